Context: an optimization exercise on an open-source flow, tuned for a short achievable clock period and few clock cycles per item. The choices shown serve that exercise and are no tape-out recipe.
At most, simulation tests tie the RTL to the original design; equivalence was not proved.
The runs stand in the order in which they began. Some may have run side by side, so a run need not build on the results above it, and the first need not be the original design.
Some runs may be left out. An edit can pass the tests and still lose a function that they never use.
Function not checked in runs 1, 3 and 4: the RTL went through the layout flow alone.

===== design/flow/design.v =====
module nezoba_maptab (
    input  wire [3:0] cfg,
    input  wire [3:0] btn,
    input  wire [1:0] slot,    
    output reg  [6:0] word
);
    always @(*) begin
        word = 7'h2B;
        case ({cfg, btn, slot})
            {4'd0, 4'd0,  2'd1}: word = 7'h11;    
            {4'd0, 4'd1,  2'd1}: word = 7'h15;    
            {4'd0, 4'd2,  2'd1}: word = 7'h17;    
            {4'd0, 4'd3,  2'd1}: word = 7'h13;    
            {4'd0, 4'd4,  2'd1}: word = 7'h00;    
            {4'd0, 4'd5,  2'd1}: word = 7'h01;
            {4'd0, 4'd6,  2'd1}: word = 7'h02;
            {4'd0, 4'd7,  2'd1}: word = 7'h03;
            {4'd0, 4'd8,  2'd1}: word = 7'h04;
            {4'd0, 4'd9,  2'd1}: word = 7'h05;
            {4'd0, 4'd10, 2'd1}: word = 7'h06;
            {4'd0, 4'd11, 2'd1}: word = 7'h07;
            {4'd0, 4'd12, 2'd1}: word = 7'h08;
            {4'd0, 4'd13, 2'd1}: word = 7'h09;
            {4'd0, 4'd14, 2'd1}: word = 7'h0A;    
            {4'd1, 4'd8,  2'd1}: word = 7'h40;    
            {4'd1, 4'd9,  2'd1}: word = 7'h01;    
            {4'd1, 4'd9,  2'd2}: word = 7'h02;    
            {4'd1, 4'd9,  2'd3}: word = 7'h43;    
            {4'd2, 4'd0,  2'd1}: word = 7'h13;    
            {4'd2, 4'd1,  2'd1}: word = 7'h13;    
            {4'd2, 4'd2,  2'd1}: word = 7'h13;    
            {4'd2, 4'd3,  2'd1}: word = 7'h17;    
            {4'd2, 4'd4,  2'd1}: word = 7'h12;    
            {4'd2, 4'd5,  2'd1}: word = 7'h16;    
            {4'd2, 4'd6,  2'd1}: word = 7'h11;    
            {4'd2, 4'd6,  2'd2}: word = 7'h11;
            {4'd2, 4'd6,  2'd3}: word = 7'h11;
            {4'd2, 4'd7,  2'd1}: word = 7'h10;    
            {4'd2, 4'd8,  2'd1}: word = 7'h1A;    
            {4'd2, 4'd9,  2'd1}: word = 7'h27;    
            {4'd2, 4'd9,  2'd2}: word = 7'h05;    
            {4'd2, 4'd10, 2'd1}: word = 7'h17;    
            {4'd15, 4'd0, 2'd1}: word = 7'h51;    
            {4'd15, 4'd1, 2'd1}: word = 7'h01;    
            {4'd15, 4'd1, 2'd2}: word = 7'h2C;    
            {4'd15, 4'd1, 2'd3}: word = 7'h02;    
            default: word = 7'h2B;
        endcase
    end
endmodule
module nezoba_debounce #(
    parameter [31:0] DEBOUNCE_TICKS = 32'd5000
) (
    input  wire        clk,
    input  wire        rst,
    input  wire        sample,    
    input  wire [7:0]  raw,
    input  wire [31:0] t,
    output reg  [7:0]  acc
);
    reg [7:0]  prev;
    reg [31:0] ts;
    wire        changed = (raw != prev);
    wire [31:0] ts1     = changed ? t : ts;
    wire [31:0] el      = t - ts1;
    wire        promote = (el > DEBOUNCE_TICKS) && (raw != acc);
    always @(posedge clk) begin
        if (rst) begin
            acc  <= 8'hFF;
            prev <= 8'hFF;
            ts   <= 32'd0;
        end else if (sample) begin
            ts   <= ts1;
            prev <= raw;
            if (promote)
                acc <= raw;
        end
    end
endmodule
module nezoba_core #(
    parameter integer N_BUTTONS          = 15,
    parameter [31:0]  DEBOUNCE_TICKS     = 32'd5000,
    parameter [31:0]  TURBO_PERIOD_TICKS = 32'd13300,
    parameter [31:0]  CFG_DEBOUNCE_TICKS = 32'd5000,
    parameter integer CFG_MAX_READS      = 0,
    parameter [0:0]   TURBO_PHASE_INIT   = 1'b0
) (
    input  wire        clk,
    input  wire        rst,           
    input  wire [31:0] now,
    output reg  [1:0]  exp_op,
    input  wire [7:0]  exp_data,
    input  wire        exp_done,
    output reg  [2:0]  pin_pullup,
    input  wire [2:0]  cfg_pin,
    output reg  [7:0]  evt,
    output reg         evt_valid,
    output wire        halted,
    output wire [1:0]  fault
);
    localparam [3:0] PH_PINMODE = 4'd0,  PH_EXPINIT = 4'd1,  PH_CFGDIR  = 4'd2,
                     PH_CFGEXP  = 4'd3,  PH_LOAD    = 4'd4,  PH_BEGIN   = 4'd5,
                     PH_RELALL  = 4'd8,  PH_TURBO   = 4'd9,  PH_SAMPLEA = 4'd10,
                     PH_SAMPLEB = 4'd11, PH_RESOLVE = 4'd12, PH_DPADOUT = 4'd13,
                     PH_COMMIT  = 4'd14, PH_HALT    = 4'd15;
    localparam [1:0] OP_NONE = 2'd0, OP_INIT = 2'd1, OP_READA = 2'd2, OP_READB = 2'd3;
    localparam [2:0] EV_BEGIN = 3'd0, EV_RELALL = 3'd1, EV_PRESS = 3'd2,
                     EV_DPAD  = 3'd3, EV_COMMIT = 3'd4, EV_DIAG  = 3'd7;
    localparam [1:0] F_CFGRANGE = 2'd1, F_NONCONVERGE = 2'd2, F_BADSLOT = 2'd3;
    localparam integer N_SLOTWORDS = 3 * N_BUTTONS;
    reg  [3:0] phase;
    reg  [3:0] pc_b;
    reg  [1:0] pc_s;
    reg  [1:0] fault_r;
    reg  [3:0] cfg_index;
    reg  [2:0] cfg_dir;
    reg        cfg_prev;
    reg        cfg_prev_v;
    reg        cfg_wait;        
    reg [31:0] cfg_t;           
    reg  [7:0] cfg_reads;
    reg [7*N_SLOTWORDS-1:0] keys;    
    reg signed [7:0] acc_x, acc_y;
    reg        turbo_phase;
    reg [31:0] turbo_ts;
    assign halted = (phase == PH_HALT);
    assign fault  = fault_r;
    always @(*) begin
        case (phase)
            PH_EXPINIT: exp_op = OP_INIT;
            PH_CFGEXP:  exp_op = cfg_wait ? OP_NONE : OP_READB;
            PH_SAMPLEA: exp_op = OP_READA;
            PH_SAMPLEB: exp_op = OP_READB;
            default:    exp_op = OP_NONE;
        endcase
    end
    wire [7:0] acc_a, acc_b;
    nezoba_debounce #(.DEBOUNCE_TICKS(DEBOUNCE_TICKS)) u_bank_a (
        .clk(clk), .rst(rst),
        .sample(phase == PH_SAMPLEA && exp_done),
        .raw(exp_data), .t(now), .acc(acc_a)
    );
    nezoba_debounce #(.DEBOUNCE_TICKS(DEBOUNCE_TICKS)) u_bank_b (
        .clk(clk), .rst(rst),
        .sample(phase == PH_SAMPLEB && exp_done),
        .raw(exp_data), .t(now), .acc(acc_b)
    );
    wire [15:0] accepted = {acc_b, acc_a};
    wire        pressed  = (accepted[pc_b] == 1'b0);
    wire [7*N_SLOTWORDS-1:0] load_words;
    genvar gb, gs;
    generate
        for (gb = 0; gb < N_BUTTONS; gb = gb + 1) begin : g_btn
            for (gs = 1; gs <= 3; gs = gs + 1) begin : g_slot
                nezoba_maptab u_rom (
                    .cfg(cfg_index), .btn(gb[3:0]), .slot(gs[1:0]),
                    .word(load_words[7*(gb*3 + gs-1) +: 7])
                );
            end
        end
    endgenerate
    wire [6:0] sw    = keys[7*({4'd0, pc_b}*8'd3 + {6'd0, pc_s} - 8'd1) +: 7];
    wire       sw_t  = sw[6];
    wire [5:0] sw_k  = sw[5:0];
    wire       is_btn  = (sw_k < 6'd16);
    wire       is_dpad = (sw_k >= 6'd16) && (sw_k <= 6'd24);
    wire       is_bad  = (sw_k >= 6'd44);
    wire       legal   = !is_bad && (!sw_t || is_btn);
    reg signed [1:0] dx, dy;
    always @(*) begin
        case (sw_k - 6'd16)
            6'd1:    begin dx =  2'sd0; dy =  2'sd1; end    
            6'd2:    begin dx =  2'sd1; dy =  2'sd1; end    
            6'd3:    begin dx =  2'sd1; dy =  2'sd0; end    
            6'd4:    begin dx =  2'sd1; dy = -2'sd1; end    
            6'd5:    begin dx =  2'sd0; dy = -2'sd1; end    
            6'd6:    begin dx = -2'sd1; dy = -2'sd1; end    
            6'd7:    begin dx = -2'sd1; dy =  2'sd0; end    
            6'd8:    begin dx = -2'sd1; dy =  2'sd1; end    
            default: begin dx =  2'sd0; dy =  2'sd0; end    
        endcase
    end
    wire signed [1:0] cx = (acc_x > 8'sd0) ? 2'sd1 : (acc_x < 8'sd0) ? -2'sd1 : 2'sd0;
    wire signed [1:0] cy = (acc_y > 8'sd0) ? 2'sd1 : (acc_y < 8'sd0) ? -2'sd1 : 2'sd0;
    reg [3:0] dlut;
    always @(*) begin
        case ({cx, cy})
            {2'sd0,  2'sd1}:  dlut = 4'd1;    
            {2'sd1,  2'sd1}:  dlut = 4'd2;    
            {2'sd1,  2'sd0}:  dlut = 4'd3;    
            {2'sd1, -2'sd1}:  dlut = 4'd4;    
            {2'sd0, -2'sd1}:  dlut = 4'd5;    
            {-2'sd1, -2'sd1}: dlut = 4'd6;    
            {-2'sd1, 2'sd0}:  dlut = 4'd7;    
            {-2'sd1, 2'sd1}:  dlut = 4'd8;    
            default:          dlut = 4'd0;    
        endcase
    end
    wire        cfg_r     = ~exp_data[7];             
    wire [31:0] turbo_el  = now - turbo_ts;
    wire [31:0] cfg_el    = now - cfg_t;
    wire        last_btn  = (pc_b == N_BUTTONS[3:0] - 4'd1);
    always @(posedge clk) begin
        evt_valid <= 1'b0;
        if (rst) begin
            phase       <= PH_PINMODE;
            pc_b        <= 4'd0;
            pc_s        <= 2'd0;
            fault_r     <= 2'd0;
            pin_pullup  <= 3'b000;
            turbo_phase <= TURBO_PHASE_INIT;
            cfg_prev_v  <= 1'b0;
            cfg_wait    <= 1'b0;
            cfg_reads   <= 8'd0;
            evt         <= 8'd0;
        end else begin
            case (phase)
                PH_PINMODE: begin
                    pin_pullup <= 3'b111;
                    phase      <= PH_EXPINIT;
                end
                PH_EXPINIT: begin
                    if (exp_done)
                        phase <= PH_CFGDIR;
                end
                PH_CFGDIR: begin
                    cfg_dir <= ~cfg_pin;             
                    phase   <= PH_CFGEXP;
                end
                PH_CFGEXP: begin
                    if (cfg_wait) begin
                        if (cfg_el >= CFG_DEBOUNCE_TICKS)
                            cfg_wait <= 1'b0;
                    end else if (exp_done) begin
                        cfg_reads <= cfg_reads + 8'd1;
                        if (cfg_prev_v && cfg_r == cfg_prev) begin
                            cfg_index <= {cfg_dir[0], cfg_dir[1], cfg_dir[2], cfg_r};
                            phase     <= PH_LOAD;
                        end else if (CFG_MAX_READS > 0 && {24'd0, cfg_reads} + 32'd1 >= CFG_MAX_READS) begin
                            fault_r   <= F_NONCONVERGE;
                            evt       <= {EV_DIAG, 3'b000, F_NONCONVERGE};
                            evt_valid <= 1'b1;
                            phase     <= PH_HALT;
                        end else begin
                            cfg_prev   <= cfg_r;
                            cfg_prev_v <= 1'b1;
                            cfg_t      <= now;
                            cfg_wait   <= 1'b1;
                        end
                    end
                end
                PH_LOAD: begin
                    if ({1'b0, cfg_index} >= 5'd16) begin
                        fault_r   <= F_CFGRANGE;
                        evt       <= {EV_DIAG, 3'b000, F_CFGRANGE};
                        evt_valid <= 1'b1;
                        phase     <= PH_HALT;
                    end else begin
                        keys  <= load_words;
                        phase <= PH_BEGIN;
                    end
                end
                PH_BEGIN: begin
                    evt       <= {EV_BEGIN, 5'd0};
                    evt_valid <= 1'b1;
                    turbo_ts  <= now;
                    phase     <= PH_RELALL;
                end
                PH_RELALL: begin
                    evt       <= {EV_RELALL, 5'd0};
                    evt_valid <= 1'b1;
                    acc_x     <= 8'sd0;
                    acc_y     <= 8'sd0;
                    phase     <= PH_TURBO;
                end
                PH_TURBO: begin
                    if (turbo_el >= TURBO_PERIOD_TICKS) begin
                        turbo_phase <= ~turbo_phase;
                        turbo_ts    <= now;
                    end
                    phase <= PH_SAMPLEA;
                end
                PH_SAMPLEA: begin
                    if (exp_done)
                        phase <= PH_SAMPLEB;
                end
                PH_SAMPLEB: begin
                    if (exp_done) begin
                        phase <= PH_RESOLVE;
                        pc_b  <= 4'd0;
                        pc_s  <= 2'd1;
                    end
                end
                PH_RESOLVE: begin
                    if (pressed && !legal) begin
                        fault_r   <= F_BADSLOT;
                        evt       <= {EV_DIAG, 3'b000, F_BADSLOT};
                        evt_valid <= 1'b1;
                        phase     <= PH_HALT;
                        pc_b      <= 4'd0;
                        pc_s      <= 2'd0;
                    end else begin
                        if (pressed) begin
                            if (is_btn && (!sw_t || turbo_phase)) begin
                                evt       <= {EV_PRESS, 1'b0, sw_k[3:0]};
                                evt_valid <= 1'b1;
                            end
                            if (is_dpad) begin
                                acc_x <= acc_x + {{6{dx[1]}}, dx};
                                acc_y <= acc_y + {{6{dy[1]}}, dy};
                            end
                        end
                        if (pressed && pc_s != 2'd3) begin
                            pc_s <= pc_s + 2'd1;
                        end else if (!last_btn) begin
                            pc_b <= pc_b + 4'd1;
                            pc_s <= 2'd1;
                        end else begin
                            phase <= PH_DPADOUT;
                            pc_b  <= 4'd0;
                            pc_s  <= 2'd0;
                        end
                    end
                end
                PH_DPADOUT: begin
                    acc_x     <= {{6{cx[1]}}, cx};
                    acc_y     <= {{6{cy[1]}}, cy};
                    evt       <= {EV_DPAD, 1'b0, dlut};
                    evt_valid <= 1'b1;
                    phase     <= PH_COMMIT;
                end
                PH_COMMIT: begin
                    evt       <= {EV_COMMIT, 5'd0};
                    evt_valid <= 1'b1;
                    phase     <= PH_RELALL;
                end
                default: begin    
                    phase <= PH_HALT;
                end
            endcase
        end
    end
endmodule

===== design/flow/constraint.sdc =====
create_clock -name core_clock -period 11.0 [get_ports {clk}]
set_input_delay 2.2000 -clock core_clock [delete_from_list [all_inputs] [get_ports {clk}]]
set_output_delay 2.2000 -clock core_clock [all_outputs]
set_load 0.01 [all_outputs]

===== design/flow/config.mk =====
export PLATFORM = sky130hd
export DESIGN_NAME = nezoba_core
export DESIGN_NICKNAME = nezoba_core
export VERILOG_FILES = /design/flow/design.v
export SDC_FILE = /design/flow/constraint.sdc
export NUM_CORES = 4
export LEC_CHECK = 0
export CAP_MARGIN = 20
export CORE_MARGIN = 2
export CORE_UTILIZATION = 40
export PLACE_DENSITY = 0.6
export SLEW_MARGIN = 20

===== design/flow/run.sh =====
#!/bin/bash
# synth_recipe.tcl (not shown) runs the flow's synth.tcl, then flattens the netlist and writes it again
# the make line also repeats each setting of config.mk as NAME=value (left out here)
make -C /OpenROAD-flow-scripts/flow DESIGN_CONFIG=/design/flow/config.mk WORK_HOME=/design/flow/orfs CLKGATE_MAP_FILE= SYNTH_SCRIPT=/design/flow/synth_recipe.tcl finish

==> key figures, run 1 <==
Timing
  • Final setup violation count: 0
  • Max-slew violations: 0
  • Fmax: around 100 MHz
  • Max Clock Skew: 20.1 ps
  • Final Hold Viols: 0
  • Slew headroom: 0.272
  • Tcrit/Tclk final: 0.900
  • Setup tns final: 0 ps
  • Min Clock Period, post-route: 9890 ps
  • RSZ-0062 raised after global routing: no
  • Worst slew pin tran: between 1000 and 1500 ps

Floorplan
  • Die Span Y: 251 um
  • Die W: approximately 250 um
  • Starting density of the core: 0.404
  • Ports: 63
  • Core Area: roughly 60000 um^2
  • Die area: approximately 63000 um^2
  • FP Rows: 90

Synthesis
  • Synth async-reset ratio: 0
  • Number of flops mapped to enable cells by yosys: ~110
  • Top_reg_cell synth: dfxtp_1
  • Syn Inst Count: roughly 3200
  • Syn Area/Cell: 7.65 um^2
  • Post-synth cell types: 101
  • Sequential area share after synthesis: 0.238
  • Post-synthesis cell area: ~24000 um^2
  • Synth Register Bits: between 200 and 250
  • YS warnings: 3

Min path
  • Hold path start: cfg_dir[2]
  • Hold path endpoint: cfg_index[1]
  • Hold path depth: 0
  • Hold Crit Class: flop to flop

Global route
  • Largest net degree at the start of global routing: roughly 90
  • Initial antenna violation count: 5
  • GRT Total Usage: 0.294
  • Total gr overflow: 0
  • Vias in the first global route: 24200
  • Global-route wire length before repair: 146000 um

Place
  • Final HPWL DP: between 60000 and 70000 um
  • Area after DPL: roughly 26000 um^2
  • IO buf count: between 60 and 70
  • RD Place Congestion: approximately 1.1

Setup path
  • Register-to-Register Setup Slack: around 1100 ps
  • Critical path depth: 31
  • Cell mode on critical path: ha_1
  • Critical path class: flop to flop
  • R2r startpoint: pc_b[0]
  • R2R cell count: 31
  • Startpoint types: flop
  • Worst-path fanout max: just under 60
  • Crit-path max cell delay: roughly 900 ps
  • CP top delay family: adder cells
  • Worst path buffer plus inverter count: 4
  • Worst Setup End Kind: flop
  • Crit Reg-Reg Endpoint: acc_x[7]
  • CP required: approximately 11000 ps
  • Crit path DAT: roughly 10000 ps
  • Max stage delay cell, worst path: a311oi_1

Detailed routing
  • Post-route ant nets: 0
  • DRC viols: 0
  • Drt initial violations: 2833
  • DR pass1 iterations: 8
  • Vias per cell: around 6.5
  • DR vias: between 20000 and 30000
  • Final wirelength: 95600 um
  • Mean routed wirelength per cell: approximately 24 um

Clocking
  • Maximum root-to-sink buffer count: 3
  • Hold Buf Count CTS: 0
  • Clk slew on worst S/H paths: around 60 ps
  • Later-pin clock latency in the skew report: between 500 and 600 ps
  • CTS tree: done
  • Root buffer selected by CTS: clkbuf_16
  • Htree depth: 1
  • Post-CTS Setup Inserts: 0
  • Resize count post-CTS: 0
  • Inserted Clock Buffers: 29
  • CTS sink cnt: around 230

Run
  • Max Cap Violations: 0

Cells and area
  • Utilization after layout: 0.445
  • Nets: roughly 3400
  • FILL cells: approximately 6000
  • Synthesis-to-layout area growth: 10.0%
  • Layout cell share with drive strength beyond 1: 0.0667
  • Design area: roughly 27000 um^2

Outcome
  • Status: timing/DRC/antenna clean
==> kinds of logic (layout without fill, tap and decap cells) <==
logic type	after synthesis	in the layout	share of synthesized area
compound gates	1132	1132	0.307
simple gates	1015	1015	0.194
buf+inv	377	349	0.0604
flops	233	233	0.238
fa+ha+maj	191	191	0.102
mux	124	124	0.0562
xor+xnor	117	117	0.0426
other cells	1	2	0.000154
==> sequential cells by signal, summed over array words and instances (netlist names), 2 cells and up <==
name           flops
u_bank_b.prev      8
cfg_index          4
pc_s               2
cfg_dir            3
keys              25
u_bank_b.acc       8
u_bank_a.ts       32
cfg_t             32
u_bank_a.acc       8
acc_x              8
fault_r            2
phase              4
evt                7
u_bank_a.prev      8
u_bank_b.ts       32
pc_b               4
acc_y              8
turbo_ts          32
==> layer usage <==
metal / GRT usage / wire length, um / vias up
li1: - / - / 11800
met1: 0.370 / 39200 / 12200
met2: 0.484 / 43100 / 1230
met3: 0.0490 / 7560 / 312
met4: 0.157 / 5730 / 6
met5: 0 / 42 / -
==> worst max-delay path by stage <==
stage / startpoint / endpoint / slack [ps]
after floorplan: pc_b[0] / acc_y[7] / 1410
after global placement: pc_b[0] / acc_x[7] / 1380
after detailed placement: pc_b[0] / acc_y[7] / 1280
after CTS: pc_b[0] / acc_y[7] / 1240
after global routing: pc_b[0] / acc_y[7] / 500
final: pc_b[0] / acc_x[7] / 1110
==> cell type report <==
class / instances / area, um^2 / share of cell area
inverter: 161 / 604 / 0.0225
clock inverter: 21 / 234 / 0.00872
sequential: 233 / 5800 / 0.216
timing repair buffer: 134 / 1190 / 0.0443
clock buffer: 33 / 761 / 0.0283
antenna: 1 / 2.50 / 0.0000932
tap: 782 / 978 / 0.0365
multi-input combinational: 2580 / 17300 / 0.644
==> through the flow <==
stage          std cells  hold WS (ps)  setup WS (ps)
2_1_floorplan       3190           400           1410
3_3_place_gp        3889           406           1380
3_5_place_dp        3890           407           1280
4_1_cts             3944           420           1240
5_1_grt             3944           429            496
6_report            3945           418           1110
==> placed cells by master, fill, tap and decap left out, drive strengths merged, types with 64 or more instances in the layout <==
master / n
nand3: 85
mux2i: 101
o21ai: 255
nor2: 288
buf: 74
ha: 177
a211oi: 72
inv: 162
a21oi: 272
nand2: 335
nand2b: 64
dfxtp: 120
edfxtp: 113
==> cells in the mapped netlist, types with 11 or more instances <==
cell type | instances | area (um^2)
a311oi_1 | 18 | 158
o221ai_1 | 17 | 149
o311ai_0 | 11 | 96.3
o31a_1 | 11 | 96.3
o2111ai_1 | 17 | 149
buf_1 | 33 | 124
a31oi_1 | 61 | 382
or3_1 | 17 | 106
a211oi_1 | 70 | 526
nand2_1 | 335 | 1260
a211o_1 | 15 | 131
a2111oi_0 | 22 | 193
nor3_1 | 61 | 305
nor2_1 | 287 | 1080
or2_2 | 11 | 68.8
o211ai_1 | 49 | 368
clkbuf_1 | 159 | 597
dfxtp_1 | 120 | 2400
xnor2_1 | 62 | 543
buf_2 | 17 | 85.1
xor2_1 | 54 | 473
fa_1 | 13 | 260
nand3_1 | 81 | 405
a21oi_1 | 271 | 1360
and2_1 | 13 | 81.3
a221oi_1 | 22 | 193
a21boi_0 | 15 | 113
nor4_1 | 30 | 188
mux2i_1 | 101 | 1010
edfxtp_1 | 113 | 3390
o21ai_0 | 249 | 1250
mux2_2 | 14 | 158
o21bai_1 | 20 | 150
ha_1 | 177 | 2210
nor2b_1 | 46 | 288
o22ai_1 | 34 | 213
a21o_1 | 59 | 443
nand4_1 | 14 | 87.6
and3_1 | 20 | 125
o21a_1 | 35 | 263
o31ai_1 | 14 | 105
inv_1 | 158 | 593
nand2b_1 | 64 | 400
Power of run 1 is not shown: the default activity estimate is doubtful for this run.
==> run 2: changes to the inputs <==
==> design/flow/design.v (replaced) <==
module nezoba_maptab (
    input  wire [3:0] cfg,
    input  wire [3:0] btn,
    input  wire [1:0] slot,    
    output reg  [6:0] word
);
    always @(*) begin
        word = 7'h2B;
        case ({cfg, btn, slot})
            {4'd0, 4'd0,  2'd1}: word = 7'h11;    
            {4'd0, 4'd1,  2'd1}: word = 7'h15;    
            {4'd0, 4'd2,  2'd1}: word = 7'h17;    
            {4'd0, 4'd3,  2'd1}: word = 7'h13;    
            {4'd0, 4'd4,  2'd1}: word = 7'h00;    
            {4'd0, 4'd5,  2'd1}: word = 7'h01;
            {4'd0, 4'd6,  2'd1}: word = 7'h02;
            {4'd0, 4'd7,  2'd1}: word = 7'h03;
            {4'd0, 4'd8,  2'd1}: word = 7'h04;
            {4'd0, 4'd9,  2'd1}: word = 7'h05;
            {4'd0, 4'd10, 2'd1}: word = 7'h06;
            {4'd0, 4'd11, 2'd1}: word = 7'h07;
            {4'd0, 4'd12, 2'd1}: word = 7'h08;
            {4'd0, 4'd13, 2'd1}: word = 7'h09;
            {4'd0, 4'd14, 2'd1}: word = 7'h0A;    
            {4'd1, 4'd8,  2'd1}: word = 7'h40;    
            {4'd1, 4'd9,  2'd1}: word = 7'h01;    
            {4'd1, 4'd9,  2'd2}: word = 7'h02;    
            {4'd1, 4'd9,  2'd3}: word = 7'h43;    
            {4'd2, 4'd0,  2'd1}: word = 7'h13;    
            {4'd2, 4'd1,  2'd1}: word = 7'h13;    
            {4'd2, 4'd2,  2'd1}: word = 7'h13;    
            {4'd2, 4'd3,  2'd1}: word = 7'h17;    
            {4'd2, 4'd4,  2'd1}: word = 7'h12;    
            {4'd2, 4'd5,  2'd1}: word = 7'h16;    
            {4'd2, 4'd6,  2'd1}: word = 7'h11;    
            {4'd2, 4'd6,  2'd2}: word = 7'h11;
            {4'd2, 4'd6,  2'd3}: word = 7'h11;
            {4'd2, 4'd7,  2'd1}: word = 7'h10;    
            {4'd2, 4'd8,  2'd1}: word = 7'h1A;    
            {4'd2, 4'd9,  2'd1}: word = 7'h27;    
            {4'd2, 4'd9,  2'd2}: word = 7'h05;    
            {4'd2, 4'd10, 2'd1}: word = 7'h17;    
            {4'd15, 4'd0, 2'd1}: word = 7'h51;    
            {4'd15, 4'd1, 2'd1}: word = 7'h01;    
            {4'd15, 4'd1, 2'd2}: word = 7'h2C;    
            {4'd15, 4'd1, 2'd3}: word = 7'h02;    
            default: word = 7'h2B;
        endcase
    end
endmodule
module nezoba_debounce #(
    parameter [31:0] DEBOUNCE_TICKS = 32'd5000,
    parameter        PRECOMP        = 0
) (
    input  wire        clk,
    input  wire        rst,
    input  wire        sample,
    input  wire [7:0]  raw,
    input  wire        arm,
    input  wire        settle,
    input  wire [31:0] t,
    output wire [7:0]  acc_cur
);
    reg [7:0]  prev;
    reg [7:0]  acc;
    reg        prom;
    reg        same;
    reg        el_r;
    reg [31:0] ts;
    wire el_now = (t - ts) > DEBOUNCE_TICKS;
    wire eq     = (raw == prev);
    assign acc_cur = prom ? prev : acc;
    always @(posedge clk) begin
        if (arm)
            el_r <= el_now;
        if (settle && !same)
            ts <= t;
        if (rst) begin
            acc  <= 8'hFF;
            prev <= 8'hFF;
            prom <= 1'b0;
            same <= 1'b0;
        end else if (sample) begin
            prev <= raw;
            same <= eq;
            acc  <= acc_cur;
            prom <= PRECOMP ? (eq && el_r) : 1'b0;
        end else if (settle && !PRECOMP) begin
            prom <= same && el_now;
        end
    end
endmodule
module nezoba_core #(
    parameter integer N_BUTTONS          = 15,
    parameter [31:0]  DEBOUNCE_TICKS     = 32'd5000,
    parameter [31:0]  TURBO_PERIOD_TICKS = 32'd13300,
    parameter [31:0]  CFG_DEBOUNCE_TICKS = 32'd5000,
    parameter integer CFG_MAX_READS      = 0,
    parameter [0:0]   TURBO_PHASE_INIT   = 1'b0
) (
    input  wire        clk,
    input  wire        rst,           
    input  wire [31:0] now,
    output reg  [1:0]  exp_op,
    input  wire [7:0]  exp_data,
    input  wire        exp_done,
    output reg  [2:0]  pin_pullup,
    input  wire [2:0]  cfg_pin,
    output reg  [7:0]  evt,
    output reg         evt_valid,
    output wire        halted,
    output wire [1:0]  fault
);
    localparam [1:0] OP_NONE = 2'd0, OP_INIT = 2'd1, OP_READA = 2'd2, OP_READB = 2'd3;
    localparam [2:0] S_INIT = 3'd0, S_CFG = 3'd1, S_WAIT = 3'd2, S_BEGIN = 3'd3,
                     S_RUN  = 3'd4, S_HALT = 3'd5;
    localparam [7:0] EV_BEGIN = 8'h00, EV_RELALL = 8'h20, EV_PRESS = 8'h40,
                     EV_DPAD  = 8'h60, EV_COMMIT = 8'h80, EV_DIAG  = 8'hE3;
    localparam integer NS  = 3 * N_BUTTONS;    
    localparam integer NSA = 24;               
    reg  [2:0]  st;
    reg         halt_r;
    reg  [31:0] now_r;           
    reg         cfg_prev;
    reg         cfg_prev_v;
    reg  [31:0] cfg_t;           
    reg  [3:0]  cfg_index;
    reg         turbo_phase;
    reg  [31:0] turbo_ts;
    reg         relall_pend;     
    reg         a_s1;            
    reg         a_rdy;           
    reg         b_s1;            
    reg         b_done;          
    reg         dpad_done;       
    reg  [NS-1:0] allow;         
    assign halted = halt_r;
    assign fault  = {halt_r, halt_r};
    always @(posedge clk) now_r <= now;
    wire run      = (st == S_RUN);
    wire sample_a = run && exp_op == OP_READA && exp_done;
    wire sample_b = run && exp_op == OP_READB && exp_done;
    wire b_rdy    = b_s1 || b_done;
    wire [7:0] acc_a, acc_b;
    nezoba_debounce #(.DEBOUNCE_TICKS(DEBOUNCE_TICKS), .PRECOMP(0)) u_bank_a (
        .clk(clk), .rst(rst), .sample(sample_a), .raw(exp_data),
        .arm(1'b0), .settle(a_s1), .t(now_r), .acc_cur(acc_a)
    );
    nezoba_debounce #(.DEBOUNCE_TICKS(DEBOUNCE_TICKS), .PRECOMP(1)) u_bank_b (
        .clk(clk), .rst(rst), .sample(sample_b), .raw(exp_data),
        .arm(a_s1), .settle(b_s1), .t(now_r), .acc_cur(acc_b)
    );
    wire [15:0] accepted = {acc_b, acc_a};
    wire [7*NS-1:0] words;
    wire [NS-1:0]   emit, bad, pr;
    wire [4*NS-1:0] pkey;
    wire signed [7:0] sdx [0:NS];
    wire signed [7:0] sdy [0:NS];
    assign sdx[0] = 8'sd0;
    assign sdy[0] = 8'sd0;
    genvar gb, gs;
    generate
        for (gb = 0; gb < N_BUTTONS; gb = gb + 1) begin : g_btn
            for (gs = 1; gs <= 3; gs = gs + 1) begin : g_slot
                localparam integer J = gb*3 + gs-1;
                wire [6:0] w;
                nezoba_maptab u_rom (
                    .cfg(cfg_index), .btn(gb[3:0]), .slot(gs[1:0]), .word(w)
                );
                wire [5:0] k      = w[5:0];
                wire       is_btn = (k < 6'd16);
                wire       is_dp  = (k >= 6'd16) && (k <= 6'd24);
                wire       illeg  = (k >= 6'd44) || (w[6] && !is_btn);
                wire       p      = !accepted[gb];
                assign pr[J]   = p;
                assign emit[J] = p && is_btn && (!w[6] || turbo_phase);
                assign bad[J]  = p && illeg;
                assign pkey[4*J +: 4] = k[3:0];
                reg signed [1:0] dx, dy;
                always @(*) begin
                    case (k)
                        6'd17:   begin dx =  2'sd0; dy =  2'sd1; end    
                        6'd18:   begin dx =  2'sd1; dy =  2'sd1; end    
                        6'd19:   begin dx =  2'sd1; dy =  2'sd0; end    
                        6'd20:   begin dx =  2'sd1; dy = -2'sd1; end    
                        6'd21:   begin dx =  2'sd0; dy = -2'sd1; end    
                        6'd22:   begin dx = -2'sd1; dy = -2'sd1; end    
                        6'd23:   begin dx = -2'sd1; dy =  2'sd0; end    
                        6'd24:   begin dx = -2'sd1; dy =  2'sd1; end    
                        default: begin dx =  2'sd0; dy =  2'sd0; end    
                    endcase
                end
                assign sdx[J+1] = sdx[J] + ((p && is_dp) ? {{6{dx[1]}}, dx} : 8'sd0);
                assign sdy[J+1] = sdy[J] + ((p && is_dp) ? {{6{dy[1]}}, dy} : 8'sd0);
            end
        end
    endgenerate
    wire [NS-1:0] cand;
    wire [NS:0]   cand_below;      
    wire [NS:0]   bad_below;
    assign cand_below[0] = 1'b0;
    assign bad_below[0]  = 1'b0;
    generate
        genvar gj;
        for (gj = 0; gj < NS; gj = gj + 1) begin : g_walk
            wire first = (gj == 0) || (gj == NSA);
            wire cb = first ? 1'b0 : cand_below[gj];
            wire bb = first ? 1'b0 : bad_below[gj];
            assign cand[gj]         = emit[gj] && allow[gj] && !bb;
            assign cand_below[gj+1] = cb || cand[gj];
            assign bad_below[gj+1]  = bb || bad[gj];
        end
    endgenerate
    wire any_a = cand_below[NSA];
    wire any_b = cand_below[NS];
    wire bad_a = bad_below[NSA];
    wire bad_b = bad_below[NS];
    reg [3:0] key_a, key_b;
    integer j;
    always @(*) begin
        key_a = 4'd0;
        for (j = NSA-1; j >= 0; j = j - 1)
            if (cand[j]) key_a = pkey[4*j +: 4];
        key_b = 4'd0;
        for (j = NS-1; j >= NSA; j = j - 1)
            if (cand[j]) key_b = pkey[4*j +: 4];
    end
    wire [NS-1:0] allow_pass_a, allow_pass_b;
    generate
        for (gj = 0; gj < NS; gj = gj + 1) begin : g_allow
            if (gj < NSA) begin : g_a
                assign allow_pass_a[gj] = allow[gj] && (gj != 0) && cand_below[gj];
                assign allow_pass_b[gj] = allow[gj];
            end else begin : g_b
                assign allow_pass_a[gj] = allow[gj];
                assign allow_pass_b[gj] = allow[gj] && (gj != NSA) && cand_below[gj];
            end
        end
    endgenerate
    wire signed [7:0] acc_x = sdx[NS];
    wire signed [7:0] acc_y = sdy[NS];
    wire signed [1:0] cx = (acc_x > 8'sd0) ? 2'sd1 : (acc_x < 8'sd0) ? -2'sd1 : 2'sd0;
    wire signed [1:0] cy = (acc_y > 8'sd0) ? 2'sd1 : (acc_y < 8'sd0) ? -2'sd1 : 2'sd0;
    reg [3:0] dlut;
    always @(*) begin
        case ({cx, cy})
            {2'sd0,  2'sd1}:  dlut = 4'd1;    
            {2'sd1,  2'sd1}:  dlut = 4'd2;    
            {2'sd1,  2'sd0}:  dlut = 4'd3;    
            {2'sd1, -2'sd1}:  dlut = 4'd4;    
            {2'sd0, -2'sd1}:  dlut = 4'd5;    
            {-2'sd1, -2'sd1}: dlut = 4'd6;    
            {-2'sd1, 2'sd0}:  dlut = 4'd7;    
            {-2'sd1, 2'sd1}:  dlut = 4'd8;    
            default:          dlut = 4'd0;    
        endcase
    end
    wire        cfg_r    = ~exp_data[7];             
    wire [31:0] cfg_el   = now_r - cfg_t;
    wire [31:0] turbo_el = now_r - turbo_ts;
    always @(posedge clk) begin
        evt_valid <= 1'b0;
        a_s1      <= 1'b0;
        b_s1      <= 1'b0;
        if (rst) begin
            st          <= S_INIT;
            exp_op      <= OP_INIT;
            pin_pullup  <= 3'b111;
            halt_r      <= 1'b0;
            cfg_prev_v  <= 1'b0;
            turbo_phase <= TURBO_PHASE_INIT;
            relall_pend <= 1'b0;
            a_rdy       <= 1'b0;
            b_done      <= 1'b0;
            dpad_done   <= 1'b0;
            evt         <= 8'd0;
        end else begin
            case (st)
                S_INIT: begin
                    if (exp_done) begin
                        exp_op <= OP_READB;
                        st     <= S_CFG;
                    end
                end
                S_CFG: begin
                    if (exp_done) begin
                        exp_op <= OP_NONE;
                        if (cfg_prev_v && cfg_r == cfg_prev) begin
                            cfg_index <= {~cfg_pin[0], ~cfg_pin[1], ~cfg_pin[2], cfg_r};
                            st        <= S_BEGIN;
                        end else begin
                            cfg_prev   <= cfg_r;
                            cfg_prev_v <= 1'b1;
                            cfg_t      <= now;
                            st         <= S_WAIT;
                        end
                    end
                end
                S_WAIT: begin
                    if (cfg_el >= CFG_DEBOUNCE_TICKS) begin
                        exp_op <= OP_READB;
                        st     <= S_CFG;
                    end
                end
                S_BEGIN: begin
                    evt         <= EV_BEGIN;
                    evt_valid   <= 1'b1;
                    turbo_ts    <= now;
                    exp_op      <= OP_READA;
                    relall_pend <= 1'b1;
                    allow       <= {NS{1'b1}};
                    st          <= S_RUN;
                end
                S_RUN: begin
                    if (exp_op == OP_READA && exp_done) begin
                        exp_op <= OP_READB;
                        a_s1   <= 1'b1;
                    end
                    if (exp_op == OP_READB && exp_done) begin
                        exp_op <= OP_NONE;
                        b_s1   <= 1'b1;
                    end
                    if (a_s1) begin
                        a_rdy <= 1'b1;
                        if (turbo_el >= TURBO_PERIOD_TICKS) begin
                            turbo_phase <= ~turbo_phase;
                            turbo_ts    <= now_r;
                        end
                    end
                    if (b_s1)
                        b_done <= 1'b1;
                    if (relall_pend) begin
                        evt         <= EV_RELALL;
                        evt_valid   <= 1'b1;
                        relall_pend <= 1'b0;
                    end else if (dpad_done) begin
                        evt         <= EV_COMMIT;
                        evt_valid   <= 1'b1;
                        exp_op      <= OP_READA;
                        relall_pend <= 1'b1;
                        a_rdy       <= 1'b0;
                        b_done      <= 1'b0;
                        dpad_done   <= 1'b0;
                        allow       <= {NS{1'b1}};
                    end else if (a_rdy) begin
                        if (any_a) begin
                            evt       <= EV_PRESS | {4'd0, key_a};
                            evt_valid <= 1'b1;
                            allow     <= allow_pass_a;
                        end else if (bad_a || (b_rdy && bad_b && !any_b)) begin
                            if (b_rdy) begin
                                evt       <= EV_DIAG;
                                evt_valid <= 1'b1;
                                halt_r    <= 1'b1;
                                exp_op    <= OP_NONE;
                                st        <= S_HALT;
                            end
                        end else if (b_rdy) begin
                            if (any_b) begin
                                evt       <= EV_PRESS | {4'd0, key_b};
                                evt_valid <= 1'b1;
                                allow     <= allow_pass_b;
                            end else begin
                                evt       <= EV_DPAD | {4'd0, dlut};
                                evt_valid <= 1'b1;
                                dpad_done <= 1'b1;
                            end
                        end
                    end
                end
                default: ;    
            endcase
        end
    end
endmodule
==> run 2 against run 1 <==
  * Worst setup slack improved by 4700 ps
  * Highest routed layer is now met4
  * Die area down 27%
  * Maximum frequency rose by 91%
  * Final area decreased by 26%
  * Final cell count shrank 32%
  * Clock skew decreased by 8.7 ps
  * Critical path type unchanged
==> key figures, run 2 <==
Timing
  • Worst slew pin tran: 992 ps (was 1090 ps)
  • Max Clock Skew: 11.5 ps (was 20.1 ps)
  • Fmax: 193 MHz (was 101 MHz)
  • Tcrit/Tclk final: 0.472 (was 0.900)
  • Final setup violation count: 0 (unchanged)
  • Min Clock Period, post-route: 5190 ps (was 9890 ps)
  • Max-slew violations: 0 (unchanged)
  • Final Hold Viols: 0 (unchanged)
  • Slew headroom: 0.339 (was 0.272)
  • Setup tns final: 0 ps (unchanged)
  • RSZ-0062 raised after global routing: no (unchanged)

Setup path
  • Register-to-Register Setup Slack: 5810 ps (was 1110 ps)
  • CP required: 11470 ps (was 11410 ps)
  • Crit path DAT: 5660 ps (was 10300 ps)
  • Worst Setup End Kind: flop (unchanged)
  • Startpoint types: flop (unchanged)
  • Critical path class: flop to flop (unchanged)
  • Worst-path fanout max: 8 (was 59)

Cells and area
  • Synthesis-to-layout area growth: 11.2% (was 10.0%)
  • Layout cell share with drive strength beyond 1: 0.0394 (was 0.0667)
  • Antenna cells: 0 (was 1)
  • Nets: 2298 (was 3375)
  • FILL cells: 4349 (was 5964)
  • Most common library cell in the layout ignoring fill and taps: nand2_1 (unchanged)
  • Most frequent cells in the layout: 253 x nand2_1, 206 x inv_1, 166 x a21oi_1, 148 x edfxtp_1, 140 x ha_1 (was 333 x nand2_1, 285 x nor2_1, 270 x a21oi_1, 249 x o21ai_0, 174 x ha_1)

Clocking
  • Root buffer selected by CTS: clkbuf_16 (unchanged)
  • CTS tree: done (unchanged)
  • CTS sink cnt: 237 (was 233)
  • Later-pin clock latency in the skew report: 540 ps (was 580 ps)
  • Clk slew on worst S/H paths: 60 ps (about the same)
  • Maximum root-to-sink buffer count: 3 (unchanged)
  • Resize count post-CTS: 0 (unchanged)
  • Htree depth: 1 (unchanged)
  • Post-CTS Setup Inserts: 0 (unchanged)
  • Hold Buf Count CTS: 0 (unchanged)
  • Inserted Clock Buffers: 26 (was 29)

Global route
  • Total gr overflow: 0 (unchanged)
  • GRT Total Usage: 0.187 (was 0.294)
  • Initial antenna violation count: 0 (was 5)
  • Largest net degree at the start of global routing: 48 (was 88)
  • Vias in the first global route: 14100 (was 24200)
  • Global-route wire length before repair: 71800 um (was 146000 um)

Floorplan
  • Die Span Y: 215 um (was 251 um)
  • FP Rows: 77 (was 90)
  • Die W: 215 um (was 251 um)
  • Core Area: 44000 um^2 (was 60400 um^2)
  • Die area: 46100 um^2 (was 63000 um^2)
  • Starting density of the core: 0.403 (was 0.404)
  • Ports: 63 (unchanged)

Synthesis
  • Post-synth top cells: 253 x nand2_1, 206 x inv_1, 167 x a21oi_1 (was 335 x nand2_1, 287 x nor2_1, 271 x a21oi_1)
  • Syn Inst Count: 2056 (was 3190)
  • Syn Area/Cell: 8.64 um^2 (was 7.65 um^2)
  • Sequential area share after synthesis: 0.351 (was 0.238)
  • Most common cell in the synthesized netlist: nand2_1 (unchanged)
  • YS warnings: 4 (was 3)
  • Synth async-reset ratio: 0 (unchanged)
  • Largest area contributor in the netlist: edfxtp_1 (unchanged)
  • Post-synth cell types: 87 (was 101)
  • Top cells by area, synth: edfxtp_1 25%, dfxtp_1 10%, ha_1 9.9% (was edfxtp_1 14%, dfxtp_1 9.8%, ha_1 9.1%)
  • Synth top area share: 0.250 (was 0.139)
  • Number of flops mapped to enable cells by yosys: 148 (was 113)
  • Post-synthesis cell area: 17800 um^2 (was 24400 um^2)
  • Top_reg_cell synth: edfxtp_1 (was dfxtp_1)
  • Synth Register Bits: 237 (was 233)

Detailed routing
  • DR vias: 14900 (was 25500)
  • DR pass1 iterations: 5 (was 8)
  • DRC viols: 0 (unchanged)
  • Post-route ant nets: 0 (unchanged)
  • Mean routed wirelength per cell: 16.3 um (was 24.2 um)
  • Drt initial violations: 982 (was 2833)
  • Vias per cell: 5.51 (was 6.47)
  • Final wirelength: 43900 um (was 95600 um)

Place
  • RD Place Congestion: 0.880 (was 1.07)
  • IO buf count: 58 (was 61)
  • Final HPWL DP: 34300 um (was 68600 um)

Outcome
  • Status: timing/DRC/antenna clean (unchanged)

Min path
  • Hold Crit Class: flop to flop (unchanged)

Run
  • Max Cap Violations: 0 (unchanged)
run 2: cell type report:
type | instances | area (um^2) | area share
flip-flops and latches | 237 | 6230 | 0.315
repair buffers | 68 | 671 | 0.0340
multi-input cells | 1549 | 10500 | 0.531
inverters | 206 | 773 | 0.0392
clock inverters | 11 | 97.6 | 0.00494
well taps | 592 | 741 | 0.0375
clock buffers | 37 | 754 | 0.0382
run 2: path summary, 6_finish.rpt:
| kind | from | endpoint | cells past startpoint |
|---|---|---|---|
| min | evt[2] | evt[2] | 2 |
| min reg2reg | evt[2] | evt[2] | 2 |
| max reg2reg | cfg_index[0] | evt[1] | 19 |
| max | cfg_index[0] | evt[1] | 19 |
run 2: through the flow:
stage	std cells	util	hold slack [ps]	area, um^2	setup WS, ps
final	2700	0.449	463	19700	5810
after global routing	2700	0.449	477	19700	5460
after CTS	2699	0.448	465	19700	5510
after detailed placement	2651	0.428	450	18900	5550
after global placement	2651	0.428	444	18900	5700
after floorplan	2069	-	424	17800	5380
run 2: per-layer routing:
layer,vias up,wire (um),track usage,share of wire
met5,-,0,0,0
li1,7498,-,-,-
met3,41,1730,0.0166,0.039
met4,0,776,0.0417,0.018
met1,7037,22200,0.278,0.51
met2,307,19200,0.296,0.44
run 2: worst max-delay path, cell delays in order, from the launching register on:
cell,delay [ps]
edfxtp_1,500
nor4_2,660
nand2_1,160
fa_1,610
inv_1,80
fa_1,530
inv_1,60
fa_1,530
inv_1,70
ha_1,290
a21o_1,150
a21oi_1,190
nand2b_1,130
nand3b_1,80
mux2i_1,260
nand4b_1,210
o211ai_1,110
a311oi_1,320
a21oi_1,70
nor2_1,110
run 2: logic make-up (layout without fill, tap and decap cells):
kind of cell,after synthesis,count (layout),share of synthesized area
and+or+nand+nor,687,687,0.191
DFF,237,237,0.351
buffers and inverters,283,322,0.0636
other,2,15,0.000423
muxes,31,31,0.0175
AOI/OAI and AO/OA,571,571,0.212
adders and majority gates,164,164,0.126
xor gates and xnor gates,81,81,0.0399
Testbench counts for the RTL of run 2, summed over its fixed seeds: cycles 4,169, iterations 480.
Power of run 2 is not shown: the default activity estimate is doubtful for this run.
==> run 3: changes to the inputs <==
==> design/flow/design.v (replaced) <==
module nezoba_maptab (
    input  wire [3:0] cfg,
    input  wire [3:0] btn,
    input  wire [1:0] slot,    
    output reg  [6:0] word
);
    always @(*) begin
        word = 7'h2B;
        case ({cfg, btn, slot})
            {4'd0, 4'd0,  2'd1}: word = 7'h11;    
            {4'd0, 4'd1,  2'd1}: word = 7'h15;    
            {4'd0, 4'd2,  2'd1}: word = 7'h17;    
            {4'd0, 4'd3,  2'd1}: word = 7'h13;    
            {4'd0, 4'd4,  2'd1}: word = 7'h00;    
            {4'd0, 4'd5,  2'd1}: word = 7'h01;
            {4'd0, 4'd6,  2'd1}: word = 7'h02;
            {4'd0, 4'd7,  2'd1}: word = 7'h03;
            {4'd0, 4'd8,  2'd1}: word = 7'h04;
            {4'd0, 4'd9,  2'd1}: word = 7'h05;
            {4'd0, 4'd10, 2'd1}: word = 7'h06;
            {4'd0, 4'd11, 2'd1}: word = 7'h07;
            {4'd0, 4'd12, 2'd1}: word = 7'h08;
            {4'd0, 4'd13, 2'd1}: word = 7'h09;
            {4'd0, 4'd14, 2'd1}: word = 7'h0A;    
            {4'd1, 4'd8,  2'd1}: word = 7'h40;    
            {4'd1, 4'd9,  2'd1}: word = 7'h01;    
            {4'd1, 4'd9,  2'd2}: word = 7'h02;    
            {4'd1, 4'd9,  2'd3}: word = 7'h43;    
            {4'd2, 4'd0,  2'd1}: word = 7'h13;    
            {4'd2, 4'd1,  2'd1}: word = 7'h13;    
            {4'd2, 4'd2,  2'd1}: word = 7'h13;    
            {4'd2, 4'd3,  2'd1}: word = 7'h17;    
            {4'd2, 4'd4,  2'd1}: word = 7'h12;    
            {4'd2, 4'd5,  2'd1}: word = 7'h16;    
            {4'd2, 4'd6,  2'd1}: word = 7'h11;    
            {4'd2, 4'd6,  2'd2}: word = 7'h11;
            {4'd2, 4'd6,  2'd3}: word = 7'h11;
            {4'd2, 4'd7,  2'd1}: word = 7'h10;    
            {4'd2, 4'd8,  2'd1}: word = 7'h1A;    
            {4'd2, 4'd9,  2'd1}: word = 7'h27;    
            {4'd2, 4'd9,  2'd2}: word = 7'h05;    
            {4'd2, 4'd10, 2'd1}: word = 7'h17;    
            {4'd15, 4'd0, 2'd1}: word = 7'h51;    
            {4'd15, 4'd1, 2'd1}: word = 7'h01;    
            {4'd15, 4'd1, 2'd2}: word = 7'h2C;    
            {4'd15, 4'd1, 2'd3}: word = 7'h02;    
            default: word = 7'h2B;
        endcase
    end
endmodule
module nezoba_debounce #(
    parameter [31:0] DEBOUNCE_TICKS = 32'd5000,
    parameter        PRECOMP        = 0        
) (
    input  wire        clk,
    input  wire        rst,
    input  wire        first,     
    input  wire        el_go,     
    input  wire [31:0] t_cmp,
    input  wire [31:0] t_now,     
    input  wire        sample,    
    input  wire [7:0]  raw,
    output reg  [7:0]  acc,
    output reg         res,
    output reg         chg        
);
    reg [7:0]  prev;
    reg        same;
    reg        ans;       
    reg        tsu;       
    reg        elk;       
    reg        el_r;      
    reg [31:0] ts;
    reg [31:0] tsv;
    reg        tsw;
    wire ge_ts  = (t_cmp >= ts);
    wire lt_tsv = (t_cmp < tsv);
    wire in_win = tsw ? (ge_ts || lt_tsv) : (ge_ts && lt_tsv);
    wire eq     = (raw == prev);
    always @(posedge clk) begin
        chg <= 1'b0;
        if (tsu) begin
            if (!same) begin
                ts         <= t_now;
                {tsw, tsv} <= {1'b0, t_now} + {1'b0, DEBOUNCE_TICKS} + 33'd1;
            end
        end
        if (rst) begin
            acc  <= 8'hFF;
            prev <= 8'hFF;
            res  <= 1'b0;
            ans  <= 1'b0;
            tsu  <= 1'b0;
            elk  <= 1'b0;
        end else begin
            tsu <= 1'b0;
            if (el_go && !elk) begin
                el_r <= !in_win;
                elk  <= 1'b1;
            end
            if (first) begin
                res <= (prev == acc);
                ans <= 1'b0;
                elk <= 1'b0;
            end else if (elk && !res) begin
                if (!el_r)
                    res <= 1'b1;
                else if (ans) begin
                    res <= 1'b1;
                    if (same && prev != acc) begin
                        acc <= prev;
                        chg <= 1'b1;
                    end
                end
            end
            if (sample) begin
                prev <= raw;
                same <= eq;
                ans  <= 1'b1;
                tsu  <= 1'b1;
                if (PRECOMP && !first && elk && el_r && !res) begin
                    res <= 1'b1;
                    if (eq && raw != acc) begin
                        acc <= raw;
                        chg <= 1'b1;
                    end
                end
            end
        end
    end
endmodule
module nezoba_core #(
    parameter integer N_BUTTONS          = 15,
    parameter [31:0]  DEBOUNCE_TICKS     = 32'd5000,
    parameter [31:0]  TURBO_PERIOD_TICKS = 32'd13300,
    parameter [31:0]  CFG_DEBOUNCE_TICKS = 32'd5000,
    parameter integer CFG_MAX_READS      = 0,
    parameter [0:0]   TURBO_PHASE_INIT   = 1'b0,
    parameter         EARLY_NOW          = 1       
) (
    input  wire        clk,
    input  wire        rst,           
    input  wire [31:0] now,
    output reg  [1:0]  exp_op,
    input  wire [7:0]  exp_data,
    input  wire        exp_done,
    output reg  [2:0]  pin_pullup,
    input  wire [2:0]  cfg_pin,
    output reg  [7:0]  evt,
    output reg         evt_valid,
    output wire        halted,
    output wire [1:0]  fault
);
    localparam [1:0] OP_NONE = 2'd0, OP_INIT = 2'd1, OP_READA = 2'd2, OP_READB = 2'd3;
    localparam [2:0] S_INIT = 3'd0, S_CFG = 3'd1, S_WAIT = 3'd2, S_PRE = 3'd3,
                     S_BEGIN = 3'd4, S_RUN = 3'd5, S_HALT = 3'd6;
    localparam [7:0] EV_BEGIN = 8'h00, EV_RELALL = 8'h20, EV_PRESS = 8'h40,
                     EV_DPAD  = 8'h60, EV_COMMIT = 8'h80, EV_DIAG  = 8'hE3;
    localparam integer NS  = 3 * N_BUTTONS;    
    localparam integer NSA = 24;               
    reg  [2:0]  st;
    reg         halt_r;
    reg  [31:0] now_r;           
    reg         cfg_prev;
    reg         cfg_prev_v;
    reg  [31:0] cfg_t;           
    reg  [3:0]  cfg_index;
    reg         turbo_phase;
    reg  [31:0] turbo_ts;
    reg  [31:0] turbo_tv;        
    reg         turbo_tw;        
    reg         turbo_upd;       
    reg         tk;              
    reg         relall_pend;     
    reg         c1;              
    reg         nv;              
    reg         b_ans;           
    reg         dpad_done;       
    reg  [NS-1:0] allow;         
    assign halted = halt_r;
    assign fault  = {halt_r, halt_r};
    always @(posedge clk) now_r <= now;
    wire run      = (st == S_RUN);
    wire sample_a = run && exp_op == OP_READA && exp_done;
    wire sample_b = run && exp_op == OP_READB && exp_done;
    wire el_go    = EARLY_NOW ? c1 : nv;
    wire [31:0] t_cmp = EARLY_NOW ? now : now_r;
    wire [7:0] acc_a, acc_b;
    wire       res_a, res_b, chg_a, chg_b;
    nezoba_debounce #(.DEBOUNCE_TICKS(DEBOUNCE_TICKS), .PRECOMP(0)) u_bank_a (
        .clk(clk), .rst(rst), .first(relall_pend),
        .el_go(el_go), .t_cmp(t_cmp), .t_now(now_r),
        .sample(sample_a), .raw(exp_data),
        .acc(acc_a), .res(res_a), .chg(chg_a)
    );
    nezoba_debounce #(.DEBOUNCE_TICKS(DEBOUNCE_TICKS), .PRECOMP(1)) u_bank_b (
        .clk(clk), .rst(rst), .first(relall_pend),
        .el_go(el_go), .t_cmp(t_cmp), .t_now(now_r),
        .sample(sample_b), .raw(exp_data),
        .acc(acc_b), .res(res_b), .chg(chg_b)
    );
    wire [15:0] accepted = {acc_b, acc_a};
    wire tb_ge  = (t_cmp >= turbo_ts);
    wire tb_lt  = (t_cmp < turbo_tv);
    wire tb_in  = turbo_tw ? (tb_ge || tb_lt) : (tb_ge && tb_lt);
    wire [NS-1:0]   pr, isb, tt, ill;
    wire [4*NS-1:0] pkey;
    wire [NS*2-1:0] sdx, sdy;
    genvar gb, gs, gj;
    generate
        for (gb = 0; gb < N_BUTTONS; gb = gb + 1) begin : g_btn
            for (gs = 1; gs <= 3; gs = gs + 1) begin : g_slot
                localparam integer J = gb*3 + gs-1;
                wire [6:0] w;
                nezoba_maptab u_rom (
                    .cfg(cfg_index), .btn(gb[3:0]), .slot(gs[1:0]), .word(w)
                );
                wire [5:0] k = w[5:0];
                assign pr[J]  = !accepted[gb];
                assign isb[J] = (k < 6'd16);
                assign tt[J]  = w[6];
                assign ill[J] = (k >= 6'd44) || (w[6] && k >= 6'd16);
                assign pkey[4*J +: 4] = k[3:0];
                reg [1:0] dx, dy;     
                always @(*) begin
                    case (k)
                        6'd17:   begin dx = 2'b00; dy = 2'b01; end    
                        6'd18:   begin dx = 2'b01; dy = 2'b01; end    
                        6'd19:   begin dx = 2'b01; dy = 2'b00; end    
                        6'd20:   begin dx = 2'b01; dy = 2'b11; end    
                        6'd21:   begin dx = 2'b00; dy = 2'b11; end    
                        6'd22:   begin dx = 2'b11; dy = 2'b11; end    
                        6'd23:   begin dx = 2'b11; dy = 2'b00; end    
                        6'd24:   begin dx = 2'b11; dy = 2'b01; end    
                        default: begin dx = 2'b00; dy = 2'b00; end    
                    endcase
                end
                assign sdx[2*J +: 2] = (pr[J] && !w[6]) ? dx : 2'b00;
                assign sdy[2*J +: 2] = (pr[J] && !w[6]) ? dy : 2'b00;
            end
        end
    endgenerate
    reg signed [7:0] sx, sy;
    integer j;
    always @(*) begin
        sx = 8'sd0;
        sy = 8'sd0;
        for (j = 0; j < NS; j = j + 1) begin
            sx = sx + {{6{sdx[2*j+1]}}, sdx[2*j +: 2]};
            sy = sy + {{6{sdy[2*j+1]}}, sdy[2*j +: 2]};
        end
    end
    wire signed [1:0] cx = (sx > 8'sd0) ? 2'sd1 : (sx < 8'sd0) ? -2'sd1 : 2'sd0;
    wire signed [1:0] cy = (sy > 8'sd0) ? 2'sd1 : (sy < 8'sd0) ? -2'sd1 : 2'sd0;
    reg [3:0] dlut;
    always @(*) begin
        case ({cx, cy})
            {2'sd0,  2'sd1}:  dlut = 4'd1;    
            {2'sd1,  2'sd1}:  dlut = 4'd2;    
            {2'sd1,  2'sd0}:  dlut = 4'd3;    
            {2'sd1, -2'sd1}:  dlut = 4'd4;    
            {2'sd0, -2'sd1}:  dlut = 4'd5;    
            {-2'sd1, -2'sd1}: dlut = 4'd6;    
            {-2'sd1, 2'sd0}:  dlut = 4'd7;    
            {-2'sd1, 2'sd1}:  dlut = 4'd8;    
            default:          dlut = 4'd0;    
        endcase
    end
    reg [3:0] dpad_r;
    always @(posedge clk) dpad_r <= dlut;
    wire dpad_ok = !chg_a && !chg_b;
    wire [NS-1:0] act;
    wire [NS:0]   act_below;
    assign act_below[0] = 1'b0;
    generate
        for (gj = 0; gj < NS; gj = gj + 1) begin : g_walk
            wire first = (gj == 0) || (gj == NSA);
            wire ab    = first ? 1'b0 : act_below[gj];
            assign act[gj] = allow[gj] && pr[gj] &&
                             ((isb[gj] && (!tt[gj] || !tk || turbo_phase)) || ill[gj]);
            assign act_below[gj+1] = ab || act[gj];
        end
    endgenerate
    wire any_a = act_below[NSA];
    wire any_b = act_below[NS];
    reg [3:0] key_a, key_b;
    reg       ill_a, ill_b, wt_a, wt_b;
    always @(*) begin
        key_a = 4'd0; ill_a = 1'b0; wt_a = 1'b0;
        for (j = NSA-1; j >= 0; j = j - 1)
            if (act[j]) begin
                key_a = pkey[4*j +: 4];
                ill_a = ill[j];
                wt_a  = tt[j] && !tk;
            end
        key_b = 4'd0; ill_b = 1'b0; wt_b = 1'b0;
        for (j = NS-1; j >= NSA; j = j - 1)
            if (act[j]) begin
                key_b = pkey[4*j +: 4];
                ill_b = ill[j];
                wt_b  = tt[j] && !tk;
            end
    end
    wire [NS-1:0] allow_pass_a, allow_pass_b;
    generate
        for (gj = 0; gj < NS; gj = gj + 1) begin : g_allow
            if (gj < NSA) begin : g_a
                assign allow_pass_a[gj] = allow[gj] && (gj != 0) && act_below[gj];
                assign allow_pass_b[gj] = allow[gj];
            end else begin : g_b
                assign allow_pass_a[gj] = allow[gj];
                assign allow_pass_b[gj] = allow[gj] && (gj != NSA) && act_below[gj];
            end
        end
    endgenerate
    wire        cfg_r    = ~exp_data[7];             
    wire [31:0] cfg_el   = now_r - cfg_t;
    wire        b_done   = b_ans || sample_b;
    always @(posedge clk) begin
        evt_valid <= 1'b0;
        c1        <= relall_pend;
        if (rst) begin
            st          <= S_INIT;
            exp_op      <= OP_INIT;
            pin_pullup  <= 3'b111;
            halt_r      <= 1'b0;
            cfg_prev_v  <= 1'b0;
            turbo_phase <= TURBO_PHASE_INIT;
            turbo_upd   <= 1'b0;
            tk          <= 1'b0;
            relall_pend <= 1'b0;
            c1          <= 1'b0;
            nv          <= 1'b0;
            b_ans       <= 1'b0;
            dpad_done   <= 1'b0;
            evt         <= 8'd0;
        end else begin
            turbo_upd <= 1'b0;
            if (turbo_upd) begin
                turbo_ts             <= now_r;
                {turbo_tw, turbo_tv} <= {1'b0, now_r} + {1'b0, TURBO_PERIOD_TICKS};
            end
            case (st)
                S_INIT: begin
                    if (exp_done) begin
                        exp_op <= OP_READB;
                        st     <= S_CFG;
                    end
                end
                S_CFG: begin
                    if (exp_done) begin
                        exp_op <= OP_NONE;
                        if (cfg_prev_v && cfg_r == cfg_prev) begin
                            cfg_index <= {~cfg_pin[0], ~cfg_pin[1], ~cfg_pin[2], cfg_r};
                            st        <= S_PRE;
                        end else begin
                            cfg_prev   <= cfg_r;
                            cfg_prev_v <= 1'b1;
                            cfg_t      <= now;
                            st         <= S_WAIT;
                        end
                    end
                end
                S_WAIT: begin
                    if (cfg_el >= CFG_DEBOUNCE_TICKS) begin
                        exp_op <= OP_READB;
                        st     <= S_CFG;
                    end
                end
                S_PRE: begin
                    turbo_upd <= 1'b1;
                    st        <= S_BEGIN;
                end
                S_BEGIN: begin
                    evt         <= EV_BEGIN;
                    evt_valid   <= 1'b1;
                    exp_op      <= OP_READA;
                    relall_pend <= 1'b1;
                    nv          <= 1'b0;
                    tk          <= 1'b0;
                    b_ans       <= 1'b0;
                    dpad_done   <= 1'b0;
                    allow       <= {NS{1'b1}};
                    st          <= S_RUN;
                end
                S_RUN: begin
                    if (exp_op == OP_READA && exp_done)
                        exp_op <= OP_READB;
                    if (exp_op == OP_READB && exp_done) begin
                        exp_op <= OP_NONE;
                        b_ans  <= 1'b1;
                    end
                    if (c1)
                        nv <= 1'b1;
                    if (el_go && !tk) begin
                        tk <= 1'b1;
                        if (!tb_in) begin
                            turbo_phase <= ~turbo_phase;
                            turbo_upd   <= 1'b1;
                        end
                    end
                    if (relall_pend) begin
                        evt         <= EV_RELALL;
                        evt_valid   <= 1'b1;
                        relall_pend <= 1'b0;
                    end else if (dpad_done) begin
                        if (b_done) begin
                            evt         <= EV_COMMIT;
                            evt_valid   <= 1'b1;
                            exp_op      <= OP_READA;
                                    relall_pend <= 1'b1;
                            nv          <= 1'b0;
                            tk          <= 1'b0;
                            b_ans       <= 1'b0;
                            dpad_done   <= 1'b0;
                            allow       <= {NS{1'b1}};
                        end
                    end else if (res_a) begin
                        if (any_a) begin
                            if (ill_a) begin
                                if (b_ans) begin
                                    evt       <= EV_DIAG;
                                    evt_valid <= 1'b1;
                                    halt_r    <= 1'b1;
                                    exp_op    <= OP_NONE;
                                    st        <= S_HALT;
                                end
                            end else if (!wt_a) begin
                                evt       <= EV_PRESS | {4'd0, key_a};
                                evt_valid <= 1'b1;
                                allow     <= allow_pass_a;
                            end
                        end else if (res_b) begin
                            if (any_b) begin
                                if (ill_b) begin
                                    if (b_ans) begin
                                        evt       <= EV_DIAG;
                                        evt_valid <= 1'b1;
                                        halt_r    <= 1'b1;
                                        exp_op    <= OP_NONE;
                                        st        <= S_HALT;
                                    end
                                end else if (!wt_b) begin
                                    evt       <= EV_PRESS | {4'd0, key_b};
                                    evt_valid <= 1'b1;
                                    allow     <= allow_pass_b;
                                end
                            end else if (dpad_ok) begin
                                evt       <= EV_DPAD | {4'd0, dpad_r};
                                evt_valid <= 1'b1;
                                dpad_done <= 1'b1;
                            end
                        end
                    end
                end
                default: ;    
            endcase
        end
    end
endmodule
==> design/flow/flow/run.sh (new file) <==
#!/bin/bash
set -euo pipefail
bash standard.sh SETUP_SLACK_MARGIN=7.8 finish > standard_make.log 2>&1
==> design/flow/standard.sh (new file) <==
#!/bin/bash
# synth_recipe.tcl (not shown) runs the flow's synth.tcl, then flattens the netlist and writes it again
# the make line also repeats each setting of config.mk as NAME=value (left out here)
make -C /OpenROAD-flow-scripts/flow DESIGN_CONFIG=/design/flow/config.mk WORK_HOME=/design/flow/orfs CLKGATE_MAP_FILE= SYNTH_SCRIPT=/design/flow/synth_recipe.tcl "${@:-finish}"
--- a/design/flow/config.mk
+++ b/design/flow/config.mk
@@ -6,4 +6,5 @@
 export NUM_CORES = 4
 export LEC_CHECK = 0
+export ABC_CLOCK_PERIOD_IN_PS = 3000
 export CAP_MARGIN = 20
 export CORE_MARGIN = 2
removed: design/flow/run.sh
==> run 3 against run 2 <==
  * Worst hold slack better by 10 ps
  * Still clean on timing, DRC and antenna
  * Synthesized area up 21%
  * Critical path depth down 4
  * Die area up 20%
  * Via count up 6.0%
==> key figures, run 3 <==
Timing
  • Slew headroom: 0.277 (was 0.339)
  • Max Clock Skew: 29.2 ps (was 11.5 ps)
  • RSZ-0062 raised after global routing: yes (was no)
  • Max-slew violations: 0 (unchanged)
  • Tcrit/Tclk final: 0.389 (was 0.472)
  • Final setup violation count: 0 (unchanged)
  • Min Clock Period, post-route: 4270 ps (was 5190 ps)
  • Worst slew pin tran: 1090 ps (was 992 ps)
  • Setup tns final: 0 ps (unchanged)
  • Final Hold Viols: 0 (unchanged)
  • Fmax: 234 MHz (was 193 MHz)

Detailed routing
  • Mean routed wirelength per cell: 19.0 um (was 16.3 um)
  • DRC viols: 0 (unchanged)
  • Drt initial violations: 882 (was 982)
  • DR vias: 15800 (was 14900)
  • DR pass1 iterations: 5 (unchanged)
  • Post-route ant nets: 0 (unchanged)
  • Vias per cell: 5.36 (was 5.51)
  • Final wirelength: 55900 um (was 43900 um)

Floorplan
  • Ports: 63 (unchanged)
  • Die W: 235 um (was 215 um)
  • Die area: 55400 um^2 (was 46100 um^2)
  • Die Span Y: 235 um (was 215 um)
  • Starting density of the core: 0.406 (was 0.403)
  • FP Rows: 84 (was 77)
  • Core Area: 52800 um^2 (was 44000 um^2)

Setup path
  • Crit path DAT: 4740 ps (was 5660 ps)
  • CP cell instances: or3_4, or3_4, fa_1, inv_1, fa_1, inv_1, fa_1, inv_1, ha_1, a21o_1, a21oi_2, xnor2_1, nor4b_1, nand3_1, xor2_1 (was nor4_2, nand2_1, fa_1, inv_1, fa_1, inv_1, fa_1, inv_1, ha_1, a21o_1, a21oi_1, nand2b_1, nand3b_1, mux2i_1, nand4b_1, o211ai_1, a311oi_1, a21oi_1, nor2_1)
  • CP required: 11470 ps (about the same)
  • Register-to-Register Setup Slack: 6730 ps (was 5810 ps)
  • Crit Reg-Reg Endpoint: dpad_r[0] (was evt[1])
  • Setup crit end: dpad_r[0] (was evt[1])
  • Max stage delay cell, worst path: fa_1 (was nor4_2)
  • Crit-path max cell delay: 570 ps (was 660 ps)
  • R2R cell count: 15 (was 19)
  • Worst setup path startpoint: cfg_index[3] (was cfg_index[0])
  • Critical path class: flop to flop (unchanged)
  • Worst-path fanout max: 2 (was 8)
  • Worst Setup End Kind: flop (unchanged)
  • Startpoint types: flop (unchanged)
  • R2r startpoint: cfg_index[3] (was cfg_index[0])

Clocking
  • Inserted Clock Buffers: 42 (was 26)
  • Hold Buf Count CTS: 0 (unchanged)
  • Maximum root-to-sink buffer count: 3 (unchanged)
  • Htree depth: 2 (was 1)
  • Clk slew on worst S/H paths: 60 ps (about the same)
  • CTS sink cnt: 352 (was 237)
  • CTS tree: done (unchanged)
  • Root buffer selected by CTS: clkbuf_16 (unchanged)
  • Later-pin clock latency in the skew report: 600 ps (was 540 ps)

Synthesis
  • XOR/XNOR Fraction of Synth Area: 0.0454 (was 0.0399)
  • Post-synth cell types: 77 (was 87)
  • Most common cell in the synthesized netlist: inv_1 (was nand2_1)
  • Synth top area share: 0.352 (was 0.250)
  • Syn Inst Count: 2107 (was 2056)
  • Syn Area/Cell: 10.2 um^2 (was 8.64 um^2)
  • Synth async-reset ratio: 0 (unchanged)
  • Sequential area share after synthesis: 0.447 (was 0.351)
  • Main combinational cell family by area after synthesis: adder cells (was compound AO/OA/AOI/OAI gates)
  • Post-synthesis mux area share: 0.00620 (was 0.0175)
  • Top_reg_cell synth: edfxtp_1 (unchanged)
  • YS warnings: 4 (unchanged)
  • Post-synth top cells: 296 x inv_1, 251 x edfxtp_1, 238 x ha_1 (was 253 x nand2_1, 206 x inv_1, 167 x a21oi_1)
  • Post-synthesis compound-gate area fraction: 0.143 (was 0.212)
  • Simple-gate share of the synthesized area: 0.131 (was 0.191)
  • Largest area contributor in the netlist: edfxtp_1 (unchanged)
  • Synth Register Bits: 352 (was 237)
  • Number of flops mapped to enable cells by yosys: 251 (was 148)
  • Post-synthesis cell area: 21400 um^2 (was 17800 um^2)
  • Top cells by area, synth: edfxtp_1 35%, ha_1 14%, dfxtp_1 9.4% (was edfxtp_1 25%, dfxtp_1 10%, ha_1 9.9%)
  • Adder-Cell Fraction of Synth Area: 0.160 (was 0.126)

Min path
  • Hold Crit Class: flop to flop (unchanged)
  • Hold path start: evt[1] (was evt[2])

Cells and area
  • Synthesis-to-layout area growth: 20.4% (was 11.2%)
  • Storage cell area: 9630 um^2 (was 6230 um^2)
  • Nets: 2527 (was 2298)
  • FILL cells: 4849 (was 4349)
  • Most common library cell in the layout ignoring fill and taps: inv_1 (was nand2_1)
  • Area occupied by multi-input gates: 11600 um^2 (was 10500 um^2)
  • Most frequent cells in the layout: 291 x inv_1, 251 x edfxtp_1, 207 x ha_1, 122 x nor2_1, 110 x nand2_1 (was 253 x nand2_1, 206 x inv_1, 166 x a21oi_1, 148 x edfxtp_1, 140 x ha_1)
  • Antenna cells: 0 (unchanged)
  • Layout cell share with drive strength beyond 1: 0.184 (was 0.0394)

Place
  • IO buf count: 59 (was 58)
  • Final HPWL DP: 40400 um (was 34300 um)
  • RD Place Congestion: 0.899 (was 0.880)

Global route
  • Global-route wire length before repair: 88300 um (was 71800 um)
  • GRT Total Usage: 0.202 (was 0.187)
  • Largest net degree at the start of global routing: 69 (was 48)
  • Vias in the first global route: 16000 (was 14100)
  • Initial antenna violation count: 0 (unchanged)
  • Total gr overflow: 0 (unchanged)

Outcome
  • Status: timing/DRC/antenna clean (unchanged)

Run
  • Max Cap Violations: 0 (unchanged)
## run 3: cell count changes in the layout (fill, tap and decap cells not counted), sizes merged, moves of 21 or more
cell and change:
nand2 -137, xnor2 +25, clkbuf +29, ha +98, buf +99, clkdlybuf4s50 -54
a21o +23, nand3 -21, edfxtp +103, a21oi -56, inv +89
## run 3: worst min path at each step
| stage | end | slack (ps) | cells past startpoint |
|---|---|---|---|
| after detailed placement | evt[1] | 460 | 2 |
| final | evt[1] | 470 | 2 |
| after global routing | evt[6] | 490 | 2 |
| after floorplan | u_bank_a.ans | 450 | 2 |
| after CTS | evt[1] | 480 | 2 |
| after global placement | evt[1] | 460 | 2 |
## run 3: cells by family after synthesis
family,after synthesis
xor gates and xnor gates,111
AOI/OAI and AO/OA,459
buffers and inverters,360
and+or+nand+nor,549
DFF,352
muxes,13
other,2
adders and majority gates,261
## run 3: per-stage QoR
stage	setup WS, ps	hold slack, ps	std cells	instance area [um^2]	util
floorplan	6930	453	2119	22000	-
global route	6520	493	2944	25800	0.488
finish	6730	473	2944	25800	0.488
CTS	6730	479	2921	25300	0.480
global placement	5730	456	2813	23100	0.437
detailed placement	5680	464	2813	23100	0.437
## run 3: metal layers
metal / track usage / vias up / part of all wire
met5: 0 / - / 0
met4: 0.0585 / 0 / 0.026
met3: 0.0235 / 94 / 0.036
met2: 0.356 / 296 / 0.49
met1: 0.260 / 7679 / 0.44
li1: - / 7713 / -
## run 3: cell type report
cell class	instances	area share
inverters	296	0.0432
flip-flops and latches	352	0.374
repair buffers	121	0.0408
clock inverters	14	0.00811
well taps	688	0.0334
clock buffers	64	0.0488
multi-input cells	1409	0.452
## run 3: critical path, delay by kind of cell (launching register included)
kind | cells | cell delay [ps]
fa+ha+maj | 4 | 1820
simple gates | 4 | 1170
flops | 1 | 420
compound gates | 2 | 320
xor+xnor | 2 | 270
buf+inv | 3 | 160
## run 3: repair_timing
| item | CTS | global route |
|---|---|---|
| setup endpoints to repair | 121 | 58 |
| pin swaps | 62 | 53 |
| setup buffers | 29 | 21 |
| resized for setup | 426 | 82 |
| cloned | 1 | 2 |
| hold endpoints to repair | 0 | 0 |
Power of run 3 is not shown: the default activity estimate is doubtful for this run.
==> run 4: changes to the inputs <==
==> design/flow/run.sh (new file) <==
#!/bin/bash
# synth_recipe.tcl (not shown) runs the flow's synth.tcl, then flattens the netlist and writes it again
# the make line also repeats each setting of config.mk as NAME=value (left out here)
make -C /OpenROAD-flow-scripts/flow DESIGN_CONFIG=/design/flow/config.mk WORK_HOME=/design/flow/orfs CLKGATE_MAP_FILE= SYNTH_SCRIPT=/design/flow/synth_recipe.tcl finish
removed: design/flow/flow/run.sh
removed: design/flow/standard.sh
==> run 4 against run 3 <==
  * Maximum frequency fell by 16%
  * Critical endpoint is now turbo_phase
  * Synthesized cell count did not move
  * Count of clock-buffer cells in the layout fell by 4
  * Worst hold slack improved by 3.2 ps
==> key figures, run 4 <==
Outcome
  • Status: timing/DRC/antenna clean (unchanged)

Synthesis
  • Sequential area share after synthesis: 0.447 (unchanged)
  • Top cells by area, synth: edfxtp_1 35%, ha_1 14%, dfxtp_1 9.4% (unchanged)
  • Post-synthesis cell area: 21400 um^2 (unchanged)
  • Number of flops mapped to enable cells by yosys: 251 (unchanged)
  • XOR/XNOR Fraction of Synth Area: 0.0454 (unchanged)
  • Post-synth cell types: 77 (unchanged)
  • Adder-Cell Fraction of Synth Area: 0.160 (unchanged)
  • Synth top area share: 0.352 (unchanged)
  • Post-synthesis mux area share: 0.00620 (unchanged)
  • Largest area contributor in the netlist: edfxtp_1 (unchanged)
  • Simple-gate share of the synthesized area: 0.131 (unchanged)
  • YS warnings: 4 (unchanged)
  • Most common cell in the synthesized netlist: inv_1 (unchanged)
  • Post-synth top cells: 296 x inv_1, 251 x edfxtp_1, 238 x ha_1 (unchanged)
  • Post-synthesis compound-gate area fraction: 0.143 (unchanged)
  • Main combinational cell family by area after synthesis: adder cells (unchanged)
  • Syn Area/Cell: 10.2 um^2 (unchanged)
  • Synth Register Bits: 352 (unchanged)
  • Synth async-reset ratio: 0 (unchanged)
  • Syn Inst Count: 2107 (unchanged)
  • Top_reg_cell synth: edfxtp_1 (unchanged)

Setup path
  • Max stage delay cell, worst path: clkdlybuf4s50_1 (was fa_1)
  • CP required: 11460 ps (was 11470 ps)
  • R2R cell count: 16 (was 15)
  • Critical path class: input pin to flop (was flop to flop)
  • Crit-path max cell delay: 690 ps (was 570 ps)
  • Worst Setup End Kind: flop (unchanged)
  • CP cell instances: clkdlybuf4s50_1, ha_1, a21o_1, a211o_1, a2111oi_0, a2111oi_0, o22ai_1, nor4_1, a31oi_1, mux2_2 (was or3_4, or3_4, fa_1, inv_1, fa_1, inv_1, fa_1, inv_1, ha_1, a21o_1, a21oi_2, xnor2_1, nor4b_1, nand3_1, xor2_1)
  • Worst-path fanout max: 8 (was 2)
  • Cell mode on critical path: a2111oi_0
  • Startpoint types: input pin (was flop)
  • Register-to-Register Setup Slack: 6020 ps (was 6730 ps)
  • Crit path DAT: 5520 ps (was 4740 ps)

Place
  • IO buf count: 59 (unchanged)
  • RD Place Congestion: 0.869 (was 0.899)
  • Final HPWL DP: 39700 um (was 40400 um)

Timing
  • Final setup violation count: 0 (unchanged)
  • Fmax: 197 MHz (was 234 MHz)
  • Slew headroom: 0.280 (was 0.277)
  • Worst slew pin tran: 1070 ps (was 1090 ps)
  • Tcrit/Tclk final: 0.461 (was 0.389)
  • Setup tns final: 0 ps (unchanged)
  • Max-slew violations: 0 (unchanged)
  • Final Hold Viols: 0 (unchanged)
  • Max Clock Skew: 31.8 ps (was 29.2 ps)
  • RSZ-0062 raised after global routing: no (was yes)
  • Min Clock Period, post-route: 5070 ps (was 4270 ps)

Global route
  • Largest net degree at the start of global routing: 66 (was 69)
  • Vias in the first global route: 15900 (was 16000)
  • Total gr overflow: 0 (unchanged)
  • Initial antenna violation count: 0 (unchanged)
  • GRT Total Usage: 0.192 (was 0.202)
  • Global-route wire length before repair: 84800 um (was 88300 um)

Run
  • Max Cap Violations: 0 (unchanged)

Cells and area
  • Utilization after layout: 0.456 (was 0.488)
  • Nets: 2470 (was 2527)
  • Storage cell area: 9560 um^2 (was 9630 um^2)
  • Most frequent cells in the layout: 296 x inv_1, 251 x edfxtp_1, 238 x ha_1, 132 x nor2_1, 116 x nand2_1 (was 291 x inv_1, 251 x edfxtp_1, 207 x ha_1, 122 x nor2_1, 110 x nand2_1)
  • Antenna cells: 0 (unchanged)
  • FILL cells: 4946 (was 4849)
  • Area occupied by multi-input gates: 10500 um^2 (was 11600 um^2)
  • Synthesis-to-layout area growth: 12.4% (was 20.4%)
  • Most common library cell in the layout ignoring fill and taps: inv_1 (unchanged)
  • Layout cell share with drive strength beyond 1: 0.0482 (was 0.184)

Detailed routing
  • DR pass1 iterations: 5 (unchanged)
  • Final wirelength: 53100 um (was 55900 um)
  • Drt initial violations: 876 (was 882)
  • Mean routed wirelength per cell: 18.4 um (was 19.0 um)
  • DR vias: 15500 (was 15800)
  • DRC viols: 0 (unchanged)
  • Post-route ant nets: 0 (unchanged)
  • Vias per cell: 5.38 (was 5.36)

Min path
  • Hold path depth: 2 (unchanged)
  • Hold Crit Class: flop to flop (unchanged)

Clocking
  • Root buffer selected by CTS: clkbuf_16 (unchanged)
  • Clk slew on worst S/H paths: 60 ps (about the same)
  • CTS sink cnt: 352 (unchanged)
  • Inserted Clock Buffers: 42 (unchanged)
  • Later-pin clock latency in the skew report: 600 ps (about the same)
  • Hold Buf Count CTS: 0 (unchanged)
  • Htree depth: 2 (unchanged)
  • CTS tree: done (unchanged)
  • Resize count post-CTS: 0 (was 426)
  • Maximum root-to-sink buffer count: 3 (unchanged)
  • Post-CTS Setup Inserts: 0 (was 29)

Floorplan
  • Die area: 55400 um^2 (unchanged)
  • Core Area: 52800 um^2 (unchanged)
  • Die Span Y: 235 um (unchanged)
  • FP Rows: 84 (unchanged)
  • Ports: 63 (unchanged)
  • Starting density of the core: 0.406 (unchanged)
  • Die W: 235 um (unchanged)
## run 4: path summary, 6_finish.rpt
path	endpoint	start
worst min register to register	evt[6]	evt[6]
worst max-delay path	turbo_phase	now[14]
worst max register to register	dpad_r[0]	cfg_index[0]
worst min-delay path	evt[6]	evt[6]
## run 4: final cells by class
type / count / area share
clock inverters: 16 / 0.00843
inverters: 296 / 0.0462
flip-flops and latches: 352 / 0.397
clock buffers: 60 / 0.0499
repair buffers: 66 / 0.0265
multi-input cells: 1407 / 0.436
well taps: 688 / 0.0358
## run 4: cells by family after synthesis
| logic type | after synthesis |
|---|---|
| AOI/OAI and AO/OA | 459 |
| DFF | 352 |
| muxes | 13 |
| adders and majority gates | 261 |
| other | 2 |
| xor gates and xnor gates | 111 |
| and+or+nand+nor | 549 |
| buffers and inverters | 360 |
## run 4: per-stage QoR
stage               instances  worst slack, ps  area (um^2)  hold slack [ps]
floorplan                2119             5360        21500              453
global placement         2809             5320        22600              439
CTS                      2885             5880        24100              479
detailed placement       2809             5290        22600              447
finish                   2885             5930        24100              476
global route             2885             5620        24100              501
## run 4: routing by layer
layer / routed length, um / track usage / vias to the layer above
li1: - / - / 7584
met3: 2750 / 0.0344 / 106
met2: 25000 / 0.328 / 376
met4: 1810 / 0.0664 / 0
met1: 23500 / 0.245 / 7468
met5: 0 / 0 / -
## run 4: worst max-delay path: cells and delay by family
family	cells	cell delay, ps
simple gates	1	80
fa+ha+maj	1	330
buf+inv	1	690
mux	1	360
compound gates	6	1850
Power of run 4 is not shown: the default activity estimate is doubtful for this run.
==> run 5: changes to the inputs <==
==> design/flow/design.v (replaced) <==
module nezoba_maptab (
    input  wire [3:0] cfg,
    input  wire [3:0] btn,
    input  wire [1:0] slot,    
    output reg  [6:0] word
);
    always @(*) begin
        word = 7'h2B;
        case ({cfg, btn, slot})
            {4'd0, 4'd0,  2'd1}: word = 7'h11;    
            {4'd0, 4'd1,  2'd1}: word = 7'h15;    
            {4'd0, 4'd2,  2'd1}: word = 7'h17;    
            {4'd0, 4'd3,  2'd1}: word = 7'h13;    
            {4'd0, 4'd4,  2'd1}: word = 7'h00;    
            {4'd0, 4'd5,  2'd1}: word = 7'h01;
            {4'd0, 4'd6,  2'd1}: word = 7'h02;
            {4'd0, 4'd7,  2'd1}: word = 7'h03;
            {4'd0, 4'd8,  2'd1}: word = 7'h04;
            {4'd0, 4'd9,  2'd1}: word = 7'h05;
            {4'd0, 4'd10, 2'd1}: word = 7'h06;
            {4'd0, 4'd11, 2'd1}: word = 7'h07;
            {4'd0, 4'd12, 2'd1}: word = 7'h08;
            {4'd0, 4'd13, 2'd1}: word = 7'h09;
            {4'd0, 4'd14, 2'd1}: word = 7'h0A;    
            {4'd1, 4'd8,  2'd1}: word = 7'h40;    
            {4'd1, 4'd9,  2'd1}: word = 7'h01;    
            {4'd1, 4'd9,  2'd2}: word = 7'h02;    
            {4'd1, 4'd9,  2'd3}: word = 7'h43;    
            {4'd2, 4'd0,  2'd1}: word = 7'h13;    
            {4'd2, 4'd1,  2'd1}: word = 7'h13;    
            {4'd2, 4'd2,  2'd1}: word = 7'h13;    
            {4'd2, 4'd3,  2'd1}: word = 7'h17;    
            {4'd2, 4'd4,  2'd1}: word = 7'h12;    
            {4'd2, 4'd5,  2'd1}: word = 7'h16;    
            {4'd2, 4'd6,  2'd1}: word = 7'h11;    
            {4'd2, 4'd6,  2'd2}: word = 7'h11;
            {4'd2, 4'd6,  2'd3}: word = 7'h11;
            {4'd2, 4'd7,  2'd1}: word = 7'h10;    
            {4'd2, 4'd8,  2'd1}: word = 7'h1A;    
            {4'd2, 4'd9,  2'd1}: word = 7'h27;    
            {4'd2, 4'd9,  2'd2}: word = 7'h05;    
            {4'd2, 4'd10, 2'd1}: word = 7'h17;    
            {4'd15, 4'd0, 2'd1}: word = 7'h51;    
            {4'd15, 4'd1, 2'd1}: word = 7'h01;    
            {4'd15, 4'd1, 2'd2}: word = 7'h2C;    
            {4'd15, 4'd1, 2'd3}: word = 7'h02;    
            default: word = 7'h2B;
        endcase
    end
endmodule
module nezoba_debounce #(
    parameter [31:0] DEBOUNCE_TICKS = 32'd5000,
    parameter        PRECOMP        = 0        
) (
    input  wire        clk,
    input  wire        rst,
    input  wire        first,     
    input  wire        nv,        
    input  wire [31:0] now,
    input  wire [31:0] t_now,     
    input  wire        sample,    
    input  wire [7:0]  raw,
    output reg  [7:0]  acc,
    output reg         res,
    output wire        res_eff,
    output reg         chg        
);
    reg [7:0]  prev;
    reg        same;
    reg        ans;       
    reg        tsu;       
    reg [31:0] ts;
    reg [31:0] tsv;
    reg        tsw;
    wire in_win;
    nezoba_window u_win (
        .clk(clk), .t(now), .lo(ts), .hi(tsv), .wrap(tsw), .in_win(in_win)
    );
    wire el  = !in_win;                  
    wire eq  = (raw == prev);
    assign res_eff = res || (nv && !el);
    wire       pre_ok = PRECOMP && nv && el && !res;
    wire [7:0] acc_if = eq ? raw : acc;
    always @(posedge clk) begin
        if (tsu && !same) begin
            ts         <= t_now;
            {tsw, tsv} <= {1'b0, t_now} + {1'b0, DEBOUNCE_TICKS} + 33'd1;
        end
        if (sample)
            same <= eq;
    end
    always @(posedge clk) begin
        chg <= 1'b0;
        if (rst) begin
            acc  <= 8'hFF;
            prev <= 8'hFF;
            res  <= 1'b0;
            ans  <= 1'b0;
            tsu  <= 1'b0;
        end else begin
            tsu <= sample;
            if (first) begin
                res <= (prev == acc);
                ans <= 1'b0;
            end else if (nv && !res) begin
                if (!el)
                    res <= 1'b1;
                else if (ans) begin
                    res <= 1'b1;
                    if (same && prev != acc) begin
                        acc <= prev;
                        chg <= 1'b1;
                    end
                end
            end
            if (sample) begin
                prev <= raw;
                ans  <= 1'b1;
                if (pre_ok) begin
                    res <= 1'b1;
                    acc <= acc_if;
                    chg <= eq && raw != acc;
                end
            end
        end
    end
endmodule
module nezoba_window (
    input  wire        clk,
    input  wire [31:0] t,
    input  wire [31:0] lo,
    input  wire [31:0] hi,
    input  wire        wrap,
    output wire        in_win
);
    reg [7:0] gt_lo, eq_lo, lt_hi, eq_hi;
    reg       wrap_r;
    integer i;
    always @(posedge clk) begin
        for (i = 0; i < 8; i = i + 1) begin
            gt_lo[i] <= (t[4*i +: 4] >  lo[4*i +: 4]);
            eq_lo[i] <= (t[4*i +: 4] == lo[4*i +: 4]);
            lt_hi[i] <= (t[4*i +: 4] <  hi[4*i +: 4]);
            eq_hi[i] <= (t[4*i +: 4] == hi[4*i +: 4]);
        end
        wrap_r <= wrap;
    end
    reg ge, lt;
    always @(*) begin
        ge = 1'b1;
        lt = 1'b0;
        for (i = 0; i < 8; i = i + 1) begin
            ge = gt_lo[i] | (eq_lo[i] & ge);
            lt = lt_hi[i] | (eq_hi[i] & lt);
        end
    end
    assign in_win = wrap_r ? (ge | lt) : (ge & lt);
endmodule
module nezoba_core #(
    parameter integer N_BUTTONS          = 15,
    parameter [31:0]  DEBOUNCE_TICKS     = 32'd5000,
    parameter [31:0]  TURBO_PERIOD_TICKS = 32'd13300,
    parameter [31:0]  CFG_DEBOUNCE_TICKS = 32'd5000,
    parameter integer CFG_MAX_READS      = 0,
    parameter [0:0]   TURBO_PHASE_INIT   = 1'b0
) (
    input  wire        clk,
    input  wire        rst,           
    input  wire [31:0] now,
    output reg  [1:0]  exp_op,
    input  wire [7:0]  exp_data,
    input  wire        exp_done,
    output reg  [2:0]  pin_pullup,
    input  wire [2:0]  cfg_pin,
    output reg  [7:0]  evt,
    output reg         evt_valid,
    output wire        halted,
    output wire [1:0]  fault
);
    localparam [1:0] OP_NONE = 2'd0, OP_INIT = 2'd1, OP_READA = 2'd2, OP_READB = 2'd3;
    localparam [2:0] S_INIT = 3'd0, S_CFG = 3'd1, S_WAIT = 3'd2,
                     S_BEGIN = 3'd4, S_RUN = 3'd5, S_HALT = 3'd6;
    localparam [7:0] EV_BEGIN = 8'h00, EV_RELALL = 8'h20, EV_PRESS = 8'h40,
                     EV_DPAD  = 8'h60, EV_COMMIT = 8'h80, EV_DIAG  = 8'hE3;
    localparam integer NS  = 3 * N_BUTTONS;    
    localparam integer NSA = 24;               
    reg  [2:0]  st;
    reg         halt_r;
    reg  [31:0] now_r;           
    reg         cfg_prev;
    reg         cfg_prev_v;
    reg  [31:0] cfg_t;           
    reg  [31:0] cfg_tv;          
    reg         cfg_tw;          
    reg  [1:0]  cfg_wt;          
    reg  [3:0]  cfg_index;
    reg         turbo_phase;
    reg  [31:0] turbo_ts;
    reg  [31:0] turbo_tv;        
    reg         turbo_tw;        
    reg         turbo_upd;       
    reg         turbo_tvu;       
    reg         relall_pend;     
    reg         c1;              
    reg         c2;              
    reg         nv;              
    reg         b_ans;           
    reg         dpad_done;       
    reg  [NS-1:0] allow;         
    assign halted = halt_r;
    assign fault  = {halt_r, halt_r};
    always @(posedge clk) now_r <= now;
    wire run      = (st == S_RUN);
    wire sample_a = run && exp_op == OP_READA && exp_done;
    wire sample_b = run && exp_op == OP_READB && exp_done;
    wire [7:0] acc_a, acc_b;
    wire       res_a, res_b, chg_a, chg_b, rese_a, rese_b;
    nezoba_debounce #(.DEBOUNCE_TICKS(DEBOUNCE_TICKS), .PRECOMP(0)) u_bank_a (
        .clk(clk), .rst(rst), .first(relall_pend), .nv(nv),
        .now(now), .t_now(now_r),
        .sample(sample_a), .raw(exp_data),
        .acc(acc_a), .res(res_a), .res_eff(rese_a), .chg(chg_a)
    );
    nezoba_debounce #(.DEBOUNCE_TICKS(DEBOUNCE_TICKS), .PRECOMP(0)) u_bank_b (
        .clk(clk), .rst(rst), .first(relall_pend), .nv(nv),
        .now(now), .t_now(now_r),
        .sample(sample_b), .raw(exp_data),
        .acc(acc_b), .res(res_b), .res_eff(rese_b), .chg(chg_b)
    );
    wire [15:0] accepted = {acc_b, acc_a};
    wire tb_in;
    nezoba_window u_turbo_win (
        .clk(clk), .t(now), .lo(turbo_ts), .hi(turbo_tv), .wrap(turbo_tw), .in_win(tb_in)
    );
    wire tb_flip = c2 && !tb_in;                        
    wire turbo   = turbo_phase ^ tb_flip;               
    wire cfg_in;
    nezoba_window u_cfg_win (
        .clk(clk), .t(now), .lo(cfg_t), .hi(cfg_tv), .wrap(cfg_tw), .in_win(cfg_in)
    );
    wire [NS-1:0]   pr, isb, tt, ill;
    wire [4*NS-1:0] pkey;
    wire [NS*2-1:0] sdx, sdy;
    genvar gb, gs, gj;
    generate
        for (gb = 0; gb < N_BUTTONS; gb = gb + 1) begin : g_btn
            for (gs = 1; gs <= 3; gs = gs + 1) begin : g_slot
                localparam integer J = gb*3 + gs-1;
                wire [6:0] w;
                nezoba_maptab u_rom (
                    .cfg(cfg_index), .btn(gb[3:0]), .slot(gs[1:0]), .word(w)
                );
                wire [5:0] k = w[5:0];
                assign pr[J]  = !accepted[gb];
                assign isb[J] = (k < 6'd16);
                assign tt[J]  = w[6];
                assign ill[J] = (k >= 6'd44) || (w[6] && k >= 6'd16);
                assign pkey[4*J +: 4] = k[3:0];
                reg [1:0] dx, dy;     
                always @(*) begin
                    case (k)
                        6'd17:   begin dx = 2'b00; dy = 2'b01; end    
                        6'd18:   begin dx = 2'b01; dy = 2'b01; end    
                        6'd19:   begin dx = 2'b01; dy = 2'b00; end    
                        6'd20:   begin dx = 2'b01; dy = 2'b11; end    
                        6'd21:   begin dx = 2'b00; dy = 2'b11; end    
                        6'd22:   begin dx = 2'b11; dy = 2'b11; end    
                        6'd23:   begin dx = 2'b11; dy = 2'b00; end    
                        6'd24:   begin dx = 2'b11; dy = 2'b01; end    
                        default: begin dx = 2'b00; dy = 2'b00; end    
                    endcase
                end
                assign sdx[2*J +: 2] = (pr[J] && !w[6]) ? dx : 2'b00;
                assign sdy[2*J +: 2] = (pr[J] && !w[6]) ? dy : 2'b00;
            end
        end
    endgenerate
    reg [NS:0] px, mx, py, my;
    integer j;
    always @(*) begin
        px = {{NS{1'b0}}, 1'b1};
        mx = {{NS{1'b0}}, 1'b1};
        py = {{NS{1'b0}}, 1'b1};
        my = {{NS{1'b0}}, 1'b1};
        for (j = 0; j < NS; j = j + 1) begin
            px = px | ({px[NS-1:0], 1'b0} & {(NS+1){sdx[2*j +: 2] == 2'b01}});
            mx = mx | ({mx[NS-1:0], 1'b0} & {(NS+1){sdx[2*j +: 2] == 2'b11}});
            py = py | ({py[NS-1:0], 1'b0} & {(NS+1){sdy[2*j +: 2] == 2'b01}});
            my = my | ({my[NS-1:0], 1'b0} & {(NS+1){sdy[2*j +: 2] == 2'b11}});
        end
    end
    wire xp = |(px[NS:1] & ~mx[NS:1]);
    wire xm = |(mx[NS:1] & ~px[NS:1]);
    wire yp = |(py[NS:1] & ~my[NS:1]);
    wire ym = |(my[NS:1] & ~py[NS:1]);
    wire signed [1:0] cx = xp ? 2'sd1 : xm ? -2'sd1 : 2'sd0;
    wire signed [1:0] cy = yp ? 2'sd1 : ym ? -2'sd1 : 2'sd0;
    reg [3:0] dlut;
    always @(*) begin
        case ({cx, cy})
            {2'sd0,  2'sd1}:  dlut = 4'd1;    
            {2'sd1,  2'sd1}:  dlut = 4'd2;    
            {2'sd1,  2'sd0}:  dlut = 4'd3;    
            {2'sd1, -2'sd1}:  dlut = 4'd4;    
            {2'sd0, -2'sd1}:  dlut = 4'd5;    
            {-2'sd1, -2'sd1}: dlut = 4'd6;    
            {-2'sd1, 2'sd0}:  dlut = 4'd7;    
            {-2'sd1, 2'sd1}:  dlut = 4'd8;    
            default:          dlut = 4'd0;    
        endcase
    end
    reg [3:0] dpad_r;
    always @(posedge clk) dpad_r <= dlut;
    wire dpad_ok = !chg_a && !chg_b;
    wire [NS-1:0] act;
    wire [NS:0]   act_below;
    assign act_below[0] = 1'b0;
    generate
        for (gj = 0; gj < NS; gj = gj + 1) begin : g_walk
            wire first = (gj == 0) || (gj == NSA);
            wire ab    = first ? 1'b0 : act_below[gj];
            assign act[gj] = allow[gj] && pr[gj] &&
                             ((isb[gj] && (!tt[gj] || !nv || turbo)) || ill[gj]);
            assign act_below[gj+1] = ab || act[gj];
        end
    endgenerate
    wire any_a = act_below[NSA];
    wire any_b = act_below[NS];
    reg [3:0] key_a, key_b;
    reg       ill_a, ill_b, wt_a, wt_b;
    always @(*) begin
        key_a = 4'd0; ill_a = 1'b0; wt_a = 1'b0;
        for (j = NSA-1; j >= 0; j = j - 1)
            if (act[j]) begin
                key_a = pkey[4*j +: 4];
                ill_a = ill[j];
                wt_a  = tt[j] && !nv;
            end
        key_b = 4'd0; ill_b = 1'b0; wt_b = 1'b0;
        for (j = NS-1; j >= NSA; j = j - 1)
            if (act[j]) begin
                key_b = pkey[4*j +: 4];
                ill_b = ill[j];
                wt_b  = tt[j] && !nv;
            end
    end
    wire [NS-1:0] allow_pass_a, allow_pass_b;
    generate
        for (gj = 0; gj < NS; gj = gj + 1) begin : g_allow
            if (gj < NSA) begin : g_a
                assign allow_pass_a[gj] = allow[gj] && (gj != 0) && act_below[gj];
                assign allow_pass_b[gj] = allow[gj];
            end else begin : g_b
                assign allow_pass_a[gj] = allow[gj];
                assign allow_pass_b[gj] = allow[gj] && (gj != NSA) && act_below[gj];
            end
        end
    endgenerate
    wire cfg_r = ~exp_data[7];                         
    reg       w_v, w_diag, w_pa, w_pb, w_dpad;
    reg [7:0] w_evt;
    always @(*) begin
        w_v = 1'b0; w_diag = 1'b0; w_pa = 1'b0; w_pb = 1'b0; w_dpad = 1'b0;
        if (rese_a) begin
            if (any_a) begin
                if (ill_a)
                    w_diag = b_ans;
                else
                    w_pa = !wt_a;
            end else if (rese_b) begin
                if (any_b) begin
                    if (ill_b)
                        w_diag = b_ans;
                    else
                        w_pb = !wt_b;
                end else
                    w_dpad = dpad_ok;
            end
        end
        w_v   = w_diag || w_pa || w_pb || w_dpad;
        w_evt = w_diag ? EV_DIAG :
                w_dpad ? (EV_DPAD | {4'd0, dpad_r}) :
                         (EV_PRESS | {4'd0, w_pa ? key_a : key_b});
    end
    wire cm_now  = dpad_done && b_ans;
    wire cm_done = dpad_done && !b_ans && exp_op == OP_READB;
    wire commit  = cm_now || (cm_done && exp_done);
    always @(posedge clk) begin
        if (st == S_CFG && exp_done) begin
            cfg_prev  <= cfg_r;
            cfg_t     <= now;
            cfg_index <= {~cfg_pin[0], ~cfg_pin[1], ~cfg_pin[2], cfg_r};
        end
        {cfg_tw, cfg_tv} <= {1'b0, cfg_t} + {1'b0, CFG_DEBOUNCE_TICKS};
        if (st == S_BEGIN)
            turbo_ts <= now;          
        else if (turbo_upd)
            turbo_ts <= now_r;        
        if (turbo_tvu)
            {turbo_tw, turbo_tv} <= {1'b0, turbo_ts} + {1'b0, TURBO_PERIOD_TICKS};
        if (relall_pend)
            allow <= {NS{1'b1}};
        else if (w_pa)
            allow <= allow_pass_a;
        else if (w_pb)
            allow <= allow_pass_b;
        if (st == S_BEGIN)
            evt <= EV_BEGIN;
        else if (dpad_done)
            evt <= EV_COMMIT;
        else
            evt <= relall_pend ? EV_RELALL : w_evt;
        c1 <= relall_pend;
        c2 <= c1;
        turbo_tvu <= turbo_upd || st == S_BEGIN;
    end
    always @(posedge clk) begin
        if (rst) begin
            st          <= S_INIT;
            exp_op      <= OP_INIT;
            pin_pullup  <= 3'b111;
            halt_r      <= 1'b0;
            cfg_prev_v  <= 1'b0;
            cfg_wt      <= 2'd0;
            turbo_phase <= TURBO_PHASE_INIT;
            turbo_upd   <= 1'b0;
            relall_pend <= 1'b0;
            nv          <= 1'b0;
            b_ans       <= 1'b0;
            dpad_done   <= 1'b0;
            evt_valid   <= 1'b0;
        end else begin
            evt_valid <= 1'b0;
            turbo_upd <= 1'b0;
            case (st)
                S_INIT: begin
                    if (exp_done) begin
                        exp_op <= OP_READB;
                        st     <= S_CFG;
                    end
                end
                S_CFG: begin
                    if (exp_done) begin
                        exp_op     <= OP_NONE;
                        cfg_prev_v <= 1'b1;
                        cfg_wt     <= 2'd2;
                        st         <= (cfg_prev_v && cfg_r == cfg_prev) ? S_BEGIN : S_WAIT;
                    end
                end
                S_WAIT: begin
                    if (cfg_wt != 2'd0)
                        cfg_wt <= cfg_wt - 2'd1;
                    else if (!cfg_in) begin
                        exp_op <= OP_READB;
                        st     <= S_CFG;
                    end
                end
                S_BEGIN: begin
                    evt_valid   <= 1'b1;        
                    exp_op      <= OP_READA;
                    relall_pend <= 1'b1;
                    st          <= S_RUN;
                end
                S_RUN: begin
                    if (exp_done) begin
                        if (exp_op == OP_READA)
                            exp_op <= OP_READB;
                        else if (exp_op == OP_READB)
                            exp_op <= dpad_done ? OP_READA : OP_NONE;
                    end
                    if (cm_now)
                        exp_op <= OP_READA;
                    if (sample_b)
                        b_ans <= 1'b1;
                    if (relall_pend) begin
                        nv    <= 1'b0;
                        b_ans <= 1'b0;
                    end
                    if (c1)
                        nv <= 1'b1;
                    if (tb_flip) begin
                        turbo_phase <= ~turbo_phase;
                        turbo_upd   <= 1'b1;
                    end
                    relall_pend <= commit;
                    if (relall_pend)
                        evt_valid <= 1'b1;
                    else if (dpad_done) begin
                        evt_valid <= commit;
                        dpad_done <= !commit;
                    end else begin
                        evt_valid <= w_v;
                        dpad_done <= w_dpad;
                        if (w_diag) begin
                            halt_r <= 1'b1;
                            exp_op <= OP_NONE;
                            st     <= S_HALT;
                        end
                    end
                end
                default: ;    
            endcase
        end
    end
endmodule
==> design/flow/flow/run.sh (new file) <==
#!/bin/bash
set -euo pipefail
bash standard.sh SETUP_SLACK_MARGIN=7.8 MATCH_CELL_FOOTPRINT=0 \
    "BUFFER_PORTS_ARGS=-buffer_cell sky130_fd_sc_hd__buf_4" finish > standard_make.log 2>&1
==> design/flow/standard.sh (new file) <==
#!/bin/bash
# synth_recipe.tcl (not shown) runs the flow's synth.tcl, then flattens the netlist and writes it again
# the make line also repeats each setting of config.mk as NAME=value (left out here)
make -C /OpenROAD-flow-scripts/flow DESIGN_CONFIG=/design/flow/config.mk WORK_HOME=/design/flow/orfs CLKGATE_MAP_FILE= SYNTH_SCRIPT=/design/flow/synth_recipe.tcl "${@:-finish}"
--- a/design/flow/config.mk
+++ b/design/flow/config.mk
@@ -6,5 +6,4 @@
 export NUM_CORES = 4
 export LEC_CHECK = 0
-export ABC_CLOCK_PERIOD_IN_PS = 3000
 export CAP_MARGIN = 20
 export CORE_MARGIN = 2
removed: design/flow/run.sh
==> run 5 against run 4 <==
  * Still clean
  * Core utilization rose by 0.24 points
  * First-iteration DRC count fell by 4.5%
  * Critical path depth decreased by 9
  * Largest cell class is now flip-flops and latches
  * Highest routed layer unchanged
==> key figures, run 5 <==
Outcome
  • Status: timing/DRC/antenna clean (unchanged)

Floorplan
  • FP Rows: 89 (was 84)
  • Die Span Y: 248 um (was 235 um)
  • Ports: 63 (unchanged)
  • Starting density of the core: 0.404 (was 0.406)
  • Die W: 248 um (was 235 um)
  • Core Area: 59000 um^2 (was 52800 um^2)
  • Die area: 61600 um^2 (was 55400 um^2)

Detailed routing
  • DR pass1 iterations: 7 (was 5)
  • Post-route ant nets: 0 (unchanged)
  • DR vias: 15900 (was 15500)
  • Mean routed wirelength per cell: 17.6 um (was 18.4 um)
  • Drt initial violations: 837 (was 876)
  • DRC viols: 0 (unchanged)
  • Final wirelength: 54200 um (was 53100 um)
  • Vias per cell: 5.17 (was 5.38)

Global route
  • Vias in the first global route: 16100 (was 15900)
  • GRT Total Usage: 0.179 (was 0.192)
  • Total gr overflow: 0 (unchanged)
  • Initial antenna violation count: 1 (was 0)
  • Global-route wire length before repair: 85900 um (was 84800 um)
  • Largest net degree at the start of global routing: 66 (unchanged)

Setup path
  • R2r startpoint: u_cfg_win.lt_hi[0] (was cfg_index[0])
  • Crit path DAT: 1100 ps (was 5520 ps)
  • Worst path buffer plus inverter count: 1 (unchanged)
  • Crit-path max cell delay: 360 ps (was 690 ps)
  • Worst setup path startpoint: exp_op[1] (was now[14])
  • Max stage delay cell, worst path: dfxtp_4 (was clkdlybuf4s50_1)
  • Critical path class: flop to output pin (was input pin to flop)
  • Startpoint types: flop (was input pin)
  • CP top delay family: flip-flops (was compound AO/OA/AOI/OAI gates)
  • CP required: 8800 ps (was 11460 ps)
  • Worst Setup End Kind: output pin (was flop)
  • CP cell instances: buf_4 (was clkdlybuf4s50_1, ha_1, a21o_1, a211o_1, a2111oi_0, a2111oi_0, o22ai_1, nor4_1, a31oi_1, mux2_2)
  • Worst-path fanout max: 5 (was 8)

Min path
  • Hold Crit Class: flop to flop (unchanged)
  • Hold path start: cfg_tw (was evt[6])

Synthesis
  • Synth Register Bits: 513 (was 352)
  • Most common cell in the synthesized netlist: dfxtp_1 (was inv_1)
  • Post-synth top cells: 280 x dfxtp_1, 265 x inv_1, 258 x ha_1 (was 296 x inv_1, 251 x edfxtp_1, 238 x ha_1)
  • Post-synthesis cell area: 23800 um^2 (was 21400 um^2)
  • Largest area contributor in the netlist: edfxtp_1 (unchanged)
  • Number of flops mapped to enable cells by yosys: 233 (was 251)
  • Post-synth cell types: 79 (was 77)
  • YS warnings: 4 (unchanged)
  • Sequential area share after synthesis: 0.529 (was 0.447)
  • Top_reg_cell synth: dfxtp_1 (was edfxtp_1)
  • Syn Inst Count: 2177 (was 2107)
  • Synth async-reset ratio: 0 (unchanged)
  • Top cells by area, synth: edfxtp_1 29%, dfxtp_1 24%, ha_1 14% (was edfxtp_1 35%, ha_1 14%, dfxtp_1 9.4%)
  • Synth top area share: 0.294 (was 0.352)
  • Syn Area/Cell: 10.9 um^2 (was 10.2 um^2)

Timing
  • Min Clock Period, post-route: 3300 ps (was 5070 ps)
  • Final setup violation count: 0 (unchanged)
  • Worst slew pin tran: 1050 ps (was 1070 ps)
  • Tcrit/Tclk final: 0.300 (was 0.461)
  • Final Hold Viols: 0 (unchanged)
  • Fmax: 303 MHz (was 197 MHz)
  • Max-slew violations: 0 (unchanged)
  • Slew headroom: 0.298 (was 0.280)
  • Max Clock Skew: 12.2 ps (was 31.8 ps)
  • Setup tns final: 0 ps (unchanged)
  • RSZ-0062 raised after global routing: yes (was no)

Place
  • Final HPWL DP: 39100 um (was 39700 um)
  • RD Place Congestion: 0.845 (was 0.869)
  • IO buf count: 58 (was 59)

Cells and area
  • Synthesis-to-layout area growth: 13.5% (was 12.4%)
  • Layout cell share with drive strength beyond 1: 0.0965 (was 0.0482)
  • Most common library cell in the layout ignoring fill and taps: dfxtp_1 (was inv_1)
  • Nets: 2569 (was 2470)
  • Most frequent cells in the layout: 269 x dfxtp_1, 265 x inv_1, 258 x ha_1, 233 x edfxtp_1, 155 x nor2_1 (was 296 x inv_1, 251 x edfxtp_1, 238 x ha_1, 132 x nor2_1, 116 x nand2_1)

Clocking
  • CTS sink cnt: 513 (was 352)
  • Root buffer selected by CTS: clkbuf_16 (unchanged)
  • Maximum root-to-sink buffer count: 3 (unchanged)
  • Inserted Clock Buffers: 55 (was 42)
  • Clk slew on worst S/H paths: 60 ps (about the same)
  • Later-pin clock latency in the skew report: 600 ps (about the same)
  • Htree depth: 2 (unchanged)
  • CTS tree: done (unchanged)

Run
  • Max Cap Violations: 0 (unchanged)
[run 5: changes by cell type after synthesis, moves of 28 or more]
cell and delta:
clkbuf_1 -31, inv_1 -31, a21o_1 -63, dfxtp_1 +179
nor2_1 +28, and4_1 +42
[run 5: cells by family (layout without fill, tap and decap cells)]
kind of cell | Yosys count | after routing | share of synthesized area
DFF | 513 | 513 | 0.529
other | 2 | 5 | 0.000315
adders and majority gates | 260 | 260 | 0.136
buffers and inverters | 302 | 434 | 0.0490
AOI/OAI and AO/OA | 335 | 335 | 0.0879
muxes | 62 | 62 | 0.0276
and+or+nand+nor | 585 | 585 | 0.127
xor gates and xnor gates | 118 | 118 | 0.0434
[run 5: final timing paths]
| kind | cells after the start | end | slack (ps) |
|---|---|---|---|
| min reg2reg | 0 | u_cfg_win.wrap_r | 330 |
| max reg2reg | 8 | exp_op[1] | 8000 |
| min | 0 | u_cfg_win.wrap_r | 330 |
| max | 1 | exp_op[1] | 7700 |
[run 5: layout make-up]
type | instances | area (um^2)
diodes | 1 | 2.50
clock buffers | 86 | 1640
clock inverters | 17 | 149
fillers | 5337 | 32000
inverters | 266 | 1000
multi-input cells | 1364 | 10100
flip-flops and latches | 513 | 12600
well taps | 773 | 967
repair buffers | 65 | 533
[run 5: repair_timing]
action                                  4_1_cts  5_1_grt
endpoints found under the setup margin       22       40
pin swaps                                     0        0
setup buffers                                 1        1
gates resized for setup                      24        6
hold buffers                                  0        0
[run 5: per-stage QoR]
stage,area [um^2],hold slack (ps),utilization,setup WS (ps),cells
finish,27000,333,0.458,7700,3085
global route,27000,341,0.458,7670,3084
CTS,27000,337,0.458,7650,3083
detailed placement,25200,327,0.426,6990,2979
global placement,25200,316,0.426,7050,2979
floorplan,23900,310,-,7600,2179
[run 5: layer usage]
layer  wire [um]  global-route usage
met3        1860              0.0224
met4        1680              0.0644
met5           0                   0
met1       25100               0.234
met2       25600               0.303
Testbench counts for the RTL of run 5, summed over its fixed seeds: cycles 3,313, iterations 480.
Power of run 5 is not shown: the default activity estimate is doubtful for this run.
==> run 6: changes to the inputs <==
--- a/design/flow/design.v
+++ b/design/flow/design.v
@@ -50,6 +50,5 @@
 endmodule
 module nezoba_debounce #(
-    parameter [31:0] DEBOUNCE_TICKS = 32'd5000,
-    parameter        PRECOMP        = 0        
+    parameter [31:0] DEBOUNCE_TICKS = 32'd5000
 ) (
     input  wire        clk,
@@ -62,9 +61,9 @@
     input  wire [7:0]  raw,
     output reg  [7:0]  acc,
-    output reg         res,
+    output reg  [7:0]  prev,
     output wire        res_eff,
-    output reg         chg        
+    output wire        upd        
 );
-    reg [7:0]  prev;
+    reg        res;
     reg        same;
     reg        ans;       
@@ -79,7 +78,6 @@
     wire el  = !in_win;                  
     wire eq  = (raw == prev);
-    assign res_eff = res || (nv && !el);
-    wire       pre_ok = PRECOMP && nv && el && !res;
-    wire [7:0] acc_if = eq ? raw : acc;
+    assign res_eff = res || (nv && (!el || ans));
+    assign upd     = !res && nv && el && ans && same;
     always @(posedge clk) begin
         if (tsu && !same) begin
@@ -91,5 +89,4 @@
     end
     always @(posedge clk) begin
-        chg <= 1'b0;
         if (rst) begin
             acc  <= 8'hFF;
@@ -103,23 +100,12 @@
                 res <= (prev == acc);
                 ans <= 1'b0;
-            end else if (nv && !res) begin
-                if (!el)
-                    res <= 1'b1;
-                else if (ans) begin
-                    res <= 1'b1;
-                    if (same && prev != acc) begin
-                        acc <= prev;
-                        chg <= 1'b1;
-                    end
-                end
+            end else if (res_eff) begin
+                res <= 1'b1;
+                if (upd)
+                    acc <= prev;
             end
             if (sample) begin
                 prev <= raw;
                 ans  <= 1'b1;
-                if (pre_ok) begin
-                    res <= 1'b1;
-                    acc <= acc_if;
-                    chg <= eq && raw != acc;
-                end
             end
         end
@@ -214,19 +200,18 @@
     wire sample_a = run && exp_op == OP_READA && exp_done;
     wire sample_b = run && exp_op == OP_READB && exp_done;
-    wire [7:0] acc_a, acc_b;
-    wire       res_a, res_b, chg_a, chg_b, rese_a, rese_b;
-    nezoba_debounce #(.DEBOUNCE_TICKS(DEBOUNCE_TICKS), .PRECOMP(0)) u_bank_a (
+    wire [7:0] acc_a, prev_a, acc_b, prev_b;
+    wire       rese_a, rese_b, upd_a, upd_b;
+    nezoba_debounce #(.DEBOUNCE_TICKS(DEBOUNCE_TICKS)) u_bank_a (
         .clk(clk), .rst(rst), .first(relall_pend), .nv(nv),
         .now(now), .t_now(now_r),
         .sample(sample_a), .raw(exp_data),
-        .acc(acc_a), .res(res_a), .res_eff(rese_a), .chg(chg_a)
+        .acc(acc_a), .prev(prev_a), .res_eff(rese_a), .upd(upd_a)
     );
-    nezoba_debounce #(.DEBOUNCE_TICKS(DEBOUNCE_TICKS), .PRECOMP(0)) u_bank_b (
+    nezoba_debounce #(.DEBOUNCE_TICKS(DEBOUNCE_TICKS)) u_bank_b (
         .clk(clk), .rst(rst), .first(relall_pend), .nv(nv),
         .now(now), .t_now(now_r),
         .sample(sample_b), .raw(exp_data),
-        .acc(acc_b), .res(res_b), .res_eff(rese_b), .chg(chg_b)
+        .acc(acc_b), .prev(prev_b), .res_eff(rese_b), .upd(upd_b)
     );
-    wire [15:0] accepted = {acc_b, acc_a};
     wire tb_in;
     nezoba_window u_turbo_win (
@@ -239,8 +224,8 @@
         .clk(clk), .t(now), .lo(cfg_t), .hi(cfg_tv), .wrap(cfg_tw), .in_win(cfg_in)
     );
-    wire [NS-1:0]   pr, isb, tt, ill;
+    wire [NS-1:0]   isb, tt, ill;
     wire [4*NS-1:0] pkey;
-    wire [NS*2-1:0] sdx, sdy;
-    genvar gb, gs, gj;
+    wire [2*NS-1:0] sdx, sdy;       
+    genvar gb, gs;
     generate
         for (gb = 0; gb < N_BUTTONS; gb = gb + 1) begin : g_btn
@@ -252,10 +237,9 @@
                 );
                 wire [5:0] k = w[5:0];
-                assign pr[J]  = !accepted[gb];
                 assign isb[J] = (k < 6'd16);
                 assign tt[J]  = w[6];
                 assign ill[J] = (k >= 6'd44) || (w[6] && k >= 6'd16);
                 assign pkey[4*J +: 4] = k[3:0];
-                reg [1:0] dx, dy;     
+                reg [1:0] dx, dy;
                 always @(*) begin
                     case (k)
@@ -271,90 +255,48 @@
                     endcase
                 end
-                assign sdx[2*J +: 2] = (pr[J] && !w[6]) ? dx : 2'b00;
-                assign sdy[2*J +: 2] = (pr[J] && !w[6]) ? dy : 2'b00;
+                assign sdx[2*J +: 2] = w[6] ? 2'b00 : dx;
+                assign sdy[2*J +: 2] = w[6] ? 2'b00 : dy;
             end
         end
     endgenerate
-    reg [NS:0] px, mx, py, my;
-    integer j;
-    always @(*) begin
-        px = {{NS{1'b0}}, 1'b1};
-        mx = {{NS{1'b0}}, 1'b1};
-        py = {{NS{1'b0}}, 1'b1};
-        my = {{NS{1'b0}}, 1'b1};
-        for (j = 0; j < NS; j = j + 1) begin
-            px = px | ({px[NS-1:0], 1'b0} & {(NS+1){sdx[2*j +: 2] == 2'b01}});
-            mx = mx | ({mx[NS-1:0], 1'b0} & {(NS+1){sdx[2*j +: 2] == 2'b11}});
-            py = py | ({py[NS-1:0], 1'b0} & {(NS+1){sdy[2*j +: 2] == 2'b01}});
-            my = my | ({my[NS-1:0], 1'b0} & {(NS+1){sdy[2*j +: 2] == 2'b11}});
-        end
-    end
-    wire xp = |(px[NS:1] & ~mx[NS:1]);
-    wire xm = |(mx[NS:1] & ~px[NS:1]);
-    wire yp = |(py[NS:1] & ~my[NS:1]);
-    wire ym = |(my[NS:1] & ~py[NS:1]);
-    wire signed [1:0] cx = xp ? 2'sd1 : xm ? -2'sd1 : 2'sd0;
-    wire signed [1:0] cy = yp ? 2'sd1 : ym ? -2'sd1 : 2'sd0;
-    reg [3:0] dlut;
-    always @(*) begin
-        case ({cx, cy})
-            {2'sd0,  2'sd1}:  dlut = 4'd1;    
-            {2'sd1,  2'sd1}:  dlut = 4'd2;    
-            {2'sd1,  2'sd0}:  dlut = 4'd3;    
-            {2'sd1, -2'sd1}:  dlut = 4'd4;    
-            {2'sd0, -2'sd1}:  dlut = 4'd5;    
-            {-2'sd1, -2'sd1}: dlut = 4'd6;    
-            {-2'sd1, 2'sd0}:  dlut = 4'd7;    
-            {-2'sd1, 2'sd1}:  dlut = 4'd8;    
-            default:          dlut = 4'd0;    
-        endcase
-    end
-    reg [3:0] dpad_r;
-    always @(posedge clk) dpad_r <= dlut;
-    wire dpad_ok = !chg_a && !chg_b;
-    wire [NS-1:0] act;
-    wire [NS:0]   act_below;
-    assign act_below[0] = 1'b0;
-    generate
-        for (gj = 0; gj < NS; gj = gj + 1) begin : g_walk
-            wire first = (gj == 0) || (gj == NSA);
-            wire ab    = first ? 1'b0 : act_below[gj];
-            assign act[gj] = allow[gj] && pr[gj] &&
-                             ((isb[gj] && (!tt[gj] || !nv || turbo)) || ill[gj]);
-            assign act_below[gj+1] = ab || act[gj];
-        end
-    endgenerate
-    wire any_a = act_below[NSA];
-    wire any_b = act_below[NS];
-    reg [3:0] key_a, key_b;
-    reg       ill_a, ill_b, wt_a, wt_b;
-    always @(*) begin
-        key_a = 4'd0; ill_a = 1'b0; wt_a = 1'b0;
-        for (j = NSA-1; j >= 0; j = j - 1)
-            if (act[j]) begin
-                key_a = pkey[4*j +: 4];
-                ill_a = ill[j];
-                wt_a  = tt[j] && !nv;
-            end
-        key_b = 4'd0; ill_b = 1'b0; wt_b = 1'b0;
-        for (j = NS-1; j >= NSA; j = j - 1)
-            if (act[j]) begin
-                key_b = pkey[4*j +: 4];
-                ill_b = ill[j];
-                wt_b  = tt[j] && !nv;
-            end
-    end
-    wire [NS-1:0] allow_pass_a, allow_pass_b;
+    wire       wa_any [0:3], wa_ill [0:3], wa_wt [0:3];
+    wire [3:0] wa_key [0:3];
+    wire [NS-1:0] wa_pass [0:3];
+    wire       wb_any [0:3], wb_ill [0:3], wb_wt [0:3];
+    wire [3:0] wb_key [0:3];
+    wire [NS-1:0] wb_pass [0:3];
+    wire [3:0] dp [0:3];
+    genvar gv;
     generate
-        for (gj = 0; gj < NS; gj = gj + 1) begin : g_allow
-            if (gj < NSA) begin : g_a
-                assign allow_pass_a[gj] = allow[gj] && (gj != 0) && act_below[gj];
-                assign allow_pass_b[gj] = allow[gj];
-            end else begin : g_b
-                assign allow_pass_a[gj] = allow[gj];
-                assign allow_pass_b[gj] = allow[gj] && (gj != NSA) && act_below[gj];
-            end
+        for (gv = 0; gv < 4; gv = gv + 1) begin : g_var
+            nezoba_walk #(.NS(NS), .J0(0), .J1(NSA)) u_wa (
+                .acc(gv[0] ? prev_a : acc_a), .allow(allow),
+                .isb(isb), .tt(tt), .ill(ill), .pkey(pkey),
+                .turbo(turbo_phase ^ gv[1]), .nv(nv),
+                .any(wa_any[gv]), .illo(wa_ill[gv]), .wt(wa_wt[gv]), .key(wa_key[gv]),
+                .pass(wa_pass[gv])
+            );
+            nezoba_walk #(.NS(NS), .J0(NSA), .J1(NS)) u_wb (
+                .acc(gv[0] ? prev_b : acc_b), .allow(allow),
+                .isb(isb), .tt(tt), .ill(ill), .pkey(pkey),
+                .turbo(turbo_phase ^ gv[1]), .nv(nv),
+                .any(wb_any[gv]), .illo(wb_ill[gv]), .wt(wb_wt[gv]), .key(wb_key[gv]),
+                .pass(wb_pass[gv])
+            );
+            nezoba_dpad #(.NS(NS)) u_dp (
+                .acc_a(gv[0] ? prev_a : acc_a), .acc_b(gv[1] ? prev_b : acc_b),
+                .sdx(sdx), .sdy(sdy), .dlut(dp[gv])
+            );
         end
     endgenerate
+    wire [1:0] sa = {tb_flip, upd_a};
+    wire [1:0] sb = {tb_flip, upd_b};
+    wire       any_a = wa_any[sa], ill_a = wa_ill[sa], wt_a = wa_wt[sa];
+    wire [3:0] key_a = wa_key[sa];
+    wire       any_b = wb_any[sb], ill_b = wb_ill[sb], wt_b = wb_wt[sb];
+    wire [3:0] key_b = wb_key[sb];
+    wire [NS-1:0] allow_pass_a = wa_pass[sa];
+    wire [NS-1:0] allow_pass_b = wb_pass[sb];
+    wire [3:0] dlut = dp[{upd_b, upd_a}];
     wire cfg_r = ~exp_data[7];                         
     reg       w_v, w_diag, w_pa, w_pb, w_dpad;
@@ -375,10 +317,10 @@
                         w_pb = !wt_b;
                 end else
-                    w_dpad = dpad_ok;
+                    w_dpad = 1'b1;
             end
         end
         w_v   = w_diag || w_pa || w_pb || w_dpad;
         w_evt = w_diag ? EV_DIAG :
-                w_dpad ? (EV_DPAD | {4'd0, dpad_r}) :
+                w_dpad ? (EV_DPAD | {4'd0, dlut}) :
                          (EV_PRESS | {4'd0, w_pa ? key_a : key_b});
     end
@@ -504,2 +446,95 @@
     end
 endmodule
+module nezoba_walk #(
+    parameter integer NS = 45,
+    parameter integer J0 = 0,
+    parameter integer J1 = 24
+) (
+    input  wire [7:0]      acc,
+    input  wire [NS-1:0]   allow,
+    input  wire [NS-1:0]   isb,
+    input  wire [NS-1:0]   tt,
+    input  wire [NS-1:0]   ill,
+    input  wire [4*NS-1:0] pkey,
+    input  wire            turbo,
+    input  wire            nv,
+    output wire            any,
+    output reg             illo,
+    output reg             wt,
+    output reg  [3:0]      key,
+    output wire [NS-1:0]   pass
+);
+    wire [NS-1:0] act;
+    wire [NS:0]   below;           
+    assign below[J0] = 1'b0;
+    genvar gj;
+    generate
+        for (gj = 0; gj < NS; gj = gj + 1) begin : g_j
+            if (gj >= J0 && gj < J1) begin : g_in
+                wire p = !acc[gj/3 - J0/3];
+                assign act[gj] = allow[gj] && p &&
+                                 ((isb[gj] && (!tt[gj] || !nv || turbo)) || ill[gj]);
+                assign below[gj+1] = below[gj] || act[gj];
+                assign pass[gj] = allow[gj] && below[gj];
+            end else begin : g_out
+                assign act[gj]  = 1'b0;
+                assign pass[gj] = allow[gj];
+            end
+        end
+    endgenerate
+    assign any = below[J1];
+    integer j;
+    always @(*) begin
+        key = 4'd0; illo = 1'b0; wt = 1'b0;
+        for (j = J1-1; j >= J0; j = j - 1)
+            if (act[j]) begin
+                key  = pkey[4*j +: 4];
+                illo = ill[j];
+                wt   = tt[j] && !nv;
+            end
+    end
+endmodule
+module nezoba_dpad #(
+    parameter integer NS = 45
+) (
+    input  wire [7:0]      acc_a,
+    input  wire [7:0]      acc_b,
+    input  wire [2*NS-1:0] sdx,
+    input  wire [2*NS-1:0] sdy,
+    output reg  [3:0]      dlut
+);
+    wire [15:0] accepted = {acc_b, acc_a};
+    reg [NS:0] px, mx, py, my;
+    reg        p;
+    integer j;
+    always @(*) begin
+        px = {{NS{1'b0}}, 1'b1};
+        mx = {{NS{1'b0}}, 1'b1};
+        py = {{NS{1'b0}}, 1'b1};
+        my = {{NS{1'b0}}, 1'b1};
+        for (j = 0; j < NS; j = j + 1) begin
+            p  = !accepted[j/3];
+            px = px | ({px[NS-1:0], 1'b0} & {(NS+1){p && sdx[2*j +: 2] == 2'b01}});
+            mx = mx | ({mx[NS-1:0], 1'b0} & {(NS+1){p && sdx[2*j +: 2] == 2'b11}});
+            py = py | ({py[NS-1:0], 1'b0} & {(NS+1){p && sdy[2*j +: 2] == 2'b01}});
+            my = my | ({my[NS-1:0], 1'b0} & {(NS+1){p && sdy[2*j +: 2] == 2'b11}});
+        end
+    end
+    wire xp = |(px[NS:1] & ~mx[NS:1]);
+    wire xm = |(mx[NS:1] & ~px[NS:1]);
+    wire yp = |(py[NS:1] & ~my[NS:1]);
+    wire ym = |(my[NS:1] & ~py[NS:1]);
+    always @(*) begin
+        case ({xp, xm, yp, ym})
+            4'b0010: dlut = 4'd1;    
+            4'b1010: dlut = 4'd2;    
+            4'b1000: dlut = 4'd3;    
+            4'b1001: dlut = 4'd4;    
+            4'b0001: dlut = 4'd5;    
+            4'b0101: dlut = 4'd6;    
+            4'b0100: dlut = 4'd7;    
+            4'b0110: dlut = 4'd8;    
+            default: dlut = 4'd0;    
+        endcase
+    end
+endmodule
==> run 6 against run 5 <==
  * Still clean on timing, DRC and antenna
  * Synthesized area up 5.0%
  * Final area up 6.2%
  * Die area up 4.9%
  * First-iteration DRC count up 39%
  * Maximum frequency up 0.63%
  * Core utilization up 0.64 points
  * Worst setup slack better by 21 ps
  * Critical endpoint is now fault[0]
==> key figures, run 6 <==
Outcome
  • Status: timing/DRC/antenna clean (unchanged)

Clocking
  • CTS sink cnt: 507 (was 513)
  • Maximum root-to-sink buffer count: 3 (unchanged)
  • Root buffer selected by CTS: clkbuf_16 (unchanged)
  • Hold Buf Count CTS: 0 (unchanged)
  • CTS tree: done (unchanged)
  • Inserted Clock Buffers: 54 (was 55)
  • Clk slew on worst S/H paths: 60 ps (about the same)
  • Later-pin clock latency in the skew report: 600 ps (about the same)
  • Htree depth: 2 (unchanged)

Synthesis
  • Synth top area share: 0.280 (was 0.294)
  • Post-synth top cells: 274 x dfxtp_1, 270 x ha_1, 267 x inv_1 (was 280 x dfxtp_1, 265 x inv_1, 258 x ha_1)
  • Sequential area share after synthesis: 0.499 (was 0.529)
  • Syn Area/Cell: 10.4 um^2 (was 10.9 um^2)
  • Most common cell in the synthesized netlist: dfxtp_1 (unchanged)
  • Top cells by area, synth: edfxtp_1 28%, dfxtp_1 22%, ha_1 14% (was edfxtp_1 29%, dfxtp_1 24%, ha_1 14%)
  • Number of flops mapped to enable cells by yosys: 233 (unchanged)
  • YS warnings: 7 (was 4)
  • Syn Inst Count: 2396 (was 2177)
  • Post-synthesis cell area: 25000 um^2 (was 23800 um^2)
  • Synth Register Bits: 507 (was 513)
  • Synth async-reset ratio: 0 (unchanged)
  • Top_reg_cell synth: dfxtp_1 (unchanged)
  • Largest area contributor in the netlist: edfxtp_1 (unchanged)
  • Post-synth cell types: 82 (was 79)

Setup path
  • CP top delay family: flip-flops (unchanged)
  • CP required: 8800 ps (about the same)
  • Crit path DAT: 1080 ps (was 1100 ps)
  • Startpoint types: flop (unchanged)
  • Worst-path fanout max: 4 (was 5)
  • Max stage delay cell, worst path: dfxtp_4 (unchanged)
  • CP cell instances: buf_6 (was buf_4)
  • Critical path class: flop to output pin (unchanged)
  • Worst Setup End Kind: output pin (unchanged)
  • R2r startpoint: cfg_index[1] (was u_cfg_win.lt_hi[0])
  • Worst path buffer plus inverter count: 1 (unchanged)
  • Worst setup path startpoint: halt_r (was exp_op[1])
  • Crit-path max cell delay: 380 ps (was 360 ps)

Detailed routing
  • Drt initial violations: 1164 (was 837)
  • DR pass1 iterations: 5 (was 7)
  • Post-route ant nets: 0 (unchanged)
  • DRC viols: 0 (unchanged)
  • Vias per cell: 5.17 (about the same)
  • DR vias: 17400 (was 15900)
  • Final wirelength: 60500 um (was 54200 um)
  • Mean routed wirelength per cell: 18.0 um (was 17.6 um)

Global route
  • Total gr overflow: 0 (unchanged)
  • GRT Total Usage: 0.189 (was 0.179)
  • Vias in the first global route: 17500 (was 16100)
  • Largest net degree at the start of global routing: 66 (unchanged)
  • Initial antenna violation count: 0 (was 1)
  • Global-route wire length before repair: 95500 um (was 85900 um)

Timing
  • Final setup violation count: 0 (unchanged)
  • Fmax: 305 MHz (was 303 MHz)
  • Worst slew pin tran: 1100 ps (was 1050 ps)
  • Setup tns final: 0 ps (unchanged)
  • Max Clock Skew: 18.2 ps (was 12.2 ps)
  • RSZ-0062 raised after global routing: yes (unchanged)
  • Max-slew violations: 0 (unchanged)
  • Final Hold Viols: 0 (unchanged)
  • Slew headroom: 0.264 (was 0.298)
  • Tcrit/Tclk final: 0.298 (was 0.300)
  • Min Clock Period, post-route: 3280 ps (was 3300 ps)

Cells and area
  • Antenna cells: 0 (was 1)
  • Nets: 2801 (was 2569)
  • Most frequent cells in the layout: 270 x ha_1, 267 x inv_1, 261 x dfxtp_1, 233 x edfxtp_1, 177 x nor2_1 (was 269 x dfxtp_1, 265 x inv_1, 258 x ha_1, 233 x edfxtp_1, 155 x nor2_1)
  • Layout cell share with drive strength beyond 1: 0.111 (was 0.0965)
  • Most common library cell in the layout ignoring fill and taps: ha_1 (was dfxtp_1)
  • Synthesis-to-layout area growth: 14.8% (was 13.5%)
  • FILL cells: 5720 (was 5337)

Floorplan
  • FP Rows: 91 (was 89)
  • Ports: 63 (unchanged)
  • Die area: 64600 um^2 (was 61600 um^2)
  • Starting density of the core: 0.405 (was 0.404)
  • Die W: 254 um (was 248 um)
  • Core Area: 61800 um^2 (was 59000 um^2)
  • Die Span Y: 254 um (was 248 um)

Place
  • IO buf count: 58 (unchanged)
  • Final HPWL DP: 43700 um (was 39100 um)
  • RD Place Congestion: 0.907 (was 0.845)

Min path
  • Hold Crit Class: flop to flop (unchanged)
  • Hold path start: cfg_tw (unchanged)

Run
  • Max Cap Violations: 0 (unchanged)
run 6: changes by cell type after synthesis, moves of 20 or more:
cell      delta
o21ai_0     +29
nor2b_1     +28
mux2i_1     -27
clkbuf_1    +24
nor2_1      +24
a21oi_1     +20
run 6: logic make-up after synthesis:
logic type,synth area share
simple gates,0.154
flops,0.499
compound gates,0.0995
buf+inv,0.0503
fa+ha+maj,0.137
xor+xnor,0.0417
mux,0.0182
other cells,0.000300
run 6: per-stage QoR:
stage	hold slack [ps]	instance area [um^2]	util	worst slack, ps	instances
CTS	326	28500	0.461	7680	3352
global placement	318	26300	0.426	7290	3239
global route	336	28700	0.465	7670	3368
floorplan	310	25000	-	7810	2398
finish	326	28700	0.465	7720	3368
detailed placement	312	26300	0.426	7220	3239
run 6: path summary, 6_finish.rpt:
check | to | slack [ps] | depth (start not counted)
max | fault[0] | 7720 | 1
min | u_cfg_win.wrap_r | 330 | 0
max reg2reg | evt_valid | 7810 | 10
min reg2reg | u_cfg_win.wrap_r | 330 | 0
run 6: final cells by class:
| class | instances | area (um^2) | area share |
|---|---|---|---|
| sequential | 507 | 12500 | 0.435 |
| multi-input combinational | 1564 | 11500 | 0.399 |
| clock buffer | 70 | 1600 | 0.0557 |
| tap | 837 | 1050 | 0.0365 |
| inverter | 268 | 1010 | 0.0350 |
| timing repair buffer | 90 | 732 | 0.0255 |
| clock inverter | 32 | 382 | 0.0133 |
run 6: what timing repair did:
action,4_1_cts,5_1_grt
pin swaps,3,7
setup buffers,11,16
endpoints found under the setup margin,48,43
resized for setup,42,23
run 6: per-layer routing:
metal / up-vias / track usage / routed length (um)
met5: - / 0 / 0
met1: 8374 / 0.241 / 27200
met3: 114 / 0.0253 / 2120
met2: 303 / 0.330 / 29500
li1: 8613 / - / -
met4: 0 / 0.0613 / 1670
Testbench counts for the RTL of run 6, summed over its fixed seeds: cycles 3,187, iterations 480.
Power of run 6 is not shown: the default activity estimate is doubtful for this run.
==> run 7: changes to the inputs <==
--- a/design/flow/design.v
+++ b/design/flow/design.v
@@ -63,9 +63,10 @@
     output reg  [7:0]  prev,
     output wire        res_eff,
-    output wire        upd        
+    output wire        upd,       
+    output reg         res,
+    output reg         ans,
+    output reg         same,
+    output wire        el
 );
-    reg        res;
-    reg        same;
-    reg        ans;       
     reg        tsu;       
     reg [31:0] ts;
@@ -76,5 +77,5 @@
         .clk(clk), .t(now), .lo(ts), .hi(tsv), .wrap(tsw), .in_win(in_win)
     );
-    wire el  = !in_win;                  
+    assign el = !in_win;                 
     wire eq  = (raw == prev);
     assign res_eff = res || (nv && (!el || ans));
@@ -202,9 +203,11 @@
     wire [7:0] acc_a, prev_a, acc_b, prev_b;
     wire       rese_a, rese_b, upd_a, upd_b;
+    wire       res_a, ans_a, same_a, el_a, res_b, ans_b, same_b, el_b;
     nezoba_debounce #(.DEBOUNCE_TICKS(DEBOUNCE_TICKS)) u_bank_a (
         .clk(clk), .rst(rst), .first(relall_pend), .nv(nv),
         .now(now), .t_now(now_r),
         .sample(sample_a), .raw(exp_data),
-        .acc(acc_a), .prev(prev_a), .res_eff(rese_a), .upd(upd_a)
+        .acc(acc_a), .prev(prev_a), .res_eff(rese_a), .upd(upd_a),
+        .res(res_a), .ans(ans_a), .same(same_a), .el(el_a)
     );
     nezoba_debounce #(.DEBOUNCE_TICKS(DEBOUNCE_TICKS)) u_bank_b (
@@ -212,5 +215,6 @@
         .now(now), .t_now(now_r),
         .sample(sample_b), .raw(exp_data),
-        .acc(acc_b), .prev(prev_b), .res_eff(rese_b), .upd(upd_b)
+        .acc(acc_b), .prev(prev_b), .res_eff(rese_b), .upd(upd_b),
+        .res(res_b), .ans(ans_b), .same(same_b), .el(el_b)
     );
     wire tb_in;
@@ -290,39 +294,58 @@
         end
     endgenerate
-    wire [1:0] sa = {tb_flip, upd_a};
-    wire [1:0] sb = {tb_flip, upd_b};
-    wire       any_a = wa_any[sa], ill_a = wa_ill[sa], wt_a = wa_wt[sa];
-    wire [3:0] key_a = wa_key[sa];
-    wire       any_b = wb_any[sb], ill_b = wb_ill[sb], wt_b = wb_wt[sb];
-    wire [3:0] key_b = wb_key[sb];
-    wire [NS-1:0] allow_pass_a = wa_pass[sa];
-    wire [NS-1:0] allow_pass_b = wb_pass[sb];
-    wire [3:0] dlut = dp[{upd_b, upd_a}];
-    wire cfg_r = ~exp_data[7];                         
-    reg       w_v, w_diag, w_pa, w_pb, w_dpad;
-    reg [7:0] w_evt;
-    always @(*) begin
-        w_v = 1'b0; w_diag = 1'b0; w_pa = 1'b0; w_pb = 1'b0; w_dpad = 1'b0;
-        if (rese_a) begin
-            if (any_a) begin
-                if (ill_a)
-                    w_diag = b_ans;
-                else
-                    w_pa = !wt_a;
-            end else if (rese_b) begin
-                if (any_b) begin
-                    if (ill_b)
-                        w_diag = b_ans;
-                    else
-                        w_pb = !wt_b;
-                end else
-                    w_dpad = 1'b1;
+    wire [7:0]    c_evt   [0:7];
+    wire [7:0]    c_flags [0:7];
+    wire [NS-1:0] c_allow [0:7];
+    genvar ge;
+    generate
+        for (ge = 0; ge < 8; ge = ge + 1) begin : g_case
+            localparam EA = ge % 2, EB = (ge / 2) % 2, ET = ge / 4;
+            wire ra = res_a || (nv && (!EA || ans_a));
+            wire ua = EA && !res_a && nv && ans_a && same_a;
+            wire rb = res_b || (nv && (!EB || ans_b));
+            wire ub = EB && !res_b && nv && ans_b && same_b;
+            wire tf = c2 && !ET;
+            wire [1:0] sa = {tf, ua};
+            wire [1:0] sb = {tf, ub};
+            wire       any_a = wa_any[sa], ill_a = wa_ill[sa], wt_a = wa_wt[sa];
+            wire [3:0] key_a = wa_key[sa];
+            wire       any_b = wb_any[sb], ill_b = wb_ill[sb], wt_b = wb_wt[sb];
+            wire [3:0] key_b = wb_key[sb];
+            wire [3:0] dl    = dp[{ub, ua}];
+            reg        v, dg, pa, pb, dd;
+            always @(*) begin
+                dg = 1'b0; pa = 1'b0; pb = 1'b0; dd = 1'b0;
+                if (ra) begin
+                    if (any_a) begin
+                        if (ill_a)
+                            dg = b_ans;
+                        else
+                            pa = !wt_a;
+                    end else if (rb) begin
+                        if (any_b) begin
+                            if (ill_b)
+                                dg = b_ans;
+                            else
+                                pb = !wt_b;
+                        end else
+                            dd = 1'b1;
+                    end
+                end
+                v = dg || pa || pb || dd;
             end
+            assign c_flags[ge] = {3'd0, v, dg, pa, pb, dd};
+            assign c_evt[ge]   = dg ? EV_DIAG :
+                                 dd ? (EV_DPAD | {4'd0, dl}) :
+                                      (EV_PRESS | {4'd0, pa ? key_a : key_b});
+            assign c_allow[ge] = pa ? wa_pass[sa] : pb ? wb_pass[sb] : allow;
         end
-        w_v   = w_diag || w_pa || w_pb || w_dpad;
-        w_evt = w_diag ? EV_DIAG :
-                w_dpad ? (EV_DPAD | {4'd0, dlut}) :
-                         (EV_PRESS | {4'd0, w_pa ? key_a : key_b});
-    end
+    endgenerate
+    wire cfg_r = ~exp_data[7];                         
+    wire [2:0]    ci      = {tb_in, el_b, el_a};
+    wire [7:0]    w_evt   = c_evt[ci];
+    wire [NS-1:0] w_allow = c_allow[ci];
+    wire          w_v     = c_flags[ci][4];
+    wire          w_diag  = c_flags[ci][3];
+    wire          w_dpad  = c_flags[ci][0];
     wire cm_now  = dpad_done && b_ans;
     wire cm_done = dpad_done && !b_ans && exp_op == OP_READB;
@@ -343,8 +366,6 @@
         if (relall_pend)
             allow <= {NS{1'b1}};
-        else if (w_pa)
-            allow <= allow_pass_a;
-        else if (w_pb)
-            allow <= allow_pass_b;
+        else if (!dpad_done)
+            allow <= w_allow;
         if (st == S_BEGIN)
             evt <= EV_BEGIN;
==> run 7 against run 6 <==
  * Synthesized area grew 9.4%
  * Sequential cell count unchanged
  * Non-clock buffer count grew 62
  * Final area is 12% higher
  * Worst setup slack lost 2.8 ps
  * Maximum frequency about the same
  * First-iteration DRC count increased by 19%
  * Die area grew 9.2%
  * Worst hold slack better by 3.3 ps
  * Sequential share of layout area fell by 4.6 points
  * Final cell count increased by 12%
  * Critical path type unchanged
  * Critical endpoint unchanged
==> key figures, run 7 <==
Synthesis
  • Most common cell in the synthesized netlist: dfxtp_1 (unchanged)
  • Synth top area share: 0.256 (was 0.280)
  • YS warnings: 7 (unchanged)
  • Syn Inst Count: 2745 (was 2396)
  • Post-synthesis cell area: 27400 um^2 (was 25000 um^2)
  • Post-synth cell types: 87 (was 82)
  • Post-synth top cells: 274 x dfxtp_1, 270 x ha_1, 265 x inv_1 (was 274 x dfxtp_1, 270 x ha_1, 267 x inv_1)
  • Synth async-reset ratio: 0 (unchanged)
  • Synth Register Bits: 507 (unchanged)
  • Largest area contributor in the netlist: edfxtp_1 (unchanged)
  • Top cells by area, synth: edfxtp_1 26%, dfxtp_1 20%, ha_1 12% (was edfxtp_1 28%, dfxtp_1 22%, ha_1 14%)
  • Number of flops mapped to enable cells by yosys: 233 (unchanged)
  • Syn Area/Cell: 9.97 um^2 (was 10.4 um^2)
  • Top_reg_cell synth: dfxtp_1 (unchanged)
  • Sequential area share after synthesis: 0.456 (was 0.499)

Cells and area
  • Nets: 3178 (was 2801)
  • Most common library cell in the layout ignoring fill and taps: ha_1 (unchanged)
  • Antenna cells: 0 (unchanged)
  • Most frequent cells in the layout: 268 x ha_1, 264 x inv_1, 252 x dfxtp_1, 233 x edfxtp_1, 195 x nor2_1 (was 270 x ha_1, 267 x inv_1, 261 x dfxtp_1, 233 x edfxtp_1, 177 x nor2_1)
  • Synthesis-to-layout area growth: 17.5% (was 14.8%)
  • Design area: 32100 um^2 (was 28700 um^2)
  • Layout cell share with drive strength beyond 1: 0.155 (was 0.111)

Min path
  • Hold Crit Class: flop to flop (unchanged)

Floorplan
  • Starting density of the core: 0.406 (was 0.405)
  • Die area: 70500 um^2 (was 64600 um^2)
  • Ports: 63 (unchanged)
  • Die Span Y: 266 um (was 254 um)
  • Core Area: 67400 um^2 (was 61800 um^2)
  • Die W: 266 um (was 254 um)
  • FP Rows: 95 (was 91)

Global route
  • Total gr overflow: 0 (unchanged)
  • Grt met3 use: 0.0305 (was 0.0253)
  • Met2 Use GR: 0.392 (was 0.330)
  • Most used routing layer: met2 (unchanged)
  • Vias in the first global route: 21600 (was 17500)
  • GRT Total Usage: 0.223 (was 0.189)
  • Largest net degree at the start of global routing: 56 (was 66)
  • Global-route wire length before repair: 123000 um (was 95500 um)
  • GR met1 Demand/Resource: 0.273 (was 0.241)
  • Initial antenna violation count: 0 (unchanged)

Setup path
  • CP required: 8800 ps (about the same)
  • Crit-path max cell delay: 360 ps (was 380 ps)
  • CP cell instances: buf_6 (unchanged)
  • Critical path class: flop to output pin (unchanged)
  • Crit path DAT: 1090 ps (was 1080 ps)
  • Worst-path fanout max: 4 (unchanged)
  • Worst path buffer plus inverter count: 1 (unchanged)
  • Max stage delay cell, worst path: dfxtp_4 (unchanged)
  • CP top delay family: flip-flops (unchanged)
  • Worst Setup End Kind: output pin (unchanged)
  • Startpoint types: flop (unchanged)

Timing
  • Slew headroom: 0.380 (was 0.264)
  • Min Clock Period, post-route: 3290 ps (was 3280 ps)
  • Tcrit/Tclk final: 0.299 (was 0.298)
  • RSZ-0062 raised after global routing: yes (unchanged)
  • Max Clock Skew: 15.7 ps (was 18.2 ps)
  • Fmax: 304 MHz (was 305 MHz)
  • Final setup violation count: 0 (unchanged)
  • Worst slew pin tran: 930 ps (was 1100 ps)
  • Final Hold Viols: 0 (unchanged)
  • Max-slew violations: 0 (unchanged)
  • Setup tns final: 0 ps (unchanged)

Outcome
  • Status: timing/DRC/antenna clean (unchanged)

Clocking
  • Root buffer selected by CTS: clkbuf_16 (unchanged)
  • Hold Buf Count CTS: 0 (unchanged)
  • CTS sink cnt: 507 (unchanged)
  • Later-pin clock latency in the skew report: 610 ps (was 600 ps)
  • Clk slew on worst S/H paths: 60 ps (about the same)
  • Htree depth: 2 (unchanged)
  • Maximum root-to-sink buffer count: 3 (unchanged)
  • Inserted Clock Buffers: 56 (was 54)
  • CTS tree: done (unchanged)

Detailed routing
  • DR vias: 21200 (was 17400)
  • DRC viols: 0 (unchanged)
  • Mean routed wirelength per cell: 21.0 um (was 18.0 um)
  • Vias per cell: 5.61 (was 5.17)
  • Drt initial violations: 1384 (was 1164)
  • Final wirelength: 79400 um (was 60500 um)
  • DR pass1 iterations: 5 (unchanged)
  • Post-route ant nets: 0 (unchanged)

Place
  • Final HPWL DP: 58200 um (was 43700 um)
  • RD Place Congestion: 0.933 (was 0.907)
  • Area after DPL: 28700 um^2 (was 26300 um^2)
  • IO buf count: 58 (unchanged)

Run
  • Max Cap Violations: 0 (unchanged)
==> run 7: changes by cell type after synthesis, moves of 18 or more <==
cell and delta:
mux2i_1 +33, nand3_1 +19, nor3_1 +18, nor2_1 +20, a21oi_1 +25, o211ai_1 +22, a211oi_1 +26, clkbuf_1 +27
==> run 7: worst paths after layout <==
path                                   start                to  slack [ps]  cells after the start
worst max-delay path                  halt_r          fault[0]        7710                      1
worst min-delay path                  cfg_tw  u_cfg_win.wrap_r         330                      0
worst max register to register  cfg_index[3]         allow[42]        7750                     10
worst min register to register        cfg_tw  u_cfg_win.wrap_r         330                      0
==> run 7: cells by family after synthesis <==
group / after synthesis / synth area share
simple gates: 820 / 0.157
compound gates: 587 / 0.144
flops: 507 / 0.456
buf+inv: 363 / 0.0519
fa+ha+maj: 275 / 0.125
xor+xnor: 120 / 0.0384
mux: 71 / 0.0275
other cells: 2 / 0.000274
==> run 7: cell type report <==
cell class                      instances  area [um^2]
Fill cell                            6136        35300
Multi-Input combinational cell       1879        14300
Sequential cell                       507        12500
Clock buffer                           72         1590
Timing Repair Buffer                  152         1260
Tap cell                              873         1090
Inverter                              266         1000
Clock inverter                         34          383
==> run 7: per-stage QoR <==
step	worst slack, ps	cells	hold WS (ps)	util
6_report	7710	3783	329	0.477
5_1_grt	7670	3783	355	0.477
4_1_cts	7670	3762	332	0.468
3_5_place_dp	6330	3601	318	0.425
3_3_place_gp	6310	3601	314	0.425
2_1_floorplan	7810	2747	310	-
==> run 7: repair_timing <==
item / 4_1_cts / 5_1_grt
setup buffers: 54 / 20
endpoints found under the hold margin: 0 / 0
resized for setup: 120 / 90
pin swaps: 22 / 23
gates cloned: 1 / 1
endpoints found under the setup margin: 51 / 57
==> run 7: metal layers <==
metal / up-vias / wire, um
li1: 10200 / -
met1: 10300 / 33500
met2: 524 / 38900
met3: 187 / 3390
met4: 0 / 3580
met5: - / 0
Testbench counts for the RTL of run 7, summed over its fixed seeds: cycles 3,187, iterations 480.
Power of run 7 is not shown: the default activity estimate is doubtful for this run.
==> run 8: changes to the inputs <==
--- a/design/flow/design.v
+++ b/design/flow/design.v
@@ -181,5 +181,5 @@
     reg         cfg_tw;          
     reg  [1:0]  cfg_wt;          
-    reg  [3:0]  cfg_index;
+    reg  [15:0] cfg_oh;          
     reg         turbo_phase;
     reg  [31:0] turbo_ts;
@@ -231,34 +231,52 @@
     wire [4*NS-1:0] pkey;
     wire [2*NS-1:0] sdx, sdy;       
-    genvar gb, gs;
+    genvar gb, gs, gk;
     generate
         for (gb = 0; gb < N_BUTTONS; gb = gb + 1) begin : g_btn
             for (gs = 1; gs <= 3; gs = gs + 1) begin : g_slot
                 localparam integer J = gb*3 + gs-1;
-                wire [6:0] w;
-                nezoba_maptab u_rom (
-                    .cfg(cfg_index), .btn(gb[3:0]), .slot(gs[1:0]), .word(w)
-                );
-                wire [5:0] k = w[5:0];
-                assign isb[J] = (k < 6'd16);
-                assign tt[J]  = w[6];
-                assign ill[J] = (k >= 6'd44) || (w[6] && k >= 6'd16);
-                assign pkey[4*J +: 4] = k[3:0];
-                reg [1:0] dx, dy;
-                always @(*) begin
-                    case (k)
-                        6'd17:   begin dx = 2'b00; dy = 2'b01; end    
-                        6'd18:   begin dx = 2'b01; dy = 2'b01; end    
-                        6'd19:   begin dx = 2'b01; dy = 2'b00; end    
-                        6'd20:   begin dx = 2'b01; dy = 2'b11; end    
-                        6'd21:   begin dx = 2'b00; dy = 2'b11; end    
-                        6'd22:   begin dx = 2'b11; dy = 2'b11; end    
-                        6'd23:   begin dx = 2'b11; dy = 2'b00; end    
-                        6'd24:   begin dx = 2'b11; dy = 2'b01; end    
-                        default: begin dx = 2'b00; dy = 2'b00; end    
-                    endcase
+                wire [15:0] k_isb, k_tt, k_ill;
+                wire [15:0] k_key [0:3];
+                wire [15:0] k_dx [0:1];
+                wire [15:0] k_dy [0:1];
+                for (gk = 0; gk < 16; gk = gk + 1) begin : g_cfg
+                    wire [6:0] w;
+                    nezoba_maptab u_rom (
+                        .cfg(gk[3:0]), .btn(gb[3:0]), .slot(gs[1:0]), .word(w)
+                    );
+                    wire [5:0] k = w[5:0];
+                    reg [1:0] dx, dy;
+                    always @(*) begin
+                        case (k)
+                            6'd17:   begin dx = 2'b00; dy = 2'b01; end    
+                            6'd18:   begin dx = 2'b01; dy = 2'b01; end    
+                            6'd19:   begin dx = 2'b01; dy = 2'b00; end    
+                            6'd20:   begin dx = 2'b01; dy = 2'b11; end    
+                            6'd21:   begin dx = 2'b00; dy = 2'b11; end    
+                            6'd22:   begin dx = 2'b11; dy = 2'b11; end    
+                            6'd23:   begin dx = 2'b11; dy = 2'b00; end    
+                            6'd24:   begin dx = 2'b11; dy = 2'b01; end    
+                            default: begin dx = 2'b00; dy = 2'b00; end    
+                        endcase
+                    end
+                    wire on = cfg_oh[gk];
+                    assign k_isb[gk]    = on && (k < 6'd16);
+                    assign k_tt[gk]     = on && w[6];
+                    assign k_ill[gk]    = on && ((k >= 6'd44) || (w[6] && k >= 6'd16));
+                    assign k_key[0][gk] = on && k[0];
+                    assign k_key[1][gk] = on && k[1];
+                    assign k_key[2][gk] = on && k[2];
+                    assign k_key[3][gk] = on && k[3];
+                    assign k_dx[0][gk]  = on && !w[6] && dx[0];
+                    assign k_dx[1][gk]  = on && !w[6] && dx[1];
+                    assign k_dy[0][gk]  = on && !w[6] && dy[0];
+                    assign k_dy[1][gk]  = on && !w[6] && dy[1];
                 end
-                assign sdx[2*J +: 2] = w[6] ? 2'b00 : dx;
-                assign sdy[2*J +: 2] = w[6] ? 2'b00 : dy;
+                assign isb[J] = |k_isb;
+                assign tt[J]  = |k_tt;
+                assign ill[J] = |k_ill;
+                assign pkey[4*J +: 4] = {|k_key[3], |k_key[2], |k_key[1], |k_key[0]};
+                assign sdx[2*J +: 2]  = {|k_dx[1], |k_dx[0]};
+                assign sdy[2*J +: 2]  = {|k_dy[1], |k_dy[0]};
             end
         end
@@ -355,5 +373,5 @@
             cfg_prev  <= cfg_r;
             cfg_t     <= now;
-            cfg_index <= {~cfg_pin[0], ~cfg_pin[1], ~cfg_pin[2], cfg_r};
+            cfg_oh    <= 16'd1 << {~cfg_pin[0], ~cfg_pin[1], ~cfg_pin[2], cfg_r};
         end
         {cfg_tw, cfg_tv} <= {1'b0, cfg_t} + {1'b0, CFG_DEBOUNCE_TICKS};
==> run 8 against run 7 <==
  * Count of clock-buffer cells in the layout is 12 higher
  * Worst hold slack better by 2.1 ps
  * Register-to-register slack worse by 50 ps
  * Worst setup slack worse by 14 ps
  * Via count is 6.3% higher
  * Synthesized cell count is 5.7% higher
  * Highest routed layer unchanged
  * Sequential cell count is 13 higher
  * Critical path type is now flop to flop
  * Global-route usage is 0.37 points higher
  * Final cell count is 6.1% higher
  * Final area is 4.2% higher
  * Sequential share of layout area is 0.34 points lower
==> key figures, run 8 <==
Outcome
  • Status: timing/DRC/antenna clean (unchanged)

Run
  • Max Cap Violations: 0 (unchanged)

Global route
  • Largest net degree at the start of global routing: 61 (was 56)
  • GRT Total Usage: 0.227 (was 0.223)
  • Total gr overflow: 0 (unchanged)
  • Global-route wire length before repair: 130000 um (was 123000 um)
  • Initial antenna violation count: 0 (unchanged)
  • Vias in the first global route: 22300 (was 21600)

Setup path
  • Setup crit end: allow[28] (was fault[0])
  • Crit path DAT: 3780 ps (was 1090 ps)
  • R2R cell count: 11 (was 10)
  • Critical path class: flop to flop (was flop to output pin)
  • R2r startpoint: allow[30] (was cfg_index[3])
  • CP required: 11480 ps (was 8800 ps)
  • Startpoint types: flop (unchanged)
  • Crit Reg-Reg Endpoint: allow[28] (was allow[42])
  • Worst Setup End Kind: flop (was output pin)
  • Worst-path fanout max: 6 (was 4)
  • Register-to-Register Setup Slack: 7700 ps (was 7750 ps)
  • Worst setup path startpoint: allow[30] (was halt_r)

Min path
  • Hold Crit Class: flop to flop (unchanged)

Place
  • IO buf count: 58 (unchanged)
  • RD Place Congestion: 0.971 (was 0.933)
  • Final HPWL DP: 61900 um (was 58200 um)
  • Area after DPL: 29700 um^2 (was 28700 um^2)

Detailed routing
  • Vias per cell: 5.62 (was 5.61)
  • DRC viols: 0 (unchanged)
  • Mean routed wirelength per cell: 21.2 um (was 21.0 um)
  • DR pass1 iterations: 6 (was 5)
  • Final wirelength: 85200 um (was 79400 um)
  • Drt initial violations: 1479 (was 1384)
  • Post-route ant nets: 0 (unchanged)
  • DR vias: 22600 (was 21200)

Clocking
  • Hold Buf Count CTS: 0 (unchanged)
  • Clk slew on worst S/H paths: 60 ps (about the same)
  • Htree depth: 2 (unchanged)
  • Inserted Clock Buffers: 58 (was 56)
  • CTS sink cnt: 520 (was 507)
  • CTS tree: done (unchanged)
  • Maximum root-to-sink buffer count: 3 (unchanged)
  • Later-pin clock latency in the skew report: 640 ps (was 610 ps)
  • Root buffer selected by CTS: clkbuf_16 (unchanged)

Synthesis
  • Syn Inst Count: 2902 (was 2745)
  • Top cells by area, synth: edfxtp_1 26%, dfxtp_1 19%, ha_1 12% (was edfxtp_1 26%, dfxtp_1 20%, ha_1 12%)
  • Most common cell in the synthesized netlist: dfxtp_1 (unchanged)
  • Sequential area share after synthesis: 0.453 (was 0.456)
  • Synth async-reset ratio: 0 (unchanged)
  • Synth top area share: 0.260 (was 0.256)
  • Post-synth cell types: 103 (was 87)
  • Post-synthesis cell area: 28400 um^2 (was 27400 um^2)
  • Largest area contributor in the netlist: edfxtp_1 (unchanged)
  • Syn Area/Cell: 9.79 um^2 (was 9.97 um^2)
  • Synth Register Bits: 520 (was 507)
  • Post-synth top cells: 274 x dfxtp_1, 268 x inv_1, 264 x ha_1 (was 274 x dfxtp_1, 270 x ha_1, 265 x inv_1)
  • Number of flops mapped to enable cells by yosys: 246 (was 233)
  • YS warnings: 7 (unchanged)
  • Top_reg_cell synth: dfxtp_1 (unchanged)

Timing
  • Max-slew violations: 0 (unchanged)
  • RSZ-0062 raised after global routing: yes (unchanged)
  • Slew headroom: 0.353 (was 0.380)
  • Final Hold Viols: 0 (unchanged)
  • Worst slew pin tran: 957 ps (was 930 ps)
  • Max Clock Skew: 61.8 ps (was 15.7 ps)
  • Setup tns final: 0 ps (unchanged)
  • Min Hold Slack: 332 ps (was 329 ps)
  • Tcrit/Tclk final: 0.300 (was 0.299)
  • Fmax: 303 MHz (was 304 MHz)
  • Final setup violation count: 0 (unchanged)
  • Min Clock Period, post-route: 3300 ps (was 3290 ps)

Cells and area
  • Antenna cells: 0 (unchanged)
  • Nets: 3334 (was 3178)
  • Synthesis-to-layout area growth: 18.0% (was 17.5%)
  • Most common library cell in the layout ignoring fill and taps: inv_1 (was ha_1)
  • Layout cell share with drive strength beyond 1: 0.168 (was 0.155)
  • Design area: 33500 um^2 (was 32100 um^2)
  • Utilization after layout: 0.478 (was 0.477)
  • Most frequent cells in the layout: 267 x inv_1, 264 x ha_1, 246 x edfxtp_1, 242 x dfxtp_1, 227 x nor2_1 (was 268 x ha_1, 264 x inv_1, 252 x dfxtp_1, 233 x edfxtp_1, 195 x nor2_1)

Floorplan
  • FP Rows: 97 (was 95)
  • Die Span Y: 270 um (was 266 um)
  • Starting density of the core: 0.405 (was 0.406)
  • Die area: 73200 um^2 (was 70500 um^2)
  • Core Area: 70100 um^2 (was 67400 um^2)
  • Die W: 270 um (was 266 um)
  • Ports: 63 (unchanged)
[run 8: cell count changes in the layout (fill, tap and decap cells not counted), moves of 11 or more]
cell      change
nand2b_1     -13
mux2i_1      -17
nand2_1      +49
xnor2_1      +11
nor3_2       +11
o21ai_0      +11
a21oi_1      +27
nor2_1       +32
xor2_1       -12
edfxtp_1     +13
nand3b_1     +17
[run 8: area by class of cell]
class / instances / area, um^2
Multi-Input combinational cell: 2014 / 14900
Timing Repair Buffer: 160 / 1420
Fill cell: 6489 / 36600
Inverter: 270 / 1020
Clock inverter: 26 / 259
Tap cell: 940 / 1180
Sequential cell: 520 / 12900
Clock buffer: 84 / 1760
[run 8: critical path, cell delays in order (launching register included)]
cell	delay, ps
dfxtp_1	510
and2b_2	270
o21ai_0	90
buf_4	180
and4_4	220
a221oi_4	340
or2_4	190
nor3b_4	210
nor3_2	60
or4_4	580
a211o_1	250
a211o_1	280
[run 8: cells by family after synthesis]
family                   after synthesis  synth area share
AND/OR/NAND/NOR                      925             0.169
other                                  2          0.000264
XOR/XNOR                             119            0.0367
AO/OA/AOI/OAI                        634             0.147
multiplexers                          59            0.0223
adder cells (fa/ha/maj)              272             0.119
flip-flops                           520             0.453
buffers and inverters                371            0.0521
[run 8: how the worst min path moves through the flow]
| stage | startpoint | endpoint | cells past startpoint |
|---|---|---|---|
| 6_report | cfg_tw | u_cfg_win.wrap_r | 0 |
| 5_1_grt | cfg_tw | u_cfg_win.wrap_r | 0 |
| 4_1_cts | cfg_tw | u_cfg_win.wrap_r | 0 |
| 3_5_place_dp | cfg_tw | u_cfg_win.wrap_r | 0 |
| 3_3_place_gp | cfg_tw | u_cfg_win.wrap_r | 0 |
| 2_1_floorplan | cfg_tw | u_cfg_win.wrap_r | 0 |
[run 8: timing repair]
| item | in CTS | in global routing |
|---|---|---|
| gates resized for setup | 141 | 116 |
| setup endpoints to repair | 45 | 48 |
| cloned | 3 | 4 |
| setup buffers | 44 | 33 |
| pin swaps | 26 | 35 |
[run 8: per-stage QoR]
| step | instances | worst slack, ps |
|---|---|---|
| 2_1_floorplan | 2904 | 7740 |
| 3_3_place_gp | 3820 | 6800 |
| 3_5_place_dp | 3820 | 6820 |
| 4_1_cts | 3977 | 7640 |
| 5_1_grt | 4014 | 7620 |
| 6_report | 4014 | 7700 |
[run 8: routing by layer]
metal / share of wire / wire, um / GRT usage / vias up
met5: 0 / 0 / 0 / -
li1: - / - / - / 10700
met2: 0.50 / 42900 / 0.411 / 639
met4: 0.042 / 3620 / 0.0900 / 0
met3: 0.044 / 3730 / 0.0290 / 196
met1: 0.41 / 35000 / 0.271 / 11000
Testbench counts for the RTL of run 8, summed over its fixed seeds: cycles 3,187, iterations 480.
Power of run 8 is not shown: the default activity estimate is doubtful for this run.
==> run 9: changes to the inputs <==
==> design/flow/design.v: back to that of run 7 <==
--- a/design/flow/config.mk
+++ b/design/flow/config.mk
@@ -8,5 +8,5 @@
 export CAP_MARGIN = 20
 export CORE_MARGIN = 2
-export CORE_UTILIZATION = 40
-export PLACE_DENSITY = 0.6
+export CORE_UTILIZATION = 70
+export PLACE_DENSITY = 0.8
 export SLEW_MARGIN = 20
==> run 9 against run 8 <==
  * Critical path type unchanged
  * Critical endpoint is now allow[27]
  * Register-to-register slack lost 40 ps
  * Worst setup slack worse by 39 ps
  * Still clean on timing, DRC and antenna
  * Non-clock buffer count fell by 4
  * Routed wire length rose by 5.1%
  * Sequential share of layout area grew 1.5 points
  * Die area fell by 44%
==> key figures, run 9 <==
Cells and area
  • Storage cell area: 12500 um^2 (was 12900 um^2)
  • Final cell count without fillers: 3414 (was 4014)
  • Utilization after layout: 0.807 (was 0.478)
  • Most common library cell in the layout ignoring fill and taps: ha_1 (was inv_1)
  • Design area: 31200 um^2 (was 33500 um^2)
  • Antenna cells: 0 (unchanged)
  • Layout cell share with drive strength beyond 1: 0.148 (was 0.168)
  • Synthesis-to-layout area growth: 14.0% (was 18.0%)
  • Nets: 3173 (was 3334)
  • Area occupied by multi-input gates: 14200 um^2 (was 14900 um^2)
  • Most frequent cells in the layout: 269 x ha_1, 264 x inv_1, 255 x dfxtp_1, 233 x edfxtp_1, 196 x nor2_1 (was 267 x inv_1, 264 x ha_1, 246 x edfxtp_1, 242 x dfxtp_1, 227 x nor2_1)
  • FILL cells: 2065 (was 6489)

Timing
  • Min Clock Period, post-route: 3340 ps (was 3300 ps)
  • Final Hold Viols: 0 (unchanged)
  • RSZ-0062 raised after global routing: yes (unchanged)
  • Tcrit/Tclk final: 0.303 (was 0.300)
  • Setup tns final: 0 ps (unchanged)
  • Final setup violation count: 0 (unchanged)
  • Slew headroom: 0.239 (was 0.353)
  • Max-slew violations: 0 (unchanged)
  • Max Clock Skew: 35.9 ps (was 61.8 ps)
  • Fmax: 300 MHz (was 303 MHz)
  • Worst slew pin tran: 1140 ps (was 957 ps)

Setup path
  • Cell mode on critical path: o211ai_1 (was a211o_1)
  • Register-to-Register Setup Slack: 7660 ps (was 7700 ps)
  • CP required: 11500 ps (was 11480 ps)
  • Worst setup path startpoint: u_bank_a.u_win.eq_lo[2] (was allow[30])
  • Worst-path fanout max: 14 (was 6)
  • R2R cell count: 10 (was 11)
  • Worst Setup End Kind: flop (unchanged)
  • R2r startpoint: u_bank_a.u_win.eq_lo[2] (was allow[30])
  • Worst path buffer plus inverter count: 1 (unchanged)
  • Critical path class: flop to flop (unchanged)
  • CP top delay family: compound AO/OA/AOI/OAI gates (was simple AND/OR/NAND/NOR gates)
  • Max stage delay cell, worst path: a21oi_1 (was or4_4)
  • CP cell instances: o211ai_1, a21oi_1, o21ai_0, o211ai_1, buf_4, nand3_1, a211oi_2, nor4_4, and2_4, a41oi_1 (was and2b_2, o21ai_0, buf_4, and4_4, a221oi_4, or2_4, nor3b_4, nor3_2, or4_4, a211o_1, a211o_1)
  • Crit-path max cell delay: 510 ps (was 580 ps)
  • Setup crit end: allow[27] (was allow[28])
  • Critical path depth: 10 (was 11)
  • Crit Reg-Reg Endpoint: allow[27] (was allow[28])
  • Startpoint types: flop (unchanged)
  • Crit path DAT: 3840 ps (was 3780 ps)

Global route
  • GRT Total Usage: 0.429 (was 0.227)
  • Global-route wire length before repair: 134000 um (was 130000 um)
  • Total gr overflow: 0 (unchanged)
  • Vias in the first global route: 23600 (was 22300)
  • Largest net degree at the start of global routing: 55 (was 61)
  • Initial antenna violation count: 0 (unchanged)

Detailed routing
  • Vias per cell: 6.89 (was 5.62)
  • DRC viols: 0 (unchanged)
  • DR vias: 23500 (was 22600)
  • Drt initial violations: 2953 (was 1479)
  • DR pass1 iterations: 6 (unchanged)
  • Final wirelength: 89600 um (was 85200 um)
  • Post-route ant nets: 0 (unchanged)
  • Mean routed wirelength per cell: 26.2 um (was 21.2 um)

Min path
  • Hold path start: cfg_tw (unchanged)
  • Hold Crit Class: flop to flop (unchanged)

Synthesis
  • Syn Inst Count: 2745 (was 2902)
  • Synth Register Bits: 507 (was 520)
  • Synth top area share: 0.256 (was 0.260)
  • Post-synthesis cell area: 27400 um^2 (was 28400 um^2)
  • Largest area contributor in the netlist: edfxtp_1 (unchanged)
  • Syn Area/Cell: 9.97 um^2 (was 9.79 um^2)
  • Post-synth cell types: 87 (was 103)
  • Top cells by area, synth: edfxtp_1 26%, dfxtp_1 20%, ha_1 12% (was edfxtp_1 26%, dfxtp_1 19%, ha_1 12%)
  • YS warnings: 7 (unchanged)
  • Post-synth top cells: 274 x dfxtp_1, 270 x ha_1, 265 x inv_1 (was 274 x dfxtp_1, 268 x inv_1, 264 x ha_1)
  • Most common cell in the synthesized netlist: dfxtp_1 (unchanged)
  • Synth async-reset ratio: 0 (unchanged)
  • Top_reg_cell synth: dfxtp_1 (unchanged)
  • Sequential area share after synthesis: 0.456 (was 0.453)
  • Number of flops mapped to enable cells by yosys: 233 (was 246)

Floorplan
  • Die W: 202 um (was 270 um)
  • Die Span Y: 202 um (was 270 um)
  • Core Area: 38600 um^2 (was 70100 um^2)
  • Die area: 40700 um^2 (was 73200 um^2)
  • Ports: 63 (unchanged)
  • FP Rows: 72 (was 97)
  • Starting density of the core: 0.708 (was 0.405)

Clocking
  • Inserted Clock Buffers: 48 (was 58)
  • Later-pin clock latency in the skew report: 610 ps (was 640 ps)
  • Clk slew on worst S/H paths: 60 ps (about the same)
  • Htree depth: 2 (unchanged)
  • Root buffer selected by CTS: clkbuf_16 (unchanged)
  • Hold Buf Count CTS: 0 (unchanged)
  • Maximum root-to-sink buffer count: 3 (unchanged)
  • CTS tree: done (unchanged)
  • CTS sink cnt: 507 (was 520)

Place
  • RD Place Congestion: 0.970 (was 0.971)
  • Final HPWL DP: 58800 um (was 61900 um)
  • Dpl cells: 3245 (was 3820)
  • IO buf count: 58 (unchanged)
  • Area after DPL: 28200 um^2 (was 29700 um^2)

Run
  • Max Cap Violations: 0 (unchanged)

Outcome
  • Status: timing/DRC/antenna clean (unchanged)
## run 9: cell count changes after synthesis, sizes merged, moves of 12 or more
cell / before / now
a21oi: 170 / 146
edfxtp: 246 / 233
mux2i: 25 / 38
nand2: 196 / 151
nand2b: 66 / 78
nand3b: 20 / 3
nor2: 245 / 204
nor2b: 80 / 68
o21ai: 151 / 133
## run 9: worst min path at each step
stage	endpoint	slack, ps	cells after the start
floorplan	u_cfg_win.wrap_r	310	0
global placement	u_cfg_win.wrap_r	310	0
detailed placement	u_cfg_win.wrap_r	310	0
CTS	u_cfg_win.wrap_r	330	0
global route	u_cfg_win.wrap_r	330	0
finish	u_cfg_win.wrap_r	330	0
## run 9: layout make-up
cell class | instances | share of cell area
inverters | 266 | 0.0321
multi-input cells | 1878 | 0.454
repair buffers | 156 | 0.0412
clock inverters | 29 | 0.00923
flip-flops and latches | 507 | 0.401
clock buffers | 60 | 0.0412
well taps | 518 | 0.0208
## run 9: repair_timing
| item | CTS | global route |
|---|---|---|
| endpoints found under the setup margin | 51 | 58 |
| pin swaps | 26 | 17 |
| cloned | 1 | 0 |
| setup buffers | 50 | 29 |
| resized for setup | 116 | 69 |
## run 9: metrics by stage
stage          hold slack [ps]  setup slack [ps]
2_1_floorplan              310              7810
3_3_place_gp               311              6550
3_5_place_dp               313              6470
4_1_cts                    327              7720
5_1_grt                    334              7620
6_report                   327              7660
## run 9: logic make-up after synthesis
kind of cell,Yosys count,share of synthesized area
flops,507,0.456
fa+ha+maj,275,0.125
mux,71,0.0275
other cells,2,0.000274
buf+inv,363,0.0519
xor+xnor,120,0.0384
compound gates,587,0.144
simple gates,820,0.157
## run 9: per-layer routing
layer / track usage / vias up / share of wire
met4: 0.275 / 0 / 0.074
met2: 0.723 / 1700 / 0.47
met3: 0.0734 / 461 / 0.10
met1: 0.509 / 11200 / 0.35
met5: 0 / - / 0
li1: - / 10100 / -
Testbench counts for the RTL of run 9, summed over its fixed seeds: cycles 3,187, iterations 480.
Power of run 9 is not shown: the default activity estimate is doubtful for this run.
==> run 10: changes to the inputs <==
--- a/design/flow/design.v
+++ b/design/flow/design.v
@@ -99,5 +99,6 @@
             tsu <= sample;
             if (first) begin
-                res <= (prev == acc);
+                acc <= upd ? prev : acc;
+                res <= (prev == (upd ? prev : acc));
                 ans <= 1'b0;
             end else if (res_eff) begin
@@ -264,28 +265,33 @@
         end
     endgenerate
-    wire       wa_any [0:3], wa_ill [0:3], wa_wt [0:3];
-    wire [3:0] wa_key [0:3];
-    wire [NS-1:0] wa_pass [0:3];
-    wire       wb_any [0:3], wb_ill [0:3], wb_wt [0:3];
-    wire [3:0] wb_key [0:3];
-    wire [NS-1:0] wb_pass [0:3];
+    wire       wa_any [0:5], wa_agr [0:5], wa_ill [0:5], wa_wt [0:5];
+    wire [3:0] wa_key [0:5];
+    wire [NS-1:0] wa_pass [0:5];
+    wire       wb_any [0:5], wb_agr [0:5], wb_ill [0:5], wb_wt [0:5];
+    wire [3:0] wb_key [0:5];
+    wire [NS-1:0] wb_pass [0:5];
     wire [3:0] dp [0:3];
     genvar gv;
     generate
-        for (gv = 0; gv < 4; gv = gv + 1) begin : g_var
+        for (gv = 0; gv < 6; gv = gv + 1) begin : g_var
+            localparam integer BX = (gv % 3 == 1) ? 1 : 0;    
+            localparam integer BY = (gv % 3 == 0) ? 0 : 1;    
+            localparam integer TI = gv / 3;
             nezoba_walk #(.NS(NS), .J0(0), .J1(NSA)) u_wa (
-                .acc(gv[0] ? prev_a : acc_a), .allow(allow),
+                .acc_x(BX ? prev_a : acc_a), .acc_y(BY ? prev_a : acc_a), .allow(allow),
                 .isb(isb), .tt(tt), .ill(ill), .pkey(pkey),
-                .turbo(turbo_phase ^ gv[1]), .nv(nv),
-                .any(wa_any[gv]), .illo(wa_ill[gv]), .wt(wa_wt[gv]), .key(wa_key[gv]),
-                .pass(wa_pass[gv])
+                .turbo(turbo_phase ^ TI[0]), .nv(nv),
+                .any(wa_any[gv]), .agree(wa_agr[gv]), .illo(wa_ill[gv]), .wt(wa_wt[gv]),
+                .key(wa_key[gv]), .pass(wa_pass[gv])
             );
             nezoba_walk #(.NS(NS), .J0(NSA), .J1(NS)) u_wb (
-                .acc(gv[0] ? prev_b : acc_b), .allow(allow),
+                .acc_x(BX ? prev_b : acc_b), .acc_y(BY ? prev_b : acc_b), .allow(allow),
                 .isb(isb), .tt(tt), .ill(ill), .pkey(pkey),
-                .turbo(turbo_phase ^ gv[1]), .nv(nv),
-                .any(wb_any[gv]), .illo(wb_ill[gv]), .wt(wb_wt[gv]), .key(wb_key[gv]),
-                .pass(wb_pass[gv])
+                .turbo(turbo_phase ^ TI[0]), .nv(nv),
+                .any(wb_any[gv]), .agree(wb_agr[gv]), .illo(wb_ill[gv]), .wt(wb_wt[gv]),
+                .key(wb_key[gv]), .pass(wb_pass[gv])
             );
+        end
+        for (gv = 0; gv < 4; gv = gv + 1) begin : g_dp
             nezoba_dpad #(.NS(NS)) u_dp (
                 .acc_a(gv[0] ? prev_a : acc_a), .acc_b(gv[1] ? prev_b : acc_b),
@@ -306,30 +312,33 @@
             wire ub = EB && !res_b && nv && ans_b && same_b;
             wire tf = c2 && !ET;
-            wire [1:0] sa = {tf, ua};
-            wire [1:0] sb = {tf, ub};
-            wire       any_a = wa_any[sa], ill_a = wa_ill[sa], wt_a = wa_wt[sa];
+            wire [2:0] sa = (ra ? (ua ? 3'd1 : 3'd0) : 3'd2) + (tf ? 3'd3 : 3'd0);
+            wire [2:0] sb = (rb ? (ub ? 3'd1 : 3'd0) : 3'd2) + (tf ? 3'd3 : 3'd0);
+            wire       any_a = wa_any[sa], agr_a = wa_agr[sa], ill_a = wa_ill[sa], wt_a = wa_wt[sa];
             wire [3:0] key_a = wa_key[sa];
-            wire       any_b = wb_any[sb], ill_b = wb_ill[sb], wt_b = wb_wt[sb];
+            wire       any_b = wb_any[sb], agr_b = wb_agr[sb], ill_b = wb_ill[sb], wt_b = wb_wt[sb];
             wire [3:0] key_b = wb_key[sb];
             wire [3:0] dl    = dp[{ub, ua}];
+            wire       dk    = (ra || dp[{ub, 1'b0}] == dp[{ub, 1'b1}]) &&
+                               (rb || dp[{1'b0, ua}] == dp[{1'b1, ua}]) &&
+                               (ra || rb || dp[2'b00] == dp[2'b11]);
             reg        v, dg, pa, pb, dd;
             always @(*) begin
                 dg = 1'b0; pa = 1'b0; pb = 1'b0; dd = 1'b0;
-                if (ra) begin
-                    if (any_a) begin
+                if (any_a) begin
+                    if (agr_a) begin
                         if (ill_a)
                             dg = b_ans;
                         else
                             pa = !wt_a;
-                    end else if (rb) begin
-                        if (any_b) begin
-                            if (ill_b)
-                                dg = b_ans;
-                            else
-                                pb = !wt_b;
-                        end else
-                            dd = 1'b1;
                     end
-                end
+                end else if (any_b) begin
+                    if (agr_b) begin
+                        if (ill_b)
+                            dg = b_ans;
+                        else
+                            pb = !wt_b;
+                    end
+                end else
+                    dd = dk;
                 v = dg || pa || pb || dd;
             end
@@ -472,5 +481,6 @@
     parameter integer J1 = 24
 ) (
-    input  wire [7:0]      acc,
+    input  wire [7:0]      acc_x,
+    input  wire [7:0]      acc_y,
     input  wire [NS-1:0]   allow,
     input  wire [NS-1:0]   isb,
@@ -481,4 +491,5 @@
     input  wire            nv,
     output wire            any,
+    output reg             agree,
     output reg             illo,
     output reg             wt,
@@ -486,5 +497,5 @@
     output wire [NS-1:0]   pass
 );
-    wire [NS-1:0] act;
+    wire [NS-1:0] act, both;
     wire [NS:0]   below;           
     assign below[J0] = 1'b0;
@@ -493,11 +504,15 @@
         for (gj = 0; gj < NS; gj = gj + 1) begin : g_j
             if (gj >= J0 && gj < J1) begin : g_in
-                wire p = !acc[gj/3 - J0/3];
-                assign act[gj] = allow[gj] && p &&
-                                 ((isb[gj] && (!tt[gj] || !nv || turbo)) || ill[gj]);
+                wire px = !acc_x[gj/3 - J0/3];
+                wire py = !acc_y[gj/3 - J0/3];
+                wire g  = allow[gj] &&
+                          ((isb[gj] && (!tt[gj] || !nv || turbo)) || ill[gj]);
+                assign act[gj]  = g && (px || py);
+                assign both[gj] = px && py;
                 assign below[gj+1] = below[gj] || act[gj];
                 assign pass[gj] = allow[gj] && below[gj];
             end else begin : g_out
                 assign act[gj]  = 1'b0;
+                assign both[gj] = 1'b0;
                 assign pass[gj] = allow[gj];
             end
@@ -507,10 +522,11 @@
     integer j;
     always @(*) begin
-        key = 4'd0; illo = 1'b0; wt = 1'b0;
+        key = 4'd0; illo = 1'b0; wt = 1'b0; agree = 1'b0;
         for (j = J1-1; j >= J0; j = j - 1)
             if (act[j]) begin
-                key  = pkey[4*j +: 4];
-                illo = ill[j];
-                wt   = tt[j] && !nv;
+                key   = pkey[4*j +: 4];
+                illo  = ill[j];
+                wt    = tt[j] && !nv;
+                agree = both[j];
             end
     end
--- a/design/flow/config.mk
+++ b/design/flow/config.mk
@@ -8,5 +8,5 @@
 export CAP_MARGIN = 20
 export CORE_MARGIN = 2
-export CORE_UTILIZATION = 70
-export PLACE_DENSITY = 0.8
+export CORE_UTILIZATION = 40
+export PLACE_DENSITY = 0.6
 export SLEW_MARGIN = 20
==> run 10 against run 9 <==
  * Register-to-register slack got worse by 870 ps
  * Sequential share of layout area fell by 4.7 points
  * Global-route usage fell by 20 points
  * Clock skew fell by 7.9 ps
  * Critical endpoint is now allow[42]
  * Largest cell class unchanged
==> key figures, run 10 <==
Setup path
  • Critical path class: flop to flop (unchanged)
  • CP required: 11470 ps (was 11500 ps)
  • Worst-path fanout max: 18 (was 14)
  • Crit path DAT: 4680 ps (was 3840 ps)
  • Startpoint types: flop (unchanged)
  • Worst Setup End Kind: flop (unchanged)

Cells and area
  • Area occupied by multi-input gates: 16800 um^2 (was 14200 um^2)
  • Nets: 3600 (was 3173)
  • Utilization after layout: 0.484 (was 0.807)
  • Antenna cells: 0 (unchanged)
  • FILL cells: 6848 (was 2065)
  • Most common library cell in the layout ignoring fill and taps: ha_1 (unchanged)
  • Most frequent cells in the layout: 274 x ha_1, 257 x inv_1, 254 x dfxtp_1, 233 x edfxtp_1, 219 x nand2_1 (was 269 x ha_1, 264 x inv_1, 255 x dfxtp_1, 233 x edfxtp_1, 196 x nor2_1)
  • Layout cell share with drive strength beyond 1: 0.174 (was 0.148)
  • Synthesis-to-layout area growth: 19.6% (was 14.0%)
  • Storage cell area: 12500 um^2 (about the same)

Floorplan
  • Core Area: 73000 um^2 (was 38600 um^2)
  • Die area: 76000 um^2 (was 40700 um^2)
  • Ports: 63 (unchanged)
  • Die W: 276 um (was 202 um)
  • Starting density of the core: 0.405 (was 0.708)
  • FP Rows: 99 (was 72)
  • Die Span Y: 276 um (was 202 um)

Synthesis
  • Post-synth top cells: 278 x ha_1, 274 x dfxtp_1, 262 x inv_1 (was 274 x dfxtp_1, 270 x ha_1, 265 x inv_1)
  • Post-synthesis cell area: 29500 um^2 (was 27400 um^2)
  • YS warnings: 7 (unchanged)
  • Largest area contributor in the netlist: edfxtp_1 (unchanged)
  • Top cells by area, synth: edfxtp_1 24%, dfxtp_1 19%, ha_1 12% (was edfxtp_1 26%, dfxtp_1 20%, ha_1 12%)
  • Simple-gate share of the synthesized area: 0.173 (was 0.157)
  • Top_reg_cell synth: dfxtp_1 (unchanged)
  • Synth top area share: 0.237 (was 0.256)
  • Post-synth cell types: 105 (was 87)
  • Sequential area share after synthesis: 0.423 (was 0.456)
  • Post-synthesis compound-gate area fraction: 0.177 (was 0.144)
  • Main combinational cell family by area after synthesis: compound AO/OA/AOI/OAI gates (was simple AND/OR/NAND/NOR gates)
  • Syn Area/Cell: 9.47 um^2 (was 9.97 um^2)
  • Post-synthesis mux area share: 0.0153 (was 0.0275)
  • Most common cell in the synthesized netlist: ha_1 (was dfxtp_1)
  • Synth async-reset ratio: 0 (unchanged)
  • Syn Inst Count: 3117 (was 2745)
  • Adder-Cell Fraction of Synth Area: 0.123 (was 0.125)
  • Number of flops mapped to enable cells by yosys: 233 (unchanged)
  • Synth Register Bits: 507 (unchanged)
  • XOR/XNOR Fraction of Synth Area: 0.0380 (was 0.0384)

Detailed routing
  • Mean routed wirelength per cell: 21.2 um (was 26.2 um)
  • Met1 wire length: 40100 um (was 31300 um)
  • DR pass1 iterations: 6 (unchanged)
  • Vias per cell: 5.74 (was 6.89)
  • DR vias: 24600 (was 23500)
  • WL met3: 6050 um (was 9220 um)
  • Routed wl met2: 41200 um (was 42400 um)
  • Final wirelength: 90900 um (was 89600 um)
  • Drt initial violations: 2175 (was 2953)
  • Post-route ant nets: 0 (unchanged)
  • Top routing layer used: met4 (unchanged)
  • DRC viols: 0 (unchanged)

Clocking
  • CTS sink cnt: 507 (unchanged)
  • Hold Buf Count CTS: 0 (unchanged)
  • Root buffer selected by CTS: clkbuf_16 (unchanged)
  • Maximum root-to-sink buffer count: 3 (unchanged)
  • Inserted Clock Buffers: 55 (was 48)
  • CTS tree: done (unchanged)
  • Later-pin clock latency in the skew report: 630 ps (was 610 ps)
  • Clk slew on worst S/H paths: 60 ps (about the same)
  • Htree depth: 2 (unchanged)

Timing
  • Worst slew pin tran: 1110 ps (was 1140 ps)
  • Tcrit/Tclk final: 0.383 (was 0.303)
  • RSZ-0062 raised after global routing: yes (unchanged)
  • Final Hold Viols: 0 (unchanged)
  • Min Clock Period, post-route: 4210 ps (was 3340 ps)
  • Setup tns final: 0 ps (unchanged)
  • Slew headroom: 0.252 (was 0.239)
  • Final setup violation count: 0 (unchanged)
  • Max-slew violations: 0 (unchanged)
  • Max Clock Skew: 28.0 ps (was 35.9 ps)
  • Fmax: 237 MHz (was 300 MHz)

Min path
  • Hold Crit Class: flop to flop (unchanged)

Place
  • Final HPWL DP: 64600 um (was 58800 um)
  • IO buf count: 58 (unchanged)
  • RD Place Congestion: 1.02 (was 0.970)

Global route
  • Global-route wire length before repair: 138000 um (was 134000 um)
  • GRT Total Usage: 0.234 (was 0.429)
  • Largest net degree at the start of global routing: 66 (was 55)
  • Initial antenna violation count: 0 (unchanged)
  • Total gr overflow: 0 (unchanged)
  • Vias in the first global route: 23400 (was 23600)

Run
  • Max Cap Violations: 0 (unchanged)

Outcome
  • Status: timing/DRC/antenna clean (unchanged)
## run 10: final timing paths
kind                                         end  slack (ps)  cells past startpoint    startpoint
worst min-delay path            u_cfg_win.wrap_r         330                      0        cfg_tw
worst min register to register  u_cfg_win.wrap_r         330                      0        cfg_tw
worst max register to register         allow[42]        6790                     16  cfg_index[3]
worst max-delay path                   allow[42]        6790                     16  cfg_index[3]
## run 10: logic make-up after synthesis
family,count (synthesis)
multiplexers,41
XOR/XNOR,128
adder cells (fa/ha/maj),290
AO/OA/AOI/OAI,794
buffers and inverters,382
other,2
AND/OR/NAND/NOR,973
flip-flops,507
## run 10: per-layer routing
metal,GRT usage,vias to the layer above
li1,-,11700
met1,0.318,11700
met2,0.382,935
met3,0.0342,227
met4,0.0768,0
met5,0,-
## run 10: per-stage QoR
step	worst slack (ps)	cell area, um^2	hold WS (ps)	instances
final	6790	35300	328	4280
after CTS	6860	34200	326	4229
after floorplan	6620	29700	310	3119
after global placement	5790	31000	313	4044
after detailed placement	5670	31000	314	4044
after global routing	6670	35300	342	4280
## run 10: final cells by class
class	count	share of cell area
clock inverter	35	0.0109
timing repair buffer	213	0.0534
sequential	507	0.354
clock buffer	69	0.0425
multi-input combinational	2232	0.476
tap	959	0.0340
inverter	265	0.0289
## run 10: repair_timing
item | CTS | global route
pin swaps | 43 | 53
endpoints found under the setup margin | 46 | 86
resized for setup | 148 | 148
gates cloned | 4 | 4
hold endpoints to repair | 0 | 0
setup buffers | 77 | 47
## run 10: worst max-delay path, stage by stage (launching register included)
cell and delay [ps]:
edfxtp_1 500, buf_4 200, nor4b_4 240, buf_4 330
nand3_1 240, nor2_1 250, or3_4 210, o21ai_0 130
a32o_2 330, a2111o_1 400, buf_6 140, o21ai_2 110
nand2_1 70, or4_4 530, buf_12 160, mux2i_1 140
nand2_1 70
Testbench counts for the RTL of run 10, summed over its fixed seeds: cycles 3,106, iterations 480.
Power of run 10 is not shown: the default activity estimate is doubtful for this run.
==> run 11: changes to the inputs <==
--- a/design/flow/design.v
+++ b/design/flow/design.v
@@ -366,5 +366,8 @@
             cfg_index <= {~cfg_pin[0], ~cfg_pin[1], ~cfg_pin[2], cfg_r};
         end
-        {cfg_tw, cfg_tv} <= {1'b0, cfg_t} + {1'b0, CFG_DEBOUNCE_TICKS};
+        if (st == S_CFG && exp_done)
+            {cfg_tw, cfg_tv} <= {1'b0, now_r} + {1'b0, CFG_DEBOUNCE_TICKS};
+        else
+            {cfg_tw, cfg_tv} <= {1'b0, cfg_t} + {1'b0, CFG_DEBOUNCE_TICKS};
         if (st == S_BEGIN)
             turbo_ts <= now;          
@@ -416,5 +419,5 @@
                         exp_op     <= OP_NONE;
                         cfg_prev_v <= 1'b1;
-                        cfg_wt     <= 2'd2;
+                        cfg_wt     <= (now == now_r) ? 2'd1 : 2'd2;
                         st         <= (cfg_prev_v && cfg_r == cfg_prev) ? S_BEGIN : S_WAIT;
                     end
==> run 11 against run 10 <==
  * Synthesized cell count is 8.8% higher
  * Critical path type unchanged
  * Final cell count grew 8.2%
  * Via count grew 8.8%
  * Maximum frequency is 3.4% lower
  * Still clean on timing, DRC and antenna
  * Core utilization is 0.26 points lower
  * Highest routed layer unchanged
==> key figures, run 11 <==
Detailed routing
  • DRC viols: 0 (unchanged)
  • Routed wl met2: 47300 um (was 41200 um)
  • Final wirelength: 101000 um (was 90900 um)
  • Drt initial violations: 2545 (was 2175)
  • Vias per cell: 5.77 (was 5.74)
  • Post-route ant nets: 0 (unchanged)
  • Met1 wire length: 41400 um (was 40100 um)
  • WL met3: 6840 um (was 6050 um)
  • DR pass1 iterations: 7 (was 6)
  • Top routing layer used: met4 (unchanged)
  • Mean routed wirelength per cell: 21.7 um (was 21.2 um)
  • DR vias: 26700 (was 24600)

Synthesis
  • Post-synthesis mux area share: 0.0156 (was 0.0153)
  • Synth Register Bits: 507 (unchanged)
  • Syn Area/Cell: 9.21 um^2 (was 9.47 um^2)
  • Post-synth cell types: 106 (was 105)
  • Top cells by area, synth: edfxtp_1 22%, dfxtp_1 18%, ha_1 11% (was edfxtp_1 24%, dfxtp_1 19%, ha_1 12%)
  • Post-synth top cells: 282 x nand2_1, 280 x ha_1, 274 x dfxtp_1 (was 278 x ha_1, 274 x dfxtp_1, 262 x inv_1)
  • Simple-gate share of the synthesized area: 0.197 (was 0.173)
  • YS warnings: 7 (unchanged)
  • Synth top area share: 0.224 (was 0.237)
  • Post-synthesis cell area: 31200 um^2 (was 29500 um^2)
  • Post-synthesis compound-gate area fraction: 0.167 (was 0.177)
  • Largest area contributor in the netlist: edfxtp_1 (unchanged)
  • Most common cell in the synthesized netlist: nand2_1 (was ha_1)
  • Main combinational cell family by area after synthesis: simple AND/OR/NAND/NOR gates (was compound AO/OA/AOI/OAI gates)
  • Synth async-reset ratio: 0 (unchanged)
  • XOR/XNOR Fraction of Synth Area: 0.0533 (was 0.0380)
  • Top_reg_cell synth: dfxtp_1 (unchanged)
  • Syn Inst Count: 3392 (was 3117)
  • Adder-Cell Fraction of Synth Area: 0.115 (was 0.123)
  • Sequential area share after synthesis: 0.400 (was 0.423)
  • Number of flops mapped to enable cells by yosys: 233 (unchanged)

Cells and area
  • FILL cells: 7402 (was 6848)
  • Synthesis-to-layout area growth: 19.2% (was 19.6%)
  • Layout cell share with drive strength beyond 1: 0.174 (about the same)
  • Most common library cell in the layout ignoring fill and taps: nand2_1 (was ha_1)
  • Nets: 3870 (was 3600)
  • Storage cell area: 12500 um^2 (about the same)
  • Most frequent cells in the layout: 277 x nand2_1, 275 x ha_1, 259 x inv_1, 245 x nor2_1, 243 x dfxtp_1 (was 274 x ha_1, 257 x inv_1, 254 x dfxtp_1, 233 x edfxtp_1, 219 x nand2_1)
  • Area occupied by multi-input gates: 18700 um^2 (was 16800 um^2)

Global route
  • GRT Total Usage: 0.244 (was 0.234)
  • Largest net degree at the start of global routing: 70 (was 66)
  • Initial antenna violation count: 1 (was 0)
  • Global-route wire length before repair: 154000 um (was 138000 um)
  • Vias in the first global route: 26000 (was 23400)
  • Total gr overflow: 0 (unchanged)

Place
  • IO buf count: 58 (unchanged)
  • Final HPWL DP: 71600 um (was 64600 um)
  • RD Place Congestion: 1.06 (was 1.02)

Clocking
  • Htree depth: 2 (unchanged)
  • Later-pin clock latency in the skew report: 650 ps (was 630 ps)
  • Inserted Clock Buffers: 56 (was 55)
  • CTS tree: done (unchanged)
  • CTS sink cnt: 507 (unchanged)
  • Clk slew on worst S/H paths: 70 ps (was 60 ps)
  • Maximum root-to-sink buffer count: 3 (unchanged)
  • Root buffer selected by CTS: clkbuf_16 (unchanged)

Timing
  • Max-slew violations: 0 (unchanged)
  • Final Hold Viols: 0 (unchanged)
  • Worst slew pin tran: 1000 ps (was 1110 ps)
  • Min Clock Period, post-route: 4360 ps (was 4210 ps)
  • Max Clock Skew: 37.4 ps (was 28.0 ps)
  • RSZ-0062 raised after global routing: yes (unchanged)
  • Final setup violation count: 0 (unchanged)
  • Tcrit/Tclk final: 0.396 (was 0.383)
  • Slew headroom: 0.333 (was 0.252)
  • Setup tns final: 0 ps (unchanged)
  • Fmax: 229 MHz (was 237 MHz)

Floorplan
  • Die Span Y: 283 um (was 276 um)
  • Starting density of the core: 0.404 (was 0.405)
  • Core Area: 77300 um^2 (was 73000 um^2)
  • Die W: 283 um (was 276 um)
  • Die area: 80400 um^2 (was 76000 um^2)
  • FP Rows: 102 (was 99)
  • Ports: 63 (unchanged)

Setup path
  • Max stage delay cell, worst path: or4_4 (unchanged)
  • Crit path DAT: 4870 ps (was 4680 ps)
  • CP top delay family: compound AO/OA/AOI/OAI gates (was simple AND/OR/NAND/NOR gates)
  • Worst path buffer plus inverter count: 4 (unchanged)
  • Crit-path max cell delay: 630 ps (was 530 ps)
  • Worst Setup End Kind: flop (unchanged)
  • Worst-path fanout max: 10 (was 18)
  • CP required: 11510 ps (was 11470 ps)
  • Startpoint types: flop (unchanged)
  • CP cell instances: buf_4, or4_4, buf_12, o32ai_4, nor2_1, a211oi_4, buf_4, a311oi_4, buf_6, nand2_1, o21ai_1, a21o_2, or4_4, o41ai_4, nand2_1 (was buf_4, nor4b_4, buf_4, nand3_1, nor2_1, or3_4, o21ai_0, a32o_2, a2111o_1, buf_6, o21ai_2, nand2_1, or4_4, buf_12, mux2i_1, nand2_1)
  • Critical path class: flop to flop (unchanged)

Outcome
  • Status: timing/DRC/antenna clean (unchanged)

Run
  • Max Cap Violations: 0 (unchanged)

Min path
  • Hold Crit Class: flop to flop (unchanged)
-- run 11: cell types whose count changed after synthesis, sizes merged, moves of 22 or more --
cell / change
nand2: +49
xor2: +25
xnor2: +37
nor2: +29
o21ai: +22
o211ai: -24
-- run 11: path summary, 6_finish.rpt --
path	startpoint	end	slack [ps]	cells past startpoint
setup / recovery	cfg_index[3]	allow[27]	6640	15
hold reg to reg	cfg_tw	u_cfg_win.wrap_r	340	0
hold / removal	cfg_tw	u_cfg_win.wrap_r	340	0
setup reg to reg	cfg_index[3]	allow[27]	6640	15
-- run 11: layout make-up --
cell class / count / share of cell area
sequential: 507 / 0.337
antenna: 1 / 0.0000672
timing repair buffer: 222 / 0.0500
inverter: 268 / 0.0280
tap: 1040 / 0.0349
clock buffer: 77 / 0.0411
clock inverter: 29 / 0.00716
multi-input combinational: 2487 / 0.502
-- run 11: kinds of logic (layout without fill, tap and decap cells) --
logic type	after synthesis	in the layout
flops	507	507
buf+inv	406	596
other cells	2	5
fa+ha+maj	287	287
xor+xnor	190	190
mux	45	45
simple gates	1171	1177
compound gates	784	784
-- run 11: worst register-to-register path, stage by stage, from the launching register on --
cell	delay, ps
edfxtp_1	420
buf_4	220
or4_4	580
buf_12	180
o32ai_4	300
nor2_1	160
a211oi_4	510
buf_4	220
a311oi_4	110
buf_6	160
nand2_1	60
o21ai_1	60
a21o_2	260
or4_4	630
o41ai_4	320
nand2_1	80
-- run 11: through the flow --
stage	hold slack [ps]	instance area [um^2]	setup WS [ps]	cells	util
after global placement	316	32800	5830	4382	0.424
after CTS	334	36500	6750	4603	0.472
after detailed placement	319	32800	5720	4382	0.424
final	335	37200	6640	4631	0.481
after floorplan	310	31500	7060	3394	-
after global routing	353	37200	6560	4630	0.481
-- run 11: metal layers --
metal	vias up	track usage
met3	299	0.0400
met1	12800	0.307
li1	12600	-
met4	0	0.102
met5	-	0
met2	993	0.414
-- run 11: repair_timing --
action | in CTS | in global routing
setup endpoints to repair | 136 | 74
pin swaps | 54 | 26
resized for setup | 219 | 103
cloned | 6 | 0
setup buffers | 109 | 27
hold buffers | 0 | 0
hold endpoints to repair | 0 | 0
Testbench counts for the RTL of run 11, summed over its fixed seeds: cycles 3,091, iterations 480.
Power of run 11 is not shown: the default activity estimate is doubtful for this run.
==> run 12: changes to the inputs <==
--- a/design/flow/design.v
+++ b/design/flow/design.v
@@ -196,7 +196,16 @@
     reg         dpad_done;       
     reg  [NS-1:0] allow;         
+    reg  [1:0]    lz_sel;        
+    reg  [NS-1:0] lz_pa, lz_pb;  
+    wire [NS-1:0] allow_eff = lz_sel[0] ? lz_pa : lz_sel[1] ? lz_pb : allow;
     assign halted = halt_r;
     assign fault  = {halt_r, halt_r};
-    always @(posedge clk) now_r <= now;
+    reg  [3:0]  now_eq;
+    integer nb;
+    always @(posedge clk) begin
+        now_r <= now;
+        for (nb = 0; nb < 4; nb = nb + 1)
+            now_eq[nb] <= (now[8*nb +: 8] == now_r[8*nb +: 8]);
+    end
     wire run      = (st == S_RUN);
     wire sample_a = run && exp_op == OP_READA && exp_done;
@@ -265,33 +274,35 @@
         end
     endgenerate
-    wire       wa_any [0:5], wa_agr [0:5], wa_ill [0:5], wa_wt [0:5];
-    wire [3:0] wa_key [0:5];
-    wire [NS-1:0] wa_pass [0:5];
-    wire       wb_any [0:5], wb_agr [0:5], wb_ill [0:5], wb_wt [0:5];
-    wire [3:0] wb_key [0:5];
-    wire [NS-1:0] wb_pass [0:5];
+    reg [15:0] relm;
+    integer rb;
+    always @(posedge clk)
+        for (rb = 0; rb < 16; rb = rb + 1)
+            relm[rb] <= (rb < N_BUTTONS) &&
+                        (|(isb[3*rb +: 3] | ill[3*rb +: 3]) ||
+                         |{sdx[6*rb +: 6], sdy[6*rb +: 6]});
+    wire       wa_any [0:3], wa_ill [0:3], wa_wt [0:3];
+    wire [3:0] wa_key [0:3];
+    wire [NS-1:0] wa_pass [0:3];
+    wire       wb_any [0:3], wb_ill [0:3], wb_wt [0:3];
+    wire [3:0] wb_key [0:3];
+    wire [NS-1:0] wb_pass [0:3];
     wire [3:0] dp [0:3];
     genvar gv;
     generate
-        for (gv = 0; gv < 6; gv = gv + 1) begin : g_var
-            localparam integer BX = (gv % 3 == 1) ? 1 : 0;    
-            localparam integer BY = (gv % 3 == 0) ? 0 : 1;    
-            localparam integer TI = gv / 3;
+        for (gv = 0; gv < 4; gv = gv + 1) begin : g_var
             nezoba_walk #(.NS(NS), .J0(0), .J1(NSA)) u_wa (
-                .acc_x(BX ? prev_a : acc_a), .acc_y(BY ? prev_a : acc_a), .allow(allow),
+                .acc(gv[0] ? prev_a : acc_a), .allow(allow_eff),
                 .isb(isb), .tt(tt), .ill(ill), .pkey(pkey),
-                .turbo(turbo_phase ^ TI[0]), .nv(nv),
-                .any(wa_any[gv]), .agree(wa_agr[gv]), .illo(wa_ill[gv]), .wt(wa_wt[gv]),
-                .key(wa_key[gv]), .pass(wa_pass[gv])
+                .turbo(turbo_phase ^ gv[1]), .nv(nv),
+                .any(wa_any[gv]), .illo(wa_ill[gv]), .wt(wa_wt[gv]), .key(wa_key[gv]),
+                .pass(wa_pass[gv])
             );
             nezoba_walk #(.NS(NS), .J0(NSA), .J1(NS)) u_wb (
-                .acc_x(BX ? prev_b : acc_b), .acc_y(BY ? prev_b : acc_b), .allow(allow),
+                .acc(gv[0] ? prev_b : acc_b), .allow(allow_eff),
                 .isb(isb), .tt(tt), .ill(ill), .pkey(pkey),
-                .turbo(turbo_phase ^ TI[0]), .nv(nv),
-                .any(wb_any[gv]), .agree(wb_agr[gv]), .illo(wb_ill[gv]), .wt(wb_wt[gv]),
-                .key(wb_key[gv]), .pass(wb_pass[gv])
+                .turbo(turbo_phase ^ gv[1]), .nv(nv),
+                .any(wb_any[gv]), .illo(wb_ill[gv]), .wt(wb_wt[gv]), .key(wb_key[gv]),
+                .pass(wb_pass[gv])
             );
-        end
-        for (gv = 0; gv < 4; gv = gv + 1) begin : g_dp
             nezoba_dpad #(.NS(NS)) u_dp (
                 .acc_a(gv[0] ? prev_a : acc_a), .acc_b(gv[1] ? prev_b : acc_b),
@@ -302,43 +313,50 @@
     wire [7:0]    c_evt   [0:7];
     wire [7:0]    c_flags [0:7];
-    wire [NS-1:0] c_allow [0:7];
+    wire [NS-1:0] c_pa [0:7];
+    wire [NS-1:0] c_pb [0:7];
+    reg ag_ar, ag_br, mv_a, mv_b;
+    always @(posedge clk) begin
+        ag_ar <= ~|((acc_a ^ prev_a) & relm[7:0]);
+        ag_br <= ~|((acc_b ^ prev_b) & relm[15:8]);
+        mv_a  <= sample_a || upd_a;
+        mv_b  <= sample_b || upd_b;
+    end
+    wire ag_a = ag_ar && !mv_a;
+    wire ag_b = ag_br && !mv_b;
     genvar ge;
     generate
         for (ge = 0; ge < 8; ge = ge + 1) begin : g_case
             localparam EA = ge % 2, EB = (ge / 2) % 2, ET = ge / 4;
-            wire ra = res_a || (nv && (!EA || ans_a));
+            wire ra = res_a || (nv && (!EA || ans_a)) || ag_a;
             wire ua = EA && !res_a && nv && ans_a && same_a;
-            wire rb = res_b || (nv && (!EB || ans_b));
+            wire rb = res_b || (nv && (!EB || ans_b)) || ag_b;
             wire ub = EB && !res_b && nv && ans_b && same_b;
             wire tf = c2 && !ET;
-            wire [2:0] sa = (ra ? (ua ? 3'd1 : 3'd0) : 3'd2) + (tf ? 3'd3 : 3'd0);
-            wire [2:0] sb = (rb ? (ub ? 3'd1 : 3'd0) : 3'd2) + (tf ? 3'd3 : 3'd0);
-            wire       any_a = wa_any[sa], agr_a = wa_agr[sa], ill_a = wa_ill[sa], wt_a = wa_wt[sa];
+            wire [1:0] sa = {tf, ua};
+            wire [1:0] sb = {tf, ub};
+            wire       any_a = wa_any[sa], ill_a = wa_ill[sa], wt_a = wa_wt[sa];
             wire [3:0] key_a = wa_key[sa];
-            wire       any_b = wb_any[sb], agr_b = wb_agr[sb], ill_b = wb_ill[sb], wt_b = wb_wt[sb];
+            wire       any_b = wb_any[sb], ill_b = wb_ill[sb], wt_b = wb_wt[sb];
             wire [3:0] key_b = wb_key[sb];
             wire [3:0] dl    = dp[{ub, ua}];
-            wire       dk    = (ra || dp[{ub, 1'b0}] == dp[{ub, 1'b1}]) &&
-                               (rb || dp[{1'b0, ua}] == dp[{1'b1, ua}]) &&
-                               (ra || rb || dp[2'b00] == dp[2'b11]);
             reg        v, dg, pa, pb, dd;
             always @(*) begin
                 dg = 1'b0; pa = 1'b0; pb = 1'b0; dd = 1'b0;
-                if (any_a) begin
-                    if (agr_a) begin
+                if (ra) begin
+                    if (any_a) begin
                         if (ill_a)
                             dg = b_ans;
                         else
                             pa = !wt_a;
+                    end else if (rb) begin
+                        if (any_b) begin
+                            if (ill_b)
+                                dg = b_ans;
+                            else
+                                pb = !wt_b;
+                        end else
+                            dd = 1'b1;
                     end
-                end else if (any_b) begin
-                    if (agr_b) begin
-                        if (ill_b)
-                            dg = b_ans;
-                        else
-                            pb = !wt_b;
-                    end
-                end else
-                    dd = dk;
+                end
                 v = dg || pa || pb || dd;
             end
@@ -347,5 +365,6 @@
                                  dd ? (EV_DPAD | {4'd0, dl}) :
                                       (EV_PRESS | {4'd0, pa ? key_a : key_b});
-            assign c_allow[ge] = pa ? wa_pass[sa] : pb ? wb_pass[sb] : allow;
+            assign c_pa[ge] = wa_pass[sa];
+            assign c_pb[ge] = wb_pass[sb];
         end
     endgenerate
@@ -353,5 +372,8 @@
     wire [2:0]    ci      = {tb_in, el_b, el_a};
     wire [7:0]    w_evt   = c_evt[ci];
-    wire [NS-1:0] w_allow = c_allow[ci];
+    wire [NS-1:0] w_pass_a = c_pa[ci];
+    wire [NS-1:0] w_pass_b = c_pb[ci];
+    wire          w_pa     = c_flags[ci][2];
+    wire          w_pb     = c_flags[ci][1];
     wire          w_v     = c_flags[ci][4];
     wire          w_diag  = c_flags[ci][3];
@@ -366,5 +388,5 @@
             cfg_index <= {~cfg_pin[0], ~cfg_pin[1], ~cfg_pin[2], cfg_r};
         end
-        if (st == S_CFG && exp_done)
+        if (st == S_CFG)
             {cfg_tw, cfg_tv} <= {1'b0, now_r} + {1'b0, CFG_DEBOUNCE_TICKS};
         else
@@ -376,8 +398,14 @@
         if (turbo_tvu)
             {turbo_tw, turbo_tv} <= {1'b0, turbo_ts} + {1'b0, TURBO_PERIOD_TICKS};
+        lz_pa <= w_pass_a;
+        lz_pb <= w_pass_b;
+        if (relall_pend || dpad_done)
+            lz_sel <= 2'd0;
+        else
+            lz_sel <= w_pa ? 2'd1 : w_pb ? 2'd2 : 2'd0;
         if (relall_pend)
             allow <= {NS{1'b1}};
-        else if (!dpad_done)
-            allow <= w_allow;
+        else
+            allow <= allow_eff;
         if (st == S_BEGIN)
             evt <= EV_BEGIN;
@@ -419,10 +447,12 @@
                         exp_op     <= OP_NONE;
                         cfg_prev_v <= 1'b1;
-                        cfg_wt     <= (now == now_r) ? 2'd1 : 2'd2;
+                        cfg_wt     <= 2'd2;
                         st         <= (cfg_prev_v && cfg_r == cfg_prev) ? S_BEGIN : S_WAIT;
                     end
                 end
                 S_WAIT: begin
-                    if (cfg_wt != 2'd0)
+                    if (cfg_wt == 2'd2 && &now_eq)
+                        cfg_wt <= 2'd0;
+                    else if (cfg_wt != 2'd0)
                         cfg_wt <= cfg_wt - 2'd1;
                     else if (!cfg_in) begin
@@ -484,6 +514,5 @@
     parameter integer J1 = 24
 ) (
-    input  wire [7:0]      acc_x,
-    input  wire [7:0]      acc_y,
+    input  wire [7:0]      acc,
     input  wire [NS-1:0]   allow,
     input  wire [NS-1:0]   isb,
@@ -494,5 +523,4 @@
     input  wire            nv,
     output wire            any,
-    output reg             agree,
     output reg             illo,
     output reg             wt,
@@ -500,5 +528,5 @@
     output wire [NS-1:0]   pass
 );
-    wire [NS-1:0] act, both;
+    wire [NS-1:0] act;
     wire [NS:0]   below;           
     assign below[J0] = 1'b0;
@@ -507,15 +535,11 @@
         for (gj = 0; gj < NS; gj = gj + 1) begin : g_j
             if (gj >= J0 && gj < J1) begin : g_in
-                wire px = !acc_x[gj/3 - J0/3];
-                wire py = !acc_y[gj/3 - J0/3];
-                wire g  = allow[gj] &&
-                          ((isb[gj] && (!tt[gj] || !nv || turbo)) || ill[gj]);
-                assign act[gj]  = g && (px || py);
-                assign both[gj] = px && py;
+                wire p = !acc[gj/3 - J0/3];
+                assign act[gj] = allow[gj] && p &&
+                                 ((isb[gj] && (!tt[gj] || !nv || turbo)) || ill[gj]);
                 assign below[gj+1] = below[gj] || act[gj];
                 assign pass[gj] = allow[gj] && below[gj];
             end else begin : g_out
                 assign act[gj]  = 1'b0;
-                assign both[gj] = 1'b0;
                 assign pass[gj] = allow[gj];
             end
@@ -525,11 +549,10 @@
     integer j;
     always @(*) begin
-        key = 4'd0; illo = 1'b0; wt = 1'b0; agree = 1'b0;
+        key = 4'd0; illo = 1'b0; wt = 1'b0;
         for (j = J1-1; j >= J0; j = j - 1)
             if (act[j]) begin
-                key   = pkey[4*j +: 4];
-                illo  = ill[j];
-                wt    = tt[j] && !nv;
-                agree = both[j];
+                key  = pkey[4*j +: 4];
+                illo = ill[j];
+                wt   = tt[j] && !nv;
             end
     end
==> run 12 against run 11 <==
  * Worst setup slack improved by 940 ps
  * Sequential share of layout area is 5.6 points higher
  * Routed wire length decreased by 19%
  * Die area fell by 5.8%
  * Final area down 7.6%
  * Maximum frequency increased by 27%
  * Core utilization decreased by 0.90 points
  * Synthesized area down 5.9%
  * Synthesized cell count fell by 11%
  * Non-clock buffer count shrank 55
  * Critical path depth stayed put
  * Highest routed layer is now met5
==> key figures, run 12 <==
Setup path
  • Startpoint types: flop (unchanged)
  • Crit Reg-Reg Endpoint: evt_valid (was allow[27])
  • R2r startpoint: cfg_index[1] (was cfg_index[3])
  • CP cell instances: buf_6, xnor2_4, a2111o_1, buf_6, o221ai_4, nor4_4, buf_4, buf_6, nand2_4, o21ai_4, nor2_2, a2111o_1, nand2_2, nor3b_2, a2111oi_2 (was buf_4, or4_4, buf_12, o32ai_4, nor2_1, a211oi_4, buf_4, a311oi_4, buf_6, nand2_1, o21ai_1, a21o_2, or4_4, o41ai_4, nand2_1)
  • Worst-path fanout max: 5 (was 10)
  • Worst setup path startpoint: cfg_index[1] (was cfg_index[3])
  • Crit-path max cell delay: 500 ps (was 630 ps)
  • Critical path class: flop to flop (unchanged)
  • Max stage delay cell, worst path: edfxtp_1 (was or4_4)
  • CP required: 11480 ps (was 11510 ps)
  • Setup crit end: evt_valid (was allow[27])
  • Worst Setup End Kind: flop (unchanged)
  • Crit path DAT: 3900 ps (was 4870 ps)
  • Cell mode on critical path: buf_6
  • R2R cell count: 15 (unchanged)
  • Register-to-Register Setup Slack: 7580 ps (was 6640 ps)

Detailed routing
  • Routed wl met2: 39000 um (was 47300 um)
  • Mean routed wirelength per cell: 19.6 um (was 21.7 um)
  • Vias per cell: 5.39 (was 5.77)
  • WL met3: 3480 um (was 6840 um)
  • Met1 wire length: 35400 um (was 41400 um)
  • Top routing layer used: met5 (was met4)
  • DR pass1 iterations: 6 (was 7)
  • DRC viols: 0 (unchanged)
  • DR vias: 22300 (was 26700)
  • Drt initial violations: 1526 (was 2545)
  • Final wirelength: 81100 um (was 101000 um)
  • Post-route ant nets: 0 (unchanged)

Synthesis
  • Synth Register Bits: 556 (was 507)
  • Post-synthesis compound-gate area fraction: 0.129 (was 0.167)
  • Adder-Cell Fraction of Synth Area: 0.119 (was 0.115)
  • Post-synth top cells: 323 x dfxtp_1, 277 x inv_1, 274 x ha_1 (was 282 x nand2_1, 280 x ha_1, 274 x dfxtp_1)
  • YS warnings: 15 (was 7)
  • Main combinational cell family by area after synthesis: simple AND/OR/NAND/NOR gates (unchanged)
  • Sequential area share after synthesis: 0.458 (was 0.400)
  • Syn Area/Cell: 9.76 um^2 (was 9.21 um^2)
  • Top_reg_cell synth: dfxtp_1 (unchanged)
  • Syn Inst Count: 3013 (was 3392)
  • Synth async-reset ratio: 0 (unchanged)
  • Most common cell in the synthesized netlist: dfxtp_1 (was nand2_1)
  • Post-synthesis cell area: 29400 um^2 (was 31200 um^2)
  • Synth top area share: 0.238 (was 0.224)
  • Number of flops mapped to enable cells by yosys: 233 (unchanged)
  • Post-synthesis mux area share: 0.0226 (was 0.0156)
  • Largest area contributor in the netlist: edfxtp_1 (unchanged)
  • Top cells by area, synth: edfxtp_1 24%, dfxtp_1 22%, ha_1 12% (was edfxtp_1 22%, dfxtp_1 18%, ha_1 11%)
  • XOR/XNOR Fraction of Synth Area: 0.0530 (was 0.0533)
  • Simple-gate share of the synthesized area: 0.165 (was 0.197)
  • Post-synth cell types: 98 (was 106)

Clocking
  • Root buffer selected by CTS: clkbuf_16 (unchanged)
  • Clk slew on worst S/H paths: 60 ps (was 70 ps)
  • Later-pin clock latency in the skew report: 650 ps (about the same)
  • CTS sink cnt: 556 (was 507)
  • Htree depth: 2 (unchanged)
  • Inserted Clock Buffers: 60 (was 56)
  • CTS tree: done (unchanged)
  • Hold Buf Count CTS: 0 (unchanged)
  • Maximum root-to-sink buffer count: 3 (unchanged)

Timing
  • Setup WS post-layout: 7580 ps (was 6640 ps)
  • Fmax: 292 MHz (was 229 MHz)
  • Setup tns final: 0 ps (unchanged)
  • Min Clock Period, post-route: 3420 ps (was 4360 ps)
  • RSZ-0062 raised after global routing: yes (unchanged)
  • Max Clock Skew: 69.1 ps (was 37.4 ps)
  • Final Hold Viols: 0 (unchanged)
  • Slew headroom: 0.325 (was 0.333)
  • Final setup violation count: 0 (unchanged)
  • Worst slew pin tran: 1010 ps (was 1000 ps)
  • Tcrit/Tclk final: 0.311 (was 0.396)
  • Max-slew violations: 0 (unchanged)

Cells and area
  • Final cell count without fillers: 4143 (was 4631)
  • Layout cell share with drive strength beyond 1: 0.157 (was 0.174)
  • Nets: 3455 (was 3870)
  • Most common library cell in the layout ignoring fill and taps: dfxtp_1 (was nand2_1)
  • Synthesis-to-layout area growth: 17.0% (was 19.2%)
  • Most frequent cells in the layout: 294 x dfxtp_1, 273 x inv_1, 273 x ha_1, 233 x edfxtp_1, 232 x nand2_1 (was 277 x nand2_1, 275 x ha_1, 259 x inv_1, 245 x nor2_1, 243 x dfxtp_1)
  • Antenna cells: 0 (was 1)
  • Utilization after layout: 0.472 (was 0.481)

Floorplan
  • Die Span Y: 275 um (was 283 um)
  • Starting density of the core: 0.404 (about the same)
  • Core Area: 72800 um^2 (was 77300 um^2)
  • Die area: 75700 um^2 (was 80400 um^2)
  • Die W: 275 um (was 283 um)
  • Ports: 63 (unchanged)
  • FP Rows: 99 (was 102)

Outcome
  • Status: timing/DRC/antenna clean (unchanged)

Place
  • Pre-CTS WS: 6860 ps (was 5720 ps)
  • RD Place Congestion: 0.930 (was 1.06)
  • IO buf count: 58 (unchanged)
  • Final HPWL DP: 57900 um (was 71600 um)
  • Dpl cells: 3939 (was 4382)

Global route
  • Total gr overflow: 0 (unchanged)
  • Global-route wire length before repair: 125000 um (was 154000 um)
  • Vias in the first global route: 21800 (was 26000)
  • Initial antenna violation count: 2 (was 1)
  • Largest net degree at the start of global routing: 66 (was 70)
  • GRT Total Usage: 0.213 (was 0.244)

Min path
  • Hold Crit Class: flop to flop (unchanged)

Run
  • Max Cap Violations: 0 (unchanged)
## run 12: worst min path at each step
stage / start / endpoint / slack, ps / cells past startpoint
floorplan: cfg_tw / u_cfg_win.wrap_r / 310 / 0
detailed placement: cfg_tw / u_cfg_win.wrap_r / 320 / 0
finish: cfg_tw / u_cfg_win.wrap_r / 330 / 0
CTS: cfg_tw / u_cfg_win.wrap_r / 340 / 0
global placement: cfg_tw / u_cfg_win.wrap_r / 310 / 0
global route: cfg_tw / u_cfg_win.wrap_r / 340 / 0
## run 12: timing repair
item / 4_1_cts / 5_1_grt
pin swaps: 29 / 39
setup buffers: 62 / 28
hold endpoints to repair: 0 / 0
cloned: 3 / 0
setup endpoints to repair: 66 / 80
gates resized for setup: 164 / 91
## run 12: kinds of logic (layout without fill, tap and decap cells)
logic type	Yosys count	in the layout
DFF	556	556
xor gates and xnor gates	178	178
muxes	60	60
other	2	4
buffers and inverters	398	566
AOI/OAI and AO/OA	589	589
and+or+nand+nor	949	950
adders and majority gates	281	281
## run 12: cell type report
class	instances	area (um^2)
tap	959	1200
fill	6867	38400
timing repair buffer	167	1400
timing repair inverter	1	5.00
multi-input combinational	2062	15300
inverter	287	1100
clock inverter	27	211
clock buffer	84	1680
sequential	556	13500
## run 12: through the flow
| step | instance area (um^2) | hold slack [ps] |
|---|---|---|
| detailed placement | 30800 | 322 |
| global placement | 30800 | 311 |
| floorplan | 29400 | 310 |
| CTS | 33800 | 336 |
| finish | 34400 | 330 |
| global route | 34400 | 345 |
## run 12: layer usage
metal	global-route usage	vias to the layer above
li1	-	10900
met1	0.271	10700
met2	0.368	552
met3	0.0261	179
met4	0.0826	4
met5	0	-
## run 12: critical path: cells and delay by family (launching register included)
family,cells,cell delay (ps)
XOR/XNOR,1,160
AO/OA/AOI/OAI,5,1280
buffers and inverters,4,640
flip-flops,1,500
AND/OR/NAND/NOR,5,680
Testbench counts for the RTL of run 12, summed over its fixed seeds: cycles 3,139, iterations 480.
Power of run 12 is not shown: the default activity estimate is doubtful for this run.
==> run 13: changes to the inputs <==
--- a/design/flow/design.v
+++ b/design/flow/design.v
@@ -99,6 +99,5 @@
             tsu <= sample;
             if (first) begin
-                acc <= upd ? prev : acc;
-                res <= (prev == (upd ? prev : acc));
+                res <= (prev == acc);
                 ans <= 1'b0;
             end else if (res_eff) begin
@@ -196,7 +195,4 @@
     reg         dpad_done;       
     reg  [NS-1:0] allow;         
-    reg  [1:0]    lz_sel;        
-    reg  [NS-1:0] lz_pa, lz_pb;  
-    wire [NS-1:0] allow_eff = lz_sel[0] ? lz_pa : lz_sel[1] ? lz_pb : allow;
     assign halted = halt_r;
     assign fault  = {halt_r, halt_r};
@@ -274,11 +270,4 @@
         end
     endgenerate
-    reg [15:0] relm;
-    integer rb;
-    always @(posedge clk)
-        for (rb = 0; rb < 16; rb = rb + 1)
-            relm[rb] <= (rb < N_BUTTONS) &&
-                        (|(isb[3*rb +: 3] | ill[3*rb +: 3]) ||
-                         |{sdx[6*rb +: 6], sdy[6*rb +: 6]});
     wire       wa_any [0:3], wa_ill [0:3], wa_wt [0:3];
     wire [3:0] wa_key [0:3];
@@ -292,5 +281,5 @@
         for (gv = 0; gv < 4; gv = gv + 1) begin : g_var
             nezoba_walk #(.NS(NS), .J0(0), .J1(NSA)) u_wa (
-                .acc(gv[0] ? prev_a : acc_a), .allow(allow_eff),
+                .acc(gv[0] ? prev_a : acc_a), .allow(allow),
                 .isb(isb), .tt(tt), .ill(ill), .pkey(pkey),
                 .turbo(turbo_phase ^ gv[1]), .nv(nv),
@@ -299,5 +288,5 @@
             );
             nezoba_walk #(.NS(NS), .J0(NSA), .J1(NS)) u_wb (
-                .acc(gv[0] ? prev_b : acc_b), .allow(allow_eff),
+                .acc(gv[0] ? prev_b : acc_b), .allow(allow),
                 .isb(isb), .tt(tt), .ill(ill), .pkey(pkey),
                 .turbo(turbo_phase ^ gv[1]), .nv(nv),
@@ -313,22 +302,12 @@
     wire [7:0]    c_evt   [0:7];
     wire [7:0]    c_flags [0:7];
-    wire [NS-1:0] c_pa [0:7];
-    wire [NS-1:0] c_pb [0:7];
-    reg ag_ar, ag_br, mv_a, mv_b;
-    always @(posedge clk) begin
-        ag_ar <= ~|((acc_a ^ prev_a) & relm[7:0]);
-        ag_br <= ~|((acc_b ^ prev_b) & relm[15:8]);
-        mv_a  <= sample_a || upd_a;
-        mv_b  <= sample_b || upd_b;
-    end
-    wire ag_a = ag_ar && !mv_a;
-    wire ag_b = ag_br && !mv_b;
+    wire [NS-1:0] c_allow [0:7];
     genvar ge;
     generate
         for (ge = 0; ge < 8; ge = ge + 1) begin : g_case
             localparam EA = ge % 2, EB = (ge / 2) % 2, ET = ge / 4;
-            wire ra = res_a || (nv && (!EA || ans_a)) || ag_a;
+            wire ra = res_a || (nv && (!EA || ans_a));
             wire ua = EA && !res_a && nv && ans_a && same_a;
-            wire rb = res_b || (nv && (!EB || ans_b)) || ag_b;
+            wire rb = res_b || (nv && (!EB || ans_b));
             wire ub = EB && !res_b && nv && ans_b && same_b;
             wire tf = c2 && !ET;
@@ -365,6 +344,5 @@
                                  dd ? (EV_DPAD | {4'd0, dl}) :
                                       (EV_PRESS | {4'd0, pa ? key_a : key_b});
-            assign c_pa[ge] = wa_pass[sa];
-            assign c_pb[ge] = wb_pass[sb];
+            assign c_allow[ge] = pa ? wa_pass[sa] : pb ? wb_pass[sb] : allow;
         end
     endgenerate
@@ -372,8 +350,5 @@
     wire [2:0]    ci      = {tb_in, el_b, el_a};
     wire [7:0]    w_evt   = c_evt[ci];
-    wire [NS-1:0] w_pass_a = c_pa[ci];
-    wire [NS-1:0] w_pass_b = c_pb[ci];
-    wire          w_pa     = c_flags[ci][2];
-    wire          w_pb     = c_flags[ci][1];
+    wire [NS-1:0] w_allow = c_allow[ci];
     wire          w_v     = c_flags[ci][4];
     wire          w_diag  = c_flags[ci][3];
@@ -398,14 +373,8 @@
         if (turbo_tvu)
             {turbo_tw, turbo_tv} <= {1'b0, turbo_ts} + {1'b0, TURBO_PERIOD_TICKS};
-        lz_pa <= w_pass_a;
-        lz_pb <= w_pass_b;
-        if (relall_pend || dpad_done)
-            lz_sel <= 2'd0;
-        else
-            lz_sel <= w_pa ? 2'd1 : w_pb ? 2'd2 : 2'd0;
         if (relall_pend)
             allow <= {NS{1'b1}};
-        else
-            allow <= allow_eff;
+        else if (!dpad_done)
+            allow <= w_allow;
         if (st == S_BEGIN)
             evt <= EV_BEGIN;
==> run 13 against run 12 <==
  * Sequential share of layout area decreased by 1.7 points
  * Critical path type unchanged
  * Critical path depth decreased by 1
  * Sequential cell count decreased by 45
  * Synthesized cell count decreased by 2.0%
  * Worst setup slack got worse by 110 ps
  * Synthesized area decreased by 3.3%
  * Register-to-register slack got worse by 110 ps
  * Core utilization increased by 0.60 points
  * Clock skew decreased by 27 ps
==> key figures, run 13 <==
Outcome
  • Status: timing/DRC/antenna clean (unchanged)

Detailed routing
  • Vias per cell: 5.55 (was 5.39)
  • Final wirelength: 85700 um (was 81100 um)
  • Mean routed wirelength per cell: 21.1 um (was 19.6 um)
  • Post-route ant nets: 0 (unchanged)
  • DRC viols: 0 (unchanged)
  • Drt initial violations: 1556 (was 1526)
  • DR pass1 iterations: 5 (was 6)
  • DR vias: 22600 (was 22300)

Clocking
  • Htree depth: 2 (unchanged)
  • Maximum root-to-sink buffer count: 3 (unchanged)
  • Root buffer selected by CTS: clkbuf_16 (unchanged)
  • CTS tree: done (unchanged)
  • Later-pin clock latency in the skew report: 640 ps (was 650 ps)
  • Inserted Clock Buffers: 58 (was 60)
  • Clk slew on worst S/H paths: 60 ps (about the same)
  • CTS sink cnt: 511 (was 556)
  • Hold Buf Count CTS: 0 (unchanged)

Synthesis
  • Post-synthesis cell area: 28400 um^2 (was 29400 um^2)
  • Adder-Cell Fraction of Synth Area: 0.123 (was 0.119)
  • Post-synthesis mux area share: 0.0215 (was 0.0226)
  • Simple-gate share of the synthesized area: 0.172 (was 0.165)
  • Most common cell in the synthesized netlist: dfxtp_1 (unchanged)
  • Syn Inst Count: 2953 (was 3013)
  • Largest area contributor in the netlist: edfxtp_1 (unchanged)
  • Post-synthesis compound-gate area fraction: 0.133 (was 0.129)
  • Post-synth cell types: 94 (was 98)
  • Number of flops mapped to enable cells by yosys: 233 (unchanged)
  • XOR/XNOR Fraction of Synth Area: 0.0542 (was 0.0530)
  • Synth async-reset ratio: 0 (unchanged)
  • Top cells by area, synth: edfxtp_1 25%, dfxtp_1 20%, ha_1 12% (was edfxtp_1 24%, dfxtp_1 22%, ha_1 12%)
  • Syn Area/Cell: 9.63 um^2 (was 9.76 um^2)
  • Top_reg_cell synth: dfxtp_1 (unchanged)
  • Main combinational cell family by area after synthesis: simple AND/OR/NAND/NOR gates (unchanged)
  • Sequential area share after synthesis: 0.442 (was 0.458)
  • Synth top area share: 0.246 (was 0.238)
  • Post-synth top cells: 278 x dfxtp_1, 273 x ha_1, 266 x inv_1 (was 323 x dfxtp_1, 277 x inv_1, 274 x ha_1)
  • Synth Register Bits: 511 (was 556)
  • YS warnings: 7 (was 15)

Timing
  • Slew headroom: 0.286 (was 0.325)
  • Setup tns final: 0 ps (unchanged)
  • RSZ-0062 raised after global routing: yes (unchanged)
  • Worst slew pin tran: 1070 ps (was 1010 ps)
  • Fmax: 283 MHz (was 292 MHz)
  • Max-slew violations: 0 (unchanged)
  • Min Clock Period, post-route: 3530 ps (was 3420 ps)
  • Final setup violation count: 0 (unchanged)
  • Tcrit/Tclk final: 0.321 (was 0.311)
  • Max Clock Skew: 42.0 ps (was 69.1 ps)
  • Final Hold Viols: 0 (unchanged)

Global route
  • Largest net degree at the start of global routing: 65 (was 66)
  • Global-route wire length before repair: 133000 um (was 125000 um)
  • Initial antenna violation count: 2 (unchanged)
  • GRT Total Usage: 0.232 (was 0.213)
  • Total gr overflow: 0 (unchanged)
  • Vias in the first global route: 23100 (was 21800)

Floorplan
  • FP Rows: 97 (was 99)
  • Die Span Y: 271 um (was 275 um)
  • Core Area: 70100 um^2 (was 72800 um^2)
  • Ports: 63 (unchanged)
  • Die area: 73200 um^2 (was 75700 um^2)
  • Die W: 271 um (was 275 um)
  • Starting density of the core: 0.405 (was 0.404)

Setup path
  • Register-to-Register Setup Slack: 7470 ps (was 7580 ps)
  • R2r startpoint: cfg_index[1] (unchanged)
  • Startpoint types: flop (unchanged)
  • Crit path DAT: 4060 ps (was 3900 ps)
  • Crit Reg-Reg Endpoint: allow[42] (was evt_valid)
  • Critical path class: flop to flop (unchanged)
  • Worst setup path startpoint: cfg_index[1] (unchanged)
  • Worst-path fanout max: 7 (was 5)
  • Worst Setup End Kind: flop (unchanged)
  • CP required: 11530 ps (was 11480 ps)
  • R2R cell count: 14 (was 15)

Cells and area
  • Layout cell share with drive strength beyond 1: 0.155 (was 0.157)
  • Nets: 3398 (was 3455)
  • FILL cells: 6601 (was 6867)
  • Most frequent cells in the layout: 272 x ha_1, 266 x inv_1, 253 x dfxtp_1, 233 x edfxtp_1, 216 x nor2_1 (was 294 x dfxtp_1, 273 x inv_1, 273 x ha_1, 233 x edfxtp_1, 232 x nand2_1)
  • Utilization after layout: 0.478 (was 0.472)
  • Synthesis-to-layout area growth: 18.1% (was 17.0%)
  • Most common library cell in the layout ignoring fill and taps: ha_1 (was dfxtp_1)

Min path
  • Hold path start: cfg_tw (unchanged)
  • Hold Crit Class: flop to flop (unchanged)
  • Hold path endpoint: u_cfg_win.wrap_r (unchanged)
  • Hold path depth: 0 (unchanged)

Place
  • IO buf count: 58 (unchanged)
  • RD Place Congestion: 0.925 (was 0.930)
  • Final HPWL DP: 63100 um (was 57900 um)

Run
  • Max Cap Violations: 0 (unchanged)
## run 13: cell types whose count changed in the layout (fill, tap and decap cells not counted), sizes merged, moves of 13 or more
cell	change
o211ai	-13
a21oi	+29
dfxtp	-45
nand2	-34
nand3	+17
a211oi	-15
nor2	+23
## run 13: timing repair
| action | 4_1_cts | 5_1_grt |
|---|---|---|
| cloned | 3 | 0 |
| endpoints found under the setup margin | 108 | 69 |
| setup buffers | 57 | 35 |
| pin swaps | 33 | 46 |
| resized for setup | 173 | 79 |
## run 13: kinds of logic (layout without fill, tap and decap cells)
logic type | count (synthesis) | in the layout
and+or+nand+nor | 950 | 951
AOI/OAI and AO/OA | 598 | 598
DFF | 511 | 511
buffers and inverters | 378 | 550
adders and majority gates | 281 | 281
xor gates and xnor gates | 176 | 176
muxes | 57 | 57
other | 2 | 5
## run 13: metrics by stage
stage / hold slack (ps) / setup WS, ps / instance area (um^2) / cells
finish: 341 / 7470 / 33600 / 4069
CTS: 343 / 7520 / 32900 / 4033
global route: 358 / 7400 / 33600 / 4069
detailed placement: 312 / 6360 / 29700 / 3864
global placement: 327 / 6370 / 29700 / 3864
floorplan: 310 / 7760 / 28500 / 2955
## run 13: worst max path at each step
stage,to,slack (ps),cells past startpoint
after global placement,allow[36],6370,11
after detailed placement,allow[36],6360,10
after global routing,allow[42],7400,13
after CTS,allow[30],7520,11
after floorplan,cfg_wt[0],7760,6
final,allow[42],7470,14
## run 13: area by class of cell
| class | instances | area [um^2] | area share |
|---|---|---|---|
| multi-input combinational | 2067 | 15400 | 0.459 |
| tap | 940 | 1180 | 0.0350 |
| antenna | 1 | 2.50 | 0.0000746 |
| inverter | 269 | 1010 | 0.0302 |
| clock buffer | 81 | 1640 | 0.0489 |
| timing repair buffer | 172 | 1440 | 0.0429 |
| sequential | 511 | 12600 | 0.376 |
| clock inverter | 28 | 263 | 0.00783 |
## run 13: critical path, stage by stage, from the launching register on
cell	delay (ps)
edfxtp_1	430
buf_12	170
or4b_4	640
or2_2	400
o32ai_4	350
buf_4	180
a21oi_2	40
nand2_1	140
a32oi_1	120
o21ai_1	250
a211oi_4	90
buf_6	160
buf_6	120
and3_4	150
a211o_1	220
## run 13: routing by layer
layer	GRT usage	wire, um
met4	0.0970	3310
met5	0	0
met1	0.280	35500
met3	0.0258	3520
met2	0.416	43300
Testbench counts for the RTL of run 13, summed over its fixed seeds: cycles 3,172, iterations 480.
Power of run 13 is not shown: the default activity estimate is doubtful for this run.
==> run 14: changes to the inputs <==
--- a/design/flow/design.v
+++ b/design/flow/design.v
@@ -350,8 +350,9 @@
     wire [2:0]    ci      = {tb_in, el_b, el_a};
     wire [7:0]    w_evt   = c_evt[ci];
-    wire [NS-1:0] w_allow = c_allow[ci];
-    wire          w_v     = c_flags[ci][4];
-    wire          w_diag  = c_flags[ci][3];
-    wire          w_dpad  = c_flags[ci][0];
+    wire          b_go    = b_ans || sample_b;
+    wire [NS-1:0] w_allow = b_go ? c_allow[ci] : allow;
+    wire          w_v     = b_go && c_flags[ci][4];
+    wire          w_diag  = b_go && c_flags[ci][3];
+    wire          w_dpad  = b_go && c_flags[ci][0];
     wire cm_now  = dpad_done && b_ans;
     wire cm_done = dpad_done && !b_ans && exp_op == OP_READB;
==> run 14 against run 13 <==
  * Still clean
  * Non-clock buffer count increased by 9
  * Sequential cell count unchanged
  * Critical path depth shrank 1
  * Via count up 2.2%
  * Worst hold slack worse by 7.3 ps
  * Count of clock-buffer cells in the layout rose by 2
  * Core utilization grew 0.63 points
  * Register-to-register slack gained 140 ps
  * Clock skew grew 1.5 ps
  * Critical endpoint is now evt[0]
  * Largest cell class unchanged
  * Highest routed layer unchanged
==> key figures, run 14 <==
Outcome
  • Status: timing/DRC/antenna clean (unchanged)

Detailed routing
  • DR pass1 iterations: 5 (unchanged)
  • Mean routed wirelength per cell: 21.7 um (was 21.1 um)
  • Met1 wire length: 38400 um (was 35500 um)
  • Drt initial violations: 1433 (was 1556)
  • Final wirelength: 89000 um (was 85700 um)
  • DR vias: 23100 (was 22600)
  • WL met3: 4190 um (was 3520 um)
  • Top routing layer used: met4 (unchanged)
  • Post-route ant nets: 0 (unchanged)
  • DRC viols: 0 (unchanged)
  • Routed wl met2: 43200 um (was 43300 um)
  • Vias per cell: 5.63 (was 5.55)

Synthesis
  • Synth Register Bits: 511 (unchanged)
  • Sequential area share after synthesis: 0.440 (was 0.442)
  • Most common cell in the synthesized netlist: dfxtp_1 (unchanged)
  • YS warnings: 7 (unchanged)
  • Synth async-reset ratio: 0 (unchanged)
  • Top cells by area, synth: edfxtp_1 25%, dfxtp_1 20%, ha_1 12% (unchanged)
  • Post-synth top cells: 278 x dfxtp_1, 274 x ha_1, 271 x inv_1 (was 278 x dfxtp_1, 273 x ha_1, 266 x inv_1)
  • Synth top area share: 0.245 (was 0.246)
  • Post-synthesis cell area: 28500 um^2 (was 28400 um^2)
  • Syn Area/Cell: 9.59 um^2 (was 9.63 um^2)
  • Largest area contributor in the netlist: edfxtp_1 (unchanged)
  • Post-synth cell types: 101 (was 94)
  • Syn Inst Count: 2974 (was 2953)
  • Number of flops mapped to enable cells by yosys: 233 (unchanged)
  • Top_reg_cell synth: dfxtp_1 (unchanged)

Setup path
  • R2r startpoint: cfg_index[1] (unchanged)
  • Critical path class: flop to flop (unchanged)
  • Worst Setup End Kind: flop (unchanged)
  • Worst setup path startpoint: cfg_index[1] (unchanged)
  • Crit path DAT: 3910 ps (was 4060 ps)
  • CP required: 11520 ps (was 11530 ps)
  • Startpoint types: flop (unchanged)
  • Worst-path fanout max: 6 (was 7)

Global route
  • Largest net degree at the start of global routing: 63 (was 65)
  • Global-route wire length before repair: 135000 um (was 133000 um)
  • Total gr overflow: 0 (unchanged)
  • GRT Total Usage: 0.237 (was 0.232)
  • Initial antenna violation count: 1 (was 2)
  • Vias in the first global route: 23100 (about the same)

Clocking
  • CTS tree: done (unchanged)
  • Root buffer selected by CTS: clkbuf_16 (unchanged)
  • Inserted Clock Buffers: 57 (was 58)
  • CTS sink cnt: 511 (unchanged)
  • Htree depth: 2 (unchanged)
  • Hold Buf Count CTS: 0 (unchanged)
  • Clk slew on worst S/H paths: 60 ps (about the same)
  • Maximum root-to-sink buffer count: 3 (unchanged)
  • Later-pin clock latency in the skew report: 650 ps (was 640 ps)

Floorplan
  • Starting density of the core: 0.406 (was 0.405)
  • Ports: 63 (unchanged)
  • Core Area: 70300 um^2 (was 70100 um^2)
  • Die Span Y: 271 um (about the same)
  • Die W: 271 um (about the same)
  • FP Rows: 97 (unchanged)
  • Die area: 73500 um^2 (was 73200 um^2)

Timing
  • Final setup violation count: 0 (unchanged)
  • RSZ-0062 raised after global routing: yes (unchanged)
  • Min Hold Slack: 334 ps (was 341 ps)
  • Slew headroom: 0.288 (was 0.286)
  • Final Hold Viols: 0 (unchanged)
  • Worst slew pin tran: 1070 ps (about the same)
  • Setup tns final: 0 ps (unchanged)
  • Max-slew violations: 0 (unchanged)
  • Max Clock Skew: 43.5 ps (was 42.0 ps)
  • Fmax: 295 MHz (was 283 MHz)
  • Tcrit/Tclk final: 0.308 (was 0.321)
  • Min Clock Period, post-route: 3390 ps (was 3530 ps)

Cells and area
  • Most common library cell in the layout ignoring fill and taps: ha_1 (unchanged)
  • Nets: 3433 (was 3398)
  • Layout cell share with drive strength beyond 1: 0.167 (was 0.155)
  • Most frequent cells in the layout: 273 x ha_1, 270 x inv_1, 247 x dfxtp_1, 233 x edfxtp_1, 214 x nand2_1 (was 272 x ha_1, 266 x inv_1, 253 x dfxtp_1, 233 x edfxtp_1, 216 x nor2_1)
  • Final cell count without fillers: 4101 (was 4069)
  • Synthesis-to-layout area growth: 19.4% (was 18.1%)
  • Antenna cells: 0 (was 1)

Run
  • Max Cap Violations: 0 (unchanged)

Place
  • Dpl cells: 3893 (was 3864)
  • IO buf count: 58 (unchanged)
  • Final HPWL DP: 64300 um (was 63100 um)
  • RD Place Congestion: 0.925 (about the same)

Min path
  • Hold path start: u_bank_b.tsw (was cfg_tw)
  • Hold Crit Class: flop to flop (unchanged)
run 14: per-layer routing:
metal | vias to the layer above | global-route usage
met5 | - | 0
met3 | 202 | 0.0285
li1 | 10900 | -
met2 | 677 | 0.410
met4 | 0 | 0.0820
met1 | 11300 | 0.305
run 14: final timing paths:
| path | cells past startpoint | end | slack (ps) |
|---|---|---|---|
| max | 13 | evt[0] | 7610 |
| min | 0 | u_bank_b.u_win.wrap_r | 330 |
| max reg2reg | 13 | evt[0] | 7610 |
| min reg2reg | 0 | u_bank_b.u_win.wrap_r | 330 |
run 14: logic make-up after synthesis:
family          synth area share
compound gates             0.136
fa+ha+maj                  0.124
other cells             0.000263
mux                       0.0191
flops                      0.440
simple gates               0.174
xor+xnor                  0.0546
buf+inv                   0.0515
run 14: final cells by class:
type | count | area, um^2
clock buffer | 83 | 1590
clock inverter | 24 | 277
sequential | 511 | 12600
fill | 6488 | 36200
multi-input combinational | 2088 | 15800
inverter | 274 | 1040
tap | 940 | 1180
timing repair buffer | 181 | 1550
run 14: what timing repair did:
item	CTS	global route
endpoints found under the hold margin	0	0
setup buffers	56	41
setup endpoints to repair	89	57
pin swaps	34	66
resized for setup	206	114
gates cloned	3	1
run 14: per-stage QoR:
step	instance area (um^2)	worst slack [ps]	util
final	34100	7610	0.485
after global routing	34100	7590	0.485
after CTS	33300	7620	0.473
after detailed placement	30000	6360	0.427
after global placement	30000	6240	0.427
after floorplan	28600	7430	-
run 14: worst max-delay path, cell delays in order (launching register included):
cell and delay, ps:
edfxtp_1 490, buf_12 190, or4_4 600, buf_6 170, o32ai_4 110, a2111oi_4 60, a211oi_2 300, or4_4 210
buf_6 110, nand2_1 60, o221ai_2 160, o21ai_1 120, or4_1 480, o211a_1 210
Testbench counts for the RTL of run 14, summed over its fixed seeds: cycles 3,855, iterations 480.
Power of run 14 is not shown: the default activity estimate is doubtful for this run.
==> run 15: changes to the inputs <==
==> design/flow/design.v: back to that of run 6 <==
--- a/design/flow/config.mk
+++ b/design/flow/config.mk
@@ -9,4 +9,6 @@
 export CORE_MARGIN = 2
 export CORE_UTILIZATION = 40
+export CTS_CLUSTER_DIAMETER = 120
+export CTS_CLUSTER_SIZE = 30
 export PLACE_DENSITY = 0.6
 export SLEW_MARGIN = 20
==> run 15 against run 14 <==
  * Sequential share of layout area up 8.7 points
  * Critical path depth down 12
  * Via count down 26%
  * Synthesized cell count down 19%
  * Worst setup slack better by 93 ps
==> key figures, run 15 <==
Setup path
  • Worst Setup End Kind: output pin (was flop)
  • Worst-path fanout max: 4 (was 6)
  • Crit path DAT: 1100 ps (was 3910 ps)
  • Crit-path max cell delay: 410 ps (was 600 ps)
  • Worst path buffer plus inverter count: 1 (was 3)
  • Max stage delay cell, worst path: dfxtp_4 (was or4_4)
  • CP top delay family: flip-flops (was simple AND/OR/NAND/NOR gates)
  • Critical path class: flop to output pin (was flop to flop)
  • Startpoint types: flop (unchanged)
  • CP cell instances: buf_6 (was buf_12, or4_4, buf_6, o32ai_4, a2111oi_4, a211oi_2, or4_4, buf_6, nand2_1, o221ai_2, o21ai_1, or4_1, o211a_1)
  • CP required: 8800 ps (was 11520 ps)

Detailed routing
  • DR vias: 17200 (was 23100)
  • Mean routed wirelength per cell: 18.0 um (was 21.7 um)
  • Final wirelength: 59300 um (was 89000 um)
  • Post-route ant nets: 0 (unchanged)
  • Vias per cell: 5.21 (was 5.63)
  • DR pass1 iterations: 5 (unchanged)
  • DRC viols: 0 (unchanged)
  • Drt initial violations: 1236 (was 1433)

Global route
  • Initial antenna violation count: 0 (was 1)
  • Vias in the first global route: 17100 (was 23100)
  • Most used routing layer: met2 (unchanged)
  • Grt met3 use: 0.0145 (was 0.0285)
  • Met2 Use GR: 0.329 (was 0.410)
  • GRT Total Usage: 0.185 (was 0.237)
  • Largest net degree at the start of global routing: 66 (was 63)
  • GR met1 Demand/Resource: 0.241 (was 0.305)
  • Global-route wire length before repair: 94100 um (was 135000 um)
  • Total gr overflow: 0 (unchanged)

Synthesis
  • Adder-Cell Fraction of Synth Area: 0.137 (was 0.124)
  • Simple-gate share of the synthesized area: 0.154 (was 0.174)
  • Number of flops mapped to enable cells by yosys: 233 (unchanged)
  • Sequential area share after synthesis: 0.499 (was 0.440)
  • Syn Inst Count: 2396 (was 2974)
  • Synth async-reset ratio: 0 (unchanged)
  • XOR/XNOR Fraction of Synth Area: 0.0417 (was 0.0546)
  • Most common cell in the synthesized netlist: dfxtp_1 (unchanged)
  • Post-synthesis cell area: 25000 um^2 (was 28500 um^2)
  • Synth Register Bits: 507 (was 511)
  • Top_reg_cell synth: dfxtp_1 (unchanged)
  • Post-synth top cells: 274 x dfxtp_1, 270 x ha_1, 267 x inv_1 (was 278 x dfxtp_1, 274 x ha_1, 271 x inv_1)
  • Post-synthesis compound-gate area fraction: 0.0995 (was 0.136)
  • Post-synthesis mux area share: 0.0182 (was 0.0191)
  • Post-synth cell types: 82 (was 101)
  • Top cells by area, synth: edfxtp_1 28%, dfxtp_1 22%, ha_1 14% (was edfxtp_1 25%, dfxtp_1 20%, ha_1 12%)
  • Syn Area/Cell: 10.4 um^2 (was 9.59 um^2)
  • Synth top area share: 0.280 (was 0.245)
  • Main combinational cell family by area after synthesis: simple AND/OR/NAND/NOR gates (unchanged)
  • YS warnings: 7 (unchanged)
  • Largest area contributor in the netlist: edfxtp_1 (unchanged)

Timing
  • Final setup violation count: 0 (unchanged)
  • Tcrit/Tclk final: 0.300 (was 0.308)
  • Fmax: 303 MHz (was 295 MHz)
  • Final Hold Viols: 0 (unchanged)
  • Worst slew pin tran: 1110 ps (was 1070 ps)
  • Max Clock Skew: 40.1 ps (was 43.5 ps)
  • Min Clock Period, post-route: 3300 ps (was 3390 ps)
  • Max-slew violations: 0 (unchanged)
  • RSZ-0062 raised after global routing: yes (unchanged)
  • Slew headroom: 0.260 (was 0.288)
  • Setup tns final: 0 ps (unchanged)
  • Setup WS post-layout: 7700 ps (was 7610 ps)

Cells and area
  • Storage cell area: 12500 um^2 (was 12600 um^2)
  • Design area: 27300 um^2 (was 34100 um^2)
  • Most frequent cells in the layout: 270 x ha_1, 267 x inv_1, 262 x dfxtp_1, 233 x edfxtp_1, 178 x nor2_1 (was 273 x ha_1, 270 x inv_1, 247 x dfxtp_1, 233 x edfxtp_1, 214 x nand2_1)
  • Nets: 2761 (was 3433)
  • Synthesis-to-layout area growth: 9.11% (was 19.4%)
  • Most common library cell in the layout ignoring fill and taps: ha_1 (unchanged)
  • FILL cells: 5820 (was 6488)
  • Antenna cells: 0 (unchanged)
  • Area occupied by multi-input gates: 11500 um^2 (was 15800 um^2)
  • Layout cell share with drive strength beyond 1: 0.0821 (was 0.167)

Floorplan
  • Die Span Y: 254 um (was 271 um)
  • Die W: 254 um (was 271 um)
  • FP Rows: 91 (was 97)
  • Core Area: 61800 um^2 (was 70300 um^2)
  • Starting density of the core: 0.405 (was 0.406)
  • Ports: 63 (unchanged)
  • Die area: 64600 um^2 (was 73500 um^2)

Place
  • Final HPWL DP: 43700 um (was 64300 um)
  • Pre-CTS WS: 7220 ps (was 6360 ps)
  • IO buf count: 58 (unchanged)
  • RD Place Congestion: 0.907 (was 0.925)
  • Area after DPL: 26300 um^2 (was 30000 um^2)

Min path
  • Hold Crit Class: flop to flop (unchanged)

Clocking
  • Maximum root-to-sink buffer count: 3 (unchanged)
  • Later-pin clock latency in the skew report: 580 ps (was 650 ps)
  • Htree depth: 1 (was 2)
  • Clk slew on worst S/H paths: 120 ps (was 60 ps)
  • CTS sink cnt: 507 (was 511)
  • Inserted Clock Buffers: 21 (was 57)
  • CTS tree: done (unchanged)
  • Root buffer selected by CTS: clkbuf_16 (unchanged)

Run
  • Max Cap Violations: 0 (unchanged)

Outcome
  • Status: timing/DRC/antenna clean (unchanged)
## run 15: area by class of cell
cell class	count	share of cell area
sequential	507	0.458
multi-input combinational	1564	0.420
tap	837	0.0384
inverter	268	0.0369
timing repair buffer	83	0.0248
clock buffer	33	0.0209
clock inverter	4	0.00151
## run 15: worst paths after layout
kind	from	to	slack (ps)	depth (start not counted)
worst max-delay path	halt_r	halted	7700	1
worst min-delay path	cfg_tw	u_cfg_win.wrap_r	340	0
worst max register to register	cfg_index[3]	evt_valid	7730	9
worst min register to register	cfg_tw	u_cfg_win.wrap_r	340	0
## run 15: what timing repair did
action / 4_1_cts / 5_1_grt
pin swaps: 2 / 13
resized for setup: 36 / 27
hold buffers: 0 / 0
setup buffers: 11 / 9
endpoints found under the setup margin: 48 / 48
## run 15: logic make-up (layout without fill, tap and decap cells)
kind of cell	count (synthesis)	count (layout)
buf+inv	327	388
other cells	2	4
mux	41	41
xor+xnor	119	119
fa+ha+maj	274	274
flops	507	507
simple gates	728	728
compound gates	398	398
## run 15: per-stage QoR
| stage | hold WS, ps | util | instances |
|---|---|---|---|
| finish | 337 | 0.442 | 3296 |
| global route | 348 | 0.442 | 3296 |
| CTS | 337 | 0.439 | 3287 |
| detailed placement | 312 | 0.426 | 3239 |
| global placement | 318 | 0.426 | 3239 |
| floorplan | 310 | - | 2398 |
## run 15: metal layers
metal / vias to the layer above / part of all wire
li1: 8491 / -
met1: 8301 / 0.45
met2: 307 / 0.49
met3: 78 / 0.033
met4: 0 / 0.023
met5: - / 0
Testbench counts for the RTL of run 15, summed over its fixed seeds: cycles 3,187, iterations 480.
Power of run 15 is not shown: the default activity estimate is doubtful for this run.
==> run 16: changes to the inputs <==
--- a/design/flow/design.v
+++ b/design/flow/design.v
@@ -63,9 +63,10 @@
     output reg  [7:0]  prev,
     output wire        res_eff,
-    output wire        upd        
+    output wire        upd,       
+    output reg         res,
+    output reg         ans,
+    output reg         same,
+    output wire        el
 );
-    reg        res;
-    reg        same;
-    reg        ans;       
     reg        tsu;       
     reg [31:0] ts;
@@ -76,5 +77,5 @@
         .clk(clk), .t(now), .lo(ts), .hi(tsv), .wrap(tsw), .in_win(in_win)
     );
-    wire el  = !in_win;                  
+    assign el = !in_win;                 
     wire eq  = (raw == prev);
     assign res_eff = res || (nv && (!el || ans));
@@ -98,5 +99,6 @@
             tsu <= sample;
             if (first) begin
-                res <= (prev == acc);
+                acc <= upd ? prev : acc;
+                res <= (prev == (upd ? prev : acc));
                 ans <= 1'b0;
             end else if (res_eff) begin
@@ -196,5 +198,11 @@
     assign halted = halt_r;
     assign fault  = {halt_r, halt_r};
-    always @(posedge clk) now_r <= now;
+    reg  [3:0]  now_eq;
+    integer nb;
+    always @(posedge clk) begin
+        now_r <= now;
+        for (nb = 0; nb < 4; nb = nb + 1)
+            now_eq[nb] <= (now[8*nb +: 8] == now_r[8*nb +: 8]);
+    end
     wire run      = (st == S_RUN);
     wire sample_a = run && exp_op == OP_READA && exp_done;
@@ -202,9 +210,11 @@
     wire [7:0] acc_a, prev_a, acc_b, prev_b;
     wire       rese_a, rese_b, upd_a, upd_b;
+    wire       res_a, ans_a, same_a, el_a, res_b, ans_b, same_b, el_b;
     nezoba_debounce #(.DEBOUNCE_TICKS(DEBOUNCE_TICKS)) u_bank_a (
         .clk(clk), .rst(rst), .first(relall_pend), .nv(nv),
         .now(now), .t_now(now_r),
         .sample(sample_a), .raw(exp_data),
-        .acc(acc_a), .prev(prev_a), .res_eff(rese_a), .upd(upd_a)
+        .acc(acc_a), .prev(prev_a), .res_eff(rese_a), .upd(upd_a),
+        .res(res_a), .ans(ans_a), .same(same_a), .el(el_a)
     );
     nezoba_debounce #(.DEBOUNCE_TICKS(DEBOUNCE_TICKS)) u_bank_b (
@@ -212,5 +222,6 @@
         .now(now), .t_now(now_r),
         .sample(sample_b), .raw(exp_data),
-        .acc(acc_b), .prev(prev_b), .res_eff(rese_b), .upd(upd_b)
+        .acc(acc_b), .prev(prev_b), .res_eff(rese_b), .upd(upd_b),
+        .res(res_b), .ans(ans_b), .same(same_b), .el(el_b)
     );
     wire tb_in;
@@ -260,4 +271,18 @@
         end
     endgenerate
+    reg [15:0] relm;
+    integer rb;
+    always @(posedge clk)
+        for (rb = 0; rb < 16; rb = rb + 1)
+            relm[rb] <= (rb < N_BUTTONS) &&
+                        (|(isb[3*rb +: 3] | ill[3*rb +: 3]) ||
+                         |{sdx[6*rb +: 6], sdy[6*rb +: 6]});
+    reg  [NS-1:0] act_r [0:3];
+    reg  [NS-1:0] tsl_r [0:1];
+    reg  [3:0]    dp    [0:3];
+    wire [7:0]    ba [0:1];
+    wire [7:0]    bb [0:1];
+    assign ba[0] = acc_a; assign ba[1] = prev_a;
+    assign bb[0] = acc_b; assign bb[1] = prev_b;
     wire       wa_any [0:3], wa_ill [0:3], wa_wt [0:3];
     wire [3:0] wa_key [0:3];
@@ -266,63 +291,110 @@
     wire [3:0] wb_key [0:3];
     wire [NS-1:0] wb_pass [0:3];
-    wire [3:0] dp [0:3];
-    genvar gv;
+    genvar gv, gj2;
     generate
         for (gv = 0; gv < 4; gv = gv + 1) begin : g_var
+            for (gj2 = 0; gj2 < NS; gj2 = gj2 + 1) begin : g_act
+                wire p = (gj2 < NSA) ? !ba[gv % 2][gj2/3] : !bb[gv % 2][gj2/3 - NSA/3];
+                always @(posedge clk)
+                    act_r[gv][gj2] <= p && ((isb[gj2] && (!tt[gj2] || gv / 2 == 1)) || ill[gj2]);
+                if (gv < 2) begin : g_ts
+                    always @(posedge clk)
+                        tsl_r[gv][gj2] <= p && isb[gj2] && tt[gj2];
+                end
+            end
             nezoba_walk #(.NS(NS), .J0(0), .J1(NSA)) u_wa (
-                .acc(gv[0] ? prev_a : acc_a), .allow(allow),
-                .isb(isb), .tt(tt), .ill(ill), .pkey(pkey),
-                .turbo(turbo_phase ^ gv[1]), .nv(nv),
+                .act_t(act_r[gv]), .tsl(tsl_r[gv % 2]), .allow(allow),
+                .tt(tt), .ill(ill), .pkey(pkey), .nv(nv),
                 .any(wa_any[gv]), .illo(wa_ill[gv]), .wt(wa_wt[gv]), .key(wa_key[gv]),
                 .pass(wa_pass[gv])
             );
             nezoba_walk #(.NS(NS), .J0(NSA), .J1(NS)) u_wb (
-                .acc(gv[0] ? prev_b : acc_b), .allow(allow),
-                .isb(isb), .tt(tt), .ill(ill), .pkey(pkey),
-                .turbo(turbo_phase ^ gv[1]), .nv(nv),
+                .act_t(act_r[gv]), .tsl(tsl_r[gv % 2]), .allow(allow),
+                .tt(tt), .ill(ill), .pkey(pkey), .nv(nv),
                 .any(wb_any[gv]), .illo(wb_ill[gv]), .wt(wb_wt[gv]), .key(wb_key[gv]),
                 .pass(wb_pass[gv])
             );
+            wire [3:0] dl;
             nezoba_dpad #(.NS(NS)) u_dp (
-                .acc_a(gv[0] ? prev_a : acc_a), .acc_b(gv[1] ? prev_b : acc_b),
-                .sdx(sdx), .sdy(sdy), .dlut(dp[gv])
+                .acc_a(ba[gv % 2]), .acc_b(bb[gv / 2]),
+                .sdx(sdx), .sdy(sdy), .dlut(dl)
             );
+            always @(posedge clk) dp[gv] <= dl;
         end
     endgenerate
-    wire [1:0] sa = {tb_flip, upd_a};
-    wire [1:0] sb = {tb_flip, upd_b};
-    wire       any_a = wa_any[sa], ill_a = wa_ill[sa], wt_a = wa_wt[sa];
-    wire [3:0] key_a = wa_key[sa];
-    wire       any_b = wb_any[sb], ill_b = wb_ill[sb], wt_b = wb_wt[sb];
-    wire [3:0] key_b = wb_key[sb];
-    wire [NS-1:0] allow_pass_a = wa_pass[sa];
-    wire [NS-1:0] allow_pass_b = wb_pass[sb];
-    wire [3:0] dlut = dp[{upd_b, upd_a}];
-    wire cfg_r = ~exp_data[7];                         
-    reg       w_v, w_diag, w_pa, w_pb, w_dpad;
-    reg [7:0] w_evt;
-    always @(*) begin
-        w_v = 1'b0; w_diag = 1'b0; w_pa = 1'b0; w_pb = 1'b0; w_dpad = 1'b0;
-        if (rese_a) begin
-            if (any_a) begin
-                if (ill_a)
-                    w_diag = b_ans;
-                else
-                    w_pa = !wt_a;
-            end else if (rese_b) begin
-                if (any_b) begin
-                    if (ill_b)
-                        w_diag = b_ans;
-                    else
-                        w_pb = !wt_b;
-                end else
-                    w_dpad = 1'b1;
+    wire [7:0]    c_evt   [0:7];
+    wire [7:0]    c_flags [0:7];
+    wire [NS-1:0] c_pa [0:7];
+    wire [NS-1:0] c_pb [0:7];
+    reg ag_ar, ag_br, mvp_a, mvp_b, mva_a, mva_b;
+    always @(posedge clk) begin
+        ag_ar <= ~|((acc_a ^ prev_a) & relm[7:0]);
+        ag_br <= ~|((acc_b ^ prev_b) & relm[15:8]);
+        mvp_a <= sample_a;
+        mvp_b <= sample_b;
+        mva_a <= upd_a;
+        mva_b <= upd_b;
+    end
+    wire ag_a = ag_ar && !mvp_a && !mva_a;
+    wire ag_b = ag_br && !mvp_b && !mva_b;
+    genvar ge;
+    generate
+        for (ge = 0; ge < 8; ge = ge + 1) begin : g_case
+            localparam EA = ge % 2, EB = (ge / 2) % 2, ET = ge / 4;
+            wire ra = res_a || (nv && (!EA || ans_a)) || ag_a;
+            wire ua = EA && !res_a && nv && ans_a && same_a;
+            wire rb = res_b || (nv && (!EB || ans_b)) || ag_b;
+            wire ub = EB && !res_b && nv && ans_b && same_b;
+            wire tp = turbo_phase ^ (c2 && !ET);
+            wire pa_ = ua || mva_a;
+            wire pb_ = ub || mva_b;
+            wire ka  = pa_ ? !mvp_a : !mva_a;
+            wire kb  = pb_ ? !mvp_b : !mva_b;
+            wire [1:0] sa = {tp, pa_};
+            wire [1:0] sb = {tp, pb_};
+            wire       any_a = wa_any[sa], ill_a = wa_ill[sa], wt_a = wa_wt[sa];
+            wire [3:0] key_a = wa_key[sa];
+            wire       any_b = wb_any[sb], ill_b = wb_ill[sb], wt_b = wb_wt[sb];
+            wire [3:0] key_b = wb_key[sb];
+            wire [3:0] dl    = dp[{pb_, pa_}];
+            reg        v, dg, pa, pb, dd;
+            always @(*) begin
+                dg = 1'b0; pa = 1'b0; pb = 1'b0; dd = 1'b0;
+                if (ra && ka) begin
+                    if (any_a) begin
+                        if (ill_a)
+                            dg = b_ans;
+                        else
+                            pa = !wt_a;
+                    end else if (rb && kb) begin
+                        if (any_b) begin
+                            if (ill_b)
+                                dg = b_ans;
+                            else
+                                pb = !wt_b;
+                        end else
+                            dd = 1'b1;
+                    end
+                end
+                v = dg || pa || pb || dd;
             end
+            assign c_flags[ge] = {3'd0, v, dg, pa, pb, dd};
+            assign c_evt[ge]   = dg ? EV_DIAG :
+                                 dd ? (EV_DPAD | {4'd0, dl}) :
+                                      (EV_PRESS | {4'd0, pa ? key_a : key_b});
+            assign c_pa[ge] = wa_pass[sa];
+            assign c_pb[ge] = wb_pass[sb];
         end
-        w_v   = w_diag || w_pa || w_pb || w_dpad;
-        w_evt = w_diag ? EV_DIAG :
-                w_dpad ? (EV_DPAD | {4'd0, dlut}) :
-                         (EV_PRESS | {4'd0, w_pa ? key_a : key_b});
-    end
+    endgenerate
+    wire cfg_r = ~exp_data[7];                         
+    wire [2:0]    ci      = {tb_in, el_b, el_a};
+    wire [7:0]    w_evt   = c_evt[ci];
+    wire [NS-1:0] w_pass_a = c_pa[ci];
+    wire [NS-1:0] w_pass_b = c_pb[ci];
+    wire          w_pa     = c_flags[ci][2];
+    wire          w_pb     = c_flags[ci][1];
+    wire          w_v     = c_flags[ci][4];
+    wire          w_diag  = c_flags[ci][3];
+    wire          w_dpad  = c_flags[ci][0];
     wire cm_now  = dpad_done && b_ans;
     wire cm_done = dpad_done && !b_ans && exp_op == OP_READB;
@@ -334,5 +406,8 @@
             cfg_index <= {~cfg_pin[0], ~cfg_pin[1], ~cfg_pin[2], cfg_r};
         end
-        {cfg_tw, cfg_tv} <= {1'b0, cfg_t} + {1'b0, CFG_DEBOUNCE_TICKS};
+        if (st == S_CFG)
+            {cfg_tw, cfg_tv} <= {1'b0, now_r} + {1'b0, CFG_DEBOUNCE_TICKS};
+        else
+            {cfg_tw, cfg_tv} <= {1'b0, cfg_t} + {1'b0, CFG_DEBOUNCE_TICKS};
         if (st == S_BEGIN)
             turbo_ts <= now;          
@@ -344,7 +419,7 @@
             allow <= {NS{1'b1}};
         else if (w_pa)
-            allow <= allow_pass_a;
+            allow <= w_pass_a;
         else if (w_pb)
-            allow <= allow_pass_b;
+            allow <= w_pass_b;
         if (st == S_BEGIN)
             evt <= EV_BEGIN;
@@ -391,5 +466,7 @@
                 end
                 S_WAIT: begin
-                    if (cfg_wt != 2'd0)
+                    if (cfg_wt == 2'd2 && &now_eq)
+                        cfg_wt <= 2'd0;
+                    else if (cfg_wt != 2'd0)
                         cfg_wt <= cfg_wt - 2'd1;
                     else if (!cfg_in) begin
@@ -451,11 +528,10 @@
     parameter integer J1 = 24
 ) (
-    input  wire [7:0]      acc,
+    input  wire [NS-1:0]   act_t,
+    input  wire [NS-1:0]   tsl,
     input  wire [NS-1:0]   allow,
-    input  wire [NS-1:0]   isb,
     input  wire [NS-1:0]   tt,
     input  wire [NS-1:0]   ill,
     input  wire [4*NS-1:0] pkey,
-    input  wire            turbo,
     input  wire            nv,
     output wire            any,
@@ -472,7 +548,5 @@
         for (gj = 0; gj < NS; gj = gj + 1) begin : g_j
             if (gj >= J0 && gj < J1) begin : g_in
-                wire p = !acc[gj/3 - J0/3];
-                assign act[gj] = allow[gj] && p &&
-                                 ((isb[gj] && (!tt[gj] || !nv || turbo)) || ill[gj]);
+                assign act[gj] = allow[gj] && (act_t[gj] || (!nv && tsl[gj]));
                 assign below[gj+1] = below[gj] || act[gj];
                 assign pass[gj] = allow[gj] && below[gj];
--- a/design/flow/config.mk
+++ b/design/flow/config.mk
@@ -9,6 +9,4 @@
 export CORE_MARGIN = 2
 export CORE_UTILIZATION = 40
-export CTS_CLUSTER_DIAMETER = 120
-export CTS_CLUSTER_SIZE = 30
 export PLACE_DENSITY = 0.6
 export SLEW_MARGIN = 20
==> run 16 against run 15 <==
  * Final area is 36% higher
  * Still clean on timing, DRC and antenna
  * Highest routed layer unchanged
  * Critical path depth unchanged
  * Routed wire length grew 52%
  * Register-to-register slack gained 40 ps
  * Global-route usage up 3.1 points
  * Non-clock buffer count grew 82
  * Largest cell class is now multi-input combinational cells
==> key figures, run 16 <==
Setup path
  • Critical path class: flop to output pin (unchanged)
  • Worst-path fanout max: 1 (was 4)
  • Worst path buffer plus inverter count: 1 (unchanged)
  • Crit-path max cell delay: 360 ps (was 410 ps)
  • Worst Setup End Kind: output pin (unchanged)
  • CP top delay family: flip-flops (unchanged)
  • CP required: 8800 ps (about the same)
  • Crit path DAT: 1090 ps (was 1100 ps)
  • CP cell instances: buf_6 (unchanged)
  • Startpoint types: flop (unchanged)
  • Max stage delay cell, worst path: dfxtp_4 (unchanged)

Synthesis
  • Top_reg_cell synth: dfxtp_1 (unchanged)
  • YS warnings: 21 (was 7)
  • Syn Inst Count: 3270 (was 2396)
  • Synth top area share: 0.220 (was 0.280)
  • Syn Area/Cell: 9.71 um^2 (was 10.4 um^2)
  • Top cells by area, synth: edfxtp_1 22%, dfxtp_1 22%, ha_1 11% (was edfxtp_1 28%, dfxtp_1 22%, ha_1 14%)
  • Number of flops mapped to enable cells by yosys: 233 (unchanged)
  • Sequential area share after synthesis: 0.440 (was 0.499)
  • Synth Register Bits: 582 (was 507)
  • Post-synthesis cell area: 31800 um^2 (was 25000 um^2)
  • Most common cell in the synthesized netlist: dfxtp_1 (unchanged)
  • Post-synth top cells: 349 x dfxtp_1, 295 x nand2_1, 277 x inv_1 (was 274 x dfxtp_1, 270 x ha_1, 267 x inv_1)
  • Synth async-reset ratio: 0 (unchanged)
  • Largest area contributor in the netlist: edfxtp_1 (unchanged)
  • Post-synth cell types: 96 (was 82)

Timing
  • Min Hold Slack: 326 ps (was 337 ps)
  • Setup tns final: 0 ps (unchanged)
  • Final setup violation count: 0 (unchanged)
  • RSZ-0062 raised after global routing: yes (unchanged)
  • Max Clock Skew: 47.4 ps (was 40.1 ps)
  • Slew headroom: 0.285 (was 0.260)
  • Final Hold Viols: 0 (unchanged)
  • Tcrit/Tclk final: 0.299 (was 0.300)
  • Worst slew pin tran: 1070 ps (was 1110 ps)
  • Fmax: 304 MHz (was 303 MHz)
  • Max-slew violations: 0 (unchanged)
  • Min Clock Period, post-route: 3290 ps (was 3300 ps)

Floorplan
  • Die area: 81700 um^2 (was 64600 um^2)
  • Starting density of the core: 0.403 (was 0.405)
  • Die W: 286 um (was 254 um)
  • Ports: 63 (unchanged)
  • Die Span Y: 286 um (was 254 um)
  • FP Rows: 103 (was 91)
  • Core Area: 78700 um^2 (was 61800 um^2)

Detailed routing
  • Final wirelength: 90000 um (was 59300 um)
  • Post-route ant nets: 0 (unchanged)
  • Mean routed wirelength per cell: 20.0 um (was 18.0 um)
  • Routed wl met2: 43400 um (was 29200 um)
  • Drt initial violations: 1876 (was 1236)
  • Met1 wire length: 40000 um (was 26800 um)
  • Vias per cell: 5.48 (was 5.21)
  • DR vias: 24600 (was 17200)
  • DRC viols: 0 (unchanged)
  • WL met3: 3920 um (was 1950 um)
  • Top routing layer used: met4 (unchanged)
  • DR pass1 iterations: 6 (was 5)

Global route
  • Vias in the first global route: 23400 (was 17100)
  • Global-route wire length before repair: 137000 um (was 94100 um)
  • Initial antenna violation count: 0 (unchanged)
  • Largest net degree at the start of global routing: 60 (was 66)
  • Total gr overflow: 0 (unchanged)
  • GRT Total Usage: 0.216 (was 0.185)

Cells and area
  • Design area: 37200 um^2 (was 27300 um^2)
  • Antenna cells: 0 (unchanged)
  • Synthesis-to-layout area growth: 17.2% (was 9.11%)
  • Nets: 3706 (was 2761)
  • Most frequent cells in the layout: 323 x dfxtp_1, 291 x nand2_1, 274 x inv_1, 269 x ha_1, 245 x nor2_1 (was 270 x ha_1, 267 x inv_1, 262 x dfxtp_1, 233 x edfxtp_1, 178 x nor2_1)
  • Max FFs per register: 38
  • Layout cell share with drive strength beyond 1: 0.153 (was 0.0821)
  • Biggest register: act_r
  • Most common library cell in the layout ignoring fill and taps: dfxtp_1 (was ha_1)

Run
  • Max Cap Violations: 0 (unchanged)

Clocking
  • CTS tree: done (unchanged)
  • Clk slew on worst S/H paths: 60 ps (was 120 ps)
  • Later-pin clock latency in the skew report: 630 ps (was 580 ps)
  • Root buffer selected by CTS: clkbuf_16 (unchanged)
  • Htree depth: 3 (was 1)
  • Maximum root-to-sink buffer count: 3 (unchanged)
  • CTS sink cnt: 582 (was 507)
  • Inserted Clock Buffers: 70 (was 21)
  • Hold Buf Count CTS: 0 (unchanged)

Min path
  • Hold Crit Class: flop to flop (unchanged)

Place
  • IO buf count: 58 (unchanged)
  • Area after DPL: 33200 um^2 (was 26300 um^2)
  • RD Place Congestion: 0.971 (was 0.907)
  • Final HPWL DP: 64900 um (was 43700 um)

Outcome
  • Status: timing/DRC/antenna clean (unchanged)
==> run 16: cell type report <==
type / count / area [um^2]
clock buffer: 94 / 1940
clock inverter: 36 / 514
fill: 7322 / 41500
inverter: 283 / 1090
multi-input combinational: 2287 / 17000
sequential: 582 / 14000
tap: 1050 / 1310
timing repair buffer: 165 / 1330
timing repair inverter: 1 / 7.51
==> run 16: stage by stage <==
stage,utilization,worst slack (ps),cells
2_1_floorplan,-,7730,3276
3_3_place_gp,0.422,6960,4285
3_5_place_dp,0.422,6950,4285
4_1_cts,0.463,7670,4462
5_1_grt,0.473,7610,4498
6_report,0.473,7710,4498
==> run 16: cells by family after synthesis <==
group | count (synthesis) | share of synthesized area
compound gates | 645 | 0.130
xor+xnor | 177 | 0.0491
fa+ha+maj | 280 | 0.110
buf+inv | 408 | 0.0506
flops | 582 | 0.440
mux | 120 | 0.0513
other cells | 2 | 0.000236
simple gates | 1056 | 0.169
==> run 16: repair_timing <==
| action | CTS | global route |
|---|---|---|
| pin swaps | 15 | 44 |
| resized for setup | 113 | 113 |
| setup buffers | 45 | 36 |
| endpoints found under the setup margin | 124 | 64 |
| gates cloned | 2 | 0 |
==> run 16: final timing paths <==
check | end | slack, ps | cells past startpoint | from
max | evt[5] | 7710 | 1 | evt[5]
min | u_cfg_win.wrap_r | 330 | 0 | cfg_tw
max reg2reg | evt[1] | 7770 | 12 | cfg_index[0]
min reg2reg | u_cfg_win.wrap_r | 330 | 0 | cfg_tw
==> run 16: routing by layer <==
metal | GRT usage | vias up
li1 | - | 12000
met1 | 0.283 | 11900
met2 | 0.370 | 644
met3 | 0.0278 | 164
met4 | 0.0666 | 0
met5 | 0 | -
Testbench counts for the RTL of run 16, summed over its fixed seeds: cycles 3,194, iterations 480.
Power of run 16 is not shown: the default activity estimate is doubtful for this run.
==> run 17: changes to the inputs <==
--- a/design/flow/design.v
+++ b/design/flow/design.v
@@ -63,10 +63,9 @@
     output reg  [7:0]  prev,
     output wire        res_eff,
-    output wire        upd,       
-    output reg         res,
-    output reg         ans,
-    output reg         same,
-    output wire        el
+    output wire        upd        
 );
+    reg        res;
+    reg        same;
+    reg        ans;       
     reg        tsu;       
     reg [31:0] ts;
@@ -77,5 +76,5 @@
         .clk(clk), .t(now), .lo(ts), .hi(tsv), .wrap(tsw), .in_win(in_win)
     );
-    assign el = !in_win;                 
+    wire el  = !in_win;                  
     wire eq  = (raw == prev);
     assign res_eff = res || (nv && (!el || ans));
@@ -99,6 +98,5 @@
             tsu <= sample;
             if (first) begin
-                acc <= upd ? prev : acc;
-                res <= (prev == (upd ? prev : acc));
+                res <= (prev == acc);
                 ans <= 1'b0;
             end else if (res_eff) begin
@@ -210,11 +208,9 @@
     wire [7:0] acc_a, prev_a, acc_b, prev_b;
     wire       rese_a, rese_b, upd_a, upd_b;
-    wire       res_a, ans_a, same_a, el_a, res_b, ans_b, same_b, el_b;
     nezoba_debounce #(.DEBOUNCE_TICKS(DEBOUNCE_TICKS)) u_bank_a (
         .clk(clk), .rst(rst), .first(relall_pend), .nv(nv),
         .now(now), .t_now(now_r),
         .sample(sample_a), .raw(exp_data),
-        .acc(acc_a), .prev(prev_a), .res_eff(rese_a), .upd(upd_a),
-        .res(res_a), .ans(ans_a), .same(same_a), .el(el_a)
+        .acc(acc_a), .prev(prev_a), .res_eff(rese_a), .upd(upd_a)
     );
     nezoba_debounce #(.DEBOUNCE_TICKS(DEBOUNCE_TICKS)) u_bank_b (
@@ -222,6 +218,5 @@
         .now(now), .t_now(now_r),
         .sample(sample_b), .raw(exp_data),
-        .acc(acc_b), .prev(prev_b), .res_eff(rese_b), .upd(upd_b),
-        .res(res_b), .ans(ans_b), .same(same_b), .el(el_b)
+        .acc(acc_b), .prev(prev_b), .res_eff(rese_b), .upd(upd_b)
     );
     wire tb_in;
@@ -271,18 +266,4 @@
         end
     endgenerate
-    reg [15:0] relm;
-    integer rb;
-    always @(posedge clk)
-        for (rb = 0; rb < 16; rb = rb + 1)
-            relm[rb] <= (rb < N_BUTTONS) &&
-                        (|(isb[3*rb +: 3] | ill[3*rb +: 3]) ||
-                         |{sdx[6*rb +: 6], sdy[6*rb +: 6]});
-    reg  [NS-1:0] act_r [0:3];
-    reg  [NS-1:0] tsl_r [0:1];
-    reg  [3:0]    dp    [0:3];
-    wire [7:0]    ba [0:1];
-    wire [7:0]    bb [0:1];
-    assign ba[0] = acc_a; assign ba[1] = prev_a;
-    assign bb[0] = acc_b; assign bb[1] = prev_b;
     wire       wa_any [0:3], wa_ill [0:3], wa_wt [0:3];
     wire [3:0] wa_key [0:3];
@@ -291,110 +272,63 @@
     wire [3:0] wb_key [0:3];
     wire [NS-1:0] wb_pass [0:3];
-    genvar gv, gj2;
+    wire [3:0] dp [0:3];
+    genvar gv;
     generate
         for (gv = 0; gv < 4; gv = gv + 1) begin : g_var
-            for (gj2 = 0; gj2 < NS; gj2 = gj2 + 1) begin : g_act
-                wire p = (gj2 < NSA) ? !ba[gv % 2][gj2/3] : !bb[gv % 2][gj2/3 - NSA/3];
-                always @(posedge clk)
-                    act_r[gv][gj2] <= p && ((isb[gj2] && (!tt[gj2] || gv / 2 == 1)) || ill[gj2]);
-                if (gv < 2) begin : g_ts
-                    always @(posedge clk)
-                        tsl_r[gv][gj2] <= p && isb[gj2] && tt[gj2];
-                end
-            end
             nezoba_walk #(.NS(NS), .J0(0), .J1(NSA)) u_wa (
-                .act_t(act_r[gv]), .tsl(tsl_r[gv % 2]), .allow(allow),
-                .tt(tt), .ill(ill), .pkey(pkey), .nv(nv),
+                .acc(gv[0] ? prev_a : acc_a), .allow(allow),
+                .isb(isb), .tt(tt), .ill(ill), .pkey(pkey),
+                .turbo(turbo_phase ^ gv[1]), .nv(nv),
                 .any(wa_any[gv]), .illo(wa_ill[gv]), .wt(wa_wt[gv]), .key(wa_key[gv]),
                 .pass(wa_pass[gv])
             );
             nezoba_walk #(.NS(NS), .J0(NSA), .J1(NS)) u_wb (
-                .act_t(act_r[gv]), .tsl(tsl_r[gv % 2]), .allow(allow),
-                .tt(tt), .ill(ill), .pkey(pkey), .nv(nv),
+                .acc(gv[0] ? prev_b : acc_b), .allow(allow),
+                .isb(isb), .tt(tt), .ill(ill), .pkey(pkey),
+                .turbo(turbo_phase ^ gv[1]), .nv(nv),
                 .any(wb_any[gv]), .illo(wb_ill[gv]), .wt(wb_wt[gv]), .key(wb_key[gv]),
                 .pass(wb_pass[gv])
             );
-            wire [3:0] dl;
             nezoba_dpad #(.NS(NS)) u_dp (
-                .acc_a(ba[gv % 2]), .acc_b(bb[gv / 2]),
-                .sdx(sdx), .sdy(sdy), .dlut(dl)
+                .acc_a(gv[0] ? prev_a : acc_a), .acc_b(gv[1] ? prev_b : acc_b),
+                .sdx(sdx), .sdy(sdy), .dlut(dp[gv])
             );
-            always @(posedge clk) dp[gv] <= dl;
         end
     endgenerate
-    wire [7:0]    c_evt   [0:7];
-    wire [7:0]    c_flags [0:7];
-    wire [NS-1:0] c_pa [0:7];
-    wire [NS-1:0] c_pb [0:7];
-    reg ag_ar, ag_br, mvp_a, mvp_b, mva_a, mva_b;
-    always @(posedge clk) begin
-        ag_ar <= ~|((acc_a ^ prev_a) & relm[7:0]);
-        ag_br <= ~|((acc_b ^ prev_b) & relm[15:8]);
-        mvp_a <= sample_a;
-        mvp_b <= sample_b;
-        mva_a <= upd_a;
-        mva_b <= upd_b;
-    end
-    wire ag_a = ag_ar && !mvp_a && !mva_a;
-    wire ag_b = ag_br && !mvp_b && !mva_b;
-    genvar ge;
-    generate
-        for (ge = 0; ge < 8; ge = ge + 1) begin : g_case
-            localparam EA = ge % 2, EB = (ge / 2) % 2, ET = ge / 4;
-            wire ra = res_a || (nv && (!EA || ans_a)) || ag_a;
-            wire ua = EA && !res_a && nv && ans_a && same_a;
-            wire rb = res_b || (nv && (!EB || ans_b)) || ag_b;
-            wire ub = EB && !res_b && nv && ans_b && same_b;
-            wire tp = turbo_phase ^ (c2 && !ET);
-            wire pa_ = ua || mva_a;
-            wire pb_ = ub || mva_b;
-            wire ka  = pa_ ? !mvp_a : !mva_a;
-            wire kb  = pb_ ? !mvp_b : !mva_b;
-            wire [1:0] sa = {tp, pa_};
-            wire [1:0] sb = {tp, pb_};
-            wire       any_a = wa_any[sa], ill_a = wa_ill[sa], wt_a = wa_wt[sa];
-            wire [3:0] key_a = wa_key[sa];
-            wire       any_b = wb_any[sb], ill_b = wb_ill[sb], wt_b = wb_wt[sb];
-            wire [3:0] key_b = wb_key[sb];
-            wire [3:0] dl    = dp[{pb_, pa_}];
-            reg        v, dg, pa, pb, dd;
-            always @(*) begin
-                dg = 1'b0; pa = 1'b0; pb = 1'b0; dd = 1'b0;
-                if (ra && ka) begin
-                    if (any_a) begin
-                        if (ill_a)
-                            dg = b_ans;
-                        else
-                            pa = !wt_a;
-                    end else if (rb && kb) begin
-                        if (any_b) begin
-                            if (ill_b)
-                                dg = b_ans;
-                            else
-                                pb = !wt_b;
-                        end else
-                            dd = 1'b1;
-                    end
-                end
-                v = dg || pa || pb || dd;
+    wire [1:0] sa = {tb_flip, upd_a};
+    wire [1:0] sb = {tb_flip, upd_b};
+    wire       any_a = wa_any[sa], ill_a = wa_ill[sa], wt_a = wa_wt[sa];
+    wire [3:0] key_a = wa_key[sa];
+    wire       any_b = wb_any[sb], ill_b = wb_ill[sb], wt_b = wb_wt[sb];
+    wire [3:0] key_b = wb_key[sb];
+    wire [NS-1:0] allow_pass_a = wa_pass[sa];
+    wire [NS-1:0] allow_pass_b = wb_pass[sb];
+    wire [3:0] dlut = dp[{upd_b, upd_a}];
+    wire cfg_r = ~exp_data[7];                         
+    reg       w_v, w_diag, w_pa, w_pb, w_dpad;
+    reg [7:0] w_evt;
+    always @(*) begin
+        w_v = 1'b0; w_diag = 1'b0; w_pa = 1'b0; w_pb = 1'b0; w_dpad = 1'b0;
+        if (rese_a) begin
+            if (any_a) begin
+                if (ill_a)
+                    w_diag = b_ans;
+                else
+                    w_pa = !wt_a;
+            end else if (rese_b) begin
+                if (any_b) begin
+                    if (ill_b)
+                        w_diag = b_ans;
+                    else
+                        w_pb = !wt_b;
+                end else
+                    w_dpad = 1'b1;
             end
-            assign c_flags[ge] = {3'd0, v, dg, pa, pb, dd};
-            assign c_evt[ge]   = dg ? EV_DIAG :
-                                 dd ? (EV_DPAD | {4'd0, dl}) :
-                                      (EV_PRESS | {4'd0, pa ? key_a : key_b});
-            assign c_pa[ge] = wa_pass[sa];
-            assign c_pb[ge] = wb_pass[sb];
         end
-    endgenerate
-    wire cfg_r = ~exp_data[7];                         
-    wire [2:0]    ci      = {tb_in, el_b, el_a};
-    wire [7:0]    w_evt   = c_evt[ci];
-    wire [NS-1:0] w_pass_a = c_pa[ci];
-    wire [NS-1:0] w_pass_b = c_pb[ci];
-    wire          w_pa     = c_flags[ci][2];
-    wire          w_pb     = c_flags[ci][1];
-    wire          w_v     = c_flags[ci][4];
-    wire          w_diag  = c_flags[ci][3];
-    wire          w_dpad  = c_flags[ci][0];
+        w_v   = w_diag || w_pa || w_pb || w_dpad;
+        w_evt = w_diag ? EV_DIAG :
+                w_dpad ? (EV_DPAD | {4'd0, dlut}) :
+                         (EV_PRESS | {4'd0, w_pa ? key_a : key_b});
+    end
     wire cm_now  = dpad_done && b_ans;
     wire cm_done = dpad_done && !b_ans && exp_op == OP_READB;
@@ -419,7 +353,7 @@
             allow <= {NS{1'b1}};
         else if (w_pa)
-            allow <= w_pass_a;
+            allow <= allow_pass_a;
         else if (w_pb)
-            allow <= w_pass_b;
+            allow <= allow_pass_b;
         if (st == S_BEGIN)
             evt <= EV_BEGIN;
@@ -528,10 +462,11 @@
     parameter integer J1 = 24
 ) (
-    input  wire [NS-1:0]   act_t,
-    input  wire [NS-1:0]   tsl,
+    input  wire [7:0]      acc,
     input  wire [NS-1:0]   allow,
+    input  wire [NS-1:0]   isb,
     input  wire [NS-1:0]   tt,
     input  wire [NS-1:0]   ill,
     input  wire [4*NS-1:0] pkey,
+    input  wire            turbo,
     input  wire            nv,
     output wire            any,
@@ -548,5 +483,7 @@
         for (gj = 0; gj < NS; gj = gj + 1) begin : g_j
             if (gj >= J0 && gj < J1) begin : g_in
-                assign act[gj] = allow[gj] && (act_t[gj] || (!nv && tsl[gj]));
+                wire p = !acc[gj/3 - J0/3];
+                assign act[gj] = allow[gj] && p &&
+                                 ((isb[gj] && (!tt[gj] || !nv || turbo)) || ill[gj]);
                 assign below[gj+1] = below[gj] || act[gj];
                 assign pass[gj] = allow[gj] && below[gj];
==> run 17 against run 16 <==
  * Worst setup slack got worse by 13 ps
  * Final cell count fell by 20%
  * Synthesized cell count fell by 20%
  * Sequential share of layout area rose by 3.6 points
  * Register-to-register slack improved by 30 ps
  * Non-clock buffer count fell by 66
  * Core utilization fell by 0.97 points
  * First-iteration DRC count fell by 26%
  * Still clean
  * Clock skew fell by 25 ps
==> key figures, run 17 <==
Timing
  • Final setup violation count: 0 (unchanged)
  • Max-slew violations: 0 (unchanged)
  • Worst slew pin tran: 1090 ps (was 1070 ps)
  • Setup tns final: 0 ps (unchanged)
  • Min Clock Period, post-route: 3310 ps (was 3290 ps)
  • Final Hold Viols: 0 (unchanged)
  • Slew headroom: 0.273 (was 0.285)
  • RSZ-0062 raised after global routing: yes (unchanged)
  • Fmax: 302 MHz (was 304 MHz)
  • Max Clock Skew: 22.3 ps (was 47.4 ps)
  • Tcrit/Tclk final: 0.301 (was 0.299)

Global route
  • Total gr overflow: 0 (unchanged)
  • Largest net degree at the start of global routing: 66 (was 60)
  • GRT Total Usage: 0.202 (was 0.216)
  • Initial antenna violation count: 0 (unchanged)
  • Global-route wire length before repair: 110000 um (was 137000 um)
  • Vias in the first global route: 19700 (was 23400)

Synthesis
  • YS warnings: 7 (was 21)
  • Number of flops mapped to enable cells by yosys: 233 (unchanged)
  • Syn Inst Count: 2627 (was 3270)
  • Top_reg_cell synth: dfxtp_1 (unchanged)
  • Synth Register Bits: 511 (was 582)
  • Post-synth cell types: 95 (was 96)
  • Post-synthesis cell area: 26700 um^2 (was 31800 um^2)
  • Largest area contributor in the netlist: edfxtp_1 (unchanged)
  • Post-synth top cells: 279 x inv_1, 278 x dfxtp_1, 274 x ha_1 (was 349 x dfxtp_1, 295 x nand2_1, 277 x inv_1)
  • Sequential area share after synthesis: 0.470 (was 0.440)
  • Synth async-reset ratio: 0 (unchanged)
  • Most common cell in the synthesized netlist: inv_1 (was dfxtp_1)
  • Synth top area share: 0.262 (was 0.220)
  • Syn Area/Cell: 10.2 um^2 (was 9.71 um^2)
  • Top cells by area, synth: edfxtp_1 26%, dfxtp_1 21%, ha_1 13% (was edfxtp_1 22%, dfxtp_1 22%, ha_1 11%)

Detailed routing
  • Post-route ant nets: 0 (unchanged)
  • Mean routed wirelength per cell: 19.7 um (was 20.0 um)
  • Vias per cell: 5.43 (was 5.48)
  • DR vias: 19600 (was 24600)
  • Final wirelength: 71000 um (was 90000 um)
  • DR pass1 iterations: 5 (was 6)
  • DRC viols: 0 (unchanged)
  • Drt initial violations: 1397 (was 1876)

Clocking
  • Maximum root-to-sink buffer count: 3 (unchanged)
  • Root buffer selected by CTS: clkbuf_16 (unchanged)
  • Hold Buf Count CTS: 0 (unchanged)
  • Clk slew on worst S/H paths: 60 ps (about the same)
  • Later-pin clock latency in the skew report: 620 ps (was 630 ps)
  • CTS tree: done (unchanged)
  • CTS sink cnt: 511 (was 582)
  • Htree depth: 2 (was 3)
  • Inserted Clock Buffers: 56 (was 70)

Floorplan
  • Die Span Y: 262 um (was 286 um)
  • Ports: 63 (unchanged)
  • Die area: 68800 um^2 (was 81700 um^2)
  • Core Area: 66000 um^2 (was 78700 um^2)
  • Die W: 262 um (was 286 um)
  • FP Rows: 94 (was 103)
  • Starting density of the core: 0.405 (was 0.403)

Place
  • Dpl cells: 3474 (was 4285)
  • RD Place Congestion: 0.906 (was 0.971)
  • Final HPWL DP: 51100 um (was 64900 um)
  • IO buf count: 58 (unchanged)

Setup path
  • R2r startpoint: u_bank_b.u_win.gt_lo[0] (was cfg_index[0])
  • Max stage delay cell, worst path: dfxtp_4 (unchanged)
  • Register-to-Register Setup Slack: 7800 ps (was 7770 ps)
  • Worst-path fanout max: 4 (was 1)
  • Crit path DAT: 1110 ps (was 1090 ps)
  • CP top delay family: flip-flops (unchanged)
  • CP required: 8800 ps (about the same)
  • CP cell instances: buf_6 (unchanged)
  • Worst path buffer plus inverter count: 1 (unchanged)
  • Critical path class: flop to output pin (unchanged)
  • Crit-path max cell delay: 390 ps (was 360 ps)
  • R2R cell count: 9 (was 12)
  • Worst Setup End Kind: output pin (unchanged)
  • Startpoint types: flop (unchanged)
  • Crit Reg-Reg Endpoint: evt[0] (was evt[1])

Outcome
  • Status: timing/DRC/antenna clean (unchanged)

Cells and area
  • Final cell count without fillers: 3613 (was 4498)
  • Layout cell share with drive strength beyond 1: 0.116 (was 0.153)
  • Most frequent cells in the layout: 279 x inv_1, 273 x ha_1, 258 x dfxtp_1, 233 x edfxtp_1, 179 x nor2_1 (was 323 x dfxtp_1, 291 x nand2_1, 274 x inv_1, 269 x ha_1, 245 x nor2_1)
  • Synthesis-to-layout area growth: 14.4% (was 17.2%)
  • Storage cell area: 12600 um^2 (was 14000 um^2)
  • FILL cells: 6029 (was 7322)
  • Area occupied by multi-input gates: 13100 um^2 (was 17000 um^2)
  • Nets: 3021 (was 3706)
  • Most common library cell in the layout ignoring fill and taps: inv_1 (was dfxtp_1)
  • Antenna cells: 0 (unchanged)

Min path
  • Hold path endpoint: u_cfg_win.wrap_r (unchanged)
  • Hold path depth: 0 (unchanged)
  • Hold Crit Class: flop to flop (unchanged)
  • Hold path start: cfg_tw (unchanged)

Run
  • Max Cap Violations: 0 (unchanged)
[run 17: stage by stage]
stage	area (um^2)	utilization	worst slack (ps)	hold slack (ps)
floorplan	26700	-	7820	310
global placement	28000	0.424	7200	314
detailed placement	28000	0.424	7170	315
CTS	30200	0.458	7650	334
global route	30500	0.463	7650	353
finish	30500	0.463	7690	335
[run 17: worst max path at each step]
| stage | from | to | slack [ps] | cells past startpoint |
|---|---|---|---|---|
| finish | halt_r | halted | 7690 | 1 |
| global route | halt_r | halted | 7650 | 1 |
| CTS | halt_r | halted | 7650 | 1 |
| detailed placement | cfg_index[0] | evt[0] | 7170 | 9 |
| global placement | now_r[6] | u_bank_b.tsw | 7200 | 9 |
| floorplan | exp_done | u_bank_a.same | 7820 | 4 |
[run 17: cell type report]
| class | instances | share of cell area |
|---|---|---|
| flip-flops and latches | 511 | 0.413 |
| well taps | 864 | 0.0354 |
| clock buffers | 82 | 0.0534 |
| clock inverters | 24 | 0.00946 |
| multi-input cells | 1753 | 0.428 |
| repair buffers | 99 | 0.0263 |
| inverters | 280 | 0.0344 |
[run 17: kinds of logic after synthesis]
group                      count (synthesis)  synth area share
xor gates and xnor gates                 173            0.0570
other                                      2          0.000281
and+or+nand+nor                          764             0.153
DFF                                      511             0.470
adders and majority gates                279             0.130
AOI/OAI and AO/OA                        484             0.116
buffers and inverters                    366            0.0536
muxes                                     48            0.0195
[run 17: what timing repair did]
| item | CTS | global route |
|---|---|---|
| setup endpoints to repair | 81 | 72 |
| pin swaps | 6 | 12 |
| setup buffers | 12 | 20 |
| resized for setup | 67 | 32 |
| gates cloned | 0 | 1 |
[run 17: metal layers]
metal	GRT usage	vias up	routed length, um
met2	0.349	445	33800
met4	0.0618	0	2110
met5	0	-	0
met3	0.0228	130	2640
li1	-	9452	-
met1	0.266	9586	32400
Testbench counts for the RTL of run 17, summed over its fixed seeds: cycles 3,172, iterations 480.
Power of run 17 is not shown: the default activity estimate is doubtful for this run.

-- static timing again, ports no longer ideal --
Ports are ideal in the flow. The routed layouts listed here were re-timed in OpenROAD. Step 1 sets driving cells, clkbuf_16 on the clock port and buf_2 on the other inputs (assumed; they add their load-dependent delay and slew). Step 2 also shifts input and output timing later by t, the mid clock arrival at the registers, as if the neighbouring blocks saw the same clock. Three values: no drivers, after step 1, after step 2; two values: the first two.
run	t, ns	slack for setup (ns)	hold slack, ns
run 1	0.629	1.105 / 1.105 / 1.105	0.418 / 0.418 / 0.418
run 2	0.589	5.810 / 5.810 / 5.810	0.463 / 0.463 / 0.463
run 3	0.639	6.726 / 6.726 / 6.397	0.473 / 0.473 / 0.473
run 4	0.637	5.934 / 5.965 / 5.329	0.476 / 0.476 / 0.476
run 5	0.656	7.696 / 7.637 / 7.376	0.333 / 0.333 / 0.333
run 6	0.651	7.717 / 7.658 / 7.371	0.326 / 0.326 / 0.326
run 7	0.669	7.714 / 7.652 / 7.459	0.329 / 0.329 / 0.329
run 8	0.679	7.700 / 7.640 / 7.201	0.332 / 0.332 / 0.332
run 9	0.653	7.662 / 7.661 / 7.237	0.327 / 0.327 / 0.327
run 10	0.683	6.788 / 6.788 / 6.788	0.328 / 0.328 / 0.328
run 11	0.694	6.639 / 6.639 / 6.639	0.335 / 0.335 / 0.335
run 12	0.673	7.577 / 7.577 / 7.233	0.330 / 0.330 / 0.330
run 13	0.683	7.471 / 7.471 / 7.288	0.341 / 0.341 / 0.341
run 14	0.690	7.612 / 7.600 / 7.168	0.334 / 0.334 / 0.334
run 15	0.621	7.704 / 7.645 / 7.354	0.337 / 0.337 / 0.337
run 16	0.672	7.707 / 7.642 / 7.238	0.326 / 0.326 / 0.326
run 17	0.669	7.694 / 7.632 / 7.248	0.335 / 0.335 / 0.335
After both steps every run listed still meets setup and hold. For run 4, which loses most, drivers alone change the setup slack by +0.031 ns; drivers and shift together by -0.605 ns.
